Context: an optimization exercise on an open-source flow, tuned for a short achievable clock period and few clock cycles per item. The choices shown serve that exercise and are no tape-out recipe.
At most, simulation tests tie the RTL to the original design; equivalence was not proved.
The runs stand in the order in which they began. Some may have run side by side, so a run need not build on the results above it, and the first need not be the original design.
Not every run is shown, and edits may drop behaviour that the tests do not exercise.
Function not checked in run 1: the RTL went through the layout flow alone.
Power and IR drop assume default switching activity.

### flow/design.v
module pscc_enc8b10b (
    input  wire       rd,
    input  wire [7:0] data,
    output wire [9:0] sym,
    output wire       rd_next
);
  reg [10:0] e;
  always @(*) begin
    case ({rd, data})
      9'h000: e = 11'h274;
      9'h001: e = 11'h1d4;
      9'h002: e = 11'h2d4;
      9'h003: e = 11'h71b;
      9'h004: e = 11'h354;
      9'h005: e = 11'h69b;
      9'h006: e = 11'h59b;
      9'h007: e = 11'h78b;
      9'h008: e = 11'h394;
      9'h009: e = 11'h65b;
      9'h00a: e = 11'h55b;
      9'h00b: e = 11'h74b;
      9'h00c: e = 11'h4db;
      9'h00d: e = 11'h6cb;
      9'h00e: e = 11'h5cb;
      9'h00f: e = 11'h174;
      9'h010: e = 11'h1b4;
      9'h011: e = 11'h63b;
      9'h012: e = 11'h53b;
      9'h013: e = 11'h72b;
      9'h014: e = 11'h4bb;
      9'h015: e = 11'h6ab;
      9'h016: e = 11'h5ab;
      9'h017: e = 11'h3a4;
      9'h018: e = 11'h334;
      9'h019: e = 11'h66b;
      9'h01a: e = 11'h56b;
      9'h01b: e = 11'h364;
      9'h01c: e = 11'h4eb;
      9'h01d: e = 11'h2e4;
      9'h01e: e = 11'h1e4;
      9'h01f: e = 11'h2b4;
      9'h020: e = 11'h679;
      9'h021: e = 11'h5d9;
      9'h022: e = 11'h6d9;
      9'h023: e = 11'h319;
      9'h024: e = 11'h759;
      9'h025: e = 11'h299;
      9'h026: e = 11'h199;
      9'h027: e = 11'h389;
      9'h028: e = 11'h799;
      9'h029: e = 11'h259;
      9'h02a: e = 11'h159;
      9'h02b: e = 11'h349;
      9'h02c: e = 11'h0d9;
      9'h02d: e = 11'h2c9;
      9'h02e: e = 11'h1c9;
      9'h02f: e = 11'h579;
      9'h030: e = 11'h5b9;
      9'h031: e = 11'h239;
      9'h032: e = 11'h139;
      9'h033: e = 11'h329;
      9'h034: e = 11'h0b9;
      9'h035: e = 11'h2a9;
      9'h036: e = 11'h1a9;
      9'h037: e = 11'h7a9;
      9'h038: e = 11'h739;
      9'h039: e = 11'h269;
      9'h03a: e = 11'h169;
      9'h03b: e = 11'h769;
      9'h03c: e = 11'h0e9;
      9'h03d: e = 11'h6e9;
      9'h03e: e = 11'h5e9;
      9'h03f: e = 11'h6b9;
      9'h040: e = 11'h675;
      9'h041: e = 11'h5d5;
      9'h042: e = 11'h6d5;
      9'h043: e = 11'h315;
      9'h044: e = 11'h755;
      9'h045: e = 11'h295;
      9'h046: e = 11'h195;
      9'h047: e = 11'h385;
      9'h048: e = 11'h795;
      9'h049: e = 11'h255;
      9'h04a: e = 11'h155;
      9'h04b: e = 11'h345;
      9'h04c: e = 11'h0d5;
      9'h04d: e = 11'h2c5;
      9'h04e: e = 11'h1c5;
      9'h04f: e = 11'h575;
      9'h050: e = 11'h5b5;
      9'h051: e = 11'h235;
      9'h052: e = 11'h135;
      9'h053: e = 11'h325;
      9'h054: e = 11'h0b5;
      9'h055: e = 11'h2a5;
      9'h056: e = 11'h1a5;
      9'h057: e = 11'h7a5;
      9'h058: e = 11'h735;
      9'h059: e = 11'h265;
      9'h05a: e = 11'h165;
      9'h05b: e = 11'h765;
      9'h05c: e = 11'h0e5;
      9'h05d: e = 11'h6e5;
      9'h05e: e = 11'h5e5;
      9'h05f: e = 11'h6b5;
      9'h060: e = 11'h673;
      9'h061: e = 11'h5d3;
      9'h062: e = 11'h6d3;
      9'h063: e = 11'h31c;
      9'h064: e = 11'h753;
      9'h065: e = 11'h29c;
      9'h066: e = 11'h19c;
      9'h067: e = 11'h38c;
      9'h068: e = 11'h793;
      9'h069: e = 11'h25c;
      9'h06a: e = 11'h15c;
      9'h06b: e = 11'h34c;
      9'h06c: e = 11'h0dc;
      9'h06d: e = 11'h2cc;
      9'h06e: e = 11'h1cc;
      9'h06f: e = 11'h573;
      9'h070: e = 11'h5b3;
      9'h071: e = 11'h23c;
      9'h072: e = 11'h13c;
      9'h073: e = 11'h32c;
      9'h074: e = 11'h0bc;
      9'h075: e = 11'h2ac;
      9'h076: e = 11'h1ac;
      9'h077: e = 11'h7a3;
      9'h078: e = 11'h733;
      9'h079: e = 11'h26c;
      9'h07a: e = 11'h16c;
      9'h07b: e = 11'h763;
      9'h07c: e = 11'h0ec;
      9'h07d: e = 11'h6e3;
      9'h07e: e = 11'h5e3;
      9'h07f: e = 11'h6b3;
      9'h080: e = 11'h272;
      9'h081: e = 11'h1d2;
      9'h082: e = 11'h2d2;
      9'h083: e = 11'h71d;
      9'h084: e = 11'h352;
      9'h085: e = 11'h69d;
      9'h086: e = 11'h59d;
      9'h087: e = 11'h78d;
      9'h088: e = 11'h392;
      9'h089: e = 11'h65d;
      9'h08a: e = 11'h55d;
      9'h08b: e = 11'h74d;
      9'h08c: e = 11'h4dd;
      9'h08d: e = 11'h6cd;
      9'h08e: e = 11'h5cd;
      9'h08f: e = 11'h172;
      9'h090: e = 11'h1b2;
      9'h091: e = 11'h63d;
      9'h092: e = 11'h53d;
      9'h093: e = 11'h72d;
      9'h094: e = 11'h4bd;
      9'h095: e = 11'h6ad;
      9'h096: e = 11'h5ad;
      9'h097: e = 11'h3a2;
      9'h098: e = 11'h332;
      9'h099: e = 11'h66d;
      9'h09a: e = 11'h56d;
      9'h09b: e = 11'h362;
      9'h09c: e = 11'h4ed;
      9'h09d: e = 11'h2e2;
      9'h09e: e = 11'h1e2;
      9'h09f: e = 11'h2b2;
      9'h0a0: e = 11'h67a;
      9'h0a1: e = 11'h5da;
      9'h0a2: e = 11'h6da;
      9'h0a3: e = 11'h31a;
      9'h0a4: e = 11'h75a;
      9'h0a5: e = 11'h29a;
      9'h0a6: e = 11'h19a;
      9'h0a7: e = 11'h38a;
      9'h0a8: e = 11'h79a;
      9'h0a9: e = 11'h25a;
      9'h0aa: e = 11'h15a;
      9'h0ab: e = 11'h34a;
      9'h0ac: e = 11'h0da;
      9'h0ad: e = 11'h2ca;
      9'h0ae: e = 11'h1ca;
      9'h0af: e = 11'h57a;
      9'h0b0: e = 11'h5ba;
      9'h0b1: e = 11'h23a;
      9'h0b2: e = 11'h13a;
      9'h0b3: e = 11'h32a;
      9'h0b4: e = 11'h0ba;
      9'h0b5: e = 11'h2aa;
      9'h0b6: e = 11'h1aa;
      9'h0b7: e = 11'h7aa;
      9'h0b8: e = 11'h73a;
      9'h0b9: e = 11'h26a;
      9'h0ba: e = 11'h16a;
      9'h0bb: e = 11'h76a;
      9'h0bc: e = 11'h0ea;
      9'h0bd: e = 11'h6ea;
      9'h0be: e = 11'h5ea;
      9'h0bf: e = 11'h6ba;
      9'h0c0: e = 11'h676;
      9'h0c1: e = 11'h5d6;
      9'h0c2: e = 11'h6d6;
      9'h0c3: e = 11'h316;
      9'h0c4: e = 11'h756;
      9'h0c5: e = 11'h296;
      9'h0c6: e = 11'h196;
      9'h0c7: e = 11'h386;
      9'h0c8: e = 11'h796;
      9'h0c9: e = 11'h256;
      9'h0ca: e = 11'h156;
      9'h0cb: e = 11'h346;
      9'h0cc: e = 11'h0d6;
      9'h0cd: e = 11'h2c6;
      9'h0ce: e = 11'h1c6;
      9'h0cf: e = 11'h576;
      9'h0d0: e = 11'h5b6;
      9'h0d1: e = 11'h236;
      9'h0d2: e = 11'h136;
      9'h0d3: e = 11'h326;
      9'h0d4: e = 11'h0b6;
      9'h0d5: e = 11'h2a6;
      9'h0d6: e = 11'h1a6;
      9'h0d7: e = 11'h7a6;
      9'h0d8: e = 11'h736;
      9'h0d9: e = 11'h266;
      9'h0da: e = 11'h166;
      9'h0db: e = 11'h766;
      9'h0dc: e = 11'h0e6;
      9'h0dd: e = 11'h6e6;
      9'h0de: e = 11'h5e6;
      9'h0df: e = 11'h6b6;
      9'h0e0: e = 11'h271;
      9'h0e1: e = 11'h1d1;
      9'h0e2: e = 11'h2d1;
      9'h0e3: e = 11'h71e;
      9'h0e4: e = 11'h351;
      9'h0e5: e = 11'h69e;
      9'h0e6: e = 11'h59e;
      9'h0e7: e = 11'h78e;
      9'h0e8: e = 11'h391;
      9'h0e9: e = 11'h65e;
      9'h0ea: e = 11'h55e;
      9'h0eb: e = 11'h74e;
      9'h0ec: e = 11'h4de;
      9'h0ed: e = 11'h6ce;
      9'h0ee: e = 11'h5ce;
      9'h0ef: e = 11'h171;
      9'h0f0: e = 11'h1b1;
      9'h0f1: e = 11'h637;
      9'h0f2: e = 11'h537;
      9'h0f3: e = 11'h72e;
      9'h0f4: e = 11'h4b7;
      9'h0f5: e = 11'h6ae;
      9'h0f6: e = 11'h5ae;
      9'h0f7: e = 11'h3a1;
      9'h0f8: e = 11'h331;
      9'h0f9: e = 11'h66e;
      9'h0fa: e = 11'h56e;
      9'h0fb: e = 11'h361;
      9'h0fc: e = 11'h4ee;
      9'h0fd: e = 11'h2e1;
      9'h0fe: e = 11'h1e1;
      9'h0ff: e = 11'h2b1;
      9'h100: e = 11'h58b;
      9'h101: e = 11'h62b;
      9'h102: e = 11'h52b;
      9'h103: e = 11'h314;
      9'h104: e = 11'h4ab;
      9'h105: e = 11'h294;
      9'h106: e = 11'h194;
      9'h107: e = 11'h074;
      9'h108: e = 11'h46b;
      9'h109: e = 11'h254;
      9'h10a: e = 11'h154;
      9'h10b: e = 11'h344;
      9'h10c: e = 11'h0d4;
      9'h10d: e = 11'h2c4;
      9'h10e: e = 11'h1c4;
      9'h10f: e = 11'h68b;
      9'h110: e = 11'h64b;
      9'h111: e = 11'h234;
      9'h112: e = 11'h134;
      9'h113: e = 11'h324;
      9'h114: e = 11'h0b4;
      9'h115: e = 11'h2a4;
      9'h116: e = 11'h1a4;
      9'h117: e = 11'h45b;
      9'h118: e = 11'h4cb;
      9'h119: e = 11'h264;
      9'h11a: e = 11'h164;
      9'h11b: e = 11'h49b;
      9'h11c: e = 11'h0e4;
      9'h11d: e = 11'h51b;
      9'h11e: e = 11'h61b;
      9'h11f: e = 11'h54b;
      9'h120: e = 11'h189;
      9'h121: e = 11'h229;
      9'h122: e = 11'h129;
      9'h123: e = 11'h719;
      9'h124: e = 11'h0a9;
      9'h125: e = 11'h699;
      9'h126: e = 11'h599;
      9'h127: e = 11'h479;
      9'h128: e = 11'h069;
      9'h129: e = 11'h659;
      9'h12a: e = 11'h559;
      9'h12b: e = 11'h749;
      9'h12c: e = 11'h4d9;
      9'h12d: e = 11'h6c9;
      9'h12e: e = 11'h5c9;
      9'h12f: e = 11'h289;
      9'h130: e = 11'h249;
      9'h131: e = 11'h639;
      9'h132: e = 11'h539;
      9'h133: e = 11'h729;
      9'h134: e = 11'h4b9;
      9'h135: e = 11'h6a9;
      9'h136: e = 11'h5a9;
      9'h137: e = 11'h059;
      9'h138: e = 11'h0c9;
      9'h139: e = 11'h669;
      9'h13a: e = 11'h569;
      9'h13b: e = 11'h099;
      9'h13c: e = 11'h4e9;
      9'h13d: e = 11'h119;
      9'h13e: e = 11'h219;
      9'h13f: e = 11'h149;
      9'h140: e = 11'h185;
      9'h141: e = 11'h225;
      9'h142: e = 11'h125;
      9'h143: e = 11'h715;
      9'h144: e = 11'h0a5;
      9'h145: e = 11'h695;
      9'h146: e = 11'h595;
      9'h147: e = 11'h475;
      9'h148: e = 11'h065;
      9'h149: e = 11'h655;
      9'h14a: e = 11'h555;
      9'h14b: e = 11'h745;
      9'h14c: e = 11'h4d5;
      9'h14d: e = 11'h6c5;
      9'h14e: e = 11'h5c5;
      9'h14f: e = 11'h285;
      9'h150: e = 11'h245;
      9'h151: e = 11'h635;
      9'h152: e = 11'h535;
      9'h153: e = 11'h725;
      9'h154: e = 11'h4b5;
      9'h155: e = 11'h6a5;
      9'h156: e = 11'h5a5;
      9'h157: e = 11'h055;
      9'h158: e = 11'h0c5;
      9'h159: e = 11'h665;
      9'h15a: e = 11'h565;
      9'h15b: e = 11'h095;
      9'h15c: e = 11'h4e5;
      9'h15d: e = 11'h115;
      9'h15e: e = 11'h215;
      9'h15f: e = 11'h145;
      9'h160: e = 11'h18c;
      9'h161: e = 11'h22c;
      9'h162: e = 11'h12c;
      9'h163: e = 11'h713;
      9'h164: e = 11'h0ac;
      9'h165: e = 11'h693;
      9'h166: e = 11'h593;
      9'h167: e = 11'h473;
      9'h168: e = 11'h06c;
      9'h169: e = 11'h653;
      9'h16a: e = 11'h553;
      9'h16b: e = 11'h743;
      9'h16c: e = 11'h4d3;
      9'h16d: e = 11'h6c3;
      9'h16e: e = 11'h5c3;
      9'h16f: e = 11'h28c;
      9'h170: e = 11'h24c;
      9'h171: e = 11'h633;
      9'h172: e = 11'h533;
      9'h173: e = 11'h723;
      9'h174: e = 11'h4b3;
      9'h175: e = 11'h6a3;
      9'h176: e = 11'h5a3;
      9'h177: e = 11'h05c;
      9'h178: e = 11'h0cc;
      9'h179: e = 11'h663;
      9'h17a: e = 11'h563;
      9'h17b: e = 11'h09c;
      9'h17c: e = 11'h4e3;
      9'h17d: e = 11'h11c;
      9'h17e: e = 11'h21c;
      9'h17f: e = 11'h14c;
      9'h180: e = 11'h58d;
      9'h181: e = 11'h62d;
      9'h182: e = 11'h52d;
      9'h183: e = 11'h312;
      9'h184: e = 11'h4ad;
      9'h185: e = 11'h292;
      9'h186: e = 11'h192;
      9'h187: e = 11'h072;
      9'h188: e = 11'h46d;
      9'h189: e = 11'h252;
      9'h18a: e = 11'h152;
      9'h18b: e = 11'h342;
      9'h18c: e = 11'h0d2;
      9'h18d: e = 11'h2c2;
      9'h18e: e = 11'h1c2;
      9'h18f: e = 11'h68d;
      9'h190: e = 11'h64d;
      9'h191: e = 11'h232;
      9'h192: e = 11'h132;
      9'h193: e = 11'h322;
      9'h194: e = 11'h0b2;
      9'h195: e = 11'h2a2;
      9'h196: e = 11'h1a2;
      9'h197: e = 11'h45d;
      9'h198: e = 11'h4cd;
      9'h199: e = 11'h262;
      9'h19a: e = 11'h162;
      9'h19b: e = 11'h49d;
      9'h19c: e = 11'h0e2;
      9'h19d: e = 11'h51d;
      9'h19e: e = 11'h61d;
      9'h19f: e = 11'h54d;
      9'h1a0: e = 11'h18a;
      9'h1a1: e = 11'h22a;
      9'h1a2: e = 11'h12a;
      9'h1a3: e = 11'h71a;
      9'h1a4: e = 11'h0aa;
      9'h1a5: e = 11'h69a;
      9'h1a6: e = 11'h59a;
      9'h1a7: e = 11'h47a;
      9'h1a8: e = 11'h06a;
      9'h1a9: e = 11'h65a;
      9'h1aa: e = 11'h55a;
      9'h1ab: e = 11'h74a;
      9'h1ac: e = 11'h4da;
      9'h1ad: e = 11'h6ca;
      9'h1ae: e = 11'h5ca;
      9'h1af: e = 11'h28a;
      9'h1b0: e = 11'h24a;
      9'h1b1: e = 11'h63a;
      9'h1b2: e = 11'h53a;
      9'h1b3: e = 11'h72a;
      9'h1b4: e = 11'h4ba;
      9'h1b5: e = 11'h6aa;
      9'h1b6: e = 11'h5aa;
      9'h1b7: e = 11'h05a;
      9'h1b8: e = 11'h0ca;
      9'h1b9: e = 11'h66a;
      9'h1ba: e = 11'h56a;
      9'h1bb: e = 11'h09a;
      9'h1bc: e = 11'h4ea;
      9'h1bd: e = 11'h11a;
      9'h1be: e = 11'h21a;
      9'h1bf: e = 11'h14a;
      9'h1c0: e = 11'h186;
      9'h1c1: e = 11'h226;
      9'h1c2: e = 11'h126;
      9'h1c3: e = 11'h716;
      9'h1c4: e = 11'h0a6;
      9'h1c5: e = 11'h696;
      9'h1c6: e = 11'h596;
      9'h1c7: e = 11'h476;
      9'h1c8: e = 11'h066;
      9'h1c9: e = 11'h656;
      9'h1ca: e = 11'h556;
      9'h1cb: e = 11'h746;
      9'h1cc: e = 11'h4d6;
      9'h1cd: e = 11'h6c6;
      9'h1ce: e = 11'h5c6;
      9'h1cf: e = 11'h286;
      9'h1d0: e = 11'h246;
      9'h1d1: e = 11'h636;
      9'h1d2: e = 11'h536;
      9'h1d3: e = 11'h726;
      9'h1d4: e = 11'h4b6;
      9'h1d5: e = 11'h6a6;
      9'h1d6: e = 11'h5a6;
      9'h1d7: e = 11'h056;
      9'h1d8: e = 11'h0c6;
      9'h1d9: e = 11'h666;
      9'h1da: e = 11'h566;
      9'h1db: e = 11'h096;
      9'h1dc: e = 11'h4e6;
      9'h1dd: e = 11'h116;
      9'h1de: e = 11'h216;
      9'h1df: e = 11'h146;
      9'h1e0: e = 11'h58e;
      9'h1e1: e = 11'h62e;
      9'h1e2: e = 11'h52e;
      9'h1e3: e = 11'h311;
      9'h1e4: e = 11'h4ae;
      9'h1e5: e = 11'h291;
      9'h1e6: e = 11'h191;
      9'h1e7: e = 11'h071;
      9'h1e8: e = 11'h46e;
      9'h1e9: e = 11'h251;
      9'h1ea: e = 11'h151;
      9'h1eb: e = 11'h348;
      9'h1ec: e = 11'h0d1;
      9'h1ed: e = 11'h2c8;
      9'h1ee: e = 11'h1c8;
      9'h1ef: e = 11'h68e;
      9'h1f0: e = 11'h64e;
      9'h1f1: e = 11'h231;
      9'h1f2: e = 11'h131;
      9'h1f3: e = 11'h321;
      9'h1f4: e = 11'h0b1;
      9'h1f5: e = 11'h2a1;
      9'h1f6: e = 11'h1a1;
      9'h1f7: e = 11'h45e;
      9'h1f8: e = 11'h4ce;
      9'h1f9: e = 11'h261;
      9'h1fa: e = 11'h161;
      9'h1fb: e = 11'h49e;
      9'h1fc: e = 11'h0e1;
      9'h1fd: e = 11'h51e;
      9'h1fe: e = 11'h61e;
      9'h1ff: e = 11'h54e;
      default: e = 11'h000;
    endcase
  end
  assign sym     = e[9:0];
  assign rd_next = e[10];
endmodule
module pscc_rs_update (
    input  wire [255:0] a,
    input  wire [7:0]   c,
    output wire [255:0] y
);
  localparam [263:0] GEN = {
    8'h01, 8'h5B, 8'h7F, 8'h56, 8'h10, 8'h1E, 8'h0D, 8'hEB, 8'h61, 8'hA5, 8'h08,
    8'h2A, 8'h36, 8'h56, 8'hAB, 8'h20, 8'h71, 8'h20, 8'hAB, 8'h56, 8'h36, 8'h2A,
    8'h08, 8'hA5, 8'h61, 8'hEB, 8'h0D, 8'h1E, 8'h10, 8'h56, 8'h7F, 8'h5B, 8'h01
  };   
  function [7:0] gen_coef(input integer k);   
    gen_coef = GEN[8*(32-k) +: 8];
  endfunction
  function [7:0] gf_mul(input [7:0] x, input [7:0] m);
    reg [7:0] p, s;
    integer i;
    begin
      p = 8'h00;
      s = x;
      for (i = 0; i < 8; i = i + 1) begin
        if (m[i]) p = p ^ s;
        s = {s[6:0], 1'b0} ^ (s[7] ? 8'h87 : 8'h00);
      end
      gf_mul = p;
    end
  endfunction
  wire [7:0] fb = c ^ a[7:0];
  genvar j;
  generate
    for (j = 0; j < 31; j = j + 1) begin : g_byte
      assign y[8*j +: 8] = a[8*(j+1) +: 8] ^ gf_mul(fb, gen_coef(31 - j));
    end
  endgenerate
  assign y[255:248] = gf_mul(fb, gen_coef(0));
endmodule
module pscc_crc8 (
    input  wire [31:0] c,
    input  wire [7:0]  b,
    output reg  [31:0] y
);
  integer i;
  always @(*) begin
    y = c ^ {24'h0, b};
    for (i = 0; i < 8; i = i + 1)
      y = y[0] ? ((y >> 1) ^ 32'hEDB88320) : (y >> 1);
  end
endmodule
module pscc_coder (
    input  wire        clk,
    input  wire        rst,
    input  wire        cmd_valid,
    input  wire [31:0] cmd,
    output wire        cmd_ready,
    output reg         rsp_valid,
    output reg  [31:0] rsp,
    output wire        flt,
    input  wire        xrd_b,
    input  wire [14:0] xrd_w,
    output wire [31:0] xrd_data
);
  localparam integer BUF_WORDS = 48;
  localparam integer NSYM      = 3 * BUF_WORDS;
  localparam [3:0] OP_RS_CLEAR    = 4'h1, OP_RS_UPDATE = 4'h2, OP_RS_READ    = 4'h3,
                   OP_ENC_BYTE    = 4'h4, OP_ENC_SYNC  = 4'h5, OP_PUT_SYM    = 4'h6,
                   OP_GET_SYM     = 4'h7, OP_FRAME_BEGIN = 4'h8, OP_FRAME_DATA = 4'h9,
                   OP_FRAME_END   = 4'hA, OP_RD_STATUS = 4'hB;
  localparam [2:0] CAUSE_ILLEGAL = 3'd1, CAUSE_SEQ = 3'd2, CAUSE_CAP = 3'd3;
  localparam [2:0] S_IDLE = 3'd0, S_EXEC = 3'd1, S_FE_CRC = 3'd2, S_FE_PAR = 3'd3,
                   S_FE_SYNC = 3'd4;
  reg [2:0]   state;
  reg [31:0]  cmd_q;
  reg [255:0] P [0:2];
  reg         RD;
  reg [31:0]  CRC;
  reg [15:0]  BIDX;
  reg [15:0]  SIDX;
  reg         PHASE;
  reg         CURBUF;
  reg         FAULT;
  reg [2:0]   CAUSE;
  reg [31:0]  FCMD;
  reg [1:0]   lane_ctr;    
  reg [6:0]   fe_cnt;      
  reg [4:0]   par_pos;
  reg [1:0]   par_lane;
  reg [29:0]  mem [0:2*BUF_WORDS-1];    
  assign cmd_ready = (state == S_IDLE) && !rst;
  assign flt       = FAULT;
  wire [3:0]  op    = cmd_q[31:28];
  wire        f_b   = cmd_q[27];
  wire        f_fl  = cmd_q[26];
  wire [15:0] f_idx = cmd_q[25:10];
  wire [9:0]  f_sym = cmd_q[9:0];
  wire [1:0]  f_lane = cmd_q[9:8];
  wire [7:0]  f_data = cmd_q[7:0];
  wire [4:0]  f_pos = cmd_q[4:0];
  wire [1:0]  f_sel = cmd_q[1:0];
  reg illegal;
  always @(*) begin
    case (op)
      OP_RS_CLEAR:    illegal = (cmd_q & 32'hFFFFFFFF) != 32'h10000000;
      OP_RS_UPDATE:   illegal = ((cmd_q & 32'hFFFFFC00) != 32'h20000000) || (f_lane == 2'd3);
      OP_RS_READ:     illegal = ((cmd_q & 32'hFFFFFCE0) != 32'h30000000) || (f_lane == 2'd3);
      OP_ENC_BYTE:    illegal = (cmd_q & 32'hFFFFFF00) != 32'h40000000;
      OP_ENC_SYNC:    illegal = (cmd_q & 32'hFFFFFFFF) != 32'h50000000;
      OP_PUT_SYM:     illegal = (cmd_q & 32'hF4000000) != 32'h60000000;
      OP_GET_SYM:     illegal = (cmd_q & 32'hF40003FF) != 32'h70000000;
      OP_FRAME_BEGIN: illegal = (cmd_q & 32'hF3FFFFFF) != 32'h80000000;
      OP_FRAME_DATA:  illegal = (cmd_q & 32'hFFFFFF00) != 32'h90000000;
      OP_FRAME_END:   illegal = (cmd_q & 32'hFBFFFFFF) != 32'hA0000000;
      OP_RD_STATUS:   illegal = (cmd_q & 32'hFFFFFFFC) != 32'hB0000000;
      default:        illegal = 1'b1;
    endcase
  end
  wire is_status = (cmd_q & 32'hFFFFFFFC) == 32'hB0000000;
  reg seq_err;
  always @(*) begin
    case (op)
      OP_RS_CLEAR, OP_RS_UPDATE, OP_ENC_BYTE, OP_ENC_SYNC, OP_PUT_SYM, OP_FRAME_BEGIN:
        seq_err = PHASE;
      OP_FRAME_DATA, OP_FRAME_END:
        seq_err = !PHASE;
      default:
        seq_err = 1'b0;
    endcase
  end
  reg cap_err;
  always @(*) begin
    case (op)
      OP_PUT_SYM, OP_GET_SYM: cap_err = f_idx >= NSYM;
      OP_FRAME_DATA:          cap_err = SIDX >= NSYM;
      OP_FRAME_END:           cap_err = ({1'b0, SIDX} + 17'd100 + {16'd0, f_fl}) > NSYM;
      default:                cap_err = 1'b0;
    endcase
  end
  wire [31:0] status_word = {FAULT, CAUSE, PHASE, RD, CURBUF, 9'd0, SIDX};
  reg  [31:0] status_sel;
  always @(*) begin
    case (f_sel)
      2'd0: status_sel = status_word;
      2'd1: status_sel = CRC;
      2'd2: status_sel = {16'd0, BIDX};
      default: status_sel = FCMD;
    endcase
  end
  reg  [1:0]   upd_lane;
  reg  [7:0]   upd_byte;
  wire [255:0] upd_in = P[upd_lane];
  wire [255:0] upd_out;
  pscc_rs_update u_rs (.a(upd_in), .c(upd_byte), .y(upd_out));
  reg  [7:0] enc_byte;
  wire [9:0] enc_sym;
  wire       enc_rd;
  pscc_enc8b10b u_enc (.rd(RD), .data(enc_byte), .sym(enc_sym), .rd_next(enc_rd));
  wire [9:0] sync_sym = RD ? 10'h305 : 10'h0FA;
  wire [31:0] crc_next;
  pscc_crc8 u_crc (.c(CRC), .b(f_data), .y(crc_next));
  wire [31:0] crc_out = ~CRC;
  reg  [7:0]  crc_byte;
  always @(*) begin
    case (fe_cnt[1:0])
      2'd0: crc_byte = crc_out[31:24];
      2'd1: crc_byte = crc_out[23:16];
      2'd2: crc_byte = crc_out[15:8];
      default: crc_byte = crc_out[7:0];
    endcase
  end
  reg        acc_buf;
  reg [15:0] acc_idx;
  wire [7:0] acc_word = acc_idx[7:0] / 8'd3;
  wire [1:0] acc_slot = acc_idx[7:0] % 8'd3;
  wire [6:0] acc_addr = (acc_buf ? BUF_WORDS : 0) + acc_word;
  wire [29:0] acc_rdata = mem[acc_addr];
  reg        wr_en;
  reg [9:0]  wr_sym;
  reg [29:0] wr_data;
  always @(*) begin
    case (acc_slot)
      2'd0:    wr_data = {20'd0, wr_sym};
      2'd1:    wr_data = acc_rdata | {10'd0, wr_sym, 10'd0};
      default: wr_data = acc_rdata | {wr_sym, 20'd0};
    endcase
  end
  reg [9:0] get_sym;
  always @(*) begin
    case (acc_slot)
      2'd0:    get_sym = acc_rdata[9:0];
      2'd1:    get_sym = acc_rdata[19:10];
      default: get_sym = acc_rdata[29:20];
    endcase
  end
  always @(posedge clk) begin
    if (wr_en) mem[acc_addr] <= wr_data;
  end
  wire [6:0] xrd_addr = (xrd_b ? BUF_WORDS : 0) + xrd_w[6:0];
  assign xrd_data = (xrd_w < BUF_WORDS) ? {2'b00, mem[xrd_addr]} : 32'd0;
  always @(*) begin
    upd_lane = lane_ctr;
    upd_byte = f_data;
    enc_byte = f_data;
    acc_buf  = CURBUF;
    acc_idx  = SIDX;
    wr_en    = 1'b0;
    wr_sym   = enc_sym;
    case (state)
      S_EXEC: begin
        case (op)
          OP_RS_UPDATE: upd_lane = f_lane;
          OP_PUT_SYM, OP_GET_SYM: begin
            acc_buf = f_b;
            acc_idx = f_idx;
          end
          OP_FRAME_BEGIN: begin
            acc_buf = f_b;
            acc_idx = 16'd0;
          end
          default: ;
        endcase
        if (!FAULT && !illegal && !seq_err && !cap_err) begin
          case (op)
            OP_PUT_SYM: begin
              wr_en  = 1'b1;
              wr_sym = f_sym;
            end
            OP_FRAME_BEGIN: begin
              wr_en  = f_fl;
              wr_sym = sync_sym;
            end
            OP_FRAME_DATA: wr_en = 1'b1;
            default: ;
          endcase
        end
      end
      S_FE_CRC: begin
        upd_byte = crc_byte;
        enc_byte = crc_byte;
        wr_en    = 1'b1;
      end
      S_FE_PAR: begin
        enc_byte = P[par_lane][8*par_pos +: 8];
        wr_en    = 1'b1;
      end
      S_FE_SYNC: begin
        wr_en  = 1'b1;
        wr_sym = sync_sym;
      end
      default: ;
    endcase
  end
  integer l;
  always @(posedge clk) begin
    if (rst) begin
      state     <= S_IDLE;
      cmd_q     <= 32'd0;
      rsp_valid <= 1'b0;
      rsp       <= 32'd0;
      for (l = 0; l < 3; l = l + 1) P[l] <= 256'd0;
      RD        <= 1'b0;
      CRC       <= 32'hFFFFFFFF;
      BIDX      <= 16'd0;
      SIDX      <= 16'd0;
      PHASE     <= 1'b0;
      CURBUF    <= 1'b0;
      FAULT     <= 1'b0;
      CAUSE     <= 3'd0;
      FCMD      <= 32'd0;
      lane_ctr  <= 2'd0;
      fe_cnt    <= 7'd0;
      par_pos   <= 5'd0;
      par_lane  <= 2'd0;
    end else begin
      rsp_valid <= 1'b0;
      case (state)
        S_IDLE: begin
          if (cmd_valid) begin
            cmd_q <= cmd;
            state <= S_EXEC;
          end
        end
        S_EXEC: begin
          rsp_valid <= 1'b1;
          rsp       <= 32'd0;
          state     <= S_IDLE;
          if (FAULT) begin
            if (is_status) rsp <= status_sel;
          end else if (illegal || seq_err || cap_err) begin
            FAULT <= 1'b1;
            CAUSE <= illegal ? CAUSE_ILLEGAL : (seq_err ? CAUSE_SEQ : CAUSE_CAP);
            FCMD  <= cmd_q;
          end else begin
            case (op)
              OP_RS_CLEAR: for (l = 0; l < 3; l = l + 1) P[l] <= 256'd0;
              OP_RS_UPDATE: P[f_lane] <= upd_out;
              OP_RS_READ: rsp <= {24'd0, P[f_lane][8*f_pos +: 8]};
              OP_ENC_BYTE: begin
                RD  <= enc_rd;
                rsp <= {22'd0, enc_sym};
              end
              OP_ENC_SYNC: begin
                RD  <= ~RD;
                rsp <= {22'd0, sync_sym};
              end
              OP_PUT_SYM: ;
              OP_GET_SYM: rsp <= {22'd0, get_sym};
              OP_FRAME_BEGIN: begin
                for (l = 0; l < 3; l = l + 1) P[l] <= 256'd0;
                BIDX     <= 16'd0;
                lane_ctr <= 2'd0;
                CRC      <= 32'hFFFFFFFF;
                CURBUF   <= f_b;
                PHASE    <= 1'b1;
                if (f_fl) begin
                  RD   <= ~RD;
                  SIDX <= 16'd1;
                end else begin
                  SIDX <= 16'd0;
                end
              end
              OP_FRAME_DATA: begin
                CRC         <= crc_next;
                P[lane_ctr] <= upd_out;
                RD          <= enc_rd;
                SIDX        <= SIDX + 16'd1;
                BIDX        <= BIDX + 16'd1;
                lane_ctr    <= (lane_ctr == 2'd2) ? 2'd0 : lane_ctr + 2'd1;
                rsp         <= {22'd0, enc_sym};
              end
              OP_FRAME_END: begin
                rsp_valid <= 1'b0;
                fe_cnt    <= 7'd0;
                state     <= S_FE_CRC;
              end
              OP_RD_STATUS: rsp <= status_sel;
              default: ;
            endcase
          end
        end
        S_FE_CRC: begin
          P[lane_ctr] <= upd_out;
          RD          <= enc_rd;
          SIDX        <= SIDX + 16'd1;
          BIDX        <= BIDX + 16'd1;
          lane_ctr    <= (lane_ctr == 2'd2) ? 2'd0 : lane_ctr + 2'd1;
          fe_cnt      <= fe_cnt + 7'd1;
          if (fe_cnt == 7'd3) begin
            fe_cnt   <= 7'd0;
            par_pos  <= 5'd0;
            par_lane <= 2'd0;
            state    <= S_FE_PAR;
          end
        end
        S_FE_PAR: begin
          RD     <= enc_rd;
          SIDX   <= SIDX + 16'd1;
          fe_cnt <= fe_cnt + 7'd1;
          if (par_lane == 2'd2) begin
            par_lane <= 2'd0;
            par_pos  <= par_pos + 5'd1;
          end else begin
            par_lane <= par_lane + 2'd1;
          end
          if (fe_cnt == 7'd95) begin
            if (f_fl) begin
              state <= S_FE_SYNC;
            end else begin
              PHASE     <= 1'b0;
              rsp_valid <= 1'b1;
              rsp       <= {16'd0, SIDX + 16'd1};
              state     <= S_IDLE;
            end
          end
        end
        S_FE_SYNC: begin
          RD        <= ~RD;
          SIDX      <= SIDX + 16'd1;
          PHASE     <= 1'b0;
          rsp_valid <= 1'b1;
          rsp       <= {16'd0, SIDX + 16'd1};
          state     <= S_IDLE;
        end
        default: state <= S_IDLE;
      endcase
    end
  end
endmodule
### flow/run.sh
#!/bin/bash
# synth_recipe.tcl (not shown) runs the flow's synth.tcl, then flattens the netlist and writes it again
# the make line also repeats each setting of config.mk as NAME=value (left out here)
make -C /OpenROAD-flow-scripts/flow DESIGN_CONFIG=/design/flow/config.mk WORK_HOME=/design/flow/orfs CLKGATE_MAP_FILE= SYNTH_SCRIPT=/design/flow/synth_recipe.tcl finish
### flow/config.mk
export PLATFORM = sky130hd
export DESIGN_NAME = pscc_coder
export DESIGN_NICKNAME = pscc_coder
export VERILOG_FILES = /design/flow/design.v
export SDC_FILE = /design/flow/constraint.sdc
export NUM_CORES = 8
export LEC_CHECK = 0
export CAP_MARGIN = 20
export CORE_MARGIN = 2
export CORE_UTILIZATION = 30
export SLEW_MARGIN = 20
export SYNTH_MEMORY_MAX_BITS = 8192
### flow/constraint.sdc
create_clock -name core_clock -period 15.0 [get_ports {clk}]
set_input_delay 3.0000 -clock core_clock [delete_from_list [all_inputs] [get_ports {clk}]]
set_output_delay 3.0000 -clock core_clock [all_outputs]
set_load 0.01 [all_outputs]
==> notes.md, run 1 <==
- The number of failing setup endpoints in the final timing report is 0.
- The total number of nets in the final design is 13,490.
- The netlist area before placement is between 200,000 and 250,000 um2.
- For this design the static power due to leakage is approximately 73 nW.
- The type of the setup path with the least slack is flop to flop.
- Of the cells placed in the final design, the portion with a size suffix greater than 1 is 0.2434.
- The minimum period implied by the final worst setup slack is around 12 ns.
- The post-synthesis area per instance is 15.20 um2.
- For this configuration, the core starts out at a cell density of 0.3014.
- At the end of routability-driven placement, the weighted congestion stood at ~0.93.
- In the finished design, the share of the clock period the worst path needs comes to 0.7692.
- For this run, the total global-route usage over all layers was measured as 0.2235.
- The number of pins exceeding their max-slew limit in the final report is 0.
- The clock latency on the worst-skew pair is about 1.1 ns.
- Of the total power, the clock network draws 0.370.
- Relative to the synthesized area, the layout overhead comes to 13.46%.
- The max-slew headroom at the worst pin is 0.08228.
- The summed negative setup slack over all endpoints is 0 ns.
- In this run, synthesis produced a sequential element count of ~4,100.
- The share of the synthesized area in the top cell type is 0.5709.
- The run finished with no timing, DRC or antenna violations.
- The maximum number of pins on one net before global-route repair is between 100 and 150.
- During synthesis, Yosys emitted a total of 4 warnings.
- The clock transition time at the flip-flop clock pins of the worst setup and hold paths is 0.06 ns.
- The detailed-routing iteration count for the pre-antenna-repair pass is 7.
- For the worst setup path, the data required time is around 16 ns.
- After clock tree synthesis, the setup repair step added 0 buffers.
- The number of distinct standard cells referenced by the synthesized netlist is 117.
- The floorplan step set the die height to roughly 830 um.
- In this run the clock root is driven by a sky130_fd_sc_hd__clkbuf_16.
- The largest single stage delay on the critical path is 1.13 ns.
- Setup repair after global routing left no endpoint under its margin.
- The worst hold path belongs to the class flop to flop.
- Counting flops with a built-in enable in the synthesized netlist gives slightly below 4,000.
- The most frequently used cell type in the post-synthesis netlist is sky130_fd_sc_hd__edfxtp_1.
- In this run the core area contains 303 standard-cell rows.
- The number of endpoints with negative hold slack in the final report is 0.
- After detailed routing, the number of remaining DRC violations is 0.
- The count of hold-fix buffers inserted at cts is 0.
- The cell count after synthesis is roughly 14,000.
- The first global-routing pass estimated approximately 1,100,000 um of wire.
- The placed standard-cell area is about 220,000 um2.
- The maximum fanout count along the critical path is 64.
- In this design, the critical path's most frequently occurring cell is sky130_fd_sc_hd__buf_4.
- The design internal power is 20.70 mW.
- The routed design has around 800,000 um of wire.
- After detailed routing, the average wire length per cell comes to 35.21 um.
- Of the total power, the share spent switching nets is 0.2836.
- The total number of H-tree levels is 5.
- The number of max-cap violations is 0.
- The number of global-route vias before repair came to between 100k and 150k.
- The number of clock buffers added by TritonCTS is about 420.
- Of all cell types, the one taking the most synthesized area is sky130_fd_sc_hd__edfxtp_1.
- The count of buffers added on input and output ports is 115.
- Power spread over the standard cell area amounts to ~120 nW/um2.
- The area of the die is approximately 690,000 um2.
- The element type at the critical path start is a flop.
- The routed layout has 142,700 vias.
- The initial antenna violation count was just under 60.
- For this design, the sink count on the clock tree is ~4,100.
- The combinational group share of total power is 0.171.
- The detail route stage leaves a number of antenna-violating nets equal to 0.
- The CTS tree is done.
- The horizontal extent of the die is ~830 um.
- The number of instances resized during post-cts repair is 0.
- The final instance area is 233,000 um2.
- Summed over all nets, the half-perimeter wirelength after detailed placement is approximately 480,000 um.
- Pin placement for this block handled roughly 120 I/O pins.
- The worst setup path is captured at a flop.
- Yosys attributes the largest share of cell area to sky130_fd_sc_hd__edfxtp_1 (57%), sky130_fd_sc_hd__mux4_2 (20%), sky130_fd_sc_hd__nor2_1 (2.6%).
- After global routing the overflow that remains totals 0.
- The actual slew at the worst max-slew pin is roughly 1.4 ns.
- For this run, the leading register cell type out of synthesis is sky130_fd_sc_hd__edfxtp_1.
- The maximum ir drop on the vdd rail is 0.1188 mV.
- The sequential power share is 0.459.
- The completed layout was analyzed and its total power is slightly below 30 mW.
- The share of synthesized registers carrying an async set or reset is 0.
- The core region is about 680,000 um2.
- The number of vias per cell after detailed routing is between 6 and 7.
- Between clock sinks in the finished design, the worst skew comes to ~0.15 ns.
- Timing would allow up to 86.67 MHz.
- The commonest cells after synthesis are sky130_fd_sc_hd__edfxtp_1 (3,904), sky130_fd_sc_hd__mux4_2 (1,848), sky130_fd_sc_hd__nor2_1 (1,437).
- The number of DRC violations after detailed-routing iteration 0 is ~25,000.
- The cell at the slowest stage of the critical path is sky130_fd_sc_hd__mux2i_4.
- The analysis attributes to net switching a power of 8.197 mW.
- The number of buffers between clock root and the deepest sink is 4.
- The worst register-to-register path has a setup slack of about 3.5 ns.
- The share of the yosys chip area belonging to registers is 0.5894.
- At the worst endpoint, the arrival time is around 12 ns.
## state kept, by name (all words and copies together) (netlist names), 2 cells and up, named ones only
| signal | count |
|---|---|
| mem | 2880 |
| P | 1024 |
| CRC | 32 |
| FCMD | 32 |
| cmd_q | 32 |
| rsp | 32 |
| BIDX | 16 |
| SIDX | 16 |
| fe_cnt | 7 |
| par_pos | 5 |
| state | 3 |
| CAUSE | 2 |
| lane_ctr | 2 |
| par_lane | 2 |
## routing by layer
metal	wire, um	track usage	part of all wire	vias to the layer above
met1	277600	0.2809	0.35	73690
met3	117600	0.07722	0.15	2502
met5	304	0	0.00038	-
met2	354700	0.3381	0.44	11640
met4	52630	0.1229	0.066	40
li1	-	-	-	54850
## kinds of logic (layout without fill, tap and decap cells)
kind of cell / after synthesis / in the layout / share of synthesized area
DFF: 4094 / 4094 / 0.5894
adders and majority gates: 25 / 25 / 0.001584
and+or+nand+nor: 2908 / 2908 / 0.05993
muxes: 2141 / 2141 / 0.2174
xor gates and xnor gates: 479 / 479 / 0.02087
buffers and inverters: 1445 / 1700 / 0.02936
other: 1 / 42 / 0.00001826
AOI/OAI and AO/OA: 2415 / 2415 / 0.08146
## cells in the final DEF (no fill, tap or decap), drive strengths merged, types with 301 or more instances in the layout
| cell | netlist | layout |
|---|---|---|
| o22ai | 637 | 637 |
| clkbuf | 639 | 523 |
| inv | 301 | 319 |
| mux4 | 1848 | 1848 |
| nand2 | 800 | 800 |
| buf | 502 | 508 |
| edfxtp | 3904 | 3904 |
| a21oi | 366 | 366 |
| nor2 | 1438 | 1438 |
| o21ai | 322 | 322 |
| xnor2 | 301 | 301 |
## worst max-delay path, delay by kind of cell (launching register included)
| kind | cells | cell delay [ns] |
|---|---|---|
| AO/OA/AOI/OAI | 11 | 3.79 |
| buffers and inverters | 8 | 2.43 |
| AND/OR/NAND/NOR | 7 | 2.33 |
| multiplexers | 1 | 1.13 |
| adder cells (fa/ha/maj) | 2 | 0.79 |
| flip-flops | 1 | 0.72 |
## through the flow
| stage | utilization | std cells | setup slack, ns | hold WS, ns |
|---|---|---|---|---|
| after floorplan | - | 13510 | 0.09960 | 0.4434 |
| after global placement | 0.3215 | 21980 | 4.127 | 0.4481 |
| after detailed placement | 0.3216 | 21980 | 4.138 | 0.4473 |
| after CTS | 0.3416 | 22760 | 4.083 | 0.4539 |
| after global routing | 0.3419 | 22760 | 3.378 | 0.4732 |
| final | 0.3420 | 22800 | 3.462 | 0.4514 |
## power by group through the flow
stage	sequential (mW)	combinational, mW	clock, mW
after global routing	13.3	5.20	11.1
after CTS	13.3	4.84	10.7
after floorplan	13.5	3.07	0
final	13.3	4.94	10.7
after global placement	13.5	4.76	0
after detailed placement	13.5	4.81	0
## worst paths after layout
path | start | end | depth (start not counted)
worst max-delay path | cmd_q[29] | mem[65][5] | 29
worst max register to register | cmd_q[29] | mem[65][5] | 29
worst min register to register | rsp[28] | rsp[28] | 2
worst min-delay path | rsp[28] | rsp[28] | 2
## layout make-up
class	instances	area (um2)
Fill cell	64620	448300
Sequential cell	4094	121100
Multi-Input combinational cell	7970	80200
Tap cell	8997	11260
Clock buffer	521	11160
Timing Repair Buffer	620	5619
Clock inverter	255	2434
Inverter	304	1141
Antenna cell	40	100.1
==> run 2: changes to the inputs <==
==> flow/design.v (replaced) <==
module pscc_enc8b10b (
    input  wire       rd,
    input  wire [7:0] data,
    output wire [9:0] sym,
    output wire       rd_next
);
  localparam [31:0] S6_0 = 32'h8117977f;
  localparam [31:0] S6_1 = 32'hffff8001;
  localparam [31:0] S6_2 = 32'h7e00fe17;
  localparam [31:0] S6_3 = 32'hf0f171e6;
  localparam [31:0] S6_4 = 32'h4dcdcdda;
  localparam [31:0] S6_5 = 32'habaa2bbd;
  localparam [31:0] F6   = 32'he9818197;
  localparam [31:0] U6   = 32'he9818117;
  localparam [31:0] ALTM = 32'h160000;
  localparam [31:0] ALTP = 32'h6800;
  localparam [15:0] S4_0 = 16'h8115;
  localparam [15:0] S4_1 = 16'hd401;
  localparam [15:0] S4_2 = 16'hd150;
  localparam [15:0] S4_3 = 16'h4545;
  localparam [15:0] F4   = 16'hc141;
  localparam [15:0] U4   = 16'hebab;
  wire [4:0] x  = data[4:0];
  wire [2:0] y  = data[7:5];
  wire [5:0] m6 = {S6_5[x], S6_4[x], S6_3[x], S6_2[x], S6_1[x], S6_0[x]};
  wire [5:0] c6 = m6 ^ {6{rd & F6[x]}};
  wire       r6 = rd ^ U6[x];
  wire       al = (y == 3'd7) & (r6 ? ALTP[x] : ALTM[x]);
  wire [3:0] k  = {y, al};
  wire [3:0] m4 = {S4_3[k], S4_2[k], S4_1[k], S4_0[k]};
  wire [3:0] c4 = m4 ^ {4{r6 & F4[k]}};
  assign sym     = {c6, c4};
  assign rd_next = r6 ^ U4[k];
endmodule
module pscc_rs_update (
    input  wire [255:0] a,
    input  wire [7:0]   c,
    output wire [255:0] y
);
  localparam [263:0] GEN = {
    8'h01, 8'h5B, 8'h7F, 8'h56, 8'h10, 8'h1E, 8'h0D, 8'hEB, 8'h61, 8'hA5, 8'h08,
    8'h2A, 8'h36, 8'h56, 8'hAB, 8'h20, 8'h71, 8'h20, 8'hAB, 8'h56, 8'h36, 8'h2A,
    8'h08, 8'hA5, 8'h61, 8'hEB, 8'h0D, 8'h1E, 8'h10, 8'h56, 8'h7F, 8'h5B, 8'h01
  };   
  function [7:0] gen_coef(input integer k);   
    gen_coef = GEN[8*(32-k) +: 8];
  endfunction
  function [7:0] gf_mul(input [7:0] x, input [7:0] m);
    reg [7:0] p, s;
    integer i;
    begin
      p = 8'h00;
      s = x;
      for (i = 0; i < 8; i = i + 1) begin
        if (m[i]) p = p ^ s;
        s = {s[6:0], 1'b0} ^ (s[7] ? 8'h87 : 8'h00);
      end
      gf_mul = p;
    end
  endfunction
  wire [7:0] fb = c ^ a[7:0];
  genvar j;
  generate
    for (j = 0; j < 31; j = j + 1) begin : g_byte
      assign y[8*j +: 8] = a[8*(j+1) +: 8] ^ gf_mul(fb, gen_coef(31 - j));
    end
  endgenerate
  assign y[255:248] = gf_mul(fb, gen_coef(0));
endmodule
module pscc_crc8 (
    input  wire [31:0] c,
    input  wire [7:0]  b,
    output reg  [31:0] y
);
  integer i;
  always @(*) begin
    y = c ^ {24'h0, b};
    for (i = 0; i < 8; i = i + 1)
      y = y[0] ? ((y >> 1) ^ 32'hEDB88320) : (y >> 1);
  end
endmodule
module pscc_coder (
    input  wire        clk,
    input  wire        rst,
    input  wire        cmd_valid,
    input  wire [31:0] cmd,
    output wire        cmd_ready,
    output reg         rsp_valid,
    output reg  [31:0] rsp,
    output wire        flt,
    input  wire        xrd_b,
    input  wire [14:0] xrd_w,
    output wire [31:0] xrd_data
);
  localparam integer BUF_WORDS = 48;
  localparam integer NSYM      = 3 * BUF_WORDS;
  localparam integer NT        = 101;           
  localparam integer NV        = 35;            
  localparam [2:0] CAUSE_ILLEGAL = 3'd1, CAUSE_SEQ = 3'd2, CAUSE_CAP = 3'd3;
  reg [255:0] P [0:2];
  reg         RD;
  reg [31:0]  CRC;
  reg [7:0]   BIDX;        
  reg [7:0]   SIDX;        
  reg         PHASE;
  reg         CURBUF;
  reg         FAULT;
  reg [2:0]   CAUSE;
  reg [31:0]  FCMD;
  reg [2:0]   lane_oh;     
  reg [143:0] pos_oh;      
  reg [3:0]   sq;          
  reg [2:0]   sr_oh;       
  reg [29:0]  mem0 [0:BUF_WORDS-1];
  reg [29:0]  mem1 [0:BUF_WORDS-1];
  reg  fe2;
  wire fe1 = v_q & op_q[10] & !fe2;
  assign cmd_ready = !fe1;
  assign flt       = FAULT | err;
  function [143:0] dec144(input [7:0] x);
    integer i;
    begin
      dec144 = 144'd0;
      for (i = 0; i < NSYM; i = i + 1) dec144[i] = (x == i);
    end
  endfunction
  function is_illegal(input [31:0] c);
    case (c[31:28])
      4'h1: is_illegal = c != 32'h10000000;
      4'h2: is_illegal = ((c & 32'hFFFFFC00) != 32'h20000000) || (c[9:8] == 2'd3);
      4'h3: is_illegal = ((c & 32'hFFFFFCE0) != 32'h30000000) || (c[9:8] == 2'd3);
      4'h4: is_illegal = (c & 32'hFFFFFF00) != 32'h40000000;
      4'h5: is_illegal = c != 32'h50000000;
      4'h6: is_illegal = (c & 32'hF4000000) != 32'h60000000;
      4'h7: is_illegal = (c & 32'hF40003FF) != 32'h70000000;
      4'h8: is_illegal = (c & 32'hF3FFFFFF) != 32'h80000000;
      4'h9: is_illegal = (c & 32'hFFFFFF00) != 32'h90000000;
      4'hA: is_illegal = (c & 32'hFBFFFFFF) != 32'hA0000000;
      4'hB: is_illegal = (c & 32'hFFFFFFFC) != 32'hB0000000;
      default: is_illegal = 1'b1;
    endcase
  endfunction
  reg         v_q;
  reg [31:0]  cmd_q;
  reg         ill_q;
  reg [15:0]  op_q;        
  reg         big_q;       
  reg [143:0] idx_oh_q;    
  reg [95:0]  gw_q;        
  reg [2:0]   gs_q;        
  reg [95:0]  rsel_q;      
  integer i;
  always @(posedge clk) begin
    if (rst) v_q <= 1'b0;
    else if (cmd_ready) v_q <= cmd_valid;
    fe2 <= fe1 & !rst;
  end
  always @(posedge clk) if (cmd_ready) begin
    cmd_q    <= cmd;
    ill_q    <= is_illegal(cmd);
    op_q     <= 16'd1 << cmd[31:28];
    big_q    <= cmd[25:10] >= NSYM;
    idx_oh_q <= dec144(cmd[17:10]);
    for (i = 0; i < BUF_WORDS; i = i + 1) begin
      gw_q[i]             <= !cmd[27] && (cmd[17:10] >= 3*i) && (cmd[17:10] < 3*i + 3);
      gw_q[BUF_WORDS + i] <=  cmd[27] && (cmd[17:10] >= 3*i) && (cmd[17:10] < 3*i + 3);
    end
    gs_q     <= 3'b001 << (cmd[17:10] % 3);
    for (i = 0; i < 96; i = i + 1) rsel_q[i] <= (cmd[9:8] == i / 32) && (cmd[4:0] == i % 32);
  end
  wire f_b  = cmd_q[27];
  wire f_fl = cmd_q[26];
  wire [7:0] f_data = cmd_q[7:0];
  wire [1:0] f_lane = cmd_q[9:8];
  wire [4:0] f_pos  = cmd_q[4:0];
  wire [1:0] f_sel  = cmd_q[1:0];
  wire o_clr = op_q[1], o_upd = op_q[2], o_rd = op_q[3], o_enc = op_q[4], o_sync = op_q[5];
  wire o_put = op_q[6], o_get = op_q[7], o_fb = op_q[8], o_fd = op_q[9], o_fe = op_q[10];
  wire o_st  = op_q[11];
  wire seq_err = PHASE ? (o_clr | o_upd | o_enc | o_sync | o_put | o_fb) : (o_fd | o_fe);
  wire cap_err = ((o_put | o_get) & big_q) |
                 (o_fd & (SIDX >= NSYM)) |
                 (o_fe & (f_fl ? (SIDX >= 8'd44) : (SIDX >= 8'd45)));
  wire ex  = v_q & !fe1;
  wire err = ex & !FAULT & (ill_q | seq_err | cap_err);
  wire ok  = ex & !FAULT & !ill_q & !seq_err & !cap_err;
  wire [31:0] status_word = {FAULT, CAUSE, PHASE, RD, CURBUF, 9'd0, 8'd0, SIDX};
  reg  [31:0] status_sel;
  always @(*) begin
    case (f_sel)
      2'd0: status_sel = status_word;
      2'd1: status_sel = CRC;
      2'd2: status_sel = {24'd0, BIDX};
      default: status_sel = FCMD;
    endcase
  end
  wire [9:0] enc_sym;
  wire       enc_rd;
  pscc_enc8b10b u_enc (.rd(RD), .data(f_data), .sym(enc_sym), .rd_next(enc_rd));
  wire [9:0] sync_sym = RD ? 10'h305 : 10'h0FA;
  wire [31:0] crc_next;
  pscc_crc8 u_crc (.c(CRC), .b(f_data), .y(crc_next));
  genvar l;
  wire [2:0] lane_upd;
  assign lane_upd[0] = o_upd ? (f_lane == 2'd0) : lane_oh[0];
  assign lane_upd[1] = o_upd ? (f_lane == 2'd1) : lane_oh[1];
  assign lane_upd[2] = o_upd ? (f_lane == 2'd2) : lane_oh[2];
  wire [255:0] upd_in = ({256{lane_upd[0]}} & P[0]) | ({256{lane_upd[1]}} & P[1]) |
                        ({256{lane_upd[2]}} & P[2]);
  wire [255:0] upd_out;
  pscc_rs_update u_rs (.a(upd_in), .c(f_data), .y(upd_out));
  localparam [263:0] GEN = {
    8'h01, 8'h5B, 8'h7F, 8'h56, 8'h10, 8'h1E, 8'h0D, 8'hEB, 8'h61, 8'hA5, 8'h08,
    8'h2A, 8'h36, 8'h56, 8'hAB, 8'h20, 8'h71, 8'h20, 8'hAB, 8'h56, 8'h36, 8'h2A,
    8'h08, 8'hA5, 8'h61, 8'hEB, 8'h0D, 8'h1E, 8'h10, 8'h56, 8'h7F, 8'h5B, 8'h01
  };   
  function [7:0] gen_coef(input integer k);   
    gen_coef = GEN[8*(32-k) +: 8];
  endfunction
  function [7:0] gf_mul(input [7:0] x, input [7:0] m);
    reg [7:0] p, t;
    integer n;
    begin
      p = 8'h00;
      t = x;
      for (n = 0; n < 8; n = n + 1) begin
        if (m[n]) p = p ^ t;
        t = {t[6:0], 1'b0} ^ (t[7] ? 8'h87 : 8'h00);
      end
      gf_mul = p;
    end
  endfunction
  reg [7:0] fbA [0:2];    
  reg [7:0] fbB [0:2];    
  wire [31:0] crc_out = ~CRC;
  wire [7:0] c0 = crc_out[31:24], c1 = crc_out[23:16], c2 = crc_out[15:8], c3 = crc_out[7:0];
  wire [31:0] crc_out_n = ~crc_next;
  wire [2:0]  lane_n = {lane_oh[1:0], lane_oh[2]};
  wire [7:0]  fbA_n [0:2];
  wire [7:0]  fbB_n [0:2];
  generate
    for (l = 0; l < 3; l = l + 1) begin : g_fbn
      wire [15:0] p01 = lane_upd[l] ? upd_out[15:0] : P[l][15:0];
      wire r0 = lane_n[l];
      wire r1 = lane_n[(l + 2) % 3];
      wire [7:0] x = r0 ? crc_out_n[31:24] : (r1 ? crc_out_n[23:16] : crc_out_n[15:8]);
      assign fbA_n[l] = x ^ p01[7:0];
      assign fbB_n[l] = crc_out_n[7:0] ^ p01[15:8] ^ gf_mul(fbA_n[l], gen_coef(31));
    end
  endgenerate
  wire [255:0] one [0:2];
  genvar j;
  generate
    for (l = 0; l < 3; l = l + 1) begin : g_one
      for (j = 0; j < 32; j = j + 1) begin : g_j
        assign one[l][8*j +: 8] = ((j < 31) ? P[l][8*(j+1) +: 8] : 8'd0) ^
                                  gf_mul(fbA[l], gen_coef(31 - j));
      end
    end
  endgenerate
  wire [255:0] one_r0 = ({256{lane_oh[0]}} & one[0]) | ({256{lane_oh[1]}} & one[1]) |
                        ({256{lane_oh[2]}} & one[2]);
  wire [7:0]   fbB_r0 = ({8{lane_oh[0]}} & fbB[0]) | ({8{lane_oh[1]}} & fbB[1]) |
                        ({8{lane_oh[2]}} & fbB[2]);
  wire [255:0] two;
  generate
    for (j = 0; j < 32; j = j + 1) begin : g_two
      assign two[8*j +: 8] = ((j < 31) ? one_r0[8*(j+1) +: 8] : 8'd0) ^
                             gf_mul(fbB_r0, gen_coef(31 - j));
    end
  endgenerate
  wire [255:0] fe_p [0:2];
  generate
    for (l = 0; l < 3; l = l + 1) begin : g_fe
      assign fe_p[l] = lane_oh[l] ? two : one[l];
    end
  endgenerate
  wire [7:0] tb [0:99];
  assign tb[0] = c0;
  assign tb[1] = c1;
  assign tb[2] = c2;
  assign tb[3] = c3;
  genvar k;
  generate
    for (k = 0; k < 96; k = k + 1) begin : g_tb
      assign tb[4 + k] = fe_p[k % 3][8*(k / 3) +: 8];
    end
  endgenerate
  wire [99:0] tu;
  generate
    for (k = 0; k < 100; k = k + 1) begin : g_tu
      wire [9:0] e0;
      pscc_enc8b10b u_e0 (.rd(1'b0), .data(tb[k]), .sym(e0), .rd_next(tu[k]));
    end
  endgenerate
  localparam integer NB = 13;
  wire [99:0] lpx;
  wire [NB-1:0] bsum;
  generate
    for (k = 0; k < 100; k = k + 1) begin : g_lp
      if (k % 8 == 0) begin : g_first
        assign lpx[k] = 1'b0;
      end else begin : g_rest
        assign lpx[k] = ^tu[k - 1 : 8 * (k / 8)];
      end
    end
    for (k = 0; k < NB; k = k + 1) begin : g_bs
      assign bsum[k] = ^tu[((8*k + 7) > 99 ? 99 : (8*k + 7)) : 8*k];
    end
  endgenerate
  reg [7:0]    tbq [0:99];    
  reg [99:0]   lpq;
  reg [NB-1:0] bsq;
  always @(posedge clk) begin
    for (i = 0; i < 100; i = i + 1) tbq[i] <= tb[i];
    lpq <= lpx;
    bsq <= bsum;
  end
  wire [NB:0] bpx;
  assign bpx[0] = RD;
  generate
    for (k = 1; k <= NB; k = k + 1) begin : g_bp
      assign bpx[k] = RD ^ (^bsq[k-1:0]);
    end
  endgenerate
  wire [99:0] rdq;
  generate
    for (k = 0; k < 100; k = k + 1) begin : g_rdq
      assign rdq[k] = bpx[k / 8] ^ lpq[k];
    end
  endgenerate
  wire rdpq = bpx[NB];
  wire [10:0] ts [0:NT-1];
  generate
    for (k = 0; k < 100; k = k + 1) begin : g_ts
      wire [9:0] e0, e1;
      wire       u0, u1;
      pscc_enc8b10b u_e0 (.rd(1'b0), .data(tbq[k]), .sym(e0), .rd_next(u0));
      pscc_enc8b10b u_e1 (.rd(1'b1), .data(tbq[k]), .sym(e1), .rd_next(u1));
      assign ts[k] = {1'b1, rdq[k] ? e1 : e0};
    end
  endgenerate
  assign ts[100] = {f_fl, rdpq ? 10'h305 : 10'h0FA};
  wire fe_rd = rdpq ^ f_fl;
  wire [255:0] pf_q [0:2];
  generate
    for (k = 0; k < 96; k = k + 1) begin : g_pf
      assign pf_q[k % 3][8*(k / 3) +: 8] = tbq[4 + k];
    end
  endgenerate
  wire [10:0] tv [0:3*NV-1];
  generate
    for (k = 0; k < 3*NV; k = k + 1) begin : g_tv
      wire [10:0] a0 = (k < NT)                ? ts[k]     : 11'd0;
      wire [10:0] a1 = (k >= 1 && k - 1 < NT)  ? ts[k - 1] : 11'd0;
      wire [10:0] a2 = (k >= 2 && k - 2 < NT)  ? ts[k - 2] : 11'd0;
      assign tv[k] = ({11{sr_oh[0]}} & a0) | ({11{sr_oh[1]}} & a1) | ({11{sr_oh[2]}} & a2);
    end
  endgenerate
  wire [32:0] fw [0:4][0:BUF_WORDS-1];    
  genvar w, st;
  generate
    for (w = 0; w < BUF_WORDS; w = w + 1) begin : g_fw0
      if (w < NV) begin : g_in
        assign fw[0][w] = {tv[3*w+2], tv[3*w+1], tv[3*w]};
      end else begin : g_zero
        assign fw[0][w] = 33'd0;
      end
    end
    for (st = 0; st < 4; st = st + 1) begin : g_fws
      for (w = 0; w < BUF_WORDS; w = w + 1) begin : g_w
        if (w >= (1 << st)) begin : g_sh
          assign fw[st+1][w] = sq[st] ? fw[st][w - (1 << st)] : fw[st][w];
        end else begin : g_nosh
          assign fw[st+1][w] = sq[st] ? 33'd0 : fw[st][w];
        end
      end
    end
  endgenerate
  wire [32:0] fe_word [0:BUF_WORDS-1];
  generate
    for (w = 0; w < BUF_WORDS; w = w + 1) begin : g_fw
      assign fe_word[w] = fw[4][w];
    end
  endgenerate
  wire        sw_en  = ok & (o_put | (o_fb & f_fl) | o_fd);
  wire        sw_buf = (o_put | o_fb) ? f_b : CURBUF;
  wire [9:0]  sw_sym = o_put ? cmd_q[9:0] : (o_fb ? sync_sym : enc_sym);
  wire [143:0] sw_pos = o_put ? idx_oh_q : (o_fb ? 144'd1 : pos_oh);
  wire        fe_en  = ok & o_fe;
  generate
    for (w = 0; w < BUF_WORDS; w = w + 1) begin : g_wr
      wire [2:0] sm = sw_pos[3*w +: 3];
      wire [2:0] fm = {fe_word[w][32], fe_word[w][21], fe_word[w][10]};
      wire [29:0] fd = {fe_word[w][31:22], fe_word[w][20:11], fe_word[w][9:0]};
      wire [2:0] m0 = ({3{sw_en & !sw_buf}} & sm) | ({3{fe_en & !CURBUF}} & fm);
      wire [2:0] m1 = ({3{sw_en &  sw_buf}} & sm) | ({3{fe_en &  CURBUF}} & fm);
      wire [29:0] d  = fe_en ? fd : {3{sw_sym}};
      wire [29:0] dm0 = {{10{m0[2]}}, {10{m0[1]}}, {10{m0[0]}}} & d;
      wire [29:0] dm1 = {{10{m1[2]}}, {10{m1[1]}}, {10{m1[0]}}} & d;
      always @(posedge clk) begin
        mem0[w] <= (m0[0] ? 30'd0 : mem0[w]) | dm0;
        mem1[w] <= (m1[0] ? 30'd0 : mem1[w]) | dm1;
      end
    end
  endgenerate
  reg [29:0] xw;
  always @(*) begin
    xw = 30'd0;
    for (i = 0; i < BUF_WORDS; i = i + 1)
      xw = xw | ({30{xrd_w[5:0] == i && !xrd_b}} & mem0[i]) | ({30{xrd_w[5:0] == i && xrd_b}} & mem1[i]);
  end
  assign xrd_data = {2'b00, xw & {30{xrd_w[14:6] == 9'd0}}};
  reg [29:0] gw;
  always @(*) begin
    gw = 30'd0;
    for (i = 0; i < BUF_WORDS; i = i + 1)
      gw = gw | ({30{gw_q[i]}} & mem0[i]) | ({30{gw_q[BUF_WORDS + i]}} & mem1[i]);
  end
  wire [9:0] get_sym = ({10{gs_q[0]}} & gw[9:0]) | ({10{gs_q[1]}} & gw[19:10]) |
                       ({10{gs_q[2]}} & gw[29:20]);
  reg [7:0] rd_byte;
  always @(*) begin
    rd_byte = 8'd0;
    for (i = 0; i < 96; i = i + 1) rd_byte = rd_byte | ({8{rsel_q[i]}} & P[i / 32][8*(i % 32) +: 8]);
  end
  always @(*) begin
    rsp = 32'd0;
    if (ok) begin
      if (o_rd)   rsp = {24'd0, rd_byte};
      if (o_enc | o_fd) rsp = {22'd0, enc_sym};
      if (o_sync) rsp = {22'd0, sync_sym};
      if (o_get)  rsp = {22'd0, get_sym};
      if (o_fe)   rsp = {24'd0, SIDX + 8'd100 + {7'd0, f_fl}};
      if (o_st)   rsp = status_sel;
    end else if (ex & FAULT & o_st & !ill_q) begin
      rsp = status_sel;
    end
  end
  wire [7:0] sidx_next = o_fb ? {7'd0, f_fl} :
                         o_fd ? SIDX + 8'd1 : SIDX + 8'd100 + {7'd0, f_fl};
  always @(posedge clk) begin
    rsp_valid <= !rst & (fe1 | (cmd_ready & cmd_valid & (cmd[31:28] != 4'hA)));
    if (rst) begin
      for (i = 0; i < 3; i = i + 1) P[i] <= 256'd0;
      RD      <= 1'b0;
      CRC     <= 32'hFFFFFFFF;
      BIDX    <= 8'd0;
      SIDX    <= 8'd0;
      PHASE   <= 1'b0;
      CURBUF  <= 1'b0;
      FAULT   <= 1'b0;
      CAUSE   <= 3'd0;
      FCMD    <= 32'd0;
      lane_oh <= 3'b001;
      pos_oh  <= 144'd1;
      sq      <= 4'd0;
      sr_oh   <= 3'b001;
    end else begin
      if (err) begin
        FAULT <= 1'b1;
        CAUSE <= ill_q ? CAUSE_ILLEGAL : (seq_err ? CAUSE_SEQ : CAUSE_CAP);
        FCMD  <= cmd_q;
      end
      if (ok) begin
        if (o_clr | o_fb)
          for (i = 0; i < 3; i = i + 1) P[i] <= 256'd0;
        if (o_upd | o_fd)
          for (i = 0; i < 3; i = i + 1) if (lane_upd[i]) P[i] <= upd_out;
        if (o_fe)
          for (i = 0; i < 3; i = i + 1) P[i] <= pf_q[i];
        if (o_enc | o_fd) RD <= enc_rd;
        if (o_sync | (o_fb & f_fl)) RD <= ~RD;
        if (o_fe) RD <= fe_rd;
        if (o_fb) begin
          for (i = 0; i < 3; i = i + 1) begin
            fbA[i] <= 8'd0;
            fbB[i] <= 8'd0;
          end
          CRC     <= 32'hFFFFFFFF;
          BIDX    <= 8'd0;
          lane_oh <= 3'b001;
          CURBUF  <= f_b;
          PHASE   <= 1'b1;
        end
        if (o_fd) begin
          for (i = 0; i < 3; i = i + 1) begin
            fbA[i] <= fbA_n[i];
            fbB[i] <= fbB_n[i];
          end
          CRC     <= crc_next;
          BIDX    <= BIDX + 8'd1;
          lane_oh <= {lane_oh[1:0], lane_oh[2]};
        end
        if (o_fe) begin
          BIDX    <= BIDX + 8'd4;
          lane_oh <= {lane_oh[1:0], lane_oh[2]};
          PHASE   <= 1'b0;
        end
        if (o_fb | o_fd | o_fe) begin
          SIDX   <= sidx_next;
          pos_oh <= dec144(sidx_next);
          sq     <= sidx_next / 3;
          sr_oh  <= 3'b001 << (sidx_next % 3);
        end
      end
    end
  end
endmodule
--- a/flow/config.mk
+++ b/flow/config.mk
@@ -5,8 +5,11 @@
 export SDC_FILE = /design/flow/constraint.sdc
 export NUM_CORES = 8
 export LEC_CHECK = 0
+export ABC_CLOCK_PERIOD_IN_PS = 5000
 export CAP_MARGIN = 20
 export CORE_MARGIN = 2
 export CORE_UTILIZATION = 30
+export PLACE_DENSITY = 0.55
+export SETUP_SLACK_MARGIN = 5
 export SLEW_MARGIN = 20
 export SYNTH_MEMORY_MAX_BITS = 8192
==> run 2 against run 1 <==
  * Synthesized cell count increased to 3.8 times the previous value
  * The run now fails in global routing (5_1_grt)
  * Synthesized area increased by 98%
==> notes.md, run 2 <==
- The flow did not finish.
- The stage where the run ended is global routing (5_1_grt).
- The tool reported: "[ERROR GRT-0116] Global routing finished with congestion. Check the congestion regions in the DRC Viewer".
- After synthesis, the cell types taking the most area are sky130_fd_sc_hd__dfxtp_1 (19%), sky130_fd_sc_hd__edfxtp_1 (10%), sky130_fd_sc_hd__a22oi_1 (6.7%).
- The number of hold buffers added after CTS was 0.
- The global route total overflow is 39,200.
- From left edge to right edge, the die measures between 1000 and 1500 um.
- The tree built by TritonCTS fans out to 5,223 sinks.
- The share of the yosys chip area belonging to registers is 0.2917.
- Counting instances in the post-synthesis netlist gives the leading cell types as sky130_fd_sc_hd__nand2_1 (6,010), sky130_fd_sc_hd__nor2_1 (4,613), sky130_fd_sc_hd__o21ai_0 (3,878).
- The number of buffers created by CTS is 675.
- The placed standard-cell area is between 400,000 and 500,000 um2.
- In this run the tool buffered the top-level ports with around 120 buffer cells.
- The share of the synthesized area in the top cell type is 0.1888.
- The netlist area before placement is around 410,000 um2.
- The prevailing post-synth register cell is sky130_fd_sc_hd__dfxtp_1.
- In this run the deepest clock path goes through 5 buffers.
- Of all flip-flops after synthesis, the portion carrying an async set or reset was 0.
- The cell sitting at the root of the clock tree is a sky130_fd_sc_hd__clkbuf_16.
- In the synthesized netlist, the number of instances is 51,620.
- The total number of H-tree levels is 6.
- The first global-routing pass estimated a little under 9,000,000 um of wire.
- The chip height is 1168 um.
- The cell type with the highest aggregate area in the netlist is sky130_fd_sc_hd__dfxtp_1.
- The synthesis warning total is 15.
- The number of global-route vias before repair is 651,800.
- Entering global routing, the biggest net connects roughly 170 pins.
- Yosys mapped a number of flops with a built-in enable equal to between 1,000 and 1,500.
- The post-synthesis area per instance is approximately 7.9 um2.
- Yosys mapped the design onto between 100 and 150 distinct sky130hd cell types.
- The most frequently used cell type in the post-synthesis netlist is sky130_fd_sc_hd__nand2_1.
- For this design the top-level I/O count stands at approximately 120.
- The initial utilization of the core area, before any placement, comes to 0.3007.
- The number of rows in the core area is about 430.
- The routability congestion estimate from global placement is ~1.3.
- The estimated wirelength of the detail-placed design is roughly 4,400,000 um.
- The number of register bits inferred by synthesis is 5,223.
- Across every metal layer, demand over resource in global routing totals 0.9387.
-- run 2: cell types whose count changed after synthesis, moves of 1773 or more --
| cell | before | now |
|---|---|---|
| sky130_fd_sc_hd__mux4_2 | 1848 | 44 |
| sky130_fd_sc_hd__dfxtp_1 | 190 | 3831 |
| sky130_fd_sc_hd__a22oi_1 | 36 | 3623 |
| sky130_fd_sc_hd__nor2_1 | 1437 | 4613 |
| sky130_fd_sc_hd__nand2_1 | 799 | 6010 |
| sky130_fd_sc_hd__mux2i_1 | 229 | 2229 |
| sky130_fd_sc_hd__xnor2_1 | 292 | 2065 |
| sky130_fd_sc_hd__o21ai_0 | 292 | 3878 |
| sky130_fd_sc_hd__a21oi_1 | 365 | 3667 |
| sky130_fd_sc_hd__clkbuf_1 | 639 | 3649 |
| sky130_fd_sc_hd__edfxtp_1 | 3904 | 1392 |
-- run 2: per-layer routing --
metal / global-route usage / GRT overflow
met1: 0.9278 / 3587
met2: 1.036 / 22160
met3: 0.8626 / 3286
met4: 0.9439 / 9802
met5: 0.6595 / 367
-- run 2: metrics by stage --
step           setup WS [ns]  cells  TNS, ns
3_3_place_gp           3.321  69150        0
4_1_cts                4.924  70570        0
3_5_place_dp           3.457  69200        0
2_1_floorplan        -0.4416  51620   -12.76
-- run 2: cells by family after synthesis --
logic type	synth area share
other	0.000009230
multiplexers	0.06883
buffers and inverters	0.05515
AND/OR/NAND/NOR	0.1637
adder cells (fa/ha/maj)	0.03319
AO/OA/AOI/OAI	0.3047
flip-flops	0.2917
XOR/XNOR	0.08274
-- run 2: power groups by stage --
stage               clock network, mW  logic (mW)  registers (mW)
detailed placement                  0         109            16.5
CTS                              17.8         109            16.2
floorplan                           0        35.1            15.7
global placement                    0         109            16.5
-- run 2: worst min-delay path by stage --
stage	start	end	slack [ns]	depth (start not counted)
global placement	FCMD[24]	FCMD[24]	0.45	2
floorplan	CRC[7]	tbq[3][7]	0.40	1
CTS	FCMD[25]	FCMD[25]	0.46	2
detailed placement	FCMD[25]	FCMD[25]	0.45	2
-- run 2: what timing repair did --
item                                    in CTS
pin swaps                                   50
gates cloned                                 2
endpoints found under the setup margin      39
resized for setup                          173
setup buffers                              128
Testbench counts for the RTL of run 2, summed over its fixed seeds: cycles 7,376, bytes 6,416.
==> run 3: changes to the inputs <==
--- a/flow/design.v
+++ b/flow/design.v
@@ -108,22 +108,15 @@
   reg [2:0]   CAUSE;
   reg [31:0]  FCMD;
   reg [2:0]   lane_oh;     
-  reg [143:0] pos_oh;      
-  reg [3:0]   sq;          
+  reg [47:0]  sq_oh;       
   reg [2:0]   sr_oh;       
   reg [29:0]  mem0 [0:BUF_WORDS-1];
   reg [29:0]  mem1 [0:BUF_WORDS-1];
-  reg  fe2;
-  wire fe1 = v_q & op_q[10] & !fe2;
+  localparam integer FM = 12;
+  reg  [4:0] fcnt;
+  wire fe1 = v_q & op_q[10] & (fcnt != FM - 1);    
   assign cmd_ready = !fe1;
   assign flt       = FAULT | err;
-  function [143:0] dec144(input [7:0] x);
-    integer i;
-    begin
-      dec144 = 144'd0;
-      for (i = 0; i < NSYM; i = i + 1) dec144[i] = (x == i);
-    end
-  endfunction
   function is_illegal(input [31:0] c);
     case (c[31:28])
       4'h1: is_illegal = c != 32'h10000000;
@@ -145,26 +138,24 @@
   reg         ill_q;
   reg [15:0]  op_q;        
   reg         big_q;       
-  reg [143:0] idx_oh_q;    
-  reg [95:0]  gw_q;        
+  reg [47:0]  gw_q;        
+  reg [5:0]   gwi_q;       
   reg [2:0]   gs_q;        
   reg [95:0]  rsel_q;      
   integer i;
   always @(posedge clk) begin
     if (rst) v_q <= 1'b0;
     else if (cmd_ready) v_q <= cmd_valid;
-    fe2 <= fe1 & !rst;
+    fcnt <= (fe1 & !rst) ? fcnt + 5'd1 : 5'd0;
   end
   always @(posedge clk) if (cmd_ready) begin
     cmd_q    <= cmd;
     ill_q    <= is_illegal(cmd);
     op_q     <= 16'd1 << cmd[31:28];
     big_q    <= cmd[25:10] >= NSYM;
-    idx_oh_q <= dec144(cmd[17:10]);
-    for (i = 0; i < BUF_WORDS; i = i + 1) begin
-      gw_q[i]             <= !cmd[27] && (cmd[17:10] >= 3*i) && (cmd[17:10] < 3*i + 3);
-      gw_q[BUF_WORDS + i] <=  cmd[27] && (cmd[17:10] >= 3*i) && (cmd[17:10] < 3*i + 3);
-    end
+    for (i = 0; i < BUF_WORDS; i = i + 1)
+      gw_q[i] <= (cmd[17:10] >= 3*i) && (cmd[17:10] < 3*i + 3);
+    gwi_q    <= cmd[17:10] / 3;
     gs_q     <= 3'b001 << (cmd[17:10] % 3);
     for (i = 0; i < 96; i = i + 1) rsel_q[i] <= (cmd[9:8] == i / 32) && (cmd[4:0] == i % 32);
   end
@@ -248,154 +239,141 @@
       assign fbB_n[l] = crc_out_n[7:0] ^ p01[15:8] ^ gf_mul(fbA_n[l], gen_coef(31));
     end
   endgenerate
-  wire [255:0] one [0:2];
-  genvar j;
-  generate
-    for (l = 0; l < 3; l = l + 1) begin : g_one
-      for (j = 0; j < 32; j = j + 1) begin : g_j
-        assign one[l][8*j +: 8] = ((j < 31) ? P[l][8*(j+1) +: 8] : 8'd0) ^
-                                  gf_mul(fbA[l], gen_coef(31 - j));
-      end
-    end
-  endgenerate
-  wire [255:0] one_r0 = ({256{lane_oh[0]}} & one[0]) | ({256{lane_oh[1]}} & one[1]) |
-                        ({256{lane_oh[2]}} & one[2]);
-  wire [7:0]   fbB_r0 = ({8{lane_oh[0]}} & fbB[0]) | ({8{lane_oh[1]}} & fbB[1]) |
-                        ({8{lane_oh[2]}} & fbB[2]);
-  wire [255:0] two;
-  generate
-    for (j = 0; j < 32; j = j + 1) begin : g_two
-      assign two[8*j +: 8] = ((j < 31) ? one_r0[8*(j+1) +: 8] : 8'd0) ^
-                             gf_mul(fbB_r0, gen_coef(31 - j));
-    end
-  endgenerate
-  wire [255:0] fe_p [0:2];
-  generate
-    for (l = 0; l < 3; l = l + 1) begin : g_fe
-      assign fe_p[l] = lane_oh[l] ? two : one[l];
-    end
-  endgenerate
-  wire [7:0] tb [0:99];
-  assign tb[0] = c0;
-  assign tb[1] = c1;
-  assign tb[2] = c2;
-  assign tb[3] = c3;
+  localparam integer NH  = 9;               
+  localparam integer NVH = NH / 3 + 1;       
   genvar k;
-  generate
-    for (k = 0; k < 96; k = k + 1) begin : g_tb
-      assign tb[4 + k] = fe_p[k % 3][8*(k / 3) +: 8];
-    end
-  endgenerate
-  wire [99:0] tu;
-  generate
-    for (k = 0; k < 100; k = k + 1) begin : g_tu
-      wire [9:0] e0;
-      pscc_enc8b10b u_e0 (.rd(1'b0), .data(tb[k]), .sym(e0), .rd_next(tu[k]));
-    end
-  endgenerate
-  localparam integer NB = 13;
-  wire [99:0] lpx;
-  wire [NB-1:0] bsum;
-  generate
-    for (k = 0; k < 100; k = k + 1) begin : g_lp
-      if (k % 8 == 0) begin : g_first
-        assign lpx[k] = 1'b0;
-      end else begin : g_rest
-        assign lpx[k] = ^tu[k - 1 : 8 * (k / 8)];
+  wire [7:0] hb [0:NH-1];                    
+  wire [NH-1:0] hv;                          
+  wire [NH-1:0] hc;                          
+  wire [FM-1:0] fc_oh;
+  genvar c;
+  generate
+    for (c = 0; c < FM; c = c + 1) begin : g_fc
+      assign fc_oh[c] = (fcnt == c);
+    end
+    for (k = 0; k < NH; k = k + 1) begin : g_slot
+      localparam integer LL = (k + 2) % 3;
+      wire [7:0] pk1 [0:FM];
+      wire [7:0] pk2 [0:FM];
+      wire [7:0] ca  [0:FM];
+      wire [7:0] cb1 [0:FM];
+      wire [FM:0] vv, cc;
+      assign pk1[0] = 8'd0;
+      assign pk2[0] = 8'd0;
+      assign ca[0]  = 8'd0;
+      assign cb1[0] = 8'd0;
+      assign vv[0]  = 1'b0;
+      assign cc[0]  = 1'b0;
+      for (c = 0; c < FM; c = c + 1) begin : g_c
+        localparam integer T  = c * NH + k;
+        localparam integer KK = (T >= 4 && T < 100) ? (T - 4) / 3 : 0;
+        localparam integer PAR = (T >= 4 && T < 100) ? 1 : 0;
+        wire [7:0] p1 = (PAR && KK < 31) ? P[LL][8*(KK+1) +: 8] : 8'd0;
+        wire [7:0] p2 = (PAR && KK < 30) ? P[LL][8*(KK+2) +: 8] : 8'd0;
+        wire [7:0] g1 = PAR ? gen_coef(31 - KK) : 8'd0;
+        wire [7:0] g2 = (PAR && KK < 31) ? gen_coef(30 - KK) : 8'd0;
+        assign pk1[c+1] = pk1[c] | ({8{fc_oh[c]}} & p1);
+        assign pk2[c+1] = pk2[c] | ({8{fc_oh[c]}} & p2);
+        assign ca[c+1]  = ca[c]  | ({8{fc_oh[c]}} & g1);
+        assign cb1[c+1] = cb1[c] | ({8{fc_oh[c]}} & g2);
+        assign vv[c+1]  = vv[c] | (fc_oh[c] & ((T < 100) ? 1'b1 : (T == 100) ? f_fl : 1'b0));
+        assign cc[c+1]  = cc[c] | (fc_oh[c] & (T == 100));
       end
-    end
-    for (k = 0; k < NB; k = k + 1) begin : g_bs
-      assign bsum[k] = ^tu[((8*k + 7) > 99 ? 99 : (8*k + 7)) : 8*k];
+      wire [7:0] one = pk1[FM] ^ gf_mul(fbA[LL], ca[FM]);
+      wire [7:0] two = pk2[FM] ^ gf_mul(fbA[LL], cb1[FM]) ^ gf_mul(fbB[LL], ca[FM]);
+      wire [7:0] pf  = lane_oh[LL] ? two : one;
+      if (k < 4) begin : g_crc
+        assign hb[k] = fc_oh[0] ? crc_out[8*(3-k) +: 8] : pf;
+      end else begin : g_par
+        assign hb[k] = pf;
+      end
+      assign hv[k] = vv[FM];
+      assign hc[k] = cc[FM];
     end
   endgenerate
-  reg [7:0]    tbq [0:99];    
-  reg [99:0]   lpq;
-  reg [NB-1:0] bsq;
-  always @(posedge clk) begin
-    for (i = 0; i < 100; i = i + 1) tbq[i] <= tb[i];
-    lpq <= lpx;
-    bsq <= bsum;
-  end
-  wire [NB:0] bpx;
-  assign bpx[0] = RD;
+  wire [NH-1:0] hu;
+  wire [9:0] he0 [0:NH-1];
+  wire [9:0] he1 [0:NH-1];
   generate
-    for (k = 1; k <= NB; k = k + 1) begin : g_bp
-      assign bpx[k] = RD ^ (^bsq[k-1:0]);
+    for (k = 0; k < NH; k = k + 1) begin : g_he
+      wire u1;
+      pscc_enc8b10b u_e0 (.rd(1'b0), .data(hb[k]), .sym(he0[k]), .rd_next(hu[k]));
+      pscc_enc8b10b u_e1 (.rd(1'b1), .data(hb[k]), .sym(he1[k]), .rd_next(u1));
     end
   endgenerate
-  wire [99:0] rdq;
+  reg rdc_q;
+  wire rd0 = (fcnt == 0) ? RD : rdc_q;
+  wire [NH:0] hrd;                           
+  assign hrd[0] = rd0;
   generate
-    for (k = 0; k < 100; k = k + 1) begin : g_rdq
-      assign rdq[k] = bpx[k / 8] ^ lpq[k];
+    for (k = 1; k <= NH; k = k + 1) begin : g_hrd
+      assign hrd[k] = rd0 ^ (^(hu[k-1:0] & ~hc[k-1:0]));
     end
   endgenerate
-  wire rdpq = bpx[NB];
-  wire [10:0] ts [0:NT-1];
+  always @(posedge clk) rdc_q <= hrd[NH];
+  localparam integer ICOMMA = 100 % NH;
+  wire fe_rd = hrd[ICOMMA] ^ f_fl;            
+  wire        single = o_put | o_fb | o_fd;
+  wire [9:0]  sw_sym = o_put ? cmd_q[9:0] : (o_fb ? sync_sym : enc_sym);
+  wire [10:0] ts [0:NH-1];
   generate
-    for (k = 0; k < 100; k = k + 1) begin : g_ts
-      wire [9:0] e0, e1;
-      wire       u0, u1;
-      pscc_enc8b10b u_e0 (.rd(1'b0), .data(tbq[k]), .sym(e0), .rd_next(u0));
-      pscc_enc8b10b u_e1 (.rd(1'b1), .data(tbq[k]), .sym(e1), .rd_next(u1));
-      assign ts[k] = {1'b1, rdq[k] ? e1 : e0};
+    for (k = 0; k < NH; k = k + 1) begin : g_ts
+      wire [9:0] e;
+      assign e = hc[k] ? (hrd[k] ? 10'h305 : 10'h0FA) : (hrd[k] ? he1[k] : he0[k]);
+      if (k == 0) begin : g_first
+        assign ts[k] = single ? {1'b1, sw_sym} : {hv[k], e};
+      end else begin : g_sym
+        assign ts[k] = {hv[k] & !single, e};
+      end
     end
   endgenerate
-  assign ts[100] = {f_fl, rdpq ? 10'h305 : 10'h0FA};
-  wire fe_rd = rdpq ^ f_fl;
-  wire [255:0] pf_q [0:2];
+  wire [2:0] rot = o_put ? gs_q : (o_fb ? 3'b001 : sr_oh);
+  wire [10:0] tv [0:3*NVH-1];
   generate
-    for (k = 0; k < 96; k = k + 1) begin : g_pf
-      assign pf_q[k % 3][8*(k / 3) +: 8] = tbq[4 + k];
+    for (k = 0; k < 3*NVH; k = k + 1) begin : g_tv
+      wire [10:0] a0 = (k < NH)                ? ts[k]     : 11'd0;
+      wire [10:0] a1 = (k >= 1 && k - 1 < NH)  ? ts[k - 1] : 11'd0;
+      wire [10:0] a2 = (k >= 2 && k - 2 < NH)  ? ts[k - 2] : 11'd0;
+      assign tv[k] = ({11{rot[0]}} & a0) | ({11{rot[1]}} & a1) | ({11{rot[2]}} & a2);
     end
   endgenerate
-  wire [10:0] tv [0:3*NV-1];
+  wire [47:0] qfe [0:FM];
+  assign qfe[0] = 48'd0;
   generate
-    for (k = 0; k < 3*NV; k = k + 1) begin : g_tv
-      wire [10:0] a0 = (k < NT)                ? ts[k]     : 11'd0;
-      wire [10:0] a1 = (k >= 1 && k - 1 < NT)  ? ts[k - 1] : 11'd0;
-      wire [10:0] a2 = (k >= 2 && k - 2 < NT)  ? ts[k - 2] : 11'd0;
-      assign tv[k] = ({11{sr_oh[0]}} & a0) | ({11{sr_oh[1]}} & a1) | ({11{sr_oh[2]}} & a2);
+    for (c = 0; c < FM; c = c + 1) begin : g_qfe
+      assign qfe[c+1] = qfe[c] | ({48{fc_oh[c]}} & (sq_oh << (c * NH / 3)));
     end
   endgenerate
-  wire [32:0] fw [0:4][0:BUF_WORDS-1];    
-  genvar w, st;
+  wire [47:0] qq_oh = o_put ? gw_q :
+                      o_fb  ? 48'd1 :
+                      o_fe  ? qfe[FM] : sq_oh;
+  wire [32:0] fe_word [0:BUF_WORDS-1];    
+  genvar w, q;
   generate
-    for (w = 0; w < BUF_WORDS; w = w + 1) begin : g_fw0
-      if (w < NV) begin : g_in
-        assign fw[0][w] = {tv[3*w+2], tv[3*w+1], tv[3*w]};
-      end else begin : g_zero
-        assign fw[0][w] = 33'd0;
-      end
-    end
-    for (st = 0; st < 4; st = st + 1) begin : g_fws
-      for (w = 0; w < BUF_WORDS; w = w + 1) begin : g_w
-        if (w >= (1 << st)) begin : g_sh
-          assign fw[st+1][w] = sq[st] ? fw[st][w - (1 << st)] : fw[st][w];
-        end else begin : g_nosh
-          assign fw[st+1][w] = sq[st] ? 33'd0 : fw[st][w];
+    for (w = 0; w < BUF_WORDS; w = w + 1) begin : g_fw
+      wire [32:0] terms [0:NVH];
+      assign terms[0] = 33'd0;
+      for (q = 0; q < NVH; q = q + 1) begin : g_q
+        if (w - q >= 0 && (w - q < 15 + (FM - 1) * NH / 3 || q == 0)) begin : g_t
+          assign terms[q + 1] = terms[q] |
+              ({33{qq_oh[w - q]}} & {tv[3*q+2], tv[3*q+1], tv[3*q]});
+        end else begin : g_n
+          assign terms[q + 1] = terms[q];
         end
       end
-    end
-  endgenerate
-  wire [32:0] fe_word [0:BUF_WORDS-1];
-  generate
-    for (w = 0; w < BUF_WORDS; w = w + 1) begin : g_fw
-      assign fe_word[w] = fw[4][w];
+      assign fe_word[w] = terms[NVH];
     end
   endgenerate
   wire        sw_en  = ok & (o_put | (o_fb & f_fl) | o_fd);
-  wire        sw_buf = (o_put | o_fb) ? f_b : CURBUF;
-  wire [9:0]  sw_sym = o_put ? cmd_q[9:0] : (o_fb ? sync_sym : enc_sym);
-  wire [143:0] sw_pos = o_put ? idx_oh_q : (o_fb ? 144'd1 : pos_oh);
-  wire        fe_en  = ok & o_fe;
+  wire        fe_en  = v_q & o_fe & !FAULT & !ill_q & !seq_err & !cap_err;
+  wire        wr_en  = sw_en | fe_en;
+  wire        wr_buf = (o_put | o_fb) ? f_b : CURBUF;
   generate
     for (w = 0; w < BUF_WORDS; w = w + 1) begin : g_wr
-      wire [2:0] sm = sw_pos[3*w +: 3];
       wire [2:0] fm = {fe_word[w][32], fe_word[w][21], fe_word[w][10]};
-      wire [29:0] fd = {fe_word[w][31:22], fe_word[w][20:11], fe_word[w][9:0]};
-      wire [2:0] m0 = ({3{sw_en & !sw_buf}} & sm) | ({3{fe_en & !CURBUF}} & fm);
-      wire [2:0] m1 = ({3{sw_en &  sw_buf}} & sm) | ({3{fe_en &  CURBUF}} & fm);
-      wire [29:0] d  = fe_en ? fd : {3{sw_sym}};
+      wire [29:0] d  = {fe_word[w][31:22], fe_word[w][20:11], fe_word[w][9:0]};
+      wire [2:0] m0 = {3{wr_en & !wr_buf}} & fm;
+      wire [2:0] m1 = {3{wr_en &  wr_buf}} & fm;
       wire [29:0] dm0 = {{10{m0[2]}}, {10{m0[1]}}, {10{m0[0]}}} & d;
       wire [29:0] dm1 = {{10{m1[2]}}, {10{m1[1]}}, {10{m1[0]}}} & d;
       always @(posedge clk) begin
@@ -404,19 +382,9 @@
       end
     end
   endgenerate
-  reg [29:0] xw;
-  always @(*) begin
-    xw = 30'd0;
-    for (i = 0; i < BUF_WORDS; i = i + 1)
-      xw = xw | ({30{xrd_w[5:0] == i && !xrd_b}} & mem0[i]) | ({30{xrd_w[5:0] == i && xrd_b}} & mem1[i]);
-  end
-  assign xrd_data = {2'b00, xw & {30{xrd_w[14:6] == 9'd0}}};
-  reg [29:0] gw;
-  always @(*) begin
-    gw = 30'd0;
-    for (i = 0; i < BUF_WORDS; i = i + 1)
-      gw = gw | ({30{gw_q[i]}} & mem0[i]) | ({30{gw_q[BUF_WORDS + i]}} & mem1[i]);
-  end
+  wire [29:0] xw = xrd_b ? mem1[xrd_w[5:0]] : mem0[xrd_w[5:0]];
+  assign xrd_data = {2'b00, xw & {30{xrd_w < BUF_WORDS}}};
+  wire [29:0] gw = f_b ? mem1[gwi_q] : mem0[gwi_q];
   wire [9:0] get_sym = ({10{gs_q[0]}} & gw[9:0]) | ({10{gs_q[1]}} & gw[19:10]) |
                        ({10{gs_q[2]}} & gw[29:20]);
   reg [7:0] rd_byte;
@@ -440,7 +408,7 @@
   wire [7:0] sidx_next = o_fb ? {7'd0, f_fl} :
                          o_fd ? SIDX + 8'd1 : SIDX + 8'd100 + {7'd0, f_fl};
   always @(posedge clk) begin
-    rsp_valid <= !rst & (fe1 | (cmd_ready & cmd_valid & (cmd[31:28] != 4'hA)));
+    rsp_valid <= !rst & ((fe1 & (fcnt == FM - 2)) | (cmd_ready & cmd_valid & (cmd[31:28] != 4'hA)));
     if (rst) begin
       for (i = 0; i < 3; i = i + 1) P[i] <= 256'd0;
       RD      <= 1'b0;
@@ -453,8 +421,7 @@
       CAUSE   <= 3'd0;
       FCMD    <= 32'd0;
       lane_oh <= 3'b001;
-      pos_oh  <= 144'd1;
-      sq      <= 4'd0;
+      sq_oh   <= 48'd1;
       sr_oh   <= 3'b001;
     end else begin
       if (err) begin
@@ -462,13 +429,14 @@
         CAUSE <= ill_q ? CAUSE_ILLEGAL : (seq_err ? CAUSE_SEQ : CAUSE_CAP);
         FCMD  <= cmd_q;
       end
+      if (fe_en)
+        for (i = 0; i < 96; i = i + 1)
+          if (fcnt == (4 + i) / NH) P[i % 3][8*(i / 3) +: 8] <= hb[(4 + i) % NH];
       if (ok) begin
         if (o_clr | o_fb)
           for (i = 0; i < 3; i = i + 1) P[i] <= 256'd0;
         if (o_upd | o_fd)
           for (i = 0; i < 3; i = i + 1) if (lane_upd[i]) P[i] <= upd_out;
-        if (o_fe)
-          for (i = 0; i < 3; i = i + 1) P[i] <= pf_q[i];
         if (o_enc | o_fd) RD <= enc_rd;
         if (o_sync | (o_fb & f_fl)) RD <= ~RD;
         if (o_fe) RD <= fe_rd;
@@ -499,8 +467,8 @@
         end
         if (o_fb | o_fd | o_fe) begin
           SIDX   <= sidx_next;
-          pos_oh <= dec144(sidx_next);
-          sq     <= sidx_next / 3;
+          for (i = 0; i < BUF_WORDS; i = i + 1)
+            sq_oh[i] <= (sidx_next >= 3*i) && (sidx_next < 3*i + 3);
           sr_oh  <= 3'b001 << (sidx_next % 3);
         end
       end
--- a/flow/config.mk
+++ b/flow/config.mk
@@ -5,11 +5,10 @@
 export SDC_FILE = /design/flow/constraint.sdc
 export NUM_CORES = 8
 export LEC_CHECK = 0
-export ABC_CLOCK_PERIOD_IN_PS = 5000
+export ABC_CLOCK_PERIOD_IN_PS = 7000
 export CAP_MARGIN = 20
 export CORE_MARGIN = 2
 export CORE_UTILIZATION = 30
-export PLACE_DENSITY = 0.55
 export SETUP_SLACK_MARGIN = 5
 export SLEW_MARGIN = 20
 export SYNTH_MEMORY_MAX_BITS = 8192
==> run 3 against run 2 <==
  * The run again fails in global routing (5_1_grt)
  * Synthesized area down 37%
  * Synthesized cell count fell by 40%
==> notes.md, run 3 <==
- The run stopped with a tool error.
- The run ended at global routing (5_1_grt).
- The first error in the log reads "[ERROR GRT-0229] Vertical edge usage exceeds the maximum allowed. (99, 51) usage=65535 limit=2200".
- The synthesis warning total is 13.
- The top-level I/O count is about 120.
- Of the post-synthesis cell area, the dominant cell type holds 0.2205.
- The largest total area in the synthesized netlist belongs to sky130_fd_sc_hd__dfxtp_1.
- The prevailing post-synth register cell is sky130_fd_sc_hd__dfxtp_1.
- The routability congestion estimate from global placement is around 1.2.
- Input and output buffers added on the ports amount to between 100 and 150.
- For this run, the register share of the synthesized area comes to 0.3611.
- The total number of H-tree levels is 6.
- The clock root buffer is sky130_fd_sc_hd__clkbuf_16.
- TritonCTS created about 520 clock buffers.
- After detailed placement, the total cell area comes to ~280,000 um2.
- The horizontal extent of the die is between 900 and 1000 um.
- The chip height is between 900 and 1000 um.
- The commonest cells after synthesis are sky130_fd_sc_hd__nand2_1 (3,894), sky130_fd_sc_hd__nor2_1 (2,876), sky130_fd_sc_hd__clkbuf_1 (2,873).
- The netlist area before placement is between 200,000 and 300,000 um2.
- The maximum number of pins on one net before global-route repair is ~200.
- The cell count after synthesis is slightly above 30,000.
- The number of buffers between clock root and the deepest sink is 4.
- Of all flip-flops after synthesis, the portion carrying an async set or reset was 0.
- For this design, the sink count on the clock tree is 4,042.
- Counting distinct cell types in the post-synthesis netlist gives between 100 and 150.
- Yosys mapped a number of flops with a built-in enable equal to approximately 1,200.
- Detailed placement finished with a half-perimeter wire length of 1,997,000 um.
- The number of register bits inferred by synthesis is roughly 4,000.
- After floorplanning, the core was divided into between 300 and 400 placement rows.
- For this configuration, the core starts out at a cell density of 0.3007.
- By area the synthesized netlist is led by sky130_fd_sc_hd__dfxtp_1 (22%), sky130_fd_sc_hd__edfxtp_1 (14%), sky130_fd_sc_hd__a221oi_1 (5.9%).
- The post-synthesis area per instance is between 8 and 9 um2.
- In the post-synthesis netlist, the cell with the most instances is sky130_fd_sc_hd__nand2_1.
-- run 3: changes by cell type after synthesis, moves of 776 or more --
cell	before	now
sky130_fd_sc_hd__dfxtp_1	3831	2836
sky130_fd_sc_hd__ha_1	1036	119
sky130_fd_sc_hd__o21ai_0	3878	2282
sky130_fd_sc_hd__a221oi_1	617	1729
sky130_fd_sc_hd__mux2i_1	2229	300
sky130_fd_sc_hd__nand2_1	6010	3894
sky130_fd_sc_hd__a22oi_1	3623	1399
sky130_fd_sc_hd__inv_1	1291	311
sky130_fd_sc_hd__nor2_1	4613	2876
sky130_fd_sc_hd__a21oi_1	3667	1481
sky130_fd_sc_hd__clkbuf_1	3649	2873
-- run 3: power by group through the flow --
| stage | logic (mW) | clock network, mW | registers, mW |
|---|---|---|---|
| 2_1_floorplan | 3.50 | 0 | 11.7 |
| 3_5_place_dp | 7.13 | 0 | 11.9 |
| 4_1_cts | 7.40 | 13.5 | 11.6 |
| 3_3_place_gp | 7.10 | 0 | 11.9 |
-- run 3: worst min path at each step --
stage,start,end,slack [ns],depth (start not counted)
floorplan,FCMD[25],FCMD[25],0.43,2
global placement,FCMD[27],FCMD[27],0.44,2
detailed placement,FCMD[26],FCMD[26],0.45,2
CTS,FCMD[26],FCMD[26],0.45,2
-- run 3: cell families after synthesis --
logic type               share of synthesized area
adder cells (fa/ha/maj)                   0.005821
XOR/XNOR                                   0.07626
AO/OA/AOI/OAI                               0.3409
other                                   0.00001456
multiplexers                               0.01430
AND/OR/NAND/NOR                             0.1419
buffers and inverters                      0.05959
flip-flops                                  0.3611
-- run 3: timing repair --
action	CTS
cloned	20
hold buffers	0
gates resized for setup	345
endpoints found under the setup margin	2859
pin swaps	94
setup buffers	190
-- run 3: metrics by stage --
step	total power [mW]	instances	worst slack (ns)	hold slack (ns)	utilization
floorplan	15.21	31080	5.496	0.4328	-
global placement	18.96	40970	2.557	0.4390	0.3266
detailed placement	18.99	41000	2.663	0.4454	0.3272
CTS	32.48	42150	4.836	0.4532	0.3526
Testbench counts for the RTL of run 3, summed over its fixed seeds: cycles 10,576, bytes 6,416.
==> run 4: changes to the inputs <==
==> flow/design.v (replaced) <==
module pscc_enc8b10b (
    input  wire       rd,
    input  wire [7:0] data,
    output wire [9:0] sym,
    output wire       rd_next
);
  reg [10:0] e;
  always @(*) begin
    case ({rd, data})
      9'h000: e = 11'h274;
      9'h001: e = 11'h1d4;
      9'h002: e = 11'h2d4;
      9'h003: e = 11'h71b;
      9'h004: e = 11'h354;
      9'h005: e = 11'h69b;
      9'h006: e = 11'h59b;
      9'h007: e = 11'h78b;
      9'h008: e = 11'h394;
      9'h009: e = 11'h65b;
      9'h00a: e = 11'h55b;
      9'h00b: e = 11'h74b;
      9'h00c: e = 11'h4db;
      9'h00d: e = 11'h6cb;
      9'h00e: e = 11'h5cb;
      9'h00f: e = 11'h174;
      9'h010: e = 11'h1b4;
      9'h011: e = 11'h63b;
      9'h012: e = 11'h53b;
      9'h013: e = 11'h72b;
      9'h014: e = 11'h4bb;
      9'h015: e = 11'h6ab;
      9'h016: e = 11'h5ab;
      9'h017: e = 11'h3a4;
      9'h018: e = 11'h334;
      9'h019: e = 11'h66b;
      9'h01a: e = 11'h56b;
      9'h01b: e = 11'h364;
      9'h01c: e = 11'h4eb;
      9'h01d: e = 11'h2e4;
      9'h01e: e = 11'h1e4;
      9'h01f: e = 11'h2b4;
      9'h020: e = 11'h679;
      9'h021: e = 11'h5d9;
      9'h022: e = 11'h6d9;
      9'h023: e = 11'h319;
      9'h024: e = 11'h759;
      9'h025: e = 11'h299;
      9'h026: e = 11'h199;
      9'h027: e = 11'h389;
      9'h028: e = 11'h799;
      9'h029: e = 11'h259;
      9'h02a: e = 11'h159;
      9'h02b: e = 11'h349;
      9'h02c: e = 11'h0d9;
      9'h02d: e = 11'h2c9;
      9'h02e: e = 11'h1c9;
      9'h02f: e = 11'h579;
      9'h030: e = 11'h5b9;
      9'h031: e = 11'h239;
      9'h032: e = 11'h139;
      9'h033: e = 11'h329;
      9'h034: e = 11'h0b9;
      9'h035: e = 11'h2a9;
      9'h036: e = 11'h1a9;
      9'h037: e = 11'h7a9;
      9'h038: e = 11'h739;
      9'h039: e = 11'h269;
      9'h03a: e = 11'h169;
      9'h03b: e = 11'h769;
      9'h03c: e = 11'h0e9;
      9'h03d: e = 11'h6e9;
      9'h03e: e = 11'h5e9;
      9'h03f: e = 11'h6b9;
      9'h040: e = 11'h675;
      9'h041: e = 11'h5d5;
      9'h042: e = 11'h6d5;
      9'h043: e = 11'h315;
      9'h044: e = 11'h755;
      9'h045: e = 11'h295;
      9'h046: e = 11'h195;
      9'h047: e = 11'h385;
      9'h048: e = 11'h795;
      9'h049: e = 11'h255;
      9'h04a: e = 11'h155;
      9'h04b: e = 11'h345;
      9'h04c: e = 11'h0d5;
      9'h04d: e = 11'h2c5;
      9'h04e: e = 11'h1c5;
      9'h04f: e = 11'h575;
      9'h050: e = 11'h5b5;
      9'h051: e = 11'h235;
      9'h052: e = 11'h135;
      9'h053: e = 11'h325;
      9'h054: e = 11'h0b5;
      9'h055: e = 11'h2a5;
      9'h056: e = 11'h1a5;
      9'h057: e = 11'h7a5;
      9'h058: e = 11'h735;
      9'h059: e = 11'h265;
      9'h05a: e = 11'h165;
      9'h05b: e = 11'h765;
      9'h05c: e = 11'h0e5;
      9'h05d: e = 11'h6e5;
      9'h05e: e = 11'h5e5;
      9'h05f: e = 11'h6b5;
      9'h060: e = 11'h673;
      9'h061: e = 11'h5d3;
      9'h062: e = 11'h6d3;
      9'h063: e = 11'h31c;
      9'h064: e = 11'h753;
      9'h065: e = 11'h29c;
      9'h066: e = 11'h19c;
      9'h067: e = 11'h38c;
      9'h068: e = 11'h793;
      9'h069: e = 11'h25c;
      9'h06a: e = 11'h15c;
      9'h06b: e = 11'h34c;
      9'h06c: e = 11'h0dc;
      9'h06d: e = 11'h2cc;
      9'h06e: e = 11'h1cc;
      9'h06f: e = 11'h573;
      9'h070: e = 11'h5b3;
      9'h071: e = 11'h23c;
      9'h072: e = 11'h13c;
      9'h073: e = 11'h32c;
      9'h074: e = 11'h0bc;
      9'h075: e = 11'h2ac;
      9'h076: e = 11'h1ac;
      9'h077: e = 11'h7a3;
      9'h078: e = 11'h733;
      9'h079: e = 11'h26c;
      9'h07a: e = 11'h16c;
      9'h07b: e = 11'h763;
      9'h07c: e = 11'h0ec;
      9'h07d: e = 11'h6e3;
      9'h07e: e = 11'h5e3;
      9'h07f: e = 11'h6b3;
      9'h080: e = 11'h272;
      9'h081: e = 11'h1d2;
      9'h082: e = 11'h2d2;
      9'h083: e = 11'h71d;
      9'h084: e = 11'h352;
      9'h085: e = 11'h69d;
      9'h086: e = 11'h59d;
      9'h087: e = 11'h78d;
      9'h088: e = 11'h392;
      9'h089: e = 11'h65d;
      9'h08a: e = 11'h55d;
      9'h08b: e = 11'h74d;
      9'h08c: e = 11'h4dd;
      9'h08d: e = 11'h6cd;
      9'h08e: e = 11'h5cd;
      9'h08f: e = 11'h172;
      9'h090: e = 11'h1b2;
      9'h091: e = 11'h63d;
      9'h092: e = 11'h53d;
      9'h093: e = 11'h72d;
      9'h094: e = 11'h4bd;
      9'h095: e = 11'h6ad;
      9'h096: e = 11'h5ad;
      9'h097: e = 11'h3a2;
      9'h098: e = 11'h332;
      9'h099: e = 11'h66d;
      9'h09a: e = 11'h56d;
      9'h09b: e = 11'h362;
      9'h09c: e = 11'h4ed;
      9'h09d: e = 11'h2e2;
      9'h09e: e = 11'h1e2;
      9'h09f: e = 11'h2b2;
      9'h0a0: e = 11'h67a;
      9'h0a1: e = 11'h5da;
      9'h0a2: e = 11'h6da;
      9'h0a3: e = 11'h31a;
      9'h0a4: e = 11'h75a;
      9'h0a5: e = 11'h29a;
      9'h0a6: e = 11'h19a;
      9'h0a7: e = 11'h38a;
      9'h0a8: e = 11'h79a;
      9'h0a9: e = 11'h25a;
      9'h0aa: e = 11'h15a;
      9'h0ab: e = 11'h34a;
      9'h0ac: e = 11'h0da;
      9'h0ad: e = 11'h2ca;
      9'h0ae: e = 11'h1ca;
      9'h0af: e = 11'h57a;
      9'h0b0: e = 11'h5ba;
      9'h0b1: e = 11'h23a;
      9'h0b2: e = 11'h13a;
      9'h0b3: e = 11'h32a;
      9'h0b4: e = 11'h0ba;
      9'h0b5: e = 11'h2aa;
      9'h0b6: e = 11'h1aa;
      9'h0b7: e = 11'h7aa;
      9'h0b8: e = 11'h73a;
      9'h0b9: e = 11'h26a;
      9'h0ba: e = 11'h16a;
      9'h0bb: e = 11'h76a;
      9'h0bc: e = 11'h0ea;
      9'h0bd: e = 11'h6ea;
      9'h0be: e = 11'h5ea;
      9'h0bf: e = 11'h6ba;
      9'h0c0: e = 11'h676;
      9'h0c1: e = 11'h5d6;
      9'h0c2: e = 11'h6d6;
      9'h0c3: e = 11'h316;
      9'h0c4: e = 11'h756;
      9'h0c5: e = 11'h296;
      9'h0c6: e = 11'h196;
      9'h0c7: e = 11'h386;
      9'h0c8: e = 11'h796;
      9'h0c9: e = 11'h256;
      9'h0ca: e = 11'h156;
      9'h0cb: e = 11'h346;
      9'h0cc: e = 11'h0d6;
      9'h0cd: e = 11'h2c6;
      9'h0ce: e = 11'h1c6;
      9'h0cf: e = 11'h576;
      9'h0d0: e = 11'h5b6;
      9'h0d1: e = 11'h236;
      9'h0d2: e = 11'h136;
      9'h0d3: e = 11'h326;
      9'h0d4: e = 11'h0b6;
      9'h0d5: e = 11'h2a6;
      9'h0d6: e = 11'h1a6;
      9'h0d7: e = 11'h7a6;
      9'h0d8: e = 11'h736;
      9'h0d9: e = 11'h266;
      9'h0da: e = 11'h166;
      9'h0db: e = 11'h766;
      9'h0dc: e = 11'h0e6;
      9'h0dd: e = 11'h6e6;
      9'h0de: e = 11'h5e6;
      9'h0df: e = 11'h6b6;
      9'h0e0: e = 11'h271;
      9'h0e1: e = 11'h1d1;
      9'h0e2: e = 11'h2d1;
      9'h0e3: e = 11'h71e;
      9'h0e4: e = 11'h351;
      9'h0e5: e = 11'h69e;
      9'h0e6: e = 11'h59e;
      9'h0e7: e = 11'h78e;
      9'h0e8: e = 11'h391;
      9'h0e9: e = 11'h65e;
      9'h0ea: e = 11'h55e;
      9'h0eb: e = 11'h74e;
      9'h0ec: e = 11'h4de;
      9'h0ed: e = 11'h6ce;
      9'h0ee: e = 11'h5ce;
      9'h0ef: e = 11'h171;
      9'h0f0: e = 11'h1b1;
      9'h0f1: e = 11'h637;
      9'h0f2: e = 11'h537;
      9'h0f3: e = 11'h72e;
      9'h0f4: e = 11'h4b7;
      9'h0f5: e = 11'h6ae;
      9'h0f6: e = 11'h5ae;
      9'h0f7: e = 11'h3a1;
      9'h0f8: e = 11'h331;
      9'h0f9: e = 11'h66e;
      9'h0fa: e = 11'h56e;
      9'h0fb: e = 11'h361;
      9'h0fc: e = 11'h4ee;
      9'h0fd: e = 11'h2e1;
      9'h0fe: e = 11'h1e1;
      9'h0ff: e = 11'h2b1;
      9'h100: e = 11'h58b;
      9'h101: e = 11'h62b;
      9'h102: e = 11'h52b;
      9'h103: e = 11'h314;
      9'h104: e = 11'h4ab;
      9'h105: e = 11'h294;
      9'h106: e = 11'h194;
      9'h107: e = 11'h074;
      9'h108: e = 11'h46b;
      9'h109: e = 11'h254;
      9'h10a: e = 11'h154;
      9'h10b: e = 11'h344;
      9'h10c: e = 11'h0d4;
      9'h10d: e = 11'h2c4;
      9'h10e: e = 11'h1c4;
      9'h10f: e = 11'h68b;
      9'h110: e = 11'h64b;
      9'h111: e = 11'h234;
      9'h112: e = 11'h134;
      9'h113: e = 11'h324;
      9'h114: e = 11'h0b4;
      9'h115: e = 11'h2a4;
      9'h116: e = 11'h1a4;
      9'h117: e = 11'h45b;
      9'h118: e = 11'h4cb;
      9'h119: e = 11'h264;
      9'h11a: e = 11'h164;
      9'h11b: e = 11'h49b;
      9'h11c: e = 11'h0e4;
      9'h11d: e = 11'h51b;
      9'h11e: e = 11'h61b;
      9'h11f: e = 11'h54b;
      9'h120: e = 11'h189;
      9'h121: e = 11'h229;
      9'h122: e = 11'h129;
      9'h123: e = 11'h719;
      9'h124: e = 11'h0a9;
      9'h125: e = 11'h699;
      9'h126: e = 11'h599;
      9'h127: e = 11'h479;
      9'h128: e = 11'h069;
      9'h129: e = 11'h659;
      9'h12a: e = 11'h559;
      9'h12b: e = 11'h749;
      9'h12c: e = 11'h4d9;
      9'h12d: e = 11'h6c9;
      9'h12e: e = 11'h5c9;
      9'h12f: e = 11'h289;
      9'h130: e = 11'h249;
      9'h131: e = 11'h639;
      9'h132: e = 11'h539;
      9'h133: e = 11'h729;
      9'h134: e = 11'h4b9;
      9'h135: e = 11'h6a9;
      9'h136: e = 11'h5a9;
      9'h137: e = 11'h059;
      9'h138: e = 11'h0c9;
      9'h139: e = 11'h669;
      9'h13a: e = 11'h569;
      9'h13b: e = 11'h099;
      9'h13c: e = 11'h4e9;
      9'h13d: e = 11'h119;
      9'h13e: e = 11'h219;
      9'h13f: e = 11'h149;
      9'h140: e = 11'h185;
      9'h141: e = 11'h225;
      9'h142: e = 11'h125;
      9'h143: e = 11'h715;
      9'h144: e = 11'h0a5;
      9'h145: e = 11'h695;
      9'h146: e = 11'h595;
      9'h147: e = 11'h475;
      9'h148: e = 11'h065;
      9'h149: e = 11'h655;
      9'h14a: e = 11'h555;
      9'h14b: e = 11'h745;
      9'h14c: e = 11'h4d5;
      9'h14d: e = 11'h6c5;
      9'h14e: e = 11'h5c5;
      9'h14f: e = 11'h285;
      9'h150: e = 11'h245;
      9'h151: e = 11'h635;
      9'h152: e = 11'h535;
      9'h153: e = 11'h725;
      9'h154: e = 11'h4b5;
      9'h155: e = 11'h6a5;
      9'h156: e = 11'h5a5;
      9'h157: e = 11'h055;
      9'h158: e = 11'h0c5;
      9'h159: e = 11'h665;
      9'h15a: e = 11'h565;
      9'h15b: e = 11'h095;
      9'h15c: e = 11'h4e5;
      9'h15d: e = 11'h115;
      9'h15e: e = 11'h215;
      9'h15f: e = 11'h145;
      9'h160: e = 11'h18c;
      9'h161: e = 11'h22c;
      9'h162: e = 11'h12c;
      9'h163: e = 11'h713;
      9'h164: e = 11'h0ac;
      9'h165: e = 11'h693;
      9'h166: e = 11'h593;
      9'h167: e = 11'h473;
      9'h168: e = 11'h06c;
      9'h169: e = 11'h653;
      9'h16a: e = 11'h553;
      9'h16b: e = 11'h743;
      9'h16c: e = 11'h4d3;
      9'h16d: e = 11'h6c3;
      9'h16e: e = 11'h5c3;
      9'h16f: e = 11'h28c;
      9'h170: e = 11'h24c;
      9'h171: e = 11'h633;
      9'h172: e = 11'h533;
      9'h173: e = 11'h723;
      9'h174: e = 11'h4b3;
      9'h175: e = 11'h6a3;
      9'h176: e = 11'h5a3;
      9'h177: e = 11'h05c;
      9'h178: e = 11'h0cc;
      9'h179: e = 11'h663;
      9'h17a: e = 11'h563;
      9'h17b: e = 11'h09c;
      9'h17c: e = 11'h4e3;
      9'h17d: e = 11'h11c;
      9'h17e: e = 11'h21c;
      9'h17f: e = 11'h14c;
      9'h180: e = 11'h58d;
      9'h181: e = 11'h62d;
      9'h182: e = 11'h52d;
      9'h183: e = 11'h312;
      9'h184: e = 11'h4ad;
      9'h185: e = 11'h292;
      9'h186: e = 11'h192;
      9'h187: e = 11'h072;
      9'h188: e = 11'h46d;
      9'h189: e = 11'h252;
      9'h18a: e = 11'h152;
      9'h18b: e = 11'h342;
      9'h18c: e = 11'h0d2;
      9'h18d: e = 11'h2c2;
      9'h18e: e = 11'h1c2;
      9'h18f: e = 11'h68d;
      9'h190: e = 11'h64d;
      9'h191: e = 11'h232;
      9'h192: e = 11'h132;
      9'h193: e = 11'h322;
      9'h194: e = 11'h0b2;
      9'h195: e = 11'h2a2;
      9'h196: e = 11'h1a2;
      9'h197: e = 11'h45d;
      9'h198: e = 11'h4cd;
      9'h199: e = 11'h262;
      9'h19a: e = 11'h162;
      9'h19b: e = 11'h49d;
      9'h19c: e = 11'h0e2;
      9'h19d: e = 11'h51d;
      9'h19e: e = 11'h61d;
      9'h19f: e = 11'h54d;
      9'h1a0: e = 11'h18a;
      9'h1a1: e = 11'h22a;
      9'h1a2: e = 11'h12a;
      9'h1a3: e = 11'h71a;
      9'h1a4: e = 11'h0aa;
      9'h1a5: e = 11'h69a;
      9'h1a6: e = 11'h59a;
      9'h1a7: e = 11'h47a;
      9'h1a8: e = 11'h06a;
      9'h1a9: e = 11'h65a;
      9'h1aa: e = 11'h55a;
      9'h1ab: e = 11'h74a;
      9'h1ac: e = 11'h4da;
      9'h1ad: e = 11'h6ca;
      9'h1ae: e = 11'h5ca;
      9'h1af: e = 11'h28a;
      9'h1b0: e = 11'h24a;
      9'h1b1: e = 11'h63a;
      9'h1b2: e = 11'h53a;
      9'h1b3: e = 11'h72a;
      9'h1b4: e = 11'h4ba;
      9'h1b5: e = 11'h6aa;
      9'h1b6: e = 11'h5aa;
      9'h1b7: e = 11'h05a;
      9'h1b8: e = 11'h0ca;
      9'h1b9: e = 11'h66a;
      9'h1ba: e = 11'h56a;
      9'h1bb: e = 11'h09a;
      9'h1bc: e = 11'h4ea;
      9'h1bd: e = 11'h11a;
      9'h1be: e = 11'h21a;
      9'h1bf: e = 11'h14a;
      9'h1c0: e = 11'h186;
      9'h1c1: e = 11'h226;
      9'h1c2: e = 11'h126;
      9'h1c3: e = 11'h716;
      9'h1c4: e = 11'h0a6;
      9'h1c5: e = 11'h696;
      9'h1c6: e = 11'h596;
      9'h1c7: e = 11'h476;
      9'h1c8: e = 11'h066;
      9'h1c9: e = 11'h656;
      9'h1ca: e = 11'h556;
      9'h1cb: e = 11'h746;
      9'h1cc: e = 11'h4d6;
      9'h1cd: e = 11'h6c6;
      9'h1ce: e = 11'h5c6;
      9'h1cf: e = 11'h286;
      9'h1d0: e = 11'h246;
      9'h1d1: e = 11'h636;
      9'h1d2: e = 11'h536;
      9'h1d3: e = 11'h726;
      9'h1d4: e = 11'h4b6;
      9'h1d5: e = 11'h6a6;
      9'h1d6: e = 11'h5a6;
      9'h1d7: e = 11'h056;
      9'h1d8: e = 11'h0c6;
      9'h1d9: e = 11'h666;
      9'h1da: e = 11'h566;
      9'h1db: e = 11'h096;
      9'h1dc: e = 11'h4e6;
      9'h1dd: e = 11'h116;
      9'h1de: e = 11'h216;
      9'h1df: e = 11'h146;
      9'h1e0: e = 11'h58e;
      9'h1e1: e = 11'h62e;
      9'h1e2: e = 11'h52e;
      9'h1e3: e = 11'h311;
      9'h1e4: e = 11'h4ae;
      9'h1e5: e = 11'h291;
      9'h1e6: e = 11'h191;
      9'h1e7: e = 11'h071;
      9'h1e8: e = 11'h46e;
      9'h1e9: e = 11'h251;
      9'h1ea: e = 11'h151;
      9'h1eb: e = 11'h348;
      9'h1ec: e = 11'h0d1;
      9'h1ed: e = 11'h2c8;
      9'h1ee: e = 11'h1c8;
      9'h1ef: e = 11'h68e;
      9'h1f0: e = 11'h64e;
      9'h1f1: e = 11'h231;
      9'h1f2: e = 11'h131;
      9'h1f3: e = 11'h321;
      9'h1f4: e = 11'h0b1;
      9'h1f5: e = 11'h2a1;
      9'h1f6: e = 11'h1a1;
      9'h1f7: e = 11'h45e;
      9'h1f8: e = 11'h4ce;
      9'h1f9: e = 11'h261;
      9'h1fa: e = 11'h161;
      9'h1fb: e = 11'h49e;
      9'h1fc: e = 11'h0e1;
      9'h1fd: e = 11'h51e;
      9'h1fe: e = 11'h61e;
      9'h1ff: e = 11'h54e;
      default: e = 11'h000;
    endcase
  end
  assign sym     = e[9:0];
  assign rd_next = e[10];
endmodule
module pscc_rs_update (
    input  wire [255:0] a,
    input  wire [7:0]   c,
    output wire [255:0] y
);
  localparam [263:0] GEN = {
    8'h01, 8'h5B, 8'h7F, 8'h56, 8'h10, 8'h1E, 8'h0D, 8'hEB, 8'h61, 8'hA5, 8'h08,
    8'h2A, 8'h36, 8'h56, 8'hAB, 8'h20, 8'h71, 8'h20, 8'hAB, 8'h56, 8'h36, 8'h2A,
    8'h08, 8'hA5, 8'h61, 8'hEB, 8'h0D, 8'h1E, 8'h10, 8'h56, 8'h7F, 8'h5B, 8'h01
  };   
  function [7:0] gen_coef(input integer k);   
    gen_coef = GEN[8*(32-k) +: 8];
  endfunction
  function [7:0] gf_mul(input [7:0] x, input [7:0] m);
    reg [7:0] p, s;
    integer i;
    begin
      p = 8'h00;
      s = x;
      for (i = 0; i < 8; i = i + 1) begin
        if (m[i]) p = p ^ s;
        s = {s[6:0], 1'b0} ^ (s[7] ? 8'h87 : 8'h00);
      end
      gf_mul = p;
    end
  endfunction
  wire [7:0] fb = c ^ a[7:0];
  genvar j;
  generate
    for (j = 0; j < 31; j = j + 1) begin : g_byte
      assign y[8*j +: 8] = a[8*(j+1) +: 8] ^ gf_mul(fb, gen_coef(31 - j));
    end
  endgenerate
  assign y[255:248] = gf_mul(fb, gen_coef(0));
endmodule
module pscc_crc8 (
    input  wire [31:0] c,
    input  wire [7:0]  b,
    output reg  [31:0] y
);
  integer i;
  always @(*) begin
    y = c ^ {24'h0, b};
    for (i = 0; i < 8; i = i + 1)
      y = y[0] ? ((y >> 1) ^ 32'hEDB88320) : (y >> 1);
  end
endmodule
module pscc_coder (
    input  wire        clk,
    input  wire        rst,
    input  wire        cmd_valid,
    input  wire [31:0] cmd,
    output wire        cmd_ready,
    output wire        rsp_valid,
    output wire [31:0] rsp,
    output wire        flt,
    input  wire        xrd_b,
    input  wire [14:0] xrd_w,
    output wire [31:0] xrd_data
);
  localparam integer BUF_WORDS = 48;
  localparam integer NSYM      = 3 * BUF_WORDS;
  localparam [3:0] OP_RS_CLEAR    = 4'h1, OP_RS_UPDATE = 4'h2, OP_RS_READ    = 4'h3,
                   OP_ENC_BYTE    = 4'h4, OP_ENC_SYNC  = 4'h5, OP_PUT_SYM    = 4'h6,
                   OP_GET_SYM     = 4'h7, OP_FRAME_BEGIN = 4'h8, OP_FRAME_DATA = 4'h9,
                   OP_FRAME_END   = 4'hA, OP_RD_STATUS = 4'hB;
  localparam [2:0] CAUSE_ILLEGAL = 3'd1, CAUSE_SEQ = 3'd2, CAUSE_CAP = 3'd3;
  localparam [2:0] S_IDLE = 3'd0, S_EXEC = 3'd1, S_FE_CRC = 3'd2, S_FE_PAR = 3'd3,
                   S_FE_SYNC = 3'd4;
  reg [2:0]   state;
  reg [31:0]  cmd_q;
  reg [255:0] P [0:2];
  reg         RD;
  reg [31:0]  CRC;
  reg [15:0]  BIDX;
  reg [15:0]  SIDX;
  reg         PHASE;
  reg         CURBUF;
  reg         FAULT;
  reg [2:0]   CAUSE;
  reg [31:0]  FCMD;
  reg [1:0]   lane_ctr;    
  reg [6:0]   fe_cnt;      
  reg [4:0]   par_pos;
  reg [1:0]   par_lane;
  reg [29:0]  mem [0:2*BUF_WORDS-1];    
  reg         rsp_valid_r;
  reg  [31:0] rsp_r;
  wire        fe_go;
  reg  [31:0] rsp_c;
  assign cmd_ready = ((state == S_IDLE) || (state == S_EXEC && !fe_go)) && !rst;
  assign rsp_valid = (state == S_EXEC) ? !fe_go : rsp_valid_r;
  assign rsp       = (state == S_EXEC) ? rsp_c : rsp_r;
  assign flt       = FAULT | ((state == S_EXEC) && (illegal || seq_err || cap_err));
  wire [3:0]  op    = cmd_q[31:28];
  wire        f_b   = cmd_q[27];
  wire        f_fl  = cmd_q[26];
  wire [15:0] f_idx = cmd_q[25:10];
  wire [9:0]  f_sym = cmd_q[9:0];
  wire [1:0]  f_lane = cmd_q[9:8];
  wire [7:0]  f_data = cmd_q[7:0];
  wire [4:0]  f_pos = cmd_q[4:0];
  wire [1:0]  f_sel = cmd_q[1:0];
  reg illegal;
  always @(*) begin
    case (op)
      OP_RS_CLEAR:    illegal = (cmd_q & 32'hFFFFFFFF) != 32'h10000000;
      OP_RS_UPDATE:   illegal = ((cmd_q & 32'hFFFFFC00) != 32'h20000000) || (f_lane == 2'd3);
      OP_RS_READ:     illegal = ((cmd_q & 32'hFFFFFCE0) != 32'h30000000) || (f_lane == 2'd3);
      OP_ENC_BYTE:    illegal = (cmd_q & 32'hFFFFFF00) != 32'h40000000;
      OP_ENC_SYNC:    illegal = (cmd_q & 32'hFFFFFFFF) != 32'h50000000;
      OP_PUT_SYM:     illegal = (cmd_q & 32'hF4000000) != 32'h60000000;
      OP_GET_SYM:     illegal = (cmd_q & 32'hF40003FF) != 32'h70000000;
      OP_FRAME_BEGIN: illegal = (cmd_q & 32'hF3FFFFFF) != 32'h80000000;
      OP_FRAME_DATA:  illegal = (cmd_q & 32'hFFFFFF00) != 32'h90000000;
      OP_FRAME_END:   illegal = (cmd_q & 32'hFBFFFFFF) != 32'hA0000000;
      OP_RD_STATUS:   illegal = (cmd_q & 32'hFFFFFFFC) != 32'hB0000000;
      default:        illegal = 1'b1;
    endcase
  end
  wire is_status = (cmd_q & 32'hFFFFFFFC) == 32'hB0000000;
  reg seq_err;
  always @(*) begin
    case (op)
      OP_RS_CLEAR, OP_RS_UPDATE, OP_ENC_BYTE, OP_ENC_SYNC, OP_PUT_SYM, OP_FRAME_BEGIN:
        seq_err = PHASE;
      OP_FRAME_DATA, OP_FRAME_END:
        seq_err = !PHASE;
      default:
        seq_err = 1'b0;
    endcase
  end
  reg cap_err;
  always @(*) begin
    case (op)
      OP_PUT_SYM, OP_GET_SYM: cap_err = f_idx >= NSYM;
      OP_FRAME_DATA:          cap_err = SIDX >= NSYM;
      OP_FRAME_END:           cap_err = ({1'b0, SIDX} + 17'd100 + {16'd0, f_fl}) > NSYM;
      default:                cap_err = 1'b0;
    endcase
  end
  wire [31:0] status_word = {FAULT, CAUSE, PHASE, RD, CURBUF, 9'd0, SIDX};
  reg  [31:0] status_sel;
  always @(*) begin
    case (f_sel)
      2'd0: status_sel = status_word;
      2'd1: status_sel = CRC;
      2'd2: status_sel = {16'd0, BIDX};
      default: status_sel = FCMD;
    endcase
  end
  reg  [1:0]   upd_lane;
  reg  [7:0]   upd_byte;
  wire [255:0] upd_in = P[upd_lane];
  wire [255:0] upd_out;
  pscc_rs_update u_rs (.a(upd_in), .c(upd_byte), .y(upd_out));
  reg  [7:0] enc_byte;
  wire [9:0] enc_sym;
  wire       enc_rd;
  pscc_enc8b10b u_enc (.rd(RD), .data(enc_byte), .sym(enc_sym), .rd_next(enc_rd));
  wire [9:0] sync_sym = RD ? 10'h305 : 10'h0FA;
  wire [31:0] crc_next;
  pscc_crc8 u_crc (.c(CRC), .b(f_data), .y(crc_next));
  wire [31:0] crc_out = ~CRC;
  reg  [7:0]  crc_byte;
  always @(*) begin
    case (fe_cnt[1:0])
      2'd0: crc_byte = crc_out[31:24];
      2'd1: crc_byte = crc_out[23:16];
      2'd2: crc_byte = crc_out[15:8];
      default: crc_byte = crc_out[7:0];
    endcase
  end
  reg        acc_buf;
  reg [15:0] acc_idx;
  wire [7:0] acc_word = acc_idx[7:0] / 8'd3;
  wire [1:0] acc_slot = acc_idx[7:0] % 8'd3;
  wire [6:0] acc_addr = (acc_buf ? BUF_WORDS : 0) + acc_word;
  wire [29:0] acc_rdata = mem[acc_addr];
  reg        wr_en;
  reg [9:0]  wr_sym;
  reg [29:0] wr_data;
  always @(*) begin
    case (acc_slot)
      2'd0:    wr_data = {20'd0, wr_sym};
      2'd1:    wr_data = acc_rdata | {10'd0, wr_sym, 10'd0};
      default: wr_data = acc_rdata | {wr_sym, 20'd0};
    endcase
  end
  reg [9:0] get_sym;
  always @(*) begin
    case (acc_slot)
      2'd0:    get_sym = acc_rdata[9:0];
      2'd1:    get_sym = acc_rdata[19:10];
      default: get_sym = acc_rdata[29:20];
    endcase
  end
  always @(posedge clk) begin
    if (wr_en) mem[acc_addr] <= wr_data;
  end
  wire [6:0] xrd_addr = (xrd_b ? BUF_WORDS : 0) + xrd_w[6:0];
  assign xrd_data = (xrd_w < BUF_WORDS) ? {2'b00, mem[xrd_addr]} : 32'd0;
  always @(*) begin
    upd_lane = lane_ctr;
    upd_byte = f_data;
    enc_byte = f_data;
    acc_buf  = CURBUF;
    acc_idx  = SIDX;
    wr_en    = 1'b0;
    wr_sym   = enc_sym;
    case (state)
      S_EXEC: begin
        case (op)
          OP_RS_UPDATE: upd_lane = f_lane;
          OP_PUT_SYM, OP_GET_SYM: begin
            acc_buf = f_b;
            acc_idx = f_idx;
          end
          OP_FRAME_BEGIN: begin
            acc_buf = f_b;
            acc_idx = 16'd0;
          end
          default: ;
        endcase
        if (!FAULT && !illegal && !seq_err && !cap_err) begin
          case (op)
            OP_PUT_SYM: begin
              wr_en  = 1'b1;
              wr_sym = f_sym;
            end
            OP_FRAME_BEGIN: begin
              wr_en  = f_fl;
              wr_sym = sync_sym;
            end
            OP_FRAME_DATA: wr_en = 1'b1;
            default: ;
          endcase
        end
      end
      S_FE_CRC: begin
        upd_byte = crc_byte;
        enc_byte = crc_byte;
        wr_en    = 1'b1;
      end
      S_FE_PAR: begin
        enc_byte = P[par_lane][8*par_pos +: 8];
        wr_en    = 1'b1;
      end
      S_FE_SYNC: begin
        wr_en  = 1'b1;
        wr_sym = sync_sym;
      end
      default: ;
    endcase
  end
  assign fe_go = (op == OP_FRAME_END) && !FAULT && !illegal && !seq_err && !cap_err;
  always @(*) begin
    rsp_c = 32'd0;
    if (FAULT) begin
      if (is_status) rsp_c = status_sel;
    end else if (!(illegal || seq_err || cap_err)) begin
      case (op)
        OP_RS_READ:   rsp_c = {24'd0, P[f_lane][8*f_pos +: 8]};
        OP_ENC_BYTE:  rsp_c = {22'd0, enc_sym};
        OP_ENC_SYNC:  rsp_c = {22'd0, sync_sym};
        OP_GET_SYM:   rsp_c = {22'd0, get_sym};
        OP_FRAME_DATA: rsp_c = {22'd0, enc_sym};
        OP_RD_STATUS: rsp_c = status_sel;
        default: ;
      endcase
    end
  end
  integer l;
  always @(posedge clk) begin
    if (rst) begin
      state     <= S_IDLE;
      cmd_q     <= 32'd0;
      rsp_valid_r <= 1'b0;
      rsp_r       <= 32'd0;
      for (l = 0; l < 3; l = l + 1) P[l] <= 256'd0;
      RD        <= 1'b0;
      CRC       <= 32'hFFFFFFFF;
      BIDX      <= 16'd0;
      SIDX      <= 16'd0;
      PHASE     <= 1'b0;
      CURBUF    <= 1'b0;
      FAULT     <= 1'b0;
      CAUSE     <= 3'd0;
      FCMD      <= 32'd0;
      lane_ctr  <= 2'd0;
      fe_cnt    <= 7'd0;
      par_pos   <= 5'd0;
      par_lane  <= 2'd0;
    end else begin
      rsp_valid_r <= 1'b0;
      case (state)
        S_IDLE: begin
          if (cmd_valid) begin
            cmd_q <= cmd;
            state <= S_EXEC;
          end
        end
        S_EXEC: begin
          state <= S_IDLE;
          if (cmd_valid) begin
            cmd_q <= cmd;
            state <= S_EXEC;
          end
          if (FAULT) begin
          end else if (illegal || seq_err || cap_err) begin
            FAULT <= 1'b1;
            CAUSE <= illegal ? CAUSE_ILLEGAL : (seq_err ? CAUSE_SEQ : CAUSE_CAP);
            FCMD  <= cmd_q;
          end else begin
            case (op)
              OP_RS_CLEAR: for (l = 0; l < 3; l = l + 1) P[l] <= 256'd0;
              OP_RS_UPDATE: P[f_lane] <= upd_out;
              OP_ENC_BYTE: RD <= enc_rd;
              OP_ENC_SYNC: RD <= ~RD;
              OP_FRAME_BEGIN: begin
                for (l = 0; l < 3; l = l + 1) P[l] <= 256'd0;
                BIDX     <= 16'd0;
                lane_ctr <= 2'd0;
                CRC      <= 32'hFFFFFFFF;
                CURBUF   <= f_b;
                PHASE    <= 1'b1;
                if (f_fl) begin
                  RD   <= ~RD;
                  SIDX <= 16'd1;
                end else begin
                  SIDX <= 16'd0;
                end
              end
              OP_FRAME_DATA: begin
                CRC         <= crc_next;
                P[lane_ctr] <= upd_out;
                RD          <= enc_rd;
                SIDX        <= SIDX + 16'd1;
                BIDX        <= BIDX + 16'd1;
                lane_ctr    <= (lane_ctr == 2'd2) ? 2'd0 : lane_ctr + 2'd1;
              end
              OP_FRAME_END: begin
                fe_cnt    <= 7'd0;
                state     <= S_FE_CRC;
                cmd_q     <= cmd_q;
              end
              default: ;
            endcase
          end
        end
        S_FE_CRC: begin
          P[lane_ctr] <= upd_out;
          RD          <= enc_rd;
          SIDX        <= SIDX + 16'd1;
          BIDX        <= BIDX + 16'd1;
          lane_ctr    <= (lane_ctr == 2'd2) ? 2'd0 : lane_ctr + 2'd1;
          fe_cnt      <= fe_cnt + 7'd1;
          if (fe_cnt == 7'd3) begin
            fe_cnt   <= 7'd0;
            par_pos  <= 5'd0;
            par_lane <= 2'd0;
            state    <= S_FE_PAR;
          end
        end
        S_FE_PAR: begin
          RD     <= enc_rd;
          SIDX   <= SIDX + 16'd1;
          fe_cnt <= fe_cnt + 7'd1;
          if (par_lane == 2'd2) begin
            par_lane <= 2'd0;
            par_pos  <= par_pos + 5'd1;
          end else begin
            par_lane <= par_lane + 2'd1;
          end
          if (fe_cnt == 7'd95) begin
            if (f_fl) begin
              state <= S_FE_SYNC;
            end else begin
              PHASE     <= 1'b0;
              rsp_valid_r <= 1'b1;
              rsp_r       <= {16'd0, SIDX + 16'd1};
              state     <= S_IDLE;
            end
          end
        end
        S_FE_SYNC: begin
          RD        <= ~RD;
          SIDX      <= SIDX + 16'd1;
          PHASE     <= 1'b0;
          rsp_valid_r <= 1'b1;
          rsp_r       <= {16'd0, SIDX + 16'd1};
          state     <= S_IDLE;
        end
        default: state <= S_IDLE;
      endcase
    end
  end
endmodule
--- a/flow/config.mk
+++ b/flow/config.mk
@@ -5,7 +5,6 @@
 export SDC_FILE = /design/flow/constraint.sdc
 export NUM_CORES = 8
 export LEC_CHECK = 0
-export ABC_CLOCK_PERIOD_IN_PS = 7000
 export CAP_MARGIN = 20
 export CORE_MARGIN = 2
 export CORE_UTILIZATION = 30
==> run 4 against run 3 <==
  * Now fails the layout checks on antenna violations
  * Synthesized area shrank 18%
  * Synthesized cell count shrank 50%
==> notes.md, run 4 <==
- Measured along the y axis, the die boundary spans between 800 and 900 um.
- Of the cells placed in the final design, the portion with a size suffix greater than 1 is 0.2397.
- Setup total negative slack on the finished layout was measured at 0 ns.
- TritonCTS built the clock tree.
- The run finished, with violations left.
- The first global-routing pass estimated ~1,200,000 um of wire.
- The detailed-routing iteration count for the pre-antenna-repair pass is 9.
- In the final layout, flip-flops and latches occupy 120,800 um2.
- The worst hold path begins at cmd_q[21].
- The largest register by flop count is mem.
- The number of cells traversed by the worst hold path is 2.
- The actual slew at the worst max-slew pin is ~1.3 ns.
- In this run the deepest clock path goes through 4 buffers.
- The largest registers in the layout are mem x2880, P x1024.
- The worst path meets setup with 4.272 ns of slack.
- The worst slack after detailed placement is about 1.4 ns.
- The hold-critical path endpoint is cmd_q[21].
- The initial antenna violation count is 85.
- The top-level I/O count is 118.
- The post-synthesis area per instance is 13.55 um2.
- The number of pins exceeding their max-slew limit in the final report is 0.
- Of the post-synthesis cell area, the dominant cell type holds 0.5580.
- In this run the horizontal extent of the chip is roughly 840 um.
- The netlist area before placement is around 210,000 um2.
- The setup slack on the worst flop-to-flop path is about 6.8 ns.
- Entering global routing, the biggest net connects 159 pins.
- The total number of H-tree levels is 5.
- After clock tree synthesis, the flow added hold-fix buffers numbering 0.
- After floorplanning, the core was divided into 307 placement rows.
- Across the run, the number of max-cap violations was 0.
- The die covers 707,000 um2.
- Counting distinct cell types in the post-synthesis netlist gives 110.
- Of the total synthesized cell area, the portion taken by full adders, half adders and majority gates is 0.001501.
- Between clock sinks in the finished design, the worst skew comes to between 0.15 and 0.2 ns.
- Of the synthesized area, sequential elements account for 0.5746.
- The post-route worst hold slack is around 0.48 ns.
- The most repeated library cell on the critical path is sky130_fd_sc_hd__buf_4.
- The clock transition time at the flip-flop clock pins of the worst setup and hold paths is roughly 0.060 ns.
- The class of the worst hold path is flop to flop.
- By instance count, the leading cell after synthesis is sky130_fd_sc_hd__edfxtp_1.
- The most used flip-flop cell after synthesis is sky130_fd_sc_hd__edfxtp_1.
- The clock root buffer is sky130_fd_sc_hd__clkbuf_16.
- In the finished design, the share of the clock period the worst path needs comes to 0.7152.
- The cell depth of the worst flop-to-flop path is 22.
- The top cell types in the final layout, fill and taps aside, are sky130_fd_sc_hd__edfxtp_1 (3,904), sky130_fd_sc_hd__nand2_1 (2,085), sky130_fd_sc_hd__mux4_2 (1,593).
- The synthesis warning total is 4.
- The number of routed nets with antenna violations is 1.
- The biggest area contributor in the post-synthesis netlist is sky130_fd_sc_hd__edfxtp_1.
- The area of the core is 698,300 um2.
- The critical path contains buffers and inverters numbering 8 combined.
- The number of register bits inferred by synthesis is approximately 4,000.
- The maximum frequency from static timing analysis is between 90 and 100 MHz.
- The critical path required time is between 10 and 15 ns.
- Detailed placement ended at an HPWL of a little over 500,000 um.
- The number of global-route vias before repair is about 150k.
- The maximum fanout count along the critical path is between 80 and 90.
- Dividing the detail-routed wire length by the instance count gives around 35 um.
- The filler cells instantiated in the layout total ~67,000.
- The type of the setup path with the least slack is flop to primary output.
- The cell at the slowest stage of the critical path is sky130_fd_sc_hd__a311oi_4.
- The endpoint of the worst register-to-register path is mem[25][20].
- The critical path goes through or3b_4 > nor2_4 > buf_6 > a22oi_2 > buf_4 > buf_4 > o2111ai_1 > a31oi_1 > a31oi_4 > buf_4 > and2_4 > buf_4 > buf_16 > nor2_4 > buf_4 > a31o_2 > a211oi_1 > a41o_2 > o21ai_1 > or4b_1 > o31a_1 > a311oi_4 > buf_2.
- The cell family contributing the most delay on the critical path is compound AO/OA/AOI/OAI gates.
- TritonCTS created ~440 clock buffers.
- The number of port buffers is 115.
- Setup violations remaining at the end of the flow were counted as 0.
- Of the total synthesized cell area, the portion taken by AND, OR, NAND and NOR gates is 0.09667.
- The area growth from synthesis to final layout is 17.37%.
- The count of flip-flops with a built-in enable after synthesis is slightly below 4,000.
- The detailed-route DRC error count is 0.
- In the synthesized netlist, the number of instances is ~16,000.
- After the last flow step, the layout net total stands at around 16,000.
- For this run, asynchronously set or reset flops after synthesis account for 0.
- The routability congestion estimate from global placement is 0.9693.
- The number of vias per cell after detailed routing is 6.213.
- After detailed routing, the total wire length is 880,800 um.
- Sorting the synthesized cells by how often they occur yields sky130_fd_sc_hd__edfxtp_1 (3,904), sky130_fd_sc_hd__nand2_1 (2,113), sky130_fd_sc_hd__mux4_2 (1,593).
- Setup repair after global routing could not meet its margin everywhere.
- The fraction of synthesized area in multiplexers is 0.1911.
- The violated checks flagged are antenna violations.
- The analysis attributes to cell leakage a power of 80.25 nW.
- The number of DRC violations after detailed-routing iteration 0 is 26,390.
- The routed design could run at a clock period as short as 10.73 ns.
- The aggregate global-route resource usage is 0.2390.
- The element type at the critical path start is a flop.
- The number of flip-flops under the largest register name is around 2,900.
- In the post-synthesis netlist, the biggest area contributors are sky130_fd_sc_hd__edfxtp_1 (56%), sky130_fd_sc_hd__mux4_2 (17%), sky130_fd_sc_hd__nand2_1 (3.8%).
- The total power divided by cell area is approximately 110 nW/um2.
- The clock latency on the worst-skew pair is 1.12 ns.
- The detailed-route via count is 158,000.
- The max-slew headroom at the worst pin is 0.1429.
- The share of the synthesized netlist area taken by xor and xnor gates is 0.02042.
- Leaving out fill and tap cells, the most frequent cell in the layout is sky130_fd_sc_hd__edfxtp_1.
- The count of clock tree sinks is between 4,000 and 5,000.
- For the worst setup path, the data arrival time is between 7 and 8 ns.
- The initial cell density of the core is 0.3008.
- The critical path runs through a total of 23 cells.
- The multi-input combinational cell area is between 80,000 and 90,000 um2.
- The largest family of logic cells by synthesized area is multiplexers.
- The area fraction in compound gates after synthesis is 0.08373.
- The number of endpoints with negative hold slack in the final report is 0.
- The element type at the critical path end is a primary output.
- The maximum ir drop on the vdd rail is roughly 0.11 mV.
- The global route total overflow is 0.
- On the worst path, the slowest cell contributes a delay of approximately 0.62 ns.
==> run 4: cell types whose count changed after synthesis, moves of 1509 or more <==
cell                       before   now
sky130_fd_sc_hd__edfxtp_1    1206  3904
sky130_fd_sc_hd__dfxtp_1     2836   174
sky130_fd_sc_hd__clkbuf_1    2873   750
sky130_fd_sc_hd__o21ai_0     2282   323
sky130_fd_sc_hd__nand2_1     3894  2113
sky130_fd_sc_hd__a221oi_1    1729    31
sky130_fd_sc_hd__a22o_1      1712    22
sky130_fd_sc_hd__mux4_2         0  1593
sky130_fd_sc_hd__nor2_1      2876  1367
==> run 4: metal layers <==
layer / global-route usage / part of all wire / vias to the layer above
met5: 0.001287 / 0.00064 / -
met4: 0.1654 / 0.085 / 50
met3: 0.07959 / 0.15 / 3372
met2: 0.3502 / 0.42 / 13520
met1: 0.2980 / 0.34 / 79830
li1: - / - / 61240
==> run 4: stage by stage <==
step                      cells  total power, mW  instance area [um2]  utilization
after floorplan           15510            14.80               210100            -
after global placement    24140            15.84               224200       0.3211
after detailed placement  24140            15.87               224300       0.3212
after CTS                 25280            26.69               244800       0.3505
after global routing      25380            27.35               246400       0.3529
final                     25430            26.78               246600       0.3531
==> run 4: area by class of cell <==
class,instances,share of cell area
clock buffers,525,0.04581
repair buffers,1081,0.04852
diodes,69,0.0007003
clock inverters,283,0.01171
well taps,9270,0.04704
flip-flops and latches,4078,0.4898
multi-input cells,9830,0.3519
inverters,296,0.004516
==> run 4: cells by family after synthesis <==
kind of cell	Yosys count
AOI/OAI and AO/OA	2548
xor gates and xnor gates	476
adders and majority gates	24
buffers and inverters	1610
DFF	4078
muxes	2008
other	1
and+or+nand+nor	4762
==> run 4: report_power, final <==
part / switching (mW) / internal [mW] / total (mW)
Clock: 4.83 / 6.15 / 11.0
Combinational: 2.01 / 1.00 / 3.01
Sequential: 0.0810 / 12.7 / 12.8
Total: 6.92 / 19.9 / 26.8
==> run 4: how the worst max path moves through the flow <==
stage	to	slack [ns]	startpoint
2_1_floorplan	mem[0][1]	5.01	flop
3_3_place_gp	rsp[2]	1.35	state[0]
3_5_place_dp	rsp[4]	1.38	state[0]
4_1_cts	rsp[7]	4.47	state[2]
5_1_grt	rsp[7]	4.28	state[2]
6_report	rsp[7]	4.27	state[0]
==> run 4: worst reg2reg max path, stage by stage (launching register included) <==
cell	delay, ns
sky130_fd_sc_hd__dfxtp_4	0.48
sky130_fd_sc_hd__buf_16	0.28
sky130_fd_sc_hd__mux4_2	0.65
sky130_fd_sc_hd__mux4_2	0.52
sky130_fd_sc_hd__mux4_2	0.52
sky130_fd_sc_hd__mux2i_1	0.19
sky130_fd_sc_hd__buf_4	0.25
sky130_fd_sc_hd__a211oi_1	0.14
sky130_fd_sc_hd__a21oi_2	0.26
sky130_fd_sc_hd__buf_4	0.23
sky130_fd_sc_hd__ha_1	0.26
sky130_fd_sc_hd__inv_1	0.17
sky130_fd_sc_hd__a221o_1	0.37
sky130_fd_sc_hd__mux2_2	0.31
sky130_fd_sc_hd__o211ai_1	0.17
sky130_fd_sc_hd__o211ai_1	0.20
sky130_fd_sc_hd__buf_4	0.19
sky130_fd_sc_hd__o31ai_1	0.19
sky130_fd_sc_hd__a32o_1	0.96
sky130_fd_sc_hd__nand2_1	0.38
sky130_fd_sc_hd__nand2_1	0.22
sky130_fd_sc_hd__o21ai_4	0.28
sky130_fd_sc_hd__buf_4	0.46
==> run 4: repair_timing <==
| action | in CTS | in global routing |
|---|---|---|
| setup buffers | 276 | 78 |
| setup endpoints to repair | 1879 | 31 |
| gates resized for setup | 502 | 177 |
| cloned | 51 | 7 |
| pin swaps | 107 | 91 |
Testbench counts for the RTL of run 4, summed over its fixed seeds: cycles 39,533, bytes 6,416.
==> run 5: changes to the inputs <==
--- a/flow/config.mk
+++ b/flow/config.mk
@@ -8,6 +8,5 @@
 export CAP_MARGIN = 20
 export CORE_MARGIN = 2
 export CORE_UTILIZATION = 30
-export SETUP_SLACK_MARGIN = 5
 export SLEW_MARGIN = 20
 export SYNTH_MEMORY_MAX_BITS = 8192
==> run 5 against run 4 <==
  * The layout fails its checks (negative setup slack)
  * Setup slack got worse by 4.3 ns
  * Clock power about the same
  * Sequential power about the same
  * Highest routed layer unchanged
==> notes.md, run 5 <==
- Across every metal layer, demand over resource in global routing totals 0.2281.
- The completed layout was analyzed and its total power is roughly 27 mW.
- In this run the core area contains around 310 standard-cell rows.
- The share of synthesized registers carrying an async set or reset is 0.
- The critical hold path startpoint is cmd_q[21].
- The number of vias per cell after detailed routing is 6.130.
- The number of failing setup endpoints in the final timing report is 2.
- The top-level I/O count is about 120.
- The first routing iteration left ~25,000 violations.
- Counting the buffers created by CTS gives between 400 and 500.
- The detailed-route DRC error count is 0.
- The largest register by flop count is mem.
- The maximum clock skew at final layout is 0.1321 ns.
- Sorting the synthesized cells by area gives the leading types as sky130_fd_sc_hd__edfxtp_1 (56%), sky130_fd_sc_hd__mux4_2 (17%), sky130_fd_sc_hd__nand2_1 (3.8%).
- The count of nets left with antenna violations once routing finished came out at 0.
- The worst register-to-register path ends at mem[1][0].
- The post-route core utilization is 0.3411.
- The number of cells traversed by the worst hold path is 2.
- The area of the core is approximately 700,000 um2.
- The final setup slack of the worst path is -0.05195 ns.
- The minimum period implied by the final worst setup slack is between 15 and 20 ns.
- The cell count after synthesis is about 16,000.
- Global routing finished with a remaining overflow of 0.
- The design internal power is just under 20 mW.
- The clock transition time at the flip-flop clock pins of the worst setup and hold paths is approximately 0.070 ns.
- In this run the horizontal extent of the chip is approximately 840 um.
- Counting tap cells, the placed design contains a total of approximately 24,000 instances.
- Counting cells, the worst reg-to-reg path comes to 26.
- The most frequently used cell type in the post-synthesis netlist is sky130_fd_sc_hd__edfxtp_1.
- The initial antenna violation count is between 50 and 60.
- After detailed routing, the average wire length per cell comes to 33.58 um.
- At the end of routability-driven placement, the weighted congestion stood at roughly 0.96.
- In this run the worst path has a maximum fanout of 24.
- The data arrival time of the worst path is 12.05 ns.
- Setup repair after global routing left no endpoint under its margin.
- For this configuration, the core starts out at a cell density of 0.3008.
- The most frequent standard cell in the layout excluding fill and tap cells is sky130_fd_sc_hd__edfxtp_1.
- The element type at the critical path end is a primary output.
- The filler cells instantiated in the layout total between 60,000 and 70,000.
- The post-route worst hold slack is between 0.4 and 0.5 ns.
- The post-detailed-routing wire length is ~840,000 um.
- Of the total power, registers draw 0.482.
- The hold-critical path endpoint is cmd_q[21].
- In the finished design, the share of the clock period the worst path needs comes to 1.003.
- The netlist area before placement is roughly 210,000 um2.
- The netlist uses between 100 and 150 different library cells.
- Relative to the synthesized area, the layout overhead comes to 13.40%.
- After clock tree synthesis, the flow added hold-fix buffers numbering 0.
- The layout checks failed on negative setup slack.
- The maximum number of pins on one net before global-route repair is between 150 and 200.
- TritonCTS built the clock tree.
- STA classifies the critical path startpoint as a flop.
- The register with the most flip-flops in the layout has 2,880 of them.
- Of the total power, combinational logic draws 0.110.
- The power dissipated by switching net loads is 6.822 mW.
- The number of endpoints with negative hold slack in the final report is 0.
- The count of clock tree sinks is approximately 4,100.
- The type of the setup path with the least slack is flop to primary output.
- The count of flip-flops with a built-in enable after synthesis is roughly 3,900.
- The total number of nets in the final design is 15,360.
- The startpoint identified for the worst register-to-register timing path is state[0].
- Of the total power, the share spent switching nets is 0.2573.
- The number of port buffers is between 100 and 150.
- The share of synthesized area in the top cell type comes to 0.5580.
- At the pin with the least slew margin, the transition time is between 1 and 1.5 ns.
- The number of global-route vias before repair is about 150k.
- The multi-input combinational cells in the finished layout cover a total of around 85,000 um2.
- The clock root buffer is sky130_fd_sc_hd__clkbuf_16.
- The prevailing post-synth register cell is sky130_fd_sc_hd__edfxtp_1.
- The cell type with the highest aggregate area in the netlist is sky130_fd_sc_hd__edfxtp_1.
- The estimated wirelength of the detail-placed design is 500,900 um.
- The die is approximately 840 um tall.
- The later pin in the worst-skew pair is clocked with a latency of approximately 1.1 ns.
- The share of total power dissipated in the clock network is 0.407.
- The min-delay analysis places its worst path in the category flop to flop.
- Ranked by instance count, the synthesized netlist is headed by sky130_fd_sc_hd__edfxtp_1 (3,904), sky130_fd_sc_hd__nand2_1 (2,113), sky130_fd_sc_hd__mux4_2 (1,593).
- The run finished, with violations left.
- Once layout is complete, the cells apart from fillers number ~25,000.
- Registers take ~120,000 um2.
- The number of buffers between clock root and the deepest sink is 4.
- The library cells used most frequently in the layout, excluding fill and tap cells, are sky130_fd_sc_hd__edfxtp_1 (3,904), sky130_fd_sc_hd__nand2_1 (2,100), sky130_fd_sc_hd__mux4_2 (1,593).
- The setup slack on the worst flop-to-flop path is 3.43 ns.
- The fraction of layout cells with a size suffix above 1 is 0.2015.
- The worst slack after detailed placement is about 1.1 ns.
- For this design the ratio of total power to cell area is 111.3 nW/um2.
- The tool flagged a number of max-cap violations equal to 0.
- Across the VDD grid, the largest voltage drop is ~0.12 mV.
- The number of register bits inferred by synthesis is ~4,000.
- The reported leakage power is approximately 77 nW.
- The total number of H-tree levels is 5.
- The maximum frequency from static timing analysis is 66.44 MHz.
- The number of pins exceeding their max-slew limit in the final report is 0.
- For this block, the via count after detailed routing is 153,100.
- The share of the Yosys chip area taken by registers is 0.5746.
- The post-synthesis area per instance is ~14 um2.
- The pre-antenna-repair detailed-routing pass consisted of 8 iterations.
- The area of the die is between 700,000 and 800,000 um2.
- The largest registers in the layout are mem x2880, P x1024.
- The first global-routing pass estimated between 1,000,000 and 1,500,000 um of wire.
- The critical path required time is roughly 12 ns.
- Yosys printed 4 warnings.
- The max-slew headroom at the worst pin is 0.1263.
[run 5: cell types whose count changed in the layout (fill, tap and decap cells not counted), moves of 16 or more]
cell,before,now
sky130_fd_sc_hd__buf_8,22,3
sky130_fd_sc_hd__buf_16,49,2
sky130_fd_sc_hd__buf_12,118,63
sky130_fd_sc_hd__buf_6,76,2
sky130_fd_sc_hd__buf_4,678,474
sky130_fd_sc_hd__a21oi_2,21,2
sky130_fd_sc_hd__bufbuf_16,24,0
sky130_fd_sc_hd__o22ai_1,200,216
sky130_fd_sc_hd__a21oi_1,290,317
sky130_fd_sc_hd__a211oi_1,364,388
sky130_fd_sc_hd__clkinv_2,79,95
sky130_fd_sc_hd__o21ai_0,290,313
[run 5: area by class of cell]
class,count,share of cell area
repair buffers,656,0.02542
well taps,9270,0.04869
diodes,57,0.0005987
multi-input cells,9821,0.3552
clock inverters,268,0.01111
clock buffers,536,0.04745
flip-flops and latches,4078,0.5069
inverters,296,0.004669
[run 5: layer usage]
metal	track usage	wire, um	vias up
met1	0.2850	291900	77830
met5	0	175	-
li1	-	-	60270
met3	0.06839	115000	2724
met2	0.3448	366900	12290
met4	0.1465	64930	30
[run 5: worst max path at each step]
stage                        start         end  depth (start not counted)
after CTS                 state[0]      rsp[6]                         26
final                     state[0]      rsp[2]                         26
after global placement    state[0]      rsp[6]                         26
after detailed placement  state[0]      rsp[6]                         26
after global routing      state[0]      rsp[6]                         25
after floorplan           state[1]  mem[0][18]                         29
[run 5: power by group through the flow]
stage               combinational, mW  sequential [mW]  clock [mW]
global route                     3.05             12.8        11.3
detailed placement               2.83             13.0           0
floorplan                        1.77             13.0           0
global placement                 2.81             13.0           0
CTS                              2.84             12.8        10.8
finish                           2.92             12.8        10.8
[run 5: logic make-up after synthesis]
| family | after synthesis | synth area share |
|---|---|---|
| AOI/OAI and AO/OA | 2548 | 0.08373 |
| xor gates and xnor gates | 476 | 0.02042 |
| adders and majority gates | 24 | 0.001501 |
| buffers and inverters | 1610 | 0.03193 |
| DFF | 4078 | 0.5746 |
| muxes | 2008 | 0.1911 |
| other | 1 | 0.00001785 |
| and+or+nand+nor | 4762 | 0.09667 |
[run 5: timing repair]
action	CTS	global route
gates resized for setup	0	4
setup buffers	0	8
endpoints found under the setup margin	0	10
[run 5: stage by stage]
| step | TNS, ns | area, um2 |
|---|---|---|
| after floorplan | 0 | 210100 |
| after global placement | 0 | 223900 |
| after detailed placement | 0 | 223900 |
| after CTS | 0 | 237900 |
| after global routing | 0 | 238100 |
| final | -0.07665 | 238200 |
[run 5: worst max-delay path, cell delays in order (launching register included)]
cell,delay [ns]
sky130_fd_sc_hd__dfxtp_1,0.76
sky130_fd_sc_hd__or3b_2,0.55
sky130_fd_sc_hd__nor2_4,0.36
sky130_fd_sc_hd__a22oi_1,0.17
sky130_fd_sc_hd__buf_4,0.24
sky130_fd_sc_hd__xnor2_1,0.28
sky130_fd_sc_hd__o22ai_1,0.18
sky130_fd_sc_hd__o21ai_1,0.29
sky130_fd_sc_hd__nand3_1,0.51
sky130_fd_sc_hd__ha_1,0.56
sky130_fd_sc_hd__a21oi_1,0.32
sky130_fd_sc_hd__nand3_1,0.43
sky130_fd_sc_hd__a211o_1,0.46
sky130_fd_sc_hd__nand2_1,0.07
sky130_fd_sc_hd__ha_1,0.31
sky130_fd_sc_hd__nor4_4,0.14
sky130_fd_sc_hd__a211oi_4,1.00
sky130_fd_sc_hd__nand2_4,0.71
sky130_fd_sc_hd__buf_4,0.54
sky130_fd_sc_hd__o22ai_1,0.21
sky130_fd_sc_hd__nor3_1,0.07
sky130_fd_sc_hd__nor3_1,0.58
sky130_fd_sc_hd__o311a_1,0.73
sky130_fd_sc_hd__nand2_1,0.29
sky130_fd_sc_hd__a41oi_1,0.31
sky130_fd_sc_hd__a211oi_2,0.17
sky130_fd_sc_hd__clkdlybuf4s50_1,0.61
==> run 6: changes to the inputs <==
--- a/flow/config.mk
+++ b/flow/config.mk
@@ -7,6 +7,7 @@
 export LEC_CHECK = 0
 export CAP_MARGIN = 20
 export CORE_MARGIN = 2
-export CORE_UTILIZATION = 30
+export CORE_UTILIZATION = 25
+export SETUP_SLACK_MARGIN = 3
 export SLEW_MARGIN = 20
 export SYNTH_MEMORY_MAX_BITS = 8192
==> run 6 against run 5 <==
  * Now clean on timing, DRC and antenna
  * Total power rose by 0.48%
  * Routed wire length is 2.3% higher
  * Critical path type unchanged
  * Clock power about the same
  * Combinational power is essentially flat
==> notes.md, run 6 <==
- The die is about 920 um wide.
- Across the routed clock network, the largest skew measured is around 0.22 ns.
- Power spread over the standard cell area amounts to 110.0 nW/um2.
- The maximum fanout count along the critical path is 43.
- Max-cap violations in this run came to 0.
- The critical path runs through a total of 22 cells.
- The largest registers in the layout are mem x2880, P x1024.
- The first routing iteration left about 26,000 violations.
- The worst setup path endpoint is rsp[2].
- At the later pin of the worst-skew pair, clock insertion delay measures about 1.2 ns.
- The post-synthesis area per instance is 13.55 um2.
- The longest clock path from root to sink contains 4 buffers.
- The critical path's largest stage delay is around 0.7 ns.
- The number of cells on the worst reg-to-reg path is 19.
- By instance count, the leading cell after synthesis is sky130_fd_sc_hd__edfxtp_1.
- STA classifies the critical path endpoint as a primary output.
- The count of hold-fix buffers inserted at cts is 0.
- The initial antenna violation count is between 60 and 70.
- In this run the cell area of the synthesized design comes to around 210,000 um2.
- The total number of H-tree levels is 5.
- Synthesis inferred approximately 4,100 register bits.
- The die covers between 800,000 and 900,000 um2.
- The maximum ir drop on the vdd rail is around 0.12 mV.
- Yosys mapped a number of flops with a built-in enable equal to 3,904.
- The prevailing post-synth register cell is sky130_fd_sc_hd__edfxtp_1.
- Row generation in the floorplan step produced around 340 rows.
- Leaving out fill and tap cells, the most frequent cell in the layout is sky130_fd_sc_hd__edfxtp_1.
- The fraction of layout cells with a size suffix above 1 is 0.2113.
- Setup repair after global routing left no endpoint under its margin.
- Measured along the y axis, the die boundary spans roughly 920 um.
- The element type at the critical path start is a flop.
- In this design, the largest share of critical-path delay is due to compound AO/OA/AOI/OAI gates.
- Clock-pin slew was measured on the worst setup and hold paths at around 0.060 ns.
- The tightest hold path in the finished design has a slack of between 0.4 and 0.5 ns.
- The number of endpoints with negative hold slack in the final report came to 0.
- The synthesized netlist contains 110 unique library cells.
- The cell type with the highest aggregate area in the netlist is sky130_fd_sc_hd__edfxtp_1.
- The actual slew at the worst max-slew pin is about 1.3 ns.
- The root buffer cell chosen for the clock tree is sky130_fd_sc_hd__clkbuf_16.
- The post-detailed-routing wire length is ~860,000 um.
- The class of the worst hold path is flop to flop.
- The area growth from synthesis to final layout is 15.31%.
- Once detail routing completed, the nets flagged for antenna violations numbered 0.
- The initial utilization of the core area, before any placement, comes to 0.2509.
- In the final design database the tool counted 15,430 nets.
- Counting I/O delays and the setup requirement, the final critical path takes roughly 12 ns.
- After synthesis, the share of flip-flops with an asynchronous set or reset is 0.
- Traced cell by cell, the critical path runs through nor4b_4 > o21ai_4 > a22oi_2 > buf_4 > nand2_1 > a221o_1 > a31oi_4 > buf_4 > buf_4 > nand2_8 > o211ai_1 > buf_12 > buf_4 > o221ai_1 > a221oi_1 > a21oi_1 > nor4b_2 > a31oi_1 > a41oi_2 > a211oi_4 > buf_6 > clkdlybuf4s50_1.
- Sorting the synthesized cells by how often they occur yields sky130_fd_sc_hd__edfxtp_1 (3,904), sky130_fd_sc_hd__nand2_1 (2,113), sky130_fd_sc_hd__mux4_2 (1,593).
- For this run, the total global-route usage over all layers was measured as 0.1919.
- The run finished with no timing, DRC or antenna violations.
- On the critical path, the stage with the largest delay is an instance of sky130_fd_sc_hd__buf_4.
- In the global route stage, met3 resource usage came out at 0.07093.
- The max-slew headroom at the worst pin is 0.1431.
- The reported leakage power is 77.23 nW.
- The share of the Yosys chip area taken by registers is 0.5746.
- Before antenna repair, the detailed router went through 14 iterations.
- Dividing the detail-routed wire length by the instance count gives around 32 um.
- The type of the setup path with the least slack is flop to primary output.
- The share of the clock period used by the worst path after layout is 0.8115.
- By area the synthesized netlist is led by sky130_fd_sc_hd__edfxtp_1 (56%), sky130_fd_sc_hd__mux4_2 (17%), sky130_fd_sc_hd__nand2_1 (3.8%).
- The endpoint of the worst register-to-register path is mem[60][1].
- Of the post-synthesis cell area, the dominant cell type holds 0.5580.
- Clock tree synthesis found a total of 4,078 sinks.
- The first global-routing pass estimated 1,177,000 um of wire.
- STA puts the critical path data required time at 12.00 ns.
- At the worst endpoint, the arrival time is between 9 and 10 ns.
- The number of global-route vias before repair is between 100k and 150k.
- Entering global routing, the biggest net connects about 140 pins.
- Routability-driven placement finished with a final weighted congestion of just under 1.
- The number of failing setup endpoints in the final timing report is 0.
- For this run, design rule violations remaining after detail routing come to 0.
- Counting every instance in the synthesized netlist gives between 15,000 and 20,000.
- The largest register by flop count is mem.
- The summed negative setup slack over all endpoints is 0 ns.
- The global-route met1 utilization is 0.2369.
- Counting stages on the worst path, the most repeated cell is sky130_fd_sc_hd__buf_4.
- In the layout the commonest cells are sky130_fd_sc_hd__edfxtp_1 (3,904), sky130_fd_sc_hd__nand2_1 (2,098), sky130_fd_sc_hd__mux4_2 (1,593).
- The number of flip-flops under the largest register name is ~2,900.
- The detailed-route via count is between 150k and 200k.
- The number of vias per cell after detailed routing is slightly below 6.
- Setup slack on the worst reg-to-reg path comes out at between 6 and 7 ns.
- The area of the core is between 800,000 and 900,000 um2.
- During synthesis, Yosys emitted a total of 4 warnings.
- Counting the buffers created by CTS gives 421.
- Detailed placement finished with a half-perimeter wire length of around 500,000 um.
- The peak-usage layer in the global routing report is met2.
- The buffer and inverter count on the worst path is 7.
- During placement, the flow inserted port buffers numbering 115.
- The global route total overflow is 0.
- The startpoint of the most critical setup path is cmd_q[31].
- The maximum frequency from static timing analysis is a little over 80 MHz.
- approximately 120 I/O pins were placed.
- The CTS tree is done.
- The met2 usage is 0.2833.
- The number of pins exceeding their max-slew limit in the final report is 0.
run 6: changes by cell type in the layout (fill, tap and decap cells not counted), moves of 10 or more:
cell,before,now
sky130_fd_sc_hd__buf_4,474,522
sky130_fd_sc_hd__clkbuf_1,97,77
sky130_fd_sc_hd__diode_2,57,76
sky130_fd_sc_hd__buf_6,2,18
sky130_fd_sc_hd__clkinvlp_4,9,24
sky130_fd_sc_hd__a21oi_1,317,307
run 6: worst min path at each step:
stage               startpoint        end  slack (ns)  depth (start not counted)
global route         cmd_q[21]  cmd_q[21]        0.50                          2
finish               cmd_q[18]  cmd_q[18]        0.48                          2
CTS                  cmd_q[18]  cmd_q[18]        0.48                          2
detailed placement   cmd_q[18]  cmd_q[18]        0.47                          2
global placement     cmd_q[22]  cmd_q[22]        0.46                          2
floorplan            cmd_q[21]  cmd_q[21]        0.44                          2
run 6: stage by stage:
step / cell area [um2] / worst slack, ns / instances / util / total power, mW
2_1_floorplan: 210100 / 4.335 / 15510 / - / 14.82
3_3_place_gp: 226200 / 0.7975 / 26000 / 0.2701 / 15.83
3_5_place_dp: 226300 / 0.6075 / 26000 / 0.2702 / 15.87
4_1_cts: 241300 / 2.971 / 26840 / 0.2881 / 26.54
5_1_grt: 242100 / 2.983 / 26890 / 0.2891 / 27.21
6_report: 242200 / 2.828 / 26950 / 0.2893 / 26.64
run 6: cell families (layout without fill, tap and decap cells):
kind of cell / after synthesis / count (layout) / synth area share
simple gates: 4762 / 4766 / 0.09667
flops: 4078 / 4078 / 0.5746
compound gates: 2548 / 2548 / 0.08373
mux: 2008 / 2008 / 0.1911
buf+inv: 1610 / 1817 / 0.03193
xor+xnor: 476 / 476 / 0.02042
fa+ha+maj: 24 / 24 / 0.001501
other cells: 1 / 78 / 0.00001785
run 6: repair_timing:
action / 4_1_cts / 5_1_grt
setup endpoints to repair: 10 / 10
gates cloned: 7 / 5
resized for setup: 99 / 67
pin swaps: 20 / 20
setup buffers: 46 / 31
run 6: tightest hold or removal path, stage by stage, from the launching register on:
cell and delay (ns):
sky130_fd_sc_hd__dfxtp_1 0.32, sky130_fd_sc_hd__nand2_1 0.06, sky130_fd_sc_hd__a21oi_1 0.05
run 6: final cells by class:
| cell class | instances | area, um2 |
|---|---|---|
| fillers | 83770 | 595200 |
| diodes | 76 | 190.2 |
| clock buffers | 512 | 10990 |
| well taps | 11150 | 13960 |
| clock inverters | 272 | 2953 |
| flip-flops and latches | 4078 | 120800 |
| multi-input cells | 9824 | 85170 |
| inverters | 296 | 1112 |
| repair buffers | 737 | 7119 |
run 6: layer usage:
metal	vias up	part of all wire	routed length (um)
met5	-	0.00061	520
met3	3275	0.15	129300
met4	48	0.075	64660
met1	78810	0.34	295500
met2	13430	0.43	368400
li1	60440	-	-
run 6: power by group:
part	switching, mW	internal (mW)
Sequential	0.0810	12.7
Clock	4.87	6.02
Combinational	1.99	0.966
Total	6.94	19.7

==> port drivers added, routing unchanged <==
No port has a modelled driver above. Below, the same layouts with a new extraction and two added sets of constraints.
Step 1 assumes that a clkbuf_16 drives the clock port and a buf_2 every other input.
Step 2 also shifts input and output timing later by t, the mid clock arrival at the registers, as if the neighbouring blocks saw the same clock.
a / b / c = ideal / step 1 / step 2; a / b = the first two.
run | shift t [ns] | slack for setup (ns) | worst slew at a driven data input, ns
run 1 | 1.160 | 3.462 / 3.462 / 3.462 | 0.39
run 4 | 1.177 | 4.272 / 4.140 / 4.792 | 0.23
run 5 | 1.167 | -0.052 / -0.185 / 0.982 | 0.08
run 6 | 1.208 | 2.828 / 2.680 / 3.725 | 0.16
